Source: an optimization exercise on an open RTL-to-GDS flow (aim: small area, a short achievable clock period and few clock cycles per item). Production flows keep margins and buffers that such runs may drop. Where RTL was checked, it was by simulation tests only, not by an equivalence proof against the original. Order is by start time. A run may have started before the one above it ended, and the first run may already hold edits. Some runs may be left out. An edit can pass the tests and still lose a function that they never use. Function not checked in runs 9, 10, 17 and 18: the RTL went through the layout flow alone.

**flow/config.mk**
```make
export PLATFORM = sky130hd
export DESIGN_NAME = canser_rx
export DESIGN_NICKNAME = canser_rx
export VERILOG_FILES = /design/flow/design.v
export SDC_FILE = /design/flow/constraint.sdc
export NUM_CORES = 4
export LEC_CHECK = 0
export CAP_MARGIN = 20
export CORE_MARGIN = 2
export CORE_UTILIZATION = 40
export SLEW_MARGIN = 20
```
**flow/constraint.sdc**
```tcl
create_clock -name core_clock -period 10.0 [get_ports {clk}]
set_input_delay 2.0000 -clock core_clock [delete_from_list [all_inputs] [get_ports {clk}]]
set_output_delay 2.0000 -clock core_clock [all_outputs]
set_load 0.01 [all_outputs]
```
**flow/design.v**
```verilog
module ts_dequant (
    input  wire        clk,
    input  wire        rst,
    input  wire        start,      
    input  wire [31:0] k,          
    output wire        done,       
    output wire [63:0] result      
);
    localparam DVD_W = 65;
    reg  [DVD_W-1:0] dvd;
    reg  [9:0]       rem;
    reg  [55:0]      q;
    reg  [5:0]       lz;
    reg              zero;
    reg  [6:0]       iter;
    reg              busy;
    reg              done_q;
    reg [5:0] lz_k;
    integer i;
    always @* begin
        lz_k = 6'd32;
        for (i = 0; i < 32; i = i + 1)
            if (k[i]) lz_k = 6'd31 - i[5:0];
    end
    wire [10:0] trial = {rem, dvd[DVD_W-1]};
    wire        qbit  = trial >= 11'd1000;
    wire [10:0] diff  = trial - 11'd1000;
    always @(posedge clk) begin
        if (rst) begin
            busy   <= 1'b0;
            done_q <= 1'b0;
            iter   <= 7'd0;
        end else if (start) begin
            dvd    <= {k << lz_k, 33'd0};
            rem    <= 10'd0;
            q      <= 56'd0;
            lz     <= lz_k;
            zero   <= (k == 32'd0);
            iter   <= 7'd0;
            busy   <= 1'b1;
            done_q <= 1'b0;
        end else if (busy) begin
            rem  <= qbit ? diff[9:0] : trial[9:0];
            q    <= {q[54:0], qbit};
            dvd  <= dvd << 1;
            iter <= iter + 7'd1;
            if (iter == DVD_W - 1) begin
                busy   <= 1'b0;
                done_q <= 1'b1;
            end
        end
    end
    wire        hi    = q[55];
    wire [52:0] m     = hi ? q[55:3] : q[54:2];
    wire        g     = hi ? q[2] : q[1];
    wire        s     = (hi ? (q[1] | q[0]) : q[0]) | (rem != 10'd0);
    wire        up    = g & (s | m[0]);
    wire [53:0] mr    = {1'b0, m} + {53'd0, up};
    wire        carry = mr[53];
    wire [51:0] frac  = carry ? 52'd0 : mr[51:0];
    wire [10:0] bexp  = (hi ? 11'd1045 : 11'd1044) - {5'd0, lz} + {10'd0, carry};
    assign done   = done_q;
    assign result = zero ? 64'd0 : {1'b0, bexp, frac};
endmodule
module canser_rx (
    input  wire        clk,
    input  wire        rst,
    input  wire        in_valid,
    input  wire [7:0]  in_data,
    output wire        in_ready,
    output wire        out_valid,
    input  wire        out_ready,
    output wire [28:0] out_id,
    output wire [3:0]  out_dlc,
    output wire [63:0] out_data,
    output wire [31:0] out_ts_ms,
    output wire [63:0] out_ts
);
    localparam [7:0] START = 8'hAA;
    localparam [7:0] END   = 8'hBB;
    localparam       BUFN  = 19;         
    localparam [1:0] S_SCAN = 2'd0, S_DIV = 2'd1, S_OUT = 2'd2;
    reg [7:0]  rxb [0:BUFN-1];           
    reg [4:0]  cnt;                      
    reg [4:0]  skip;                     
    reg [1:0]  state;
    reg [28:0] id_q;
    reg [3:0]  dlc_q;
    reg [63:0] data_q;
    reg [31:0] ts_ms_q;
    wire [7:0] dlc_b   = rxb[5];
    wire       is_start = (cnt != 5'd0) && (rxb[0] == START);
    wire       hdr     = cnt >= 5'd11;
    wire       dlc_ok  = dlc_b <= 8'd8;
    wire [4:0] need    = 5'd11 + {1'b0, dlc_b[3:0]};
    wire       full    = cnt >= need;
    reg [7:0] end_b;
    always @* begin
        case (dlc_b[3:0])
            4'd0: end_b = rxb[10];
            4'd1: end_b = rxb[11];
            4'd2: end_b = rxb[12];
            4'd3: end_b = rxb[13];
            4'd4: end_b = rxb[14];
            4'd5: end_b = rxb[15];
            4'd6: end_b = rxb[16];
            4'd7: end_b = rxb[17];
            default: end_b = rxb[18];
        endcase
    end
    wire frame_ok = (rxb[6][7:5] == 3'b000) && (end_b == END);
    wire scan    = (state == S_SCAN) && (skip == 5'd0);
    wire accept  = scan && is_start && hdr && dlc_ok && full && frame_ok;
    wire reject  = scan && (cnt != 5'd0) &&
                   (!is_start || (hdr && (!dlc_ok || (full && !frame_ok))));
    wire drop1   = reject || ((skip != 5'd0) && (cnt != 5'd0));
    assign in_ready = cnt < BUFN;
    wire   in_fire  = in_valid && in_ready;
    wire [4:0] base = drop1 ? cnt - 5'd1 : cnt;
    integer j;
    always @(posedge clk) begin
        for (j = 0; j < BUFN; j = j + 1) begin
            if (in_fire && (j == base))
                rxb[j] <= in_data;
            else if (drop1 && (j < BUFN - 1))
                rxb[j] <= rxb[j + 1];
        end
    end
    always @(posedge clk) begin
        if (rst) begin
            cnt  <= 5'd0;
            skip <= 5'd0;
        end else begin
            cnt <= base + {4'd0, in_fire};
            if (accept)
                skip <= need;
            else if (drop1 && (skip != 5'd0))
                skip <= skip - 5'd1;
        end
    end
    integer k;
    always @(posedge clk) begin
        if (accept) begin
            id_q    <= {rxb[6][4:0], rxb[7], rxb[8], rxb[9]};
            dlc_q   <= dlc_b[3:0];
            ts_ms_q <= {rxb[1], rxb[2], rxb[3], rxb[4]};
            for (k = 0; k < 8; k = k + 1)
                data_q[8*k +: 8] <= (k < dlc_b) ? rxb[10 + k] : 8'd0;
        end
    end
    wire        div_done;
    wire [63:0] div_result;
    ts_dequant u_dequant (
        .clk    (clk),
        .rst    (rst),
        .start  (accept),
        .k      ({rxb[1], rxb[2], rxb[3], rxb[4]}),
        .done   (div_done),
        .result (div_result)
    );
    always @(posedge clk) begin
        if (rst)
            state <= S_SCAN;
        else begin
            case (state)
                S_SCAN: if (accept)    state <= S_DIV;
                S_DIV:  if (div_done)  state <= S_OUT;
                S_OUT:  if (out_ready) state <= S_SCAN;
                default:               state <= S_SCAN;
            endcase
        end
    end
    assign out_valid = (state == S_OUT);
    assign out_id    = id_q;
    assign out_dlc   = dlc_q;
    assign out_data  = data_q;
    assign out_ts_ms = ts_ms_q;
    assign out_ts    = div_result;
endmodule
```
**flow/run.sh**
```bash
#!/bin/bash
# synth_recipe.tcl (not shown) runs the flow's synth.tcl, then flattens the netlist and writes it again
# the make line also repeats each setting of config.mk as NAME=value (left out here)
make -C /OpenROAD-flow-scripts/flow DESIGN_CONFIG=/design/flow/config.mk WORK_HOME=/design/flow/orfs CLKGATE_MAP_FILE= SYNTH_SCRIPT=/design/flow/synth_recipe.tcl finish
```
==> results_dict.tcl, run 1 <==
set metrics [dict create \
    status "timing/DRC/antenna clean" \
    required_ps 8000 \
    die_area_sq_um 56900 \
    syn-cell-area_sq_um 22000 \
    crit_start "u_dequant.q[55]$_SDFFCE_PP0P_" \
    syn_area_per_cell_sq_um 11.9 \
    grt_overflow 0 \
    synth_commonest_cells "edfxtp_1 (386), nor2_1 (142), mux2_2 (132)" \
    antenna_found_initial 0 \
    post-route-drc-count 0 \
    setup_tns_ps 0 \
    cp.arrival_ps 5390 \
    first_iter_violations 1305 \
    vias_per_cell 5.74 \
    synthArstFlopShare 0 \
    netlist_top_cells_area "edfxtp_1 (53%), mux2_2 (6.8%), mux2i_1 (4.3%)" \
    cts-resized-gates 0 \
    timing.critical_path.slowest_cell_delay_ps 590 \
    cts_tree "built" \
    ys.flop_type "edfxtp_1" \
    ys_seq_area_frac 0.546 \
    cts-buffers-inserted 45 \
    finalMaxSlewViolations 0 \
    max_slew_margin 0.201 \
    core-area_sq_um 54000 \
    syn-num-nets 1886 \
    endpoint "out_ts[57]" \
    place_hpwl_um 42100 \
    place_congestion 0.887 \
    postLayoutCellArea_sq_um 25900 \
    grt_usage 0.212 \
    critPathMostFrequentCell "nor2_1" \
    wl_um 61800 \
    finalCriticalPeriod_ps 7390 \
    tightest_slew_ps 1190 \
    n_antenna_cell 0 \
    fin_nets 2056 \
    r2r-end "rxb[7][3]$_DFFE_PP_" \
    post_cts_buffers 0 \
    path_cells "buf_12 -> nand2_1 -> a2111o_1 -> or4_4 -> nor4_4 -> nand2_2 -> nor4b_4 -> o2111a_1 -> ha_1 -> a21oi_1 -> nor2_1 -> a21oi_1 -> nor2_1 -> xnor2_1 -> nor2_1 -> clkdlybuf4s50_1" \
    grt_setup_unrepaired "false" \
    grt_max_degree 105 \
    setup_viol 0 \
    grt_pass1_vias 15300 \
    root_buffer "clkbuf_16" \
    path_clk_slew_ps 60 \
    grt_first_pass_wirelength_um 92900 \
    clk_latency_ps 590 \
    yosysMostFrequentCell "edfxtp_1" \
    worstPathMaxFanout 104 \
    firstDrtPassIters 5 \
    portBuffers 205 \
    rows 85 \
    vias 15700 \
    yosys.area.top_type "edfxtp_1" \
    reg2regPathDepth 11 \
    r2r_start "rxb[5][1]$_DFFE_PP_" \
    synth-seq-cells 407 \
    wl_per_cell_um 22.6 \
    initial_core_util 0.407 \
    r2r_slack_ps 4190 \
    fin_crit_sh 0.739 \
    crit_type "flip-flop to primary output" \
    die_y_um 238 \
    synth_edf_count 386 \
    hold_path.class "flip-flop to flip-flop" \
    synthCells 1846 \
    htreeDepth 2 \
    slowest_stage "or4_4" \
    cts.path.max_buffers 3 \
    ys.warnings.count 3 \
    cts_hold_buf 0 \
    clock_sinks 407 \
    place_area_sq_um 24600 \
    start_kind "flip-flop" \
    fmax_mhz 135 \
    drive_gt1_frac 0.128 \
    skew_ps 24.9 \
    synthToLayoutAreaGrowth_pct 18.0 \
    end_kind "primary output" \
    ant_nets 0 \
    die-width_um 238 \
    hold_violations 0 \
    yosysUniqueCellTypes 95 \
    synth_top_area_frac 0.527 \
    cap_violations 0 \
    boundaryPins 207 \
]
## state kept, by name (all words and copies together), names as in the netlist
name              flops
rxb                 152
data_q               64
u_dequant.q          56
ts_ms_q              32
u_dequant.dvd        32
id_q                 29
u_dequant.rem        10
u_dequant.iter        7
u_dequant.lz          6
cnt                   5
skip                  5
dlc_q                 4
state                 2
u_dequant.busy        1
u_dequant.done_q      1
u_dequant.zero        1
## cells in the final DEF, fill, tap and decap left out, drive strengths merged, types with 7 or more instances in the layout
cell type	instances
edfxtp	386
clkdlybuf4s50	204
mux2	150
nor2	144
nand2	119
mux2i	94
nor2b	87
and2	76
a21oi	61
nand3	57
clkbuf	53
o21ai	51
xnor2	49
inv	48
xor2	47
a211oi	42
ha	27
nor3	27
nor4	23
dfxtp	21
nand4	20
buf	20
clkinv	20
a22oi	14
or2	14
a221oi	12
a21o	12
or4	11
nand2b	10
and3	10
o22ai	9
a21boi	9
o21a	8
o31ai	8
o2111ai	7
## final cells by class
type                    instances  area, sq um
repair buffers                224         2200
clock inverters                23          180
multi-input cells            1291         9330
well taps                     696          871
clock buffers                  53         1170
inverters                      47          181
fillers                      4793        28100
flip-flops and latches        407        12000
## how the worst min path moves through the flow
stage / depth (start not counted) / slack [ps] / endpoint / start
after floorplan: 0 / 420 / id_q[0]$_DFFE_PP_ / rxb[9][0]$_DFFE_PP_
after global placement: 0 / 430 / id_q[6]$_DFFE_PP_ / rxb[9][6]$_DFFE_PP_
after detailed placement: 0 / 430 / id_q[7]$_DFFE_PP_ / rxb[9][7]$_DFFE_PP_
after CTS: 0 / 450 / id_q[6]$_DFFE_PP_ / rxb[9][6]$_DFFE_PP_
after global routing: 0 / 450 / id_q[6]$_DFFE_PP_ / rxb[9][6]$_DFFE_PP_
final: 0 / 450 / id_q[6]$_DFFE_PP_ / rxb[9][6]$_DFFE_PP_
## kinds of logic (layout without fill, tap and decap cells)
family | Yosys count | after routing | share of synthesized area
xor+xnor | 96 | 96 | 0.0382
simple gates | 621 | 621 | 0.149
compound gates | 298 | 298 | 0.0970
other cells | 1 | 1 | 0.000171
flops | 407 | 407 | 0.546
fa+ha+maj | 28 | 28 | 0.0163
buf+inv | 148 | 347 | 0.0302
mux | 247 | 247 | 0.123
## through the flow
step                      utilization  cells  setup slack, ps  hold slack [ps]
after floorplan                     -   1846             2630              422
after detailed placement        0.455   2665             3220              435
after global routing            0.480   2741             2230              455
after global placement          0.455   2665             3310              432
final                           0.480   2741             2610              454
after CTS                       0.480   2741             2560              451
## critical path, delay by kind of cell (launching register included)
kind	cells	cell delay (ps)
compound gates	4	1050
xor+xnor	1	90
fa+ha+maj	1	220
buf+inv	2	960
flops	1	420
simple gates	8	2060
## metal layers
layer,track usage,part of all wire,vias up
li1,-,-,7237
met5,0,0,-
met4,0.0646,0.022,0
met2,0.342,0.47,559
met1,0.296,0.44,7833
met3,0.0325,0.060,95
Testbench counts, summed over its fixed seeds: cycles 137,938, messages 1,995.
Power of run 1 is not shown: the default activity estimate is doubtful for this run.
==> run 2: changes to the inputs <==
==> flow/design.v (replaced) <==
module ts_dequant (
    input  wire        clk,
    input  wire        load,       
    input  wire        step,       
    input  wire [31:0] k,          
    output wire [63:0] result      
);
    reg  [55:0] q;                 
    reg  [6:0]  r;                 
    reg  [10:0] bexp;
    reg [4:0] lz;
    integer i;
    always @* begin
        lz = 5'd0;
        for (i = 0; i < 32; i = i + 1)
            if (k[i]) lz = 5'd31 - i[4:0];
    end
    wire [31:0] kn = k << lz;
    wire        hi = kn[31:25] >= 7'd125;
    reg [6:0] rs;
    reg [6:0] qd;
    reg [7:0] t;
    integer j;
    always @* begin
        rs = r;
        for (j = 0; j < 7; j = j + 1) begin
            t = {rs, q[55 - j]};
            qd[6 - j] = t >= 8'd125;
            rs = qd[6 - j] ? (t - 8'd125) : t[6:0];
        end
    end
    always @(posedge clk) begin
        if (load) begin
            r    <= hi ? {2'b00, kn[31:27]} : {1'b0, kn[31:26]};
            q    <= hi ? {kn[26:0], 21'd0, 8'hFA} : {kn[25:0], 22'd0, 8'hFA};
            bexp <= (k == 32'd0) ? 11'd0 : 11'd1044 + {10'd0, hi} - {6'd0, lz};
        end else if (step) begin
            r    <= rs;
            q    <= {q[48:0], qd};
        end
    end
    assign result = {1'b0, bexp, q[53:2]};
endmodule
module canser_rx (
    input  wire        clk,
    input  wire        rst,
    input  wire        in_valid,
    input  wire [7:0]  in_data,
    output wire        in_ready,
    output wire        out_valid,
    input  wire        out_ready,
    output wire [28:0] out_id,
    output wire [3:0]  out_dlc,
    output wire [63:0] out_data,
    output wire [31:0] out_ts_ms,
    output wire [63:0] out_ts
);
    localparam [7:0] START = 8'hAA;
    localparam [7:0] END   = 8'hBB;
    localparam       BUFN  = 19;         
    localparam [1:0] C_IDLE = 2'd0, C_RUN = 2'd1, C_DONE = 2'd2;
    reg [7:0]  rxb [0:BUFN-1];           
    reg [4:0]  cnt;                      
    reg [4:0]  skip;                     
    reg        held;                     
    reg        ov_q;
    reg        ir_q;
    reg [1:0]  cst;                      
    reg [2:0]  cstep;
    reg [28:0] id_q;
    reg [3:0]  dlc_q;
    reg [63:0] data_q;
    reg [31:0] ts_ms_q;
    wire [7:0] dlc_b   = rxb[5];
    wire       is_start = rxb[0] == START;
    wire       hdr     = cnt >= 5'd11;
    wire       dlc_ok  = dlc_b <= 8'd8;
    wire [4:0] need    = 5'd11 + {1'b0, dlc_b[3:0]};
    wire       full    = cnt >= need;
    reg [7:0] end_b;
    always @* begin
        case (dlc_b[3:0])
            4'd0: end_b = rxb[10];
            4'd1: end_b = rxb[11];
            4'd2: end_b = rxb[12];
            4'd3: end_b = rxb[13];
            4'd4: end_b = rxb[14];
            4'd5: end_b = rxb[15];
            4'd6: end_b = rxb[16];
            4'd7: end_b = rxb[17];
            default: end_b = rxb[18];
        endcase
    end
    wire frame_ok = (rxb[6][7:5] == 3'b000) && (end_b == END);
    wire scan    = (skip == 5'd0) && (cnt != 5'd0);
    wire valid   = is_start && hdr && dlc_ok && full && frame_ok;
    wire accept  = scan && valid && !held;
    wire reject  = scan && (!is_start || (hdr && (!dlc_ok || (full && !frame_ok))));
    wire drop1   = accept || reject || ((skip != 5'd0) && (cnt != 5'd0));
    wire in_fire = in_valid && ir_q;
    wire xfer    = ov_q && out_ready;
    wire [4:0] base = drop1 ? cnt - 5'd1 : cnt;
    integer j;
    always @(posedge clk) begin
        for (j = 0; j < BUFN; j = j + 1) begin
            if (in_fire && (j == base))
                rxb[j] <= in_data;
            else if (drop1 && (j < BUFN - 1))
                rxb[j] <= rxb[j + 1];
        end
    end
    wire [4:0] cnt_n  = base + {4'd0, in_fire};
    wire [4:0] skip_n = accept ? need - 5'd1 :
                        (drop1 && (skip != 5'd0)) ? skip - 5'd1 : skip;
    wire       held_n = accept || (held && !xfer);
    wire c_load = (cst == C_IDLE) && !held && (cnt >= 5'd5) && !(drop1 && !accept);
    wire c_step = (cst == C_RUN);
    reg  [1:0] cst_n;
    always @* begin
        cst_n = cst;
        if ((!held && drop1 && !accept) || xfer)
            cst_n = C_IDLE;
        else if (c_load)
            cst_n = C_RUN;
        else if (c_step && cstep == 3'd7)
            cst_n = C_DONE;
    end
    always @(posedge clk) begin
        if (rst) begin
            cnt   <= 5'd0;
            skip  <= 5'd0;
            held  <= 1'b0;
            ov_q  <= 1'b0;
            ir_q  <= 1'b1;
            cst   <= C_IDLE;
            cstep <= 3'd0;
        end else begin
            cnt   <= cnt_n;
            skip  <= skip_n;
            held  <= held_n;
            ov_q  <= held_n && (cst_n == C_DONE);
            ir_q  <= (cnt_n != BUFN) || (skip_n != 5'd0) || !held_n;
            cst   <= cst_n;
            cstep <= c_load ? 3'd0 : c_step ? cstep + 3'd1 : cstep;
        end
    end
    integer k;
    always @(posedge clk) begin
        if (!held) begin
            id_q    <= {rxb[6][4:0], rxb[7], rxb[8], rxb[9]};
            dlc_q   <= dlc_b[3:0];
            ts_ms_q <= {rxb[1], rxb[2], rxb[3], rxb[4]};
            for (k = 0; k < 8; k = k + 1)
                data_q[8*k +: 8] <= (k < dlc_b[3:0]) ? rxb[10 + k] : 8'd0;
        end
    end
    ts_dequant u_dequant (
        .clk    (clk),
        .load   (c_load),
        .step   (c_step),
        .k      ({rxb[1], rxb[2], rxb[3], rxb[4]}),
        .result (out_ts)
    );
    assign in_ready  = ir_q;
    assign out_valid = ov_q;
    assign out_id    = id_q;
    assign out_dlc   = dlc_q;
    assign out_data  = data_q;
    assign out_ts_ms = ts_ms_q;
endmodule
==> run 2 against run 1 <==
Compared with the run above: still clean on timing, DRC and antenna; flip-flop and latch count shrank 35; non-clock buffer count rose by 8; global-route usage grew 1.4 points; clock skew rose by 6.3 ps; critical path depth up 26; routed wire length about the same; maximum frequency down 19%; largest cell class unchanged.
==> results_dict.tcl, run 2 <==
set metrics [dict create \
    grt_first_pass_wirelength_um 93700 \
    cap_violations 0 \
    slowest_stage "edfxtp_1" \
    layout_common_cells "edfxtp_1 (354), clkdlybuf4s50_1 (204), mux2_2 (150)" \
    post-route-drc-count 0 \
    setup_tns_ps 0 \
    wl_um 61800 \
    critPathMostFrequentCell "inv_1" \
    die_y_um 232 \
    min_from "rxb[9][6]$_DFFE_PP_" \
    antenna_found_initial 2 \
    cts-buffers-inserted 41 \
    grt_pass1_vias 15200 \
    n_antenna_cell 0 \
    tightest_slew_ps 1090 \
    max_slew_margin 0.268 \
    largest_reg_flops 152 \
    status "timing/DRC/antenna clean" \
    r2r-end "u_dequant.r[2]$_DFFE_PP_" \
    clk_latency_ps 590 \
    drive_gt1_frac 0.155 \
    timing.critical_path.slowest_cell_delay_ps 470 \
    setup_viol 0 \
    netlist_top_cells_area "edfxtp_1 (51%), mux2_2 (8.1%), nor2b_1 (2.9%)" \
    post_cts_buffers 0 \
    required_ps 10430 \
    yosysUniqueCellTypes 103 \
    grt_setup_unrepaired "false" \
    clock_sinks 372 \
    mostFrequentLayoutCell "edfxtp_1" \
    vias_per_cell 5.90 \
    syn_area_per_cell_sq_um 11.7 \
    r2r_slack_ps 820 \
    grt_max_degree 76 \
    r2r_start "u_dequant.q[55]$_DFFE_PP_" \
    crit_type "flip-flop to flip-flop" \
    first_iter_violations 1658 \
    finalCriticalPeriod_ps 9180 \
    place_hpwl_um 43100 \
    root_buffer "clkbuf_16" \
    reg2regPathDepth 42 \
    whs_endpoint "id_q[6]$_DFFE_PN_" \
    skew_ps 31.2 \
    cp.arrival_ps 9610 \
    finalMaxSlewViolations 0 \
    synthToLayoutAreaGrowth_pct 17.9 \
    core-area_sq_um 51400 \
    worstPathMaxFanout 9 \
    initial_core_util 0.405 \
    place_congestion 0.927 \
    yosysMostFrequentCell "edfxtp_1" \
    hold_violations 0 \
    grt_usage 0.227 \
    syn-cell-area_sq_um 20800 \
    vias 15400 \
    grt_overflow 0 \
    ant_nets 0 \
    rows 83 \
    ys.warnings.count 3 \
    syn-num-nets 1819 \
    yosys.area.top_type "edfxtp_1" \
    hold_path.class "flip-flop to flip-flop" \
    portBuffers 205 \
    cts.path.max_buffers 3 \
    start_kind "flip-flop" \
    top_regs "rxb (152), data_q (64), u_dequant.q (56)" \
    synth-seq-cells 372 \
    die-width_um 232 \
    synth_edf_count 354 \
    regMostFlops "rxb" \
    fin_nets 1945 \
    cts_tree "built" \
    path_clk_slew_ps 60 \
    wl_per_cell_um 23.7 \
    synthCells 1773 \
    htreeDepth 2 \
    synth_commonest_cells "edfxtp_1 (354), mux2_2 (150), nand2_1 (122)" \
    firstDrtPassIters 9 \
    fmax_mhz 109 \
    fin_crit_sh 0.918 \
    die_area_sq_um 53900 \
    hold_ws_ps 459 \
    whs_path_depth 0 \
    end_kind "flip-flop" \
    ys_seq_area_frac 0.528 \
    boundaryPins 207 \
    synthArstFlopShare 0 \
    synth_top_area_frac 0.511 \
    ys.flop_type "edfxtp_1" \
]
[run 2: final cells by class]
type                            instances  area, sq um
Multi-Input combinational cell       1187         8850
Inverter                               65          250
Fill cell                            4650        26900
Clock inverter                         30          312
Sequential cell                       372        11000
Clock buffer                           44         1040
Timing Repair Buffer                  232         2250
Tap cell                              680          851
[run 2: worst max-delay path, delay by kind of cell, from the launching register on]
kind,cells,cell delay (ps)
flops,1,470
simple gates,15,2770
buf+inv,8,1110
fa+ha+maj,7,1870
compound gates,7,1730
xor+xnor,5,1070
[run 2: per-layer routing]
layer  vias to the layer above  global-route usage  share of wire
met5                         -                   0        0.00044
met4                         4              0.0537          0.017
met3                        84              0.0483          0.083
met2                       686               0.359           0.46
met1                      7617               0.317           0.44
li1                       6995                   -              -
[run 2: worst max path at each step]
stage,startpoint,to,slack (ps),depth (start not counted)
floorplan,u_dequant.q[55]$_DFFE_PP_,u_dequant.r[2]$_DFFE_PP_,1100,43
global placement,u_dequant.r[0]$_DFFE_PP_,u_dequant.r[2]$_DFFE_PP_,670,42
detailed placement,u_dequant.q[55]$_DFFE_PP_,u_dequant.r[2]$_DFFE_PP_,260,42
CTS,u_dequant.q[55]$_DFFE_PP_,u_dequant.r[2]$_DFFE_PP_,210,42
global route,u_dequant.q[55]$_DFFE_PP_,u_dequant.r[1]$_DFFE_PP_,7,42
finish,u_dequant.q[55]$_DFFE_PP_,u_dequant.r[2]$_DFFE_PP_,820,42
[run 2: through the flow]
step	instances	area [sq um]	worst slack [ps]	util
final	2610	24500	825	0.477
after global placement	2536	23200	674	0.450
after detailed placement	2536	23100	261	0.450
after global routing	2610	24500	6.98	0.477
after floorplan	1773	20800	1100	-
after CTS	2610	24500	211	0.477
[run 2: cells by family after synthesis]
kind of cell	after synthesis	synth area share
xor gates and xnor gates	33	0.0142
buffers and inverters	214	0.0491
and+or+nand+nor	496	0.126
muxes	201	0.108
DFF	372	0.528
AOI/OAI and AO/OA	422	0.154
adders and majority gates	34	0.0204
other	1	0.000180
[run 2: what timing repair did]
action,in CTS,in global routing
endpoints found under the hold margin,0,0
hold buffers,0,0
setup endpoints to repair,0,8
gates resized for setup,0,9
Testbench counts for the RTL of run 2, summed over its fixed seeds: cycles 32,291, messages 1,995.
Power of run 2 is left out: the tool's default activity adds up to more than one toggle a clock period on the data nets, which glitch-free logic cannot reach.
==> run 3: changes to the inputs <==
==> flow/design.v (replaced) <==
module ts_dequant (
    input  wire        clk,
    input  wire        load,       
    input  wire        step,       
    input  wire [31:0] k,          
    output wire [63:0] result      
);
    reg  [53:0] q;                 
    reg  [6:0]  r;                 
    reg  [10:0] bexp;
    reg [4:0] lz;
    integer i;
    always @* begin
        lz = 5'd0;
        for (i = 0; i < 32; i = i + 1)
            if (k[i]) lz = 5'd31 - i[4:0];
    end
    wire [31:0] kn = k << lz;
    wire        hi = kn[31:25] >= 7'd125;
    wire [6:0] tm;
    wire [127:0] tm_b0 = 128'h1333333333366666666664cccccccccc;
    assign tm[0] = tm_b0[r];
    wire [127:0] tm_b1 = 128'h0f0f0f0f0f0e1e1e1e1e1c3c3c3c3c3c;
    assign tm[1] = tm_b1[r];
    wire [127:0] tm_b2 = 128'h13cc33cc33c8679867986730cf30cf30;
    assign tm[2] = tm_b2[r];
    wire [127:0] tm_b3 = 128'h1c0fc3f03c0f87e0781f87c0f03f0fc0;
    assign tm[3] = tm_b3[r];
    wire [127:0] tm_b4 = 128'h1ff003ffc00ff8007fe007ff003ff000;
    assign tm[4] = tm_b4[r];
    wire [127:0] tm_b5 = 128'h1ffffc00000fffff800007ffffc00000;
    assign tm[5] = tm_b5[r];
    wire [127:0] tm_b6 = 128'h0aaaaaaaaaa55555555552aaaaaaaaaa;
    assign tm[6] = tm_b6[r];
    wire [6:0] tv;
    wire [127:0] tv_b0 = 128'h0cccccccccc9999999999b3333333333;
    assign tv[0] = tv_b0[r];
    wire [127:0] tv_b1 = 128'h03c3c3c3c3c787878787870f0f0f0f0f;
    assign tv[1] = tv_b1[r];
    wire [127:0] tv_b2 = 128'h0cf30cf30cf619e619e61bcc33cc33cc;
    assign tv[2] = tv_b2[r];
    wire [127:0] tv_b3 = 128'h0f03f0fc0f07e1f81e07e3f03c0fc3f0;
    assign tv[3] = tv_b3[r];
    wire [127:0] tv_b4 = 128'h0ffc00fff007fe001ff803ffc00ffc00;
    assign tv[4] = tv_b4[r];
    wire [127:0] tv_b5 = 128'h0fffff000007ffffe00003fffff00000;
    assign tv[5] = tv_b5[r];
    wire [127:0] tv_b6 = 128'h1aaaaaaaaaad5555555556aaaaaaaaaa;
    assign tv[6] = tv_b6[r];
    wire [5:0] fm;
    wire [127:0] fm_b0 = 128'h1333333333366666666664cccccccccc;
    assign fm[0] = fm_b0[r];
    wire [127:0] fm_b1 = 128'h1c3c3c3c3c387878787878f0f0f0f0f0;
    assign fm[1] = fm_b1[r];
    wire [127:0] fm_b2 = 128'h1fc03fc03fc07f807f807f00ff00ff00;
    assign fm[2] = fm_b2[r];
    wire [127:0] fm_b3 = 128'h1fffc0003fff80007fff8000ffff0000;
    assign fm[3] = fm_b3[r];
    wire [127:0] fm_b4 = 128'h1fffffffc00000007fffffff00000000;
    assign fm[4] = fm_b4[r];
    wire [127:0] fm_b5 = 128'h1fffffffffffffff8000000000000000;
    assign fm[5] = fm_b5[r];
    wire [5:0] f1;
    wire [127:0] f1_b0 = 128'h0cccccccccc9999999999b3333333333;
    assign f1[0] = f1_b0[r];
    wire [127:0] f1_b1 = 128'h0f0f0f0f0f0e1e1e1e1e1c3c3c3c3c3c;
    assign f1[1] = f1_b1[r];
    wire [127:0] f1_b2 = 128'h0ff00ff00ff01fe01fe01fc03fc03fc0;
    assign f1[2] = f1_b2[r];
    wire [127:0] f1_b3 = 128'h0ffff0000fffe0001fffe0003fffc000;
    assign f1[3] = f1_b3[r];
    wire [127:0] f1_b4 = 128'h0ffffffff00000001fffffffc0000000;
    assign f1[4] = f1_b4[r];
    wire [127:0] f1_b5 = 128'h0fffffffffffffffe000000000000000;
    assign f1[5] = f1_b5[r];
    wire [5:0] d  = q[53:48];
    wire [7:0] uv = {1'b0, tv} + {2'b00, d};      
    wire [6:0] ut = tm + {1'b0, d};
    wire       ge = uv[7];
    wire [6:0] rn = ge ? uv[6:0] : ut;
    wire [5:0] dg = ge ? f1 : fm;
    always @(posedge clk) begin
        if (load) begin
            r    <= hi ? {2'b00, kn[31:27]} : {1'b0, kn[31:26]};
            q    <= hi ? {kn[26:0], 20'd0, 7'd62} : {kn[25:0], 21'd0, 7'd62};
            bexp <= (k == 32'd0) ? 11'd0 : 11'd1044 + {10'd0, hi} - {6'd0, lz};
        end else if (step) begin
            r    <= rn;
            q    <= {q[47:0], dg};
        end
    end
    assign result = {1'b0, bexp, q[51:0]};
endmodule
module canser_rx (
    input  wire        clk,
    input  wire        rst,
    input  wire        in_valid,
    input  wire [7:0]  in_data,
    output wire        in_ready,
    output wire        out_valid,
    input  wire        out_ready,
    output wire [28:0] out_id,
    output wire [3:0]  out_dlc,
    output wire [63:0] out_data,
    output wire [31:0] out_ts_ms,
    output wire [63:0] out_ts
);
    localparam [7:0] START = 8'hAA;
    localparam [7:0] END   = 8'hBB;
    localparam       BUFN  = 19;         
    localparam [1:0] C_IDLE = 2'd0, C_RUN = 2'd1, C_DONE = 2'd2;
    reg [7:0]      rxb [0:BUFN-1];       
    reg [BUFN-1:0] occ;                  
    reg [4:0]      skip;                 
    reg            held;                 
    reg            ov_q;
    reg            ir_q;
    reg [1:0]      cst;                  
    reg [3:0]      cstep;
    reg [28:0] id_q;
    reg [3:0]  dlc_q;
    reg [63:0] data_q;
    reg [31:0] ts_ms_q;
    wire [7:0] dlc_b    = rxb[5];
    wire       is_start = rxb[0] == START;
    wire       hdr      = occ[10];
    wire       dlc_ok   = dlc_b <= 8'd8;
    wire       id_ok    = rxb[6][7:5] == 3'b000;
    reg [8:0] dsel;
    reg [8:0] endbb;
    integer e;
    always @* begin
        for (e = 0; e < 9; e = e + 1) begin
            dsel[e]  = dlc_b[3:0] == e[3:0];
            endbb[e] = rxb[10 + e] == END;
        end
    end
    wire full   = |(dsel & occ[18:10]);
    wire end_ok = |(dsel & endbb);
    wire scan   = skip == 5'd0;
    wire cwait  = is_start && (!hdr || (dlc_ok && !full));
    wire valid  = is_start && hdr && dlc_ok && full && end_ok && id_ok;
    wire accept = scan && occ[0] && valid && !held;
    wire drop1  = occ[0] && (!scan || !(cwait || (valid && held)));
    wire in_fire = in_valid && ir_q;
    wire xfer    = ov_q && out_ready;
    wire [BUFN:0] occx = {1'b0, occ};
    integer j;
    always @(posedge clk) begin
        for (j = 0; j < BUFN; j = j + 1) begin
            if (in_fire && (drop1 ? (occx[j] && !occx[j + 1])
                                  : (!occx[j] && (j == 0 || occx[j - 1]))))
                rxb[j] <= in_data;
            else if (drop1 && (j < BUFN - 1))
                rxb[j] <= rxb[j + 1];
        end
    end
    wire [BUFN-1:0] occ_n  = drop1 ? (in_fire ? occ : {1'b0, occ[BUFN-1:1]})
                                   : (in_fire ? {occ[BUFN-2:0], 1'b1} : occ);
    wire [4:0]      skip_n = accept ? 5'd10 + {1'b0, dlc_b[3:0]} :
                             (!scan && occ[0]) ? skip - 5'd1 : skip;
    wire            held_n = accept || (held && !xfer);
    wire c_load = (cst == C_IDLE) && !held && occ[4];
    wire c_step = (cst == C_RUN);
    reg  [1:0] cst_n;
    always @* begin
        cst_n = cst;
        if ((!held && drop1 && !accept) || xfer)
            cst_n = C_IDLE;
        else if (c_load)
            cst_n = C_RUN;
        else if (c_step && cstep == 4'd8)
            cst_n = C_DONE;
    end
    always @(posedge clk) begin
        if (rst) begin
            occ   <= {BUFN{1'b0}};
            skip  <= 5'd0;
            held  <= 1'b0;
            ov_q  <= 1'b0;
            ir_q  <= 1'b1;
            cst   <= C_IDLE;
            cstep <= 4'd0;
        end else begin
            occ   <= occ_n;
            skip  <= skip_n;
            held  <= held_n;
            ov_q  <= held_n && (cst_n == C_DONE);
            ir_q  <= !occ_n[BUFN-1] || (skip_n != 5'd0) || !held_n;
            cst   <= cst_n;
            cstep <= c_load ? 4'd0 : c_step ? cstep + 4'd1 : cstep;
        end
    end
    integer k;
    always @(posedge clk) begin
        if (!held) begin
            id_q    <= {rxb[6][4:0], rxb[7], rxb[8], rxb[9]};
            dlc_q   <= dlc_b[3:0];
            ts_ms_q <= {rxb[1], rxb[2], rxb[3], rxb[4]};
            for (k = 0; k < 8; k = k + 1)
                data_q[8*k +: 8] <= (k < dlc_b[3:0]) ? rxb[10 + k] : 8'd0;
        end
    end
    ts_dequant u_dequant (
        .clk    (clk),
        .load   (c_load),
        .step   (c_step),
        .k      ({rxb[1], rxb[2], rxb[3], rxb[4]}),
        .result (out_ts)
    );
    assign in_ready  = ir_q;
    assign out_valid = ov_q;
    assign out_id    = id_q;
    assign out_dlc   = dlc_q;
    assign out_data  = data_q;
    assign out_ts_ms = ts_ms_q;
endmodule
--- a/flow/config.mk
+++ b/flow/config.mk
@@ -10,2 +10,3 @@
 export CORE_UTILIZATION = 40
+export SETUP_SLACK_MARGIN = 5
 export SLEW_MARGIN = 20
==> run 3 against run 2 <==
Compared with the run above: worst hold slack lost 7.0 ps; worst setup slack better by 4400 ps; via count rose by 4.0%.
==> results_dict.tcl, run 3 <==
set metrics [dict create \
    root_buffer "clkbuf_16" \
    met1_length_um 27600 \
    wl_um 62500 \
    cap_violations 0 \
    start_kind "flip-flop" \
    rows 83 \
    worstPathMaxFanout 32 \
    clk_latency_ps 590 \
    vias 16000 \
    syn-cell-area_sq_um 20800 \
    fin_nets 2068 \
    largest_reg_flops 152 \
    syn-num-nets 1877 \
    synth-seq-cells 385 \
    ys_seq_area_frac 0.539 \
    grt_first_pass_wirelength_um 94000 \
    wl_per_cell_um 22.9 \
    dp_cells 2606 \
    synthCells 1827 \
    grt_max_degree 80 \
    fmax_mhz 209 \
    grt_setup_unrepaired "true" \
    die-width_um 232 \
    seq_area_sq_um 11200 \
    fin_crit_sh 0.478 \
    setup_viol 0 \
    top_layer "met4" \
    yosysMostFrequentCell "edfxtp_1" \
    firstDrtPassIters 5 \
    finalMaxSlewViolations 0 \
    post-route-drc-count 0 \
    finalCriticalPeriod_ps 4780 \
    grt_pass1_vias 15300 \
    synth_commonest_cells "edfxtp_1 (352), nand2_1 (185), mux2_2 (155)" \
    initial_core_util 0.406 \
    synth_top_area_frac 0.507 \
    place_area_sq_um 23300 \
    ys.warnings.count 4 \
    die_y_um 232 \
    crit_type "flip-flop to flip-flop" \
    status "timing/DRC/antenna clean" \
    vias_per_cell 5.86 \
    die_area_sq_um 54000 \
    boundaryPins 207 \
    ant_nets 0 \
    postLayoutCellArea_sq_um 25200 \
    synthToLayoutAreaGrowth_pct 21.1 \
    wl_met2_um 29600 \
    cts-buffers-inserted 43 \
    core-area_sq_um 51400 \
    grt_overflow 0 \
    end_kind "flip-flop" \
    mostFrequentLayoutCell "edfxtp_1" \
    max_slew_margin 0.257 \
    htreeDepth 2 \
    multi_input_area_sq_um 9020 \
    portBuffers 205 \
    synthArstFlopShare 0 \
    cts_hold_buf 0 \
    hold_path.class "flip-flop to flip-flop" \
    yosys.area.top_type "edfxtp_1" \
    layout_common_cells "edfxtp_1 (352), clkdlybuf4s50_1 (203), nand2_1 (185)" \
    grt_usage 0.226 \
    hold_ws_ps 452 \
    wl_met3_um 3430 \
    n_antenna_cell 0 \
    netlist_top_cells_area "edfxtp_1 (51%), mux2_2 (8.4%), nand2_1 (3.3%)" \
    stdcell_count 2730 \
    place_hpwl_um 41800 \
    tightest_slew_ps 1110 \
    cts_tree "built" \
    path_clk_slew_ps 60 \
    setup_tns_ps 0 \
    antenna_found_initial 0 \
    yosysUniqueCellTypes 103 \
    fill_cells 4694 \
    syn_area_per_cell_sq_um 11.4 \
    clock_sinks 385 \
    place_congestion 0.964 \
    top_regs "rxb (152), data_q (64), u_dequant.q (54)" \
    ys.flop_type "edfxtp_1" \
    required_ps 10300 \
    hold_violations 0 \
    drive_gt1_frac 0.186 \
    cp.arrival_ps 5080 \
    regMostFlops "rxb" \
    cts.path.max_buffers 3 \
    first_iter_violations 1401 \
    synth_edf_count 352 \
    skew_ps 32.1 \
]
-- run 3: changes by cell type in the layout (fill, tap and decap cells not counted), moves of 18 or more --
cell | previous run | this run
mux2i_1 | 47 | 26
buf_4 | 27 | 65
o2111ai_1 | 23 | 5
nor2b_1 | 95 | 65
inv_1 | 58 | 33
a21oi_1 | 52 | 110
nand2_1 | 122 | 185
o21ai_0 | 63 | 93
and2_1 | 26 | 50
o211ai_1 | 46 | 18
-- run 3: logic make-up after synthesis --
logic type | Yosys count | share of synthesized area
AO/OA/AOI/OAI | 450 | 0.146
XOR/XNOR | 21 | 0.00882
adder cells (fa/ha/maj) | 39 | 0.0240
buffers and inverters | 174 | 0.0380
flip-flops | 385 | 0.539
multiplexers | 188 | 0.104
other | 1 | 0.000180
AND/OR/NAND/NOR | 569 | 0.140
-- run 3: layer usage --
layer  GRT usage  up-vias
met5           0        -
met4      0.0721        0
met3      0.0311      110
met2       0.364      614
met1       0.316     7986
li1            -     7294
-- run 3: timing repair --
item,in CTS,in global routing
setup buffers,3,41
cloned,1,1
pin swaps,2,3
resized for setup,13,36
endpoints found under the setup margin,17,45
-- run 3: path summary, 6_finish.rpt --
path,from,end,slack (ps),cells past startpoint
max,rxb[3][5]$_DFFE_PP_,u_dequant.bexp[10]$_SDFFCE_PN0P_,5220,18
min,rxb[9][4]$_DFFE_PP_,id_q[4]$_DFFE_PN_,450,0
max reg2reg,rxb[3][5]$_DFFE_PP_,u_dequant.bexp[10]$_SDFFCE_PN0P_,5220,18
min reg2reg,rxb[9][4]$_DFFE_PP_,id_q[4]$_DFFE_PN_,450,0
-- run 3: stage by stage --
stage                     setup WS (ps)  utilization
after detailed placement           4380        0.454
after CTS                          5000        0.482
after floorplan                    5610            -
after global routing               5010        0.491
final                              5220        0.491
after global placement             4420        0.454
-- run 3: critical path: stages (launching register included) --
cell       delay (ps)
edfxtp_1          510
inv_1             230
a21o_1            230
a2111o_1          440
o211ai_4          190
buf_12            240
mux2i_1           470
o21ai_0           160
a21oi_1           340
o21ai_1           230
o2111ai_4         370
nor2_4             60
inv_2             120
ha_1              190
inv_1              50
ha_1              190
o21ai_0           230
and2_1            180
nor2_1             40
-- run 3: area by class of cell --
| type | instances | area share |
|---|---|---|
| multi-input combinational | 1269 | 0.358 |
| timing repair buffer | 276 | 0.104 |
| sequential | 385 | 0.445 |
| clock buffer | 51 | 0.0442 |
| clock inverter | 26 | 0.00872 |
| tap | 680 | 0.0337 |
| timing repair inverter | 1 | 0.000198 |
| inverter | 42 | 0.00709 |
Testbench counts for the RTL of run 3, summed over its fixed seeds: cycles 32,299, messages 1,995.
Power of run 3 is not shown: the default activity estimate is doubtful for this run.
==> run 4: changes to the inputs <==
--- a/flow/design.v
+++ b/flow/design.v
@@ -5,2 +5,3 @@
     input  wire [31:0] k,          
+    input  wire [4:0]  lz,         
     output wire [63:0] result      
@@ -10,11 +11,6 @@
     reg  [10:0] bexp;
-    reg [4:0] lz;
-    integer i;
-    always @* begin
-        lz = 5'd0;
-        for (i = 0; i < 32; i = i + 1)
-            if (k[i]) lz = 5'd31 - i[4:0];
-    end
     wire [31:0] kn = k << lz;
     wire        hi = kn[31:25] >= 7'd125;
+    wire [10:0] e0 = 11'd1044 - {6'd0, lz};
+    wire [10:0] e1 = 11'd1045 - {6'd0, lz};
     wire [6:0] tm;
@@ -85,3 +81,3 @@
             q    <= hi ? {kn[26:0], 20'd0, 7'd62} : {kn[25:0], 21'd0, 7'd62};
-            bexp <= (k == 32'd0) ? 11'd0 : 11'd1044 + {10'd0, hi} - {6'd0, lz};
+            bexp <= (k == 32'd0) ? 11'd0 : hi ? e1 : e0;
         end else if (step) begin
@@ -113,4 +109,13 @@
     reg [BUFN-1:0] occ;                  
+    reg [BUFN-1:0] pres;
+    integer p;
+    always @* begin
+        pres[0] = occ[0];
+        for (p = 1; p < BUFN; p = p + 1)
+            pres[p] = pres[p - 1] && occ[p];
+    end
     reg [4:0]      skip;                 
+    reg            skz;                  
     reg            held;                 
+    reg            tsv;                  
     reg            ov_q;
@@ -123,9 +128,9 @@
     reg [31:0] ts_ms_q;
+    reg [4:0]  lz_q;
     wire [7:0] dlc_b    = rxb[5];
     wire       is_start = rxb[0] == START;
-    wire       hdr      = occ[10];
-    wire       dlc_ok   = dlc_b <= 8'd8;
+    wire       hdr      = pres[10];
     wire       id_ok    = rxb[6][7:5] == 3'b000;
-    reg [8:0] dsel;
-    reg [8:0] endbb;
+    wire       h_ok     = id_ok && held;
+    reg [8:0] dsel, fulls, fstay;
     integer e;
@@ -133,32 +138,38 @@
         for (e = 0; e < 9; e = e + 1) begin
-            dsel[e]  = dlc_b[3:0] == e[3:0];
-            endbb[e] = rxb[10 + e] == END;
-        end
-    end
-    wire full   = |(dsel & occ[18:10]);
-    wire end_ok = |(dsel & endbb);
-    wire scan   = skip == 5'd0;
-    wire cwait  = is_start && (!hdr || (dlc_ok && !full));
-    wire valid  = is_start && hdr && dlc_ok && full && end_ok && id_ok;
-    wire accept = scan && occ[0] && valid && !held;
-    wire drop1  = occ[0] && (!scan || !(cwait || (valid && held)));
+            dsel[e]  = dlc_b == e[7:0];
+            fulls[e] = dsel[e] && pres[10 + e];
+            fstay[e] = fulls[e] && (rxb[10 + e] == END);
+        end
+    end
+    wire dlc_ok = |dsel;
+    wire full   = |fulls;
+    wire valid  = is_start && hdr && (|fstay) && id_ok;
+    wire accept = occ[0] && !skz && valid && !held;
+    wire drop1  = occ[0] && (skz || !is_start || (hdr && (!dlc_ok || (full && !((|fstay) && h_ok)))));
     wire in_fire = in_valid && ir_q;
     wire xfer    = ov_q && out_ready;
-    wire [BUFN:0] occx = {1'b0, occ};
+    wire [BUFN-1:0] mv = {BUFN{drop1}} | ~pres;
     integer j;
     always @(posedge clk) begin
-        for (j = 0; j < BUFN; j = j + 1) begin
-            if (in_fire && (drop1 ? (occx[j] && !occx[j + 1])
-                                  : (!occx[j] && (j == 0 || occx[j - 1]))))
-                rxb[j] <= in_data;
-            else if (drop1 && (j < BUFN - 1))
+        for (j = 0; j < BUFN - 1; j = j + 1)
+            if (mv[j])
                 rxb[j] <= rxb[j + 1];
-        end
-    end
-    wire [BUFN-1:0] occ_n  = drop1 ? (in_fire ? occ : {1'b0, occ[BUFN-1:1]})
-                                   : (in_fire ? {occ[BUFN-2:0], 1'b1} : occ);
+        if (mv[BUFN-1])
+            rxb[BUFN-1] <= in_data;
+    end
+    wire [BUFN-1:0] occ_n = (mv & {in_fire, occ[BUFN-1:1]}) | (~mv & occ);
+    wire            skip1  = skip == 5'd1;
     wire [4:0]      skip_n = accept ? 5'd10 + {1'b0, dlc_b[3:0]} :
-                             (!scan && occ[0]) ? skip - 5'd1 : skip;
+                             (skz && occ[0]) ? skip - 5'd1 : skip;
+    wire            skz_n  = accept || (skz && !(skip1 && occ[0]));
     wire            held_n = accept || (held && !xfer);
-    wire c_load = (cst == C_IDLE) && !held && occ[4];
+    wire [31:0] ts_b = {rxb[1], rxb[2], rxb[3], rxb[4]};
+    reg  [4:0]  lz_b;
+    integer i;
+    always @* begin
+        lz_b = 5'd0;
+        for (i = 0; i < 32; i = i + 1)
+            if (ts_b[i]) lz_b = 5'd31 - i[4:0];
+    end
+    wire c_load = (cst == C_IDLE) && tsv;
     wire c_step = (cst == C_RUN);
@@ -178,3 +189,5 @@
             skip  <= 5'd0;
+            skz   <= 1'b0;
             held  <= 1'b0;
+            tsv   <= 1'b0;
             ov_q  <= 1'b0;
@@ -186,5 +199,7 @@
             skip  <= skip_n;
+            skz   <= skz_n;
             held  <= held_n;
+            tsv   <= !held && pres[4] && !(drop1 && !accept);
             ov_q  <= held_n && (cst_n == C_DONE);
-            ir_q  <= !occ_n[BUFN-1] || (skip_n != 5'd0) || !held_n;
+            ir_q  <= !(&occ_n) || skz_n || !held_n;
             cst   <= cst_n;
@@ -198,3 +213,4 @@
             dlc_q   <= dlc_b[3:0];
-            ts_ms_q <= {rxb[1], rxb[2], rxb[3], rxb[4]};
+            ts_ms_q <= ts_b;
+            lz_q    <= lz_b;
             for (k = 0; k < 8; k = k + 1)
@@ -207,3 +223,4 @@
         .step   (c_step),
-        .k      ({rxb[1], rxb[2], rxb[3], rxb[4]}),
+        .k      (ts_ms_q),
+        .lz     (lz_q),
         .result (out_ts)
==> flow/flow/run.sh (new file) <==
#!/bin/bash
set -euo pipefail
cd "$(dirname "$0")/.."
bash standard.sh SETUP_SLACK_MARGIN=6.5 'BUFFER_PORTS_ARGS=-buffer_cell sky130_fd_sc_hd__buf_1' finish > standard.log 2>&1
==> flow/standard.sh (new file) <==
#!/bin/bash
# synth_recipe.tcl (not shown) runs the flow's synth.tcl, then flattens the netlist and writes it again
# the make line also repeats each setting of config.mk as NAME=value (left out here)
make -C /OpenROAD-flow-scripts/flow DESIGN_CONFIG=/design/flow/config.mk WORK_HOME=/design/flow/orfs CLKGATE_MAP_FILE= SYNTH_SCRIPT=/design/flow/synth_recipe.tcl "${@:-finish}"
--- a/flow/config.mk
+++ b/flow/config.mk
@@ -9,4 +9,3 @@
 export CORE_MARGIN = 2
-export CORE_UTILIZATION = 40
-export SETUP_SLACK_MARGIN = 5
+export CORE_UTILIZATION = 55
 export SLEW_MARGIN = 20
removed: flow/run.sh
==> run 4 against run 3 <==
Compared with the run above: final cell count fell by 17%; synthesized cell count decreased by 16%; register-to-register slack improved by 1100 ps; core utilization is 17 points higher; die area is 33% lower; flip-flop and latch count up 7; critical path type unchanged.
==> results_dict.tcl, run 4 <==
set metrics [dict create \
    status "timing/DRC/antenna clean" \
    layout_common_cells "edfxtp_1 (357), buf_1 (205), nand2_1 (137)" \
    netlist_top_cells_area "edfxtp_1 (56%), dfxtp_1 (3.7%), mux4_2 (3.7%)" \
    clk_latency_ps 550 \
    grt_pass1_vias 13000 \
    grt_usage 0.264 \
    firstDrtPassIters 5 \
    path_clk_slew_ps 60 \
    worstPathMaxFanout 4 \
    top_regs "rxb (152), data_q (64), u_dequant.q (54)" \
    timing.critical_path.slowest_cell_delay_ps 520 \
    initial_core_util 0.554 \
    met2_usage 0.430 \
    yosys.area.top_type "edfxtp_1" \
    max_slew_margin 0.307 \
    cp.depth 16 \
    setup_tns_ps 0 \
    end_kind "flip-flop" \
    fmax_mhz 275 \
    ys.flop_type "edfxtp_1" \
    fin_util 0.656 \
    ys_seq_area_frac 0.601 \
    synth_edf_count 357 \
    boundaryPins 207 \
    grt_max_degree 79 \
    use_met1 0.361 \
    rows 68 \
    place_hpwl_um 32000 \
    largest_reg_flops 152 \
    ant_nets 0 \
    htreeDepth 2 \
    cp_top_family "compound AO/OA/AOI/OAI gates" \
    grt_first_pass_wirelength_um 73600 \
    cp.arrival_ps 3940 \
    crit_type "flip-flop to flip-flop" \
    post-route-drc-count 0 \
    syn-cell-area_sq_um 19000 \
    syn-num-nets 1590 \
    regMostFlops "rxb" \
    die_y_um 190 \
    syn_area_per_cell_sq_um 12.3 \
    cts-buffers-inserted 42 \
    setup_viol 0 \
    place_area_sq_um 20000 \
    finalMaxSlewViolations 0 \
    synthCells 1541 \
    synthToLayoutAreaGrowth_pct 18.4 \
    cts.path.max_buffers 3 \
    skew_ps 20.9 \
    required_ps 10300 \
    die_area_sq_um 36100 \
    whs_path_depth 0 \
    hold_path.class "flip-flop to flip-flop" \
    place_congestion 0.891 \
    vias_per_cell 6.16 \
    r2r_start "u_dequant.r[0]$_DFFE_PP_" \
    synth_top_area_frac 0.564 \
    cts_tree "built" \
    grt_overflow 0 \
    clock_sinks 392 \
    tightest_slew_ps 1030 \
    root_buffer "clkbuf_16" \
    yosysUniqueCellTypes 85 \
    core-area_sq_um 34300 \
    finalCriticalPeriod_ps 3630 \
    r2r_slack_ps 6370 \
    grt_most_used_layer "met2" \
    postLayoutCellArea_sq_um 22500 \
    hold_violations 0 \
    start_kind "flip-flop" \
    drive_gt1_frac 0.153 \
    met3_usage 0.0426 \
    path_buf_inv 2 \
    min_from "rxb[9][7]$_DFFE_PP_" \
    first_iter_violations 1582 \
    cts_hold_buf 0 \
    synthArstFlopShare 0 \
    portBuffers 205 \
    reg2regPathDepth 16 \
    wl_um 49200 \
    synth-seq-cells 392 \
    path_cells "inv_2 -> ha_4 -> mux2_4 -> a311oi_2 -> a22o_1 -> ha_2 -> a21o_1 -> a21oi_2 -> o21a_4 -> a211oi_4 -> maj3_2 -> nand2_2 -> buf_4 -> xnor2_1 -> nor4_1 -> a211o_1" \
    cap_violations 0 \
    yosysMostFrequentCell "edfxtp_1" \
    grt_setup_unrepaired "true" \
    wl_per_cell_um 21.7 \
    fin_nets 1831 \
    die-width_um 190 \
    fin_crit_sh 0.363 \
    ys.warnings.count 3 \
    antenna_found_initial 1 \
    synth_commonest_cells "edfxtp_1 (357), nand2_1 (141), nor2_1 (124)" \
    vias 14000 \
    mostFrequentLayoutCell "edfxtp_1" \
    whs_endpoint "id_q[7]$_DFFE_PN_" \
    slowest_stage "edfxtp_1" \
    r2r-end "u_dequant.q[2]$_SDFFCE_PP1P_" \
]
## run 4: metal layers
| metal | vias up | wire length (um) |
|---|---|---|
| li1 | 6369 | - |
| met3 | 108 | 3460 |
| met1 | 6867 | 20100 |
| met2 | 640 | 24200 |
| met4 | 0 | 1490 |
| met5 | - | 0 |
## run 4: worst max path at each step
stage | start | to | slack [ps]
2_1_floorplan | held$_SDFF_PP0_ | cst[0]$_SDFF_PP0_ | 6110
3_3_place_gp | u_dequant.r[1]$_DFFE_PP_ | u_dequant.q[2]$_SDFFCE_PP1P_ | 5520
3_5_place_dp | u_dequant.r[1]$_DFFE_PP_ | u_dequant.q[2]$_SDFFCE_PP1P_ | 5430
4_1_cts | u_dequant.r[1]$_DFFE_PP_ | u_dequant.q[2]$_SDFFCE_PP1P_ | 6380
5_1_grt | u_dequant.r[0]$_DFFE_PP_ | u_dequant.q[2]$_SDFFCE_PP1P_ | 6170
6_report | u_dequant.r[0]$_DFFE_PP_ | u_dequant.q[2]$_SDFFCE_PP1P_ | 6370
## run 4: what timing repair did
| action | 4_1_cts | 5_1_grt |
|---|---|---|
| setup endpoints to repair | 141 | 81 |
| gates resized for setup | 80 | 53 |
| pin swaps | 28 | 24 |
| setup buffers | 45 | 12 |
| cloned | 4 | 5 |
## run 4: logic make-up (layout without fill, tap and decap cells)
family                     after synthesis  count (layout)  synth area share
muxes                                   72              72            0.0642
adders and majority gates               39              39            0.0262
AOI/OAI and AO/OA                      322             322             0.113
other                                    1               2          0.000197
and+or+nand+nor                        550             553             0.150
DFF                                    392             392             0.601
xor gates and xnor gates                21              21           0.00968
buffers and inverters                  144             413            0.0362
## run 4: area by class of cell
type,instances,area (sq um)
fillers,2690,11800
clock buffers,49,1100
flip-flops and latches,392,11400
inverters,53,245
well taps,455,569
diodes,1,2.50
repair inverters,1,8.76
clock inverters,26,234
multi-input cells,1008,7360
repair buffers,284,1560
## run 4: through the flow
step           hold slack [ps]  instances  setup slack, ps
6_report                   443       2269             6370
5_1_grt                    452       2268             6170
4_1_cts                    443       2251             6380
3_5_place_dp               430       2127             5430
3_3_place_gp               425       2127             5520
2_1_floorplan              421       1541             6110
Testbench counts for the RTL of run 4, summed over its fixed seeds: cycles 32,532, messages 1,995.
Power of run 4 is not shown: the default activity estimate is doubtful for this run.
==> run 5: changes to the inputs <==
==> flow/flow/run.sh (replaced) <==
#!/bin/bash
set -euo pipefail
cd "$(dirname "$0")/.."
bash standard.sh SETUP_SLACK_MARGIN=7 'BUFFER_PORTS_ARGS=-buffer_cell sky130_fd_sc_hd__buf_1' finish > standard.log 2>&1
==> run 5 against run 4 <==
Compared with the run above: still clean on timing, DRC and antenna; count of clock-buffer cells in the layout shrank 2; maximum frequency shrank 1.6%; global-route usage grew 1.3 points; synthesized area is the same; first-iteration DRC count shrank 21%; register-to-register slack lost 60 ps; sequential share of layout area shrank 4.2 points; flip-flop and latch count is the same; worst setup slack lost 58 ps; core utilization grew 5.9 points; critical endpoint unchanged; largest cell class unchanged.
==> results_dict.tcl, run 5 <==
set metrics [dict create \
    finalCriticalPeriod_ps 3690 \
    crit_start "u_dequant.r[0]$_DFFE_PP_" \
    skew_ps 25.0 \
    syn-cell-area_sq_um 19000 \
    die_area_sq_um 36100 \
    cts_tree "built" \
    portBuffers 205 \
    synth_edf_count 357 \
    top_regs "rxb (152), data_q (64), u_dequant.q (54)" \
    ys_seq_area_frac 0.601 \
    clock_sinks 392 \
    grt_overflow 0 \
    n_antenna_cell 0 \
    yosys.area.top_type "edfxtp_1" \
    grt_usage 0.277 \
    worstPathMaxFanout 4 \
    layout_common_cells "edfxtp_1 (357), buf_4 (173), clkbuf_2 (145)" \
    synth_top_area_frac 0.564 \
    ys.flop_type "edfxtp_1" \
    fmax_mhz 271 \
    core-area_sq_um 34300 \
    htreeDepth 2 \
    fin_nets 1975 \
    min_from "rxb[9][1]$_DFFE_PP_" \
    grt_max_degree 79 \
    boundaryPins 207 \
    place_congestion 0.948 \
    synthCells 1541 \
    grt_pass1_vias 13900 \
    firstDrtPassIters 6 \
    place_hpwl_um 32200 \
    synth_commonest_cells "edfxtp_1 (357), nand2_1 (141), nor2_1 (124)" \
    ys.warnings.count 3 \
    drive_gt1_frac 0.339 \
    grt_first_pass_wirelength_um 77600 \
    grt_setup_unrepaired "true" \
    r2r_start "u_dequant.r[0]$_DFFE_PP_" \
    cts-buffers-inserted 41 \
    setup_viol 0 \
    ant_nets 0 \
    cts_hold_buf 0 \
    cp.arrival_ps 3990 \
    yosysUniqueCellTypes 85 \
    syn-num-nets 1590 \
    mostFrequentLayoutCell "edfxtp_1" \
    required_ps 10300 \
    status "timing/DRC/antenna clean" \
    hold_path.class "flip-flop to flip-flop" \
    place_area_sq_um 20100 \
    wl_um 51800 \
    syn_area_per_cell_sq_um 12.3 \
    die_y_um 190 \
    end_kind "flip-flop" \
    root_buffer "clkbuf_16" \
    fin_crit_sh 0.369 \
    cts.path.max_buffers 3 \
    vias 14600 \
    yosysMostFrequentCell "edfxtp_1" \
    synthToLayoutAreaGrowth_pct 29.1 \
    hold_violations 0 \
    netlist_top_cells_area "edfxtp_1 (56%), dfxtp_1 (3.7%), mux4_2 (3.7%)" \
    first_iter_violations 1253 \
    synth-seq-cells 392 \
    tightest_slew_ps 1130 \
    wl_per_cell_um 21.5 \
    regMostFlops "rxb" \
    start_kind "flip-flop" \
    vias_per_cell 6.04 \
    clk_latency_ps 570 \
    die-width_um 190 \
    antenna_found_initial 0 \
    synthArstFlopShare 0 \
    postLayoutCellArea_sq_um 24500 \
    crit_type "flip-flop to flip-flop" \
    rows 68 \
    post-route-drc-count 0 \
    setup_tns_ps 0 \
    cap_violations 0 \
    max_slew_margin 0.242 \
    path_clk_slew_ps 60 \
    finalMaxSlewViolations 0 \
    initial_core_util 0.554 \
    largest_reg_flops 152 \
]
==> run 5: cell families (layout without fill, tap and decap cells) <==
logic type / after synthesis / after routing / share of synthesized area
other: 1 / 1 / 0.000197
and+or+nand+nor: 550 / 555 / 0.150
adders and majority gates: 39 / 39 / 0.0262
buffers and inverters: 144 / 556 / 0.0362
xor gates and xnor gates: 21 / 21 / 0.00968
DFF: 392 / 392 / 0.601
AOI/OAI and AO/OA: 322 / 322 / 0.113
muxes: 72 / 72 / 0.0642
==> run 5: critical path, cell delays in order, from the launching register on <==
cell and delay (ps):
edfxtp_1 520, buf_6 180, inv_6 50, ha_4 150
nor2b_4 160, nor2_2 50, a21oi_2 100, nor2_1 50
a31oi_1 170, o22ai_1 120, or3_1 370, o21ai_2 110
ha_4 240, inv_2 60, o21a_4 140, a211oi_4 40
maj3_2 350, nand2_2 90, mux2i_1 180, o21ai_1 70
a211o_1 250
==> run 5: final cells by class <==
cell class              instances  area (sq um)
flip-flops and latches        392         11400
fillers                      2407          9760
multi-input cells            1010          7860
repair buffers                427          3100
clock buffers                  47          1070
well taps                     455           569
clock inverters                28           251
inverters                      53           244
repair inverters                1          5.00
==> run 5: layer usage <==
layer / part of all wire / GRT usage
met1: 0.40 / 0.357
met2: 0.50 / 0.464
met3: 0.059 / 0.0380
met4: 0.046 / 0.135
met5: 0 / 0
==> run 5: what timing repair did <==
action,4_1_cts,5_1_grt
pin swaps,56,55
setup buffers,145,48
endpoints found under the setup margin,404,354
resized for setup,203,239
cloned,12,3
==> run 5: per-stage QoR <==
stage               instances  utilization  worst slack, ps  hold slack [ps]
CTS                      2362        0.686             6330              443
detailed placement       2130        0.587             5530              430
global placement         2130        0.587             5640              425
global route             2413        0.715             6180              451
floorplan                1541            -             6110              421
finish                   2413        0.715             6310              443
==> run 5: worst paths after layout <==
path	to	slack, ps	cells after the start
setup reg to reg	u_dequant.q[2]$_SDFFCE_PP1P_	6310	20
hold reg to reg	rxb[8][1]$_DFFE_PP_	440	0
setup / recovery	u_dequant.q[2]$_SDFFCE_PP1P_	6310	20
hold / removal	rxb[8][1]$_DFFE_PP_	440	0
Power of run 5 is not shown: the default activity estimate is doubtful for this run.
==> run 6: changes to the inputs <==
==> flow/flow/run.sh (replaced) <==
#!/bin/bash
set -euo pipefail
cd "$(dirname "$0")/.."
bash standard.sh SETUP_SLACK_MARGIN=8 TNS_END_PERCENT=0 'BUFFER_PORTS_ARGS=-buffer_cell sky130_fd_sc_hd__buf_1' finish > standard.log 2>&1
==> run 6 against run 5 <==
Compared with the run above: synthesized area stayed put; flip-flop and latch count stayed put; largest cell class unchanged; synthesized cell count stayed put; global-route usage is 1.1 points lower; critical path depth is 1 lower; highest routed layer is now met5; still clean on timing, DRC and antenna; die area stayed put.
==> results_dict.tcl, run 6 <==
set metrics [dict create \
    cp.arrival_ps 4090 \
    grt_first_pass_wirelength_um 74100 \
    vias_per_cell 6.12 \
    wl_per_cell_um 21.2 \
    wl_um 48000 \
    yosysMostFrequentCell "edfxtp_1" \
    syn_area_per_cell_sq_um 12.3 \
    synth-seq-cells 392 \
    worstPathMaxFanout 5 \
    drive_gt1_frac 0.137 \
    path_buf_inv 3 \
    synth_edf_count 357 \
    synth_top_area_frac 0.564 \
    ant_nets 0 \
    skew_ps 26.0 \
    netlist_top_cells_area "edfxtp_1 (56%), dfxtp_1 (3.7%), mux4_2 (3.7%)" \
    clock_sinks 392 \
    place_congestion 0.899 \
    grt_setup_unrepaired "true" \
    cts_tree "built" \
    first_iter_violations 1455 \
    boundaryPins 207 \
    die_area_sq_um 36100 \
    fmax_mhz 265 \
    hold_path.class "flip-flop to flip-flop" \
    cts-buffers-inserted 42 \
    regMostFlops "rxb" \
    syn-num-nets 1590 \
    top_regs "rxb (152), data_q (64), u_dequant.q (54)" \
    ys.warnings.count 3 \
    whs_path_depth 0 \
    dp_cells 2128 \
    timing.critical_path.slowest_cell_delay_ps 480 \
    start_kind "flip-flop" \
    place_hpwl_um 32000 \
    fin_crit_sh 0.377 \
    post-route-drc-count 0 \
    finalCriticalPeriod_ps 3770 \
    synthArstFlopShare 0 \
    status "timing/DRC/antenna clean" \
    mostFrequentLayoutCell "edfxtp_1" \
    vias 13900 \
    whs_endpoint "id_q[16]$_DFFE_PN_" \
    htreeDepth 2 \
    r2r_slack_ps 6230 \
    end_kind "flip-flop" \
    synth_commonest_cells "edfxtp_1 (357), nand2_1 (141), nor2_1 (124)" \
    cap_violations 0 \
    r2r_start "u_dequant.r[1]$_DFFE_PP_" \
    required_ps 10320 \
    path_cells "buf_6 -> ha_4 -> inv_2 -> ha_4 -> inv_1 -> o21ai_1 -> o21ai_1 -> nand2_1 -> o21ai_2 -> ha_1 -> a21o_1 -> a21oi_2 -> o21a_1 -> a211oi_4 -> maj3_2 -> nand2_2 -> mux2i_1 -> o21ai_1 -> a211o_1" \
    path_clk_slew_ps 60 \
    ys_seq_area_frac 0.601 \
    setup_tns_ps 0 \
    antenna_found_initial 1 \
    crit_start "u_dequant.r[1]$_DFFE_PP_" \
    layout_common_cells "edfxtp_1 (357), buf_1 (205), nand2_1 (137)" \
    stdcell_count 2263 \
    hold_violations 0 \
    firstDrtPassIters 5 \
    tightest_slew_ps 1030 \
    min_from "rxb[7][0]$_DFFE_PP_" \
    max_slew_margin 0.309 \
    grt_max_degree 78 \
    setup_viol 0 \
    synthToLayoutAreaGrowth_pct 16.8 \
    synthCells 1541 \
    cp_top_family "compound AO/OA/AOI/OAI gates" \
    critPathMostFrequentCell "o21ai_1" \
    die_y_um 190 \
    reg2regPathDepth 19 \
    grt_overflow 0 \
    largest_reg_flops 152 \
    rows 68 \
    core-area_sq_um 34300 \
    grt_usage 0.266 \
    n_antenna_cell 0 \
    fill_cells 2657 \
    fin_nets 1825 \
    slowest_stage "edfxtp_1" \
    ys.flop_type "edfxtp_1" \
    hold_ws_ps 442 \
    yosysUniqueCellTypes 85 \
    clk_latency_ps 580 \
    root_buffer "clkbuf_16" \
    initial_core_util 0.554 \
    crit_type "flip-flop to flip-flop" \
    portBuffers 205 \
    yosys.area.top_type "edfxtp_1" \
    finalMaxSlewViolations 0 \
    fin_util 0.647 \
    cts.path.max_buffers 3 \
    die-width_um 190 \
    grt_pass1_vias 12900 \
    r2r-end "u_dequant.q[2]$_SDFFCE_PP1P_" \
    syn-cell-area_sq_um 19000 \
]
-- run 6: repair_timing --
| action | CTS | global route |
|---|---|---|
| pin swaps | 25 | 23 |
| setup buffers | 50 | 6 |
| gates resized for setup | 72 | 28 |
| endpoints found under the setup margin | 520 | 570 |
| cloned | 3 | 0 |
| hold buffers | 0 | 0 |
-- run 6: cell type report --
| cell class | count | area (sq um) | area share |
|---|---|---|---|
| flip-flops and latches | 392 | 11400 | 0.515 |
| multi-input cells | 1007 | 7210 | 0.325 |
| repair buffers | 280 | 1460 | 0.0658 |
| clock buffers | 50 | 1080 | 0.0487 |
| well taps | 455 | 569 | 0.0256 |
| clock inverters | 26 | 224 | 0.0101 |
| inverters | 53 | 224 | 0.0101 |
-- run 6: worst reg2reg max path, cell delays in order, from the launching register on --
cell and delay, ps:
edfxtp_1 480, buf_6 170, ha_4 180, inv_2 90
ha_4 200, inv_1 80, o21ai_1 60, o21ai_1 120
nand2_1 80, o21ai_2 130, ha_1 270, a21o_1 190
a21oi_2 170, o21a_1 230, a211oi_4 60, maj3_2 350
nand2_2 100, mux2i_1 190, o21ai_1 70, a211o_1 290
-- run 6: worst max path at each step --
| stage | endpoint | slack, ps | cells after the start |
|---|---|---|---|
| after detailed placement | u_dequant.q[2]$_SDFFCE_PP1P_ | 5360 | 19 |
| after global routing | u_dequant.q[2]$_SDFFCE_PP1P_ | 6080 | 19 |
| after floorplan | cst[0]$_SDFF_PP0_ | 6110 | 9 |
| final | u_dequant.q[2]$_SDFFCE_PP1P_ | 6230 | 19 |
| after global placement | u_dequant.q[2]$_SDFFCE_PP1P_ | 5430 | 19 |
| after CTS | u_dequant.q[2]$_SDFFCE_PP1P_ | 6350 | 18 |
-- run 6: cells by family (layout without fill, tap and decap cells) --
group                    after synthesis  count (layout)  share of synthesized area
AND/OR/NAND/NOR                      550             552                      0.150
flip-flops                           392             392                      0.601
AO/OA/AOI/OAI                        322             322                      0.113
buffers and inverters                144             409                     0.0362
multiplexers                          72              72                     0.0642
adder cells (fa/ha/maj)               39              39                     0.0262
XOR/XNOR                              21              21                    0.00968
other                                  1               1                   0.000197
-- run 6: layer usage --
layer,vias to the layer above,share of wire,GRT usage
li1,6351,-,-
met1,6807,0.42,0.368
met2,599,0.49,0.431
met3,99,0.065,0.0382
met4,2,0.031,0.0975
met5,-,0.00027,0
-- run 6: through the flow --
step	instance area (sq um)	setup slack [ps]
global placement	20000	5430
finish	22200	6230
CTS	22000	6350
floorplan	19100	6110
global route	22200	6080
detailed placement	20000	5360
Power of run 6 is not shown: the default activity estimate is doubtful for this run.
==> run 7: changes to the inputs <==
==> flow/flow/run.sh (replaced) <==
#!/bin/bash
set -euo pipefail
cd "$(dirname "$0")/.."
bash standard.sh SETUP_SLACK_MARGIN=7 'BUFFER_PORTS_ARGS=-buffer_cell sky130_fd_sc_hd__buf_1' finish > standard.log 2>&1
--- a/flow/config.mk
+++ b/flow/config.mk
@@ -10,2 +10,6 @@
 export CORE_UTILIZATION = 55
+export CTS_BUF_LIST = sky130_fd_sc_hd__clkbuf_8
+export CTS_CLUSTER_DIAMETER = 60
+export CTS_CLUSTER_SIZE = 15
 export SLEW_MARGIN = 20
+export TNS_END_PERCENT = 20
==> run 7 against run 6 <==
Compared with the run above: first-iteration DRC count is 14% lower; via count is 2.7% higher; largest cell class unchanged; global-route usage hardly changed; sequential share of layout area is 2.0 points lower; non-clock buffer count is 97 higher; critical path depth is 1 higher; die area stayed put.
==> results_dict.tcl, run 7 <==
set metrics [dict create \
    grt_first_pass_wirelength_um 75100 \
    syn_area_per_cell_sq_um 12.3 \
    hold_path.class "flip-flop to flip-flop" \
    core-area_sq_um 34300 \
    firstDrtPassIters 6 \
    cts_tree "built" \
    grt_usage 0.266 \
    rows 68 \
    regMostFlops "rxb" \
    yosysUniqueCellTypes 85 \
    antenna_found_initial 0 \
    drive_gt1_frac 0.226 \
    setup_viol 0 \
    first_iter_violations 1246 \
    status "timing/DRC/antenna clean" \
    vias_per_cell 6.06 \
    cp.arrival_ps 3910 \
    layout_common_cells "edfxtp_1 (357), buf_1 (191), nand2_1 (130)" \
    die-width_um 190 \
    hold_ws_ps 451 \
    syn-num-nets 1590 \
    vias 14200 \
    yosys.area.top_type "edfxtp_1" \
    tightest_slew_ps 1150 \
    synthArstFlopShare 0 \
    synth_edf_count 357 \
    ys_seq_area_frac 0.601 \
    initial_core_util 0.554 \
    synthCells 1541 \
    grt_overflow 0 \
    grt_setup_unrepaired "true" \
    synth_commonest_cells "edfxtp_1 (357), nand2_1 (141), nor2_1 (124)" \
    mostFrequentLayoutCell "edfxtp_1" \
    setup_tns_ps 0 \
    crit_type "flip-flop to flip-flop" \
    yosysMostFrequentCell "edfxtp_1" \
    root_buffer "clkbuf_8" \
    wl_per_cell_um 21.4 \
    finalCriticalPeriod_ps 3650 \
    wl_um 50200 \
    boundaryPins 207 \
    top_regs "rxb (152), data_q (64), u_dequant.q (54)" \
    fmax_mhz 274 \
    ys.warnings.count 3 \
    ys.flop_type "edfxtp_1" \
    syn-cell-area_sq_um 19000 \
    die_y_um 190 \
    place_hpwl_um 32200 \
    htreeDepth 2 \
    cts-buffers-inserted 34 \
    postLayoutSetupSlackWorst_ps 6350 \
    required_ps 10260 \
    hold_violations 0 \
    synth_top_area_frac 0.564 \
    cts.path.max_buffers 3 \
    n_antenna_cell 0 \
    synthToLayoutAreaGrowth_pct 21.6 \
    fin_crit_sh 0.365 \
    grt_pass1_vias 13400 \
    clk_latency_ps 570 \
    ant_nets 0 \
    finalMaxSlewViolations 0 \
    grt_max_degree 79 \
    post-place-ws_ps 5530 \
    place_congestion 0.948 \
    skew_ps 41.7 \
    largest_reg_flops 152 \
    post-route-drc-count 0 \
    cap_violations 0 \
    die_area_sq_um 36100 \
    netlist_top_cells_area "edfxtp_1 (56%), dfxtp_1 (3.7%), mux4_2 (3.7%)" \
    worstPathMaxFanout 5 \
    start_kind "flip-flop" \
    max_slew_margin 0.234 \
    end_kind "flip-flop" \
    clock_sinks 392 \
    fin_nets 1919 \
    synth-seq-cells 392 \
    path_clk_slew_ps 100 \
    portBuffers 205 \
]
[run 7: per-stage QoR]
step	cell area, sq um	instances	utilization
6_report	23100	2349	0.674
5_1_grt	23100	2349	0.674
4_1_cts	22200	2279	0.648
3_5_place_dp	20100	2130	0.587
3_3_place_gp	20100	2130	0.587
2_1_floorplan	19200	1541	-
[run 7: cells by family (layout without fill, tap and decap cells)]
group,count (synthesis),after routing,share of synthesized area
muxes,72,72,0.0642
xor gates and xnor gates,21,21,0.00968
AOI/OAI and AO/OA,322,322,0.113
DFF,392,392,0.601
adders and majority gates,39,39,0.0262
other,1,1,0.000197
and+or+nand+nor,550,555,0.150
buffers and inverters,144,492,0.0362
[run 7: metal layers]
layer	part of all wire	wire length [um]	track usage	up-vias
li1	-	-	-	6527
met1	0.40	20100	0.350	6964
met2	0.50	25000	0.449	610
met3	0.059	2980	0.0363	135
met4	0.042	2090	0.110	0
met5	0	0	0	-
[run 7: worst max-delay path, stage by stage (launching register included)]
cell and delay, ps:
edfxtp_1 500, buf_6 170, inv_6 60, ha_4 150
nor2b_4 150, nor2_2 50, a21oi_2 90, nor2_1 50
a31oi_1 160, o22ai_1 110, or3_1 370, o21ai_2 110
ha_4 230, inv_2 60, o21a_4 140, a211oi_4 40
buf_4 160, buf_6 120, maj3_1 330, a31oi_1 230
o21ai_1 80
[run 7: final timing paths]
path / from / end / slack (ps) / cells after the start
worst max register to register: u_dequant.r[0]$_DFFE_PP_ / u_dequant.q[3]$_SDFFCE_PP1P_ / 6350 / 20
worst min-delay path: rxb[8][1]$_DFFE_PP_ / id_q[9]$_DFFE_PN_ / 450 / 0
worst max-delay path: u_dequant.r[0]$_DFFE_PP_ / u_dequant.q[3]$_SDFFCE_PP1P_ / 6350 / 20
worst min register to register: rxb[8][1]$_DFFE_PP_ / id_q[9]$_DFFE_PN_ / 450 / 0
[run 7: repair_timing]
action	4_1_cts	5_1_grt
resized for setup	164	91
pin swaps	55	45
setup buffers	79	67
gates cloned	10	3
hold buffers	0	0
setup endpoints to repair	404	354
[run 7: area by class of cell]
type | count | area [sq um]
Inverter | 53 | 244
Fill cell | 2541 | 11200
Tap cell | 455 | 569
Clock inverter | 25 | 138
Sequential cell | 392 | 11400
Timing Repair Buffer | 377 | 2490
Timing Repair inverter | 2 | 10.0
Multi-Input combinational cell | 1010 | 7750
Clock buffer | 35 | 482
Power of run 7 is not shown: the default activity estimate is doubtful for this run.
==> run 8: changes to the inputs <==
==> flow/flow/run.sh (replaced) <==
#!/bin/bash
set -euo pipefail
cd "$(dirname "$0")/.."
bash standard.sh SETUP_SLACK_MARGIN=6.5 'BUFFER_PORTS_ARGS=-buffer_cell sky130_fd_sc_hd__buf_1' finish > standard.log 2>&1
--- a/flow/config.mk
+++ b/flow/config.mk
@@ -14,2 +14 @@
 export SLEW_MARGIN = 20
-export TNS_END_PERCENT = 20
==> run 8 against run 7 <==
Compared with the run above: core utilization shrank 3.2 points; global-route usage is 0.33 points lower; clock skew decreased by 8.9 ps; routed wire length fell by 1.8%; maximum frequency down 1.6%; still clean; worst setup slack worse by 60 ps; first-iteration DRC count up 38%; critical endpoint is now u_dequant.q[2]$_SDFFCE_PP1P_; worst hold slack lost 3.0 ps; register-to-register slack got worse by 60 ps; count of clock-buffer cells in the layout rose by 1; synthesized area unchanged; sequential share of layout area is 2.5 points higher.
==> results_dict.tcl, run 8 <==
set metrics [dict create \
    wl_um 49300 \
    initial_core_util 0.554 \
    hold_path.class "flip-flop to flip-flop" \
    clk_latency_ps 610 \
    ant_nets 0 \
    largest_reg_flops 152 \
    fin_crit_sh 0.371 \
    fmax_mhz 270 \
    r2r-end "u_dequant.q[2]$_SDFFCE_PP1P_" \
    synthCells 1541 \
    crit_type "flip-flop to flip-flop" \
    r2r_start "u_dequant.r[0]$_DFFE_PP_" \
    root_buffer "clkbuf_8" \
    ys.warnings.count 3 \
    finalCriticalPeriod_ps 3710 \
    die-width_um 190 \
    status "timing/DRC/antenna clean" \
    cts_hold_buf 0 \
    top_regs "rxb (152), data_q (64), u_dequant.q (54)" \
    synth_edf_count 357 \
    slowest_stage "edfxtp_1" \
    drive_gt1_frac 0.156 \
    grt_max_degree 79 \
    worstPathMaxFanout 4 \
    synth_top_area_frac 0.564 \
    syn-num-nets 1590 \
    fin_nets 1842 \
    cts_tree "built" \
    synth_commonest_cells "edfxtp_1 (357), nand2_1 (141), nor2_1 (124)" \
    end_kind "flip-flop" \
    synthArstFlopShare 0 \
    vias_per_cell 6.16 \
    syn-cell-area_sq_um 19000 \
    first_iter_violations 1722 \
    hold_violations 0 \
    hold_ws_ps 448 \
    synth-seq-cells 392 \
    ys_seq_area_frac 0.601 \
    tightest_slew_ps 1070 \
    clock_sinks 392 \
    regMostFlops "rxb" \
    die_area_sq_um 36100 \
    synthToLayoutAreaGrowth_pct 15.8 \
    place_congestion 0.891 \
    setup_tns_ps 0 \
    yosysUniqueCellTypes 85 \
    wl_per_cell_um 21.7 \
    cap_violations 0 \
    core-area_sq_um 34300 \
    timing.critical_path.slowest_cell_delay_ps 500 \
    grt_setup_unrepaired "true" \
    reg2regPathDepth 18 \
    path_buf_inv 2 \
    grt_usage 0.263 \
    cp.arrival_ps 4080 \
    place_hpwl_um 32000 \
    cts-buffers-inserted 35 \
    netlist_top_cells_area "edfxtp_1 (56%), dfxtp_1 (3.7%), mux4_2 (3.7%)" \
    setup_viol 0 \
    grt_overflow 0 \
    path_cells "inv_2 -> ha_4 -> inv_4 -> nor2_1 -> nor2_1 -> xnor2_1 -> a2bb2oi_1 -> o22a_1 -> o21ai_1 -> ha_1 -> a21oi_2 -> o21a_1 -> a211oi_4 -> maj3_2 -> nand2_2 -> mux2i_1 -> o21ai_1 -> a211o_1" \
    vias 14000 \
    yosysMostFrequentCell "edfxtp_1" \
    yosys.area.top_type "edfxtp_1" \
    boundaryPins 207 \
    start_kind "flip-flop" \
    r2r_slack_ps 6290 \
    syn_area_per_cell_sq_um 12.3 \
    skew_ps 32.8 \
    mostFrequentLayoutCell "edfxtp_1" \
    firstDrtPassIters 5 \
    grt_first_pass_wirelength_um 73300 \
    post-route-drc-count 0 \
    cts.path.max_buffers 3 \
    ys.flop_type "edfxtp_1" \
    whs_endpoint "id_q[20]$_DFFE_PN_" \
    antenna_found_initial 1 \
    layout_common_cells "edfxtp_1 (357), buf_1 (205), nand2_1 (136)" \
    required_ps 10370 \
    cp_top_family "compound AO/OA/AOI/OAI gates" \
    portBuffers 205 \
    path_clk_slew_ps 90 \
    min_from "rxb[7][4]$_DFFE_PP_" \
    finalMaxSlewViolations 0 \
    die_y_um 190 \
    whs_path_depth 0 \
    rows 68 \
    max_slew_margin 0.280 \
    grt_pass1_vias 12900 \
    htreeDepth 2 \
]
[run 8: cell counts after synthesis]
No cell type changed its count.
[run 8: worst max path at each step]
stage / cells past startpoint / start / end
after floorplan: 9 / held$_SDFF_PP0_ / cst[0]$_SDFF_PP0_
after global placement: 19 / u_dequant.r[1]$_DFFE_PP_ / u_dequant.q[2]$_SDFFCE_PP1P_
after detailed placement: 19 / u_dequant.r[1]$_DFFE_PP_ / u_dequant.q[2]$_SDFFCE_PP1P_
after CTS: 19 / u_dequant.r[1]$_DFFE_PP_ / u_dequant.q[2]$_SDFFCE_PP1P_
after global routing: 19 / u_dequant.r[0]$_DFFE_PP_ / u_dequant.q[2]$_SDFFCE_PP1P_
final: 18 / u_dequant.r[0]$_DFFE_PP_ / u_dequant.q[2]$_SDFFCE_PP1P_
[run 8: what timing repair did]
action                     in CTS  in global routing
setup buffers                  50                 26
resized for setup              82                 58
pin swaps                      34                 22
gates cloned                    3                  5
setup endpoints to repair     141                 90
[run 8: metal layers]
layer / track usage / share of wire / vias to the layer above / routed length [um]
li1: - / - / 6376 / -
met1: 0.360 / 0.41 / 6846 / 20300
met2: 0.428 / 0.49 / 664 / 24100
met3: 0.0413 / 0.071 / 111 / 3490
met4: 0.0963 / 0.030 / 0 / 1490
met5: 0 / 0 / - / 0
[run 8: cell type report]
type                       instances  area (sq um)
timing repair inverter             1          11.3
fill                            2750         12300
tap                              455           569
sequential                       392         11400
timing repair buffer             302          1720
multi-input combinational       1008          7380
clock buffer                      36           495
inverter                          53           253
clock inverter                    23           154
antenna                            1          2.50
[run 8: metrics by stage]
stage / util / instance area, sq um / worst slack [ps] / std cells
6_report: 0.642 / 22000 / 6290 / 2271
5_1_grt: 0.642 / 22000 / 6130 / 2270
4_1_cts: 0.625 / 21400 / 6320 / 2239
3_5_place_dp: 0.584 / 20000 / 5430 / 2127
3_3_place_gp: 0.584 / 20000 / 5520 / 2127
2_1_floorplan: - / 19100 / 6110 / 1541
[run 8: worst reg2reg max path, cell delays in order, from the launching register on]
cell and delay, ps:
edfxtp_1 500, inv_2 110, ha_4 310, inv_4 40, nor2_1 150, nor2_1 70, xnor2_1 190, a2bb2oi_1 90
o22a_1 160, o21ai_1 90, ha_1 300, a21oi_2 190, o21a_1 230, a211oi_4 70, maj3_2 350, nand2_2 100
mux2i_1 190, o21ai_1 70, a211o_1 260
[run 8: kinds of logic after synthesis]
group / synth area share
DFF: 0.601
xor gates and xnor gates: 0.00968
other: 0.000197
muxes: 0.0642
AOI/OAI and AO/OA: 0.113
buffers and inverters: 0.0362
and+or+nand+nor: 0.150
adders and majority gates: 0.0262
Power of run 8 is not shown: the default activity estimate is doubtful for this run.
==> run 9: changes to the inputs <==
--- a/flow/design.v
+++ b/flow/design.v
@@ -76,11 +76,15 @@
     wire [6:0] rn = ge ? uv[6:0] : ut;
-    wire [5:0] dg = ge ? f1 : fm;
-    always @(posedge clk) begin
+    wire [6:0] r_ld = hi ? {2'b00, kn[31:27]} : {1'b0, kn[31:26]};
+    always @(posedge clk)
+        r <= step ? rn : r_ld;
+    wire [5:0] d1 = load ? 6'b111110 : f1;
+    wire [5:0] d0 = load ? 6'b111110 : fm;
+    always @(posedge clk) begin
+        if (load || step)
+            q[5:0] <= ge ? d1 : d0;
         if (load) begin
-            r    <= hi ? {2'b00, kn[31:27]} : {1'b0, kn[31:26]};
-            q    <= hi ? {kn[26:0], 20'd0, 7'd62} : {kn[25:0], 21'd0, 7'd62};
-            bexp <= (k == 32'd0) ? 11'd0 : hi ? e1 : e0;
+            q[53:6] <= hi ? {kn[26:0], 20'd0, 1'b0} : {kn[25:0], 21'd0, 1'b0};
+            bexp    <= (k == 32'd0) ? 11'd0 : hi ? e1 : e0;
         end else if (step) begin
-            r    <= rn;
-            q    <= {q[47:0], dg};
+            q[53:6] <= q[47:0];
         end
--- a/flow/config.mk
+++ b/flow/config.mk
@@ -9,6 +9,3 @@
 export CORE_MARGIN = 2
-export CORE_UTILIZATION = 55
-export CTS_BUF_LIST = sky130_fd_sc_hd__clkbuf_8
-export CTS_CLUSTER_DIAMETER = 60
-export CTS_CLUSTER_SIZE = 15
+export CORE_UTILIZATION = 70
 export SLEW_MARGIN = 20
==> run 9 against run 8 <==
Compared with the run above: critical path depth fell by 1; synthesized area fell by 0.38%; sequential share of layout area fell by 0.13 points; count of clock-buffer cells in the layout rose by 12; via count fell by 0.56%; global-route usage rose by 5.8 points; critical endpoint is now u_dequant.q[4]$_DFFE_PP_.
==> results_dict.tcl, run 9 <==
set metrics [dict create \
    reg2regPathDepth 17 \
    hold_ws_ps 446 \
    boundaryPins 207 \
    post-route-drc-count 0 \
    largest_reg_flops 152 \
    ys.flop_type "edfxtp_1" \
    wl_um 47100 \
    synth_top_area_frac 0.555 \
    syn-num-nets 1600 \
    max_slew_margin 0.349 \
    grt_first_pass_wirelength_um 71100 \
    grt_usage 0.321 \
    grt_max_degree 89 \
    fin_crit_sh 0.356 \
    finalCriticalPeriod_ps 3560 \
    synth_comb_area_leader "simple AND/OR/NAND/NOR gates" \
    cp.arrival_ps 3830 \
    r2r_slack_ps 6440 \
    required_ps 10270 \
    cts-buffers-inserted 40 \
    end_kind "flip-flop" \
    portBuffers 205 \
    synth-xor-area-share 0.0116 \
    rows 60 \
    yosysUniqueCellTypes 89 \
    multi_input_area_sq_um 7220 \
    fill_cells 1467 \
    clock_sinks 392 \
    yosysMostFrequentCell "edfxtp_1" \
    top_regs "rxb (152), data_q (64), u_dequant.q (54)" \
    syn_area_per_cell_sq_um 12.3 \
    hold_path.class "flip-flop to flip-flop" \
    layout_common_cells "edfxtp_1 (350), buf_1 (205), nor2_1 (127)" \
    cts_tree "built" \
    ys_seq_area_frac 0.600 \
    setup_tns_ps 0 \
    synth_commonest_cells "edfxtp_1 (350), nor2_1 (131), nand2_1 (127)" \
    mostFrequentLayoutCell "edfxtp_1" \
    core-area_sq_um 26700 \
    firstDrtPassIters 6 \
    vias 13900 \
    worstPathMaxFanout 14 \
    synthSimpleGateAreaFrac 0.145 \
    skew_ps 20.1 \
    min_from "rxb[18][6]$_DFFE_PN_" \
    synthCells 1544 \
    root_buffer "clkbuf_16" \
    die-width_um 168 \
    first_iter_violations 1940 \
    synth-adder-area-share 0.0304 \
    place_congestion 0.924 \
    whs_endpoint "rxb[17][6]$_DFFE_PN_" \
    regMostFlops "rxb" \
    tightest_slew_ps 969 \
    drive_gt1_frac 0.131 \
    wl_per_cell_um 22.1 \
    place_hpwl_um 30200 \
    syn-cell-area_sq_um 18900 \
    grt_overflow 0 \
    synth_edf_count 350 \
    grt_setup_unrepaired "true" \
    netlist_top_cells_area "edfxtp_1 (56%), dfxtp_1 (4.4%), mux4_2 (3.6%)" \
    seq_area_sq_um 11400 \
    synthToLayoutAreaGrowth_pct 15.9 \
    start_kind "flip-flop" \
    cap_violations 0 \
    finalMaxSlewViolations 0 \
    synthArstFlopShare 0 \
    cts.path.max_buffers 3 \
    ant_nets 0 \
    status "timing/DRC/antenna clean" \
    ys.warnings.count 3 \
    fin_nets 1818 \
    r2r_start "u_dequant.r[2]$_DFF_P_" \
    path_clk_slew_ps 70 \
    die_y_um 168 \
    clk_latency_ps 550 \
    synthMuxAreaShare 0.0733 \
    htreeDepth 2 \
    cts_hold_buf 0 \
    die_area_sq_um 28400 \
    crit_type "flip-flop to flip-flop" \
    antenna_found_initial 1 \
    yosys.area.top_type "edfxtp_1" \
    synth-seq-cells 392 \
    fmax_mhz 281 \
    initial_core_util 0.708 \
    synth_compound_area_frac 0.108 \
    setup_viol 0 \
    r2r-end "u_dequant.q[4]$_DFFE_PP_" \
    grt_pass1_vias 13000 \
    whs_path_depth 0 \
    vias_per_cell 6.53 \
    hold_violations 0 \
]
==> run 9: changes by cell type after synthesis, sizes merged, moves of 8 or more <==
cell / previous run / this run
a21oi: 83 / 94
and3: 17 / 2
clkbuf: 59 / 50
mux2i: 24 / 55
nand2: 141 / 127
nand4b: 24 / 16
nor2: 125 / 133
nor3: 34 / 42
==> run 9: final cells by class <==
class | count | area share
clock inverter | 23 | 0.0133
timing repair buffer | 264 | 0.0627
multi-input combinational | 1016 | 0.329
tap | 341 | 0.0194
clock buffer | 48 | 0.0479
antenna | 1 | 0.000114
sequential | 392 | 0.518
inverter | 48 | 0.00980
==> run 9: per-layer routing <==
metal  share of wire  global-route usage
met1            0.38               0.425
met2            0.50               0.552
met3           0.086              0.0542
met5               0                   0
met4           0.033              0.0960
==> run 9: through the flow <==
step / std cells / util / cell area (sq um) / worst slack [ps]
after floorplan: 1544 / - / 19000 / 6360
after global placement: 2018 / 0.744 / 19900 / 5070
after detailed placement: 2018 / 0.744 / 19900 / 4980
after CTS: 2107 / 0.806 / 21500 / 6450
after global routing: 2133 / 0.821 / 21900 / 6260
final: 2133 / 0.821 / 21900 / 6440
==> run 9: worst max path at each step <==
stage / startpoint / endpoint / slack, ps
floorplan: u_dequant.r[1]$_DFF_P_ / u_dequant.q[4]$_DFFE_PP_ / 6360
global placement: u_dequant.r[3]$_DFF_P_ / u_dequant.q[5]$_DFFE_PP_ / 5070
detailed placement: u_dequant.r[3]$_DFF_P_ / u_dequant.q[5]$_DFFE_PP_ / 4980
CTS: u_dequant.r[4]$_DFF_P_ / u_dequant.q[5]$_DFFE_PP_ / 6450
global route: u_dequant.r[1]$_DFF_P_ / u_dequant.q[5]$_DFFE_PP_ / 6260
finish: u_dequant.r[2]$_DFF_P_ / u_dequant.q[4]$_DFFE_PP_ / 6440
==> run 9: what timing repair did <==
item	CTS	global route
gates resized for setup	41	41
setup endpoints to repair	92	100
pin swaps	6	15
hold endpoints to repair	0	0
cloned	1	3
setup buffers	17	21
==> run 9: cells by family (layout without fill, tap and decap cells) <==
group	Yosys count	in the layout
AND/OR/NAND/NOR	535	535
flip-flops	392	392
AO/OA/AOI/OAI	310	311
buffers and inverters	137	383
multiplexers	99	99
adder cells (fa/ha/maj)	45	45
XOR/XNOR	25	25
other	1	2
==> run 9: worst max-delay path, cell delays in order (launching register included) <==
cell	delay (ps)
dfxtp_4	370
buf_4	200
nor2_1	350
a21oi_1	110
a311o_1	410
o32ai_2	200
nor2_1	60
a31oi_1	200
ha_1	220
inv_2	50
o21bai_1	150
a21oi_2	80
nor2b_2	220
buf_4	160
o22ai_4	80
buf_6	160
o211ai_1	160
nand3_1	90
Power of run 9 is not shown: the default activity estimate is doubtful for this run.
==> run 10: changes to the inputs <==
--- a/flow/config.mk
+++ b/flow/config.mk
@@ -9,3 +9,3 @@
 export CORE_MARGIN = 2
-export CORE_UTILIZATION = 70
+export CORE_UTILIZATION = 55
 export SLEW_MARGIN = 20
==> run 10 against run 9 <==
Compared with the run above: flip-flop and latch count unchanged; routed wire length shrank 0.28%; clock skew up 2.5 ps; register-to-register slack hardly changed; die area rose by 27%; final cell count rose by 5.5%.
==> results_dict.tcl, run 10 <==
set metrics [dict create \
    status "timing/DRC/antenna clean" \
    synth_top_area_frac 0.555 \
    ys.warnings.count 3 \
    synth-seq-cells 392 \
    crit_type "flip-flop to flip-flop" \
    syn-cell-area_sq_um 18900 \
    grt_setup_unrepaired "true" \
    n_antenna_cell 0 \
    synthArstFlopShare 0 \
    grt_usage 0.256 \
    synthCells 1544 \
    fmax_mhz 281 \
    reg2regPathDepth 17 \
    grt_pass1_vias 12600 \
    first_iter_violations 1184 \
    synth_edf_count 350 \
    wl_per_cell_um 20.9 \
    vias 13500 \
    r2r_start "u_dequant.r[1]$_DFF_P_" \
    fin_crit_sh 0.356 \
    rows 67 \
    syn_area_per_cell_sq_um 12.3 \
    vias_per_cell 6.02 \
    fill_cells 2600 \
    required_ps 10240 \
    hold_violations 0 \
    setup_viol 0 \
    cp_top_family "compound AO/OA/AOI/OAI gates" \
    end_kind "flip-flop" \
    fin_nets 1825 \
    layout_common_cells "edfxtp_1 (350), buf_1 (205), nand2_1 (125)" \
    path_cells "clkinvlp_4 -> buf_12 -> ha_4 -> a21oi_2 -> a311o_1 -> o32ai_2 -> nor2_1 -> a31oi_1 -> ha_1 -> inv_2 -> o21bai_1 -> a21oi_2 -> nor2b_4 -> o22ai_4 -> mux2i_1 -> o21ai_1 -> o311ai_1" \
    cp.arrival_ps 3800 \
    tightest_slew_ps 896 \
    min_from "rxb[6][6]$_DFFE_PP_" \
    endpoint "u_dequant.q[5]$_DFFE_PP_" \
    place_congestion 0.884 \
    hold_path.class "flip-flop to flip-flop" \
    post-route-drc-count 0 \
    finalMaxSlewViolations 0 \
    mostFrequentLayoutCell "edfxtp_1" \
    start_kind "flip-flop" \
    grt_overflow 0 \
    netlist_top_cells_area "edfxtp_1 (56%), dfxtp_1 (4.4%), mux4_2 (3.6%)" \
    crit_start "u_dequant.r[1]$_DFF_P_" \
    yosys.area.top_type "edfxtp_1" \
    cp.depth 17 \
    cap_violations 0 \
    top_regs "rxb (152), data_q (64), u_dequant.q (54)" \
    max_slew_margin 0.398 \
    portBuffers 205 \
    core-area_sq_um 33700 \
    grt_first_pass_wirelength_um 71700 \
    ys.flop_type "edfxtp_1" \
    die_y_um 190 \
    worstPathMaxFanout 5 \
    die_area_sq_um 35900 \
    path_clk_slew_ps 60 \
    clk_latency_ps 550 \
    largest_reg_flops 152 \
    skew_ps 22.6 \
    yosysMostFrequentCell "edfxtp_1" \
    regMostFlops "rxb" \
    cts_tree "built" \
    r2r_slack_ps 6440 \
    drive_gt1_frac 0.139 \
    ys_seq_area_frac 0.600 \
    timing.critical_path.slowest_cell_delay_ps 390 \
    finalCriticalPeriod_ps 3560 \
    path_buf_inv 3 \
    grt_max_degree 88 \
    firstDrtPassIters 5 \
    wl_um 47000 \
    ant_nets 0 \
    root_buffer "clkbuf_16" \
    cts-buffers-inserted 42 \
    yosysUniqueCellTypes 89 \
    initial_core_util 0.562 \
    die-width_um 190 \
    cts.path.max_buffers 3 \
    antenna_found_initial 1 \
    setup_tns_ps 0 \
    synth_commonest_cells "edfxtp_1 (350), nor2_1 (131), nand2_1 (127)" \
    critPathMostFrequentCell "a21oi_2" \
    clock_sinks 392 \
    synthToLayoutAreaGrowth_pct 17.5 \
    slowest_stage "dfxtp_4" \
    syn-num-nets 1600 \
    r2r-end "u_dequant.q[5]$_DFFE_PP_" \
    place_hpwl_um 31700 \
    htreeDepth 2 \
    boundaryPins 207 \
]
## run 10: cell counts after synthesis
Identical to the previous run, type by type.
## run 10: logic make-up after synthesis
| logic type | after synthesis | share of synthesized area |
|---|---|---|
| AND/OR/NAND/NOR | 535 | 0.145 |
| AO/OA/AOI/OAI | 310 | 0.108 |
| buffers and inverters | 137 | 0.0322 |
| adder cells (fa/ha/maj) | 45 | 0.0304 |
| flip-flops | 392 | 0.600 |
| XOR/XNOR | 25 | 0.0116 |
| multiplexers | 99 | 0.0733 |
| other | 1 | 0.000198 |
## run 10: timing repair
action / in CTS / in global routing
cloned: 6 / 1
pin swaps: 7 / 18
resized for setup: 58 / 40
setup endpoints to repair: 112 / 92
setup buffers: 23 / 16
hold buffers: 0 / 0
## run 10: worst min-delay path by stage
| stage | cells after the start | endpoint |
|---|---|---|
| floorplan | 0 | rxb[17][2]$_DFFE_PN_ |
| global placement | 0 | rxb[17][6]$_DFFE_PN_ |
| detailed placement | 0 | rxb[4][7]$_DFFE_PP_ |
| CTS | 0 | rxb[8][4]$_DFFE_PP_ |
| global route | 0 | id_q[12]$_DFFE_PN_ |
| finish | 0 | rxb[5][6]$_DFFE_PP_ |
## run 10: layout make-up
type / count / area [sq um] / share of cell area
clock buffer: 48 / 1070 / 0.0483
tap: 448 / 561 / 0.0252
sequential: 392 / 11400 / 0.511
timing repair buffer: 267 / 1460 / 0.0654
inverter: 48 / 209 / 0.00939
multi-input combinational: 1018 / 7290 / 0.328
clock inverter: 29 / 293 / 0.0132
## run 10: stage by stage
stage	utilization	hold slack (ps)	cells	setup WS, ps	instance area, sq um
6_report	0.660	443	2250	6440	22200
5_1_grt	0.660	448	2250	6290	22200
4_1_cts	0.651	446	2232	6500	21900
3_5_place_dp	0.594	428	2126	4880	20000
3_3_place_gp	0.594	421	2126	5010	20000
2_1_floorplan	-	417	1544	6360	19000
## run 10: per-layer routing
metal | track usage | part of all wire | vias to the layer above
li1 | - | - | 6262
met1 | 0.359 | 0.41 | 6526
met2 | 0.418 | 0.48 | 658
met3 | 0.0454 | 0.084 | 88
met4 | 0.0668 | 0.024 | 2
met5 | 0 | 0.00030 | -
Power of run 10 is not shown: the default activity estimate is doubtful for this run.
==> run 11: changes to the inputs <==
--- a/flow/design.v
+++ b/flow/design.v
@@ -4,2 +4,3 @@
     input  wire        step,       
+    input  wire [3:0]  nstep,      
     input  wire [31:0] k,          
@@ -9,2 +10,3 @@
     reg  [53:0] q;                 
+    reg  [5:0]  d;                 
     reg  [6:0]  r;                 
@@ -71,3 +73,2 @@
     assign f1[5] = f1_b5[r];
-    wire [5:0] d  = q[53:48];
     wire [7:0] uv = {1'b0, tv} + {2'b00, d};      
@@ -76,16 +77,25 @@
     wire [6:0] rn = ge ? uv[6:0] : ut;
-    wire [6:0] r_ld = hi ? {2'b00, kn[31:27]} : {1'b0, kn[31:26]};
+    wire [32:0] z = hi ? {1'b0, kn} : {kn, 1'b0};
+    reg  [5:0]  d_n;
+    always @* begin
+        case (nstep)
+            4'd0:    d_n = z[20:15];
+            4'd1:    d_n = z[14:9];
+            4'd2:    d_n = z[8:3];
+            4'd3:    d_n = {z[2:0], 3'b000};
+            4'd7:    d_n = 6'b111110;
+            default: d_n = 6'b000000;
+        endcase
+    end
     always @(posedge clk)
-        r <= step ? rn : r_ld;
-    wire [5:0] d1 = load ? 6'b111110 : f1;
-    wire [5:0] d0 = load ? 6'b111110 : fm;
-    always @(posedge clk) begin
-        if (load || step)
-            q[5:0] <= ge ? d1 : d0;
+        r <= step ? rn : {1'b0, z[32:27]};
+    always @(posedge clk) begin
         if (load) begin
-            q[53:6] <= hi ? {kn[26:0], 20'd0, 1'b0} : {kn[25:0], 21'd0, 1'b0};
-            bexp    <= (k == 32'd0) ? 11'd0 : hi ? e1 : e0;
+            d    <= z[26:21];
+            bexp <= (k == 32'd0) ? 11'd0 : hi ? e1 : e0;
         end else if (step) begin
-            q[53:6] <= q[47:0];
-        end
+            d    <= d_n;
+        end
+        if (step)
+            q    <= {q[47:0], ge ? f1 : fm};
     end
@@ -227,2 +237,3 @@
         .step   (c_step),
+        .nstep  (cstep),
         .k      (ts_ms_q),
==> flow/flow/run.sh (replaced) <==
#!/bin/bash
set -euo pipefail
cd "$(dirname "$0")/.."
bash standard.sh SETUP_SLACK_MARGIN=7 'BUFFER_PORTS_ARGS=-buffer_cell sky130_fd_sc_hd__buf_1' finish > standard.log 2>&1
--- a/flow/config.mk
+++ b/flow/config.mk
@@ -11 +11,2 @@
 export SLEW_MARGIN = 20
+export TNS_END_PERCENT = 20
==> run 11 against run 10 <==
Compared with the run above: still clean; non-clock buffer count increased by 110; core utilization up 5.4 points; routed wire length rose by 2.8%; highest routed layer is now met4.
==> results_dict.tcl, run 11 <==
set metrics [dict create \
    status "timing/DRC/antenna clean" \
    ys.flop_type "edfxtp_1" \
    syn_area_per_cell_sq_um 12.8 \
    drive_gt1_frac 0.260 \
    fmax_mhz 281 \
    cts-buffers-inserted 40 \
    boundaryPins 207 \
    largest_reg_flops 152 \
    grt_usage 0.261 \
    yosysMostFrequentCell "edfxtp_1" \
    finalCriticalPeriod_ps 3560 \
    regMostFlops "rxb" \
    place_hpwl_um 29200 \
    synthCells 1436 \
    syn-num-nets 1487 \
    grt_first_pass_wirelength_um 72600 \
    core-area_sq_um 32700 \
    synth_edf_count 354 \
    path_clk_slew_ps 60 \
    root_buffer "clkbuf_16" \
    setup_viol 0 \
    synth-seq-cells 396 \
    r2r-end "u_dequant.q[2]$_DFFE_PP_" \
    skew_ps 25.6 \
    post-place-ws_ps 5400 \
    vias 13700 \
    mostFrequentLayoutCell "edfxtp_1" \
    postLayoutSetupSlackWorst_ps 6440 \
    grt_max_degree 92 \
    min_from "rxb[18][2]$_DFFE_PN_" \
    cts.path.max_buffers 3 \
    dp_cells 2021 \
    synthToLayoutAreaGrowth_pct 27.0 \
    crit_type "flip-flop to flip-flop" \
    cap_violations 0 \
    wl_um 48300 \
    die_y_um 187 \
    tightest_slew_ps 1020 \
    wl_per_cell_um 21.4 \
    max_slew_margin 0.319 \
    die-width_um 187 \
    hold_ws_ps 441 \
    clock_sinks 396 \
    fin_crit_sh 0.356 \
    grt_overflow 0 \
    first_iter_violations 1402 \
    vias_per_cell 6.07 \
    initial_core_util 0.562 \
    grt_pass1_vias 12900 \
    grt_setup_unrepaired "true" \
    post-route-drc-count 0 \
    worstPathMaxFanout 6 \
    r2r_start "u_dequant.r[0]$_DFF_P_" \
    required_ps 10280 \
    hold_path.class "flip-flop to flip-flop" \
    synth_commonest_cells "edfxtp_1 (354), nor2_1 (116), a21oi_1 (113)" \
    syn-cell-area_sq_um 18400 \
    cts_tree "built" \
    hold_violations 0 \
    n_antenna_cell 0 \
    r2r_slack_ps 6440 \
    place_congestion 0.884 \
    setup_tns_ps 0 \
    top_regs "rxb (152), data_q (64), u_dequant.q (52)" \
    yosys.area.top_type "edfxtp_1" \
    ys_seq_area_frac 0.624 \
    synthArstFlopShare 0 \
    finalMaxSlewViolations 0 \
    rows 66 \
    fin_nets 1835 \
    clk_latency_ps 560 \
    yosysUniqueCellTypes 97 \
    cts_hold_buf 0 \
    portBuffers 205 \
    ys.warnings.count 3 \
    reg2regPathDepth 16 \
    fill_cells 2290 \
    cp.arrival_ps 3840 \
    ant_nets 0 \
    start_kind "flip-flop" \
    htreeDepth 2 \
    stdcell_count 2256 \
    whs_path_depth 0 \
    synth_top_area_frac 0.578 \
    antenna_found_initial 0 \
    end_kind "flip-flop" \
    layout_common_cells "edfxtp_1 (354), buf_1 (184), buf_4 (143)" \
    die_area_sq_um 34900 \
    netlist_top_cells_area "edfxtp_1 (58%), dfxtp_1 (4.6%), mux4_2 (4.5%)" \
    whs_endpoint "rxb[17][2]$_DFFE_PN_" \
    firstDrtPassIters 5 \
]
[run 11: cells by family after synthesis]
logic type	share of synthesized area
other	0.000204
flip-flops	0.624
AO/OA/AOI/OAI	0.112
AND/OR/NAND/NOR	0.130
buffers and inverters	0.0288
multiplexers	0.0650
XOR/XNOR	0.0110
adder cells (fa/ha/maj)	0.0291
[run 11: per-stage QoR]
step	utilization	area (sq um)
2_1_floorplan	-	18600
3_3_place_gp	0.600	19600
3_5_place_dp	0.600	19600
4_1_cts	0.679	22200
5_1_grt	0.714	23400
6_report	0.714	23400
[run 11: worst max path at each step]
stage	from	to	slack [ps]	depth (start not counted)
after floorplan	held$_SDFF_PP0_	ir_q$_SDFF_PP1_	6650	7
after global placement	u_dequant.r[3]$_DFF_P_	u_dequant.q[2]$_DFFE_PP_	5520	18
after detailed placement	u_dequant.r[3]$_DFF_P_	u_dequant.q[2]$_DFFE_PP_	5400	18
after CTS	u_dequant.r[0]$_DFF_P_	u_dequant.q[2]$_DFFE_PP_	6510	17
after global routing	u_dequant.r[0]$_DFF_P_	u_dequant.q[2]$_DFFE_PP_	6300	18
final	u_dequant.r[0]$_DFF_P_	u_dequant.q[2]$_DFFE_PP_	6440	16
[run 11: routing by layer]
metal / track usage / share of wire / wire, um / vias to the layer above
met4: 0.0861 / 0.028 / 1350 / 0
met1: 0.370 / 0.42 / 20200 / 6790
met5: 0 / 0 / 0 / -
met3: 0.0332 / 0.063 / 3020 / 104
met2: 0.423 / 0.49 / 23600 / 573
li1: - / - / - / 6227
[run 11: cell type report]
cell class,count,area [sq um],share of cell area
multi-input combinational,920,7240,0.310
timing repair buffer,377,2400,0.103
clock inverter,27,387,0.0166
inverter,49,241,0.0103
tap,442,553,0.0237
clock buffer,45,1020,0.0437
sequential,396,11500,0.493
[run 11: worst max-delay path, stage by stage (launching register included)]
cell	delay, ps
dfxtp_4	440
ha_4	180
clkinvlp_4	180
ha_4	290
mux2i_2	200
o22ai_2	100
o22ai_2	170
ha_1	280
a21o_1	190
a21oi_2	180
o21bai_2	100
nand3_2	120
a21oi_4	100
maj3_2	340
nand2_2	70
xnor2_1	60
a311o_1	310
[run 11: what timing repair did]
item	4_1_cts	5_1_grt
endpoints found under the hold margin	0	0
resized for setup	121	114
pin swaps	38	28
setup buffers	66	87
setup endpoints to repair	405	378
cloned	9	1
Testbench counts for the RTL of run 11, summed over its fixed seeds: cycles 32,532, messages 1,995.
Power of run 11 is not shown: the default activity estimate is doubtful for this run.
==> run 12: changes to the inputs <==
==> flow/flow/run.sh (replaced) <==
#!/bin/bash
set -euo pipefail
cd "$(dirname "$0")/.."
bash standard.sh SETUP_SLACK_MARGIN=6.5 'BUFFER_PORTS_ARGS=-buffer_cell sky130_fd_sc_hd__buf_1' finish > standard.log 2>&1
--- a/flow/config.mk
+++ b/flow/config.mk
@@ -11,2 +11 @@
 export SLEW_MARGIN = 20
-export TNS_END_PERCENT = 20
==> run 12 against run 11 <==
Compared with the run above: final cell count is 4.2% lower; worst setup slack got worse by 58 ps; via count decreased by 4.1%; synthesized area stayed put; critical path type unchanged; sequential share of layout area up 3.3 points; core utilization decreased by 4.6 points; global-route usage fell by 1.0 points; still clean; final area fell by 6.5%.
==> results_dict.tcl, run 12 <==
set metrics [dict create \
    status "timing/DRC/antenna clean" \
    post-place-ws_ps 5240 \
    syn-cell-area_sq_um 18400 \
    slowest_stage "dfxtp_4" \
    tightest_slew_ps 970 \
    whs_endpoint "u_dequant.q[45]$_DFFE_PP_" \
    boundaryPins 207 \
    cts.path.max_buffers 3 \
    grt_usage 0.251 \
    rows 66 \
    antenna_found_initial 0 \
    grt_setup_unrepaired "true" \
    place_hpwl_um 29600 \
    synth_commonest_cells "edfxtp_1 (354), nor2_1 (116), a21oi_1 (113)" \
    r2r-end "u_dequant.q[2]$_DFFE_PP_" \
    synthCells 1436 \
    n_antenna_cell 0 \
    grt_first_pass_wirelength_um 69300 \
    path_clk_slew_ps 60 \
    ys_seq_area_frac 0.624 \
    core-area_sq_um 32700 \
    start_kind "flip-flop" \
    finalMaxSlewViolations 0 \
    fmax_mhz 276 \
    clock_sinks 396 \
    drive_gt1_frac 0.159 \
    synth_top_area_frac 0.578 \
    vias 13100 \
    setup_tns_ps 0 \
    firstDrtPassIters 6 \
    max_slew_margin 0.354 \
    mostFrequentLayoutCell "edfxtp_1" \
    postLayoutSetupSlackWorst_ps 6380 \
    place_congestion 0.875 \
    reg2regPathDepth 17 \
    synthToLayoutAreaGrowth_pct 18.8 \
    cts_tree "built" \
    skew_ps 15.6 \
    min_from "u_dequant.q[39]$_DFFE_PP_" \
    synth_edf_count 354 \
    setup_viol 0 \
    dp_cells 2022 \
    die_y_um 187 \
    multi_input_area_sq_um 6670 \
    yosysMostFrequentCell "edfxtp_1" \
    cts_hold_buf 0 \
    netlist_top_cells_area "edfxtp_1 (58%), dfxtp_1 (4.6%), mux4_2 (4.5%)" \
    cp_top_family "compound AO/OA/AOI/OAI gates" \
    path_cells "inv_8 -> ha_4 -> buf_4 -> nand2_1 -> a311oi_2 -> o21ai_0 -> o21ai_0 -> a21oi_1 -> ha_1 -> a21oi_2 -> o21bai_2 -> nand3_2 -> a21oi_4 -> maj3_2 -> nand2_2 -> xnor2_2 -> a311o_1" \
    ys.flop_type "edfxtp_1" \
    vias_per_cell 6.07 \
    grt_max_degree 71 \
    ys.warnings.count 3 \
    cp.arrival_ps 3890 \
    worstPathMaxFanout 10 \
    wl_per_cell_um 21.0 \
    timing.critical_path.slowest_cell_delay_ps 380 \
    syn_area_per_cell_sq_um 12.8 \
    post-route-drc-count 0 \
    synth-seq-cells 396 \
    fin_crit_sh 0.362 \
    hold_violations 0 \
    synthArstFlopShare 0 \
    finalCriticalPeriod_ps 3620 \
    first_iter_violations 1401 \
    die-width_um 187 \
    ant_nets 0 \
    end_kind "flip-flop" \
    cts-buffers-inserted 41 \
    required_ps 10270 \
    hold_ws_ps 444 \
    yosys.area.top_type "edfxtp_1" \
    whs_path_depth 0 \
    path_buf_inv 2 \
    r2r_start "u_dequant.r[0]$_DFF_P_" \
    grt_pass1_vias 12200 \
    root_buffer "clkbuf_16" \
    cap_violations 0 \
    yosysUniqueCellTypes 97 \
    grt_overflow 0 \
    syn-num-nets 1487 \
    portBuffers 205 \
    clk_latency_ps 530 \
    regMostFlops "rxb" \
    seq_area_sq_um 11500 \
    critPathMostFrequentCell "o21ai_0" \
    top_regs "rxb (152), data_q (64), u_dequant.q (52)" \
    die_area_sq_um 34900 \
    r2r_slack_ps 6380 \
    initial_core_util 0.562 \
    crit_start "u_dequant.r[0]$_DFF_P_" \
    hold_path.class "flip-flop to flip-flop" \
    htreeDepth 2 \
    crit_type "flip-flop to flip-flop" \
    wl_um 45500 \
    fill_cells 2507 \
    fin_nets 1742 \
    largest_reg_flops 152 \
    stdcell_count 2162 \
    layout_common_cells "edfxtp_1 (354), buf_1 (205), nor2_1 (111)" \
]
-- run 12: changes by cell type in the layout (fill, tap and decap cells not counted), moves of 11 or more --
cell,delta
buf_4,-75
buf_1,+21
clkbuf_2,-21
o21ai_0,+15
buf_6,-13
a21oi_1,+11
a21oi_2,-11
mux2i_1,+11
-- run 12: timing repair --
action	4_1_cts	5_1_grt
endpoints found under the setup margin	173	40
pin swaps	11	27
setup buffers	30	32
cloned	3	3
gates resized for setup	39	56
-- run 12: area by class of cell --
class                      instances  share of cell area
clock buffer                      44              0.0475
clock inverter                    28              0.0149
inverter                          49              0.0109
multi-input combinational        919               0.305
sequential                       396               0.526
tap                              442              0.0253
timing repair buffer             284              0.0698
-- run 12: worst max-delay path by stage --
stage	end	depth (start not counted)
2_1_floorplan	ir_q$_SDFF_PP1_	7
3_3_place_gp	u_dequant.q[2]$_DFFE_PP_	18
3_5_place_dp	u_dequant.q[2]$_DFFE_PP_	15
4_1_cts	u_dequant.q[2]$_DFFE_PP_	17
5_1_grt	u_dequant.q[2]$_DFFE_PP_	17
6_report	u_dequant.q[2]$_DFFE_PP_	17
-- run 12: cells by family after synthesis --
group,count (synthesis),synth area share
compound gates,323,0.112
xor+xnor,23,0.0110
simple gates,457,0.130
flops,396,0.624
mux,72,0.0650
buf+inv,122,0.0288
fa+ha+maj,42,0.0291
other cells,1,0.000204
-- run 12: worst register-to-register path: stages, from the launching register on --
cell and delay (ps):
dfxtp_4 380, inv_8 100, ha_4 200, buf_4 170, nand2_1 90, a311oi_2 340, o21ai_0 150, o21ai_0 110
a21oi_1 100, ha_1 330, a21oi_2 80, o21bai_2 150, nand3_2 130, a21oi_4 260, maj3_2 280, nand2_2 70
xnor2_2 140, a311o_1 310
-- run 12: per-layer routing --
metal	vias to the layer above	wire, um	GRT usage
met5	-	0	0
met4	0	1380	0.0870
met3	101	2560	0.0330
met2	534	21800	0.401
met1	6463	19700	0.358
li1	6035	-	-
-- run 12: per-stage QoR --
step           utilization  instance area [sq um]
2_1_floorplan            -                  18500
3_3_place_gp         0.597                  19500
3_5_place_dp         0.597                  19500
4_1_cts              0.653                  21400
5_1_grt              0.668                  21800
6_report             0.668                  21800
Power of run 12 is not shown: the default activity estimate is doubtful for this run.
==> run 13: changes to the inputs <==
==> flow/flow/run.sh (replaced) <==
#!/bin/bash
set -euo pipefail
cd "$(dirname "$0")/.."
bash standard.sh SETUP_SLACK_MARGIN=6.8 'BUFFER_PORTS_ARGS=-buffer_cell sky130_fd_sc_hd__buf_1' finish > standard.log 2>&1
--- a/flow/config.mk
+++ b/flow/config.mk
@@ -10,2 +10,5 @@
 export CORE_UTILIZATION = 55
+export CTS_BUF_LIST = sky130_fd_sc_hd__clkbuf_8
+export CTS_CLUSTER_DIAMETER = 60
+export CTS_CLUSTER_SIZE = 15
 export SLEW_MARGIN = 20
==> run 13 against run 12 <==
Compared with the run above: clock skew rose by 12 ps; final area fell by 1.2%; worst hold slack barely moved; non-clock buffer count rose by 29; worst setup slack improved by 120 ps; critical path type unchanged; largest cell class unchanged.
==> results_dict.tcl, run 13 <==
set metrics [dict create \
    status "timing/DRC/antenna clean" \
    mostFrequentLayoutCell "edfxtp_1" \
    syn_area_per_cell_sq_um 12.8 \
    cts_tree "built" \
    cts.path.max_buffers 3 \
    wl_per_cell_um 21.0 \
    synth_commonest_cells "edfxtp_1 (354), nor2_1 (116), a21oi_1 (113)" \
    dp_cells 2021 \
    worstPathMaxFanout 7 \
    root_buffer "clkbuf_8" \
    yosysMostFrequentCell "edfxtp_1" \
    skew_ps 27.1 \
    whs_path_depth 0 \
    finalCriticalPeriod_ps 3500 \
    post-route-drc-count 0 \
    layout_common_cells "edfxtp_1 (354), buf_1 (192), nor2_1 (110)" \
    cp_top_family "compound AO/OA/AOI/OAI gates" \
    fin_crit_sh 0.350 \
    boundaryPins 207 \
    grt_setup_unrepaired "true" \
    synth_edf_count 354 \
    stdcell_count 2183 \
    required_ps 10290 \
    ys.warnings.count 3 \
    ant_nets 0 \
    n_antenna_cell 0 \
    hold_violations 0 \
    grt_max_degree 89 \
    top_regs "rxb (152), data_q (64), u_dequant.q (52)" \
    ys_seq_area_frac 0.624 \
    synth-seq-cells 396 \
    ys.flop_type "edfxtp_1" \
    synthToLayoutAreaGrowth_pct 17.3 \
    setup_tns_ps 0 \
    timing.critical_path.slowest_cell_delay_ps 440 \
    antenna_found_initial 0 \
    place_hpwl_um 29500 \
    start_kind "flip-flop" \
    place_congestion 0.900 \
    yosys.area.top_type "edfxtp_1" \
    largest_reg_flops 152 \
    r2r_slack_ps 6500 \
    firstDrtPassIters 5 \
    hold_path.class "flip-flop to flip-flop" \
    clock_sinks 396 \
    clk_latency_ps 560 \
    syn-cell-area_sq_um 18400 \
    netlist_top_cells_area "edfxtp_1 (58%), dfxtp_1 (4.6%), mux4_2 (4.5%)" \
    fill_cells 2519 \
    fin_nets 1765 \
    finalMaxSlewViolations 0 \
    fin_util 0.660 \
    regMostFlops "rxb" \
    cap_violations 0 \
    cp.arrival_ps 3790 \
    wl_um 45900 \
    synthCells 1436 \
    fmax_mhz 286 \
    tightest_slew_ps 869 \
    max_slew_margin 0.416 \
    cp.depth 17 \
    initial_core_util 0.562 \
    grt_pass1_vias 12500 \
    die_area_sq_um 34900 \
    setup_viol 0 \
    grt_overflow 0 \
    die_y_um 187 \
    end_kind "flip-flop" \
    slowest_stage "dfxtp_4" \
    cts-buffers-inserted 35 \
    reg2regPathDepth 17 \
    synth_top_area_frac 0.578 \
    core-area_sq_um 32700 \
    vias_per_cell 6.05 \
    path_cells "clkinv_4 -> ha_4 -> a21oi_1 -> a311oi_1 -> o21ai_0 -> o21ai_1 -> a21oi_1 -> ha_1 -> a21oi_4 -> o21bai_4 -> nand3_4 -> a21oi_4 -> buf_4 -> o21ai_1 -> o21ai_1 -> a21oi_1 -> a311o_1" \
    grt_first_pass_wirelength_um 70900 \
    rows 66 \
    vias 13200 \
    synthArstFlopShare 0 \
    portBuffers 205 \
    crit_type "flip-flop to flip-flop" \
    htreeDepth 2 \
    drive_gt1_frac 0.183 \
    die-width_um 187 \
    grt_usage 0.255 \
    path_clk_slew_ps 90 \
    path_buf_inv 2 \
    syn-num-nets 1487 \
    yosysUniqueCellTypes 97 \
    first_iter_violations 1414 \
]
[run 13: cell count changes in the layout (fill, tap and decap cells not counted), moves of 12 or more]
cell | previous run | this run
inv_1 | 37 | 52
clkbuf_2 | 0 | 12
clkbuf_8 | 0 | 38
clkbuf_16 | 43 | 4
buf_4 | 68 | 89
buf_1 | 205 | 192
[run 13: area by class of cell]
type | count | area [sq um] | share of cell area
Multi-Input combinational cell | 919 | 6770 | 0.314
Sequential cell | 396 | 11500 | 0.533
Timing Repair Buffer | 313 | 1830 | 0.0847
Tap cell | 442 | 553 | 0.0256
Clock buffer | 38 | 523 | 0.0242
Clock inverter | 26 | 168 | 0.00777
Inverter | 49 | 229 | 0.0106
[run 13: worst paths after layout]
check | start | end
worst min register to register | rxb[8][2]$_DFFE_PP_ | rxb[7][2]$_DFFE_PP_
worst max register to register | u_dequant.r[0]$_DFF_P_ | u_dequant.q[2]$_DFFE_PP_
worst max-delay path | u_dequant.r[0]$_DFF_P_ | u_dequant.q[2]$_DFFE_PP_
worst min-delay path | rxb[8][2]$_DFFE_PP_ | rxb[7][2]$_DFFE_PP_
[run 13: logic make-up after synthesis]
kind of cell,Yosys count,synth area share
xor+xnor,23,0.0110
mux,72,0.0650
flops,396,0.624
simple gates,457,0.130
buf+inv,122,0.0288
compound gates,323,0.112
other cells,1,0.000204
fa+ha+maj,42,0.0291
[run 13: per-stage QoR]
stage	hold WS, ps	setup WS, ps	cell area [sq um]
final	444	6500	21600
after detailed placement	426	5390	19600
after CTS	446	6500	21100
after global placement	426	5480	19600
after floorplan	417	6650	18600
after global routing	456	6350	21600
[run 13: per-layer routing]
metal  share of wire  global-route usage
met1            0.43               0.360
met3           0.066              0.0432
met4           0.025              0.0708
met2            0.48               0.412
met5               0                   0
[run 13: repair_timing]
action,CTS,global route
pin swaps,19,27
hold buffers,0,0
setup buffers,68,22
cloned,4,4
setup endpoints to repair,241,146
resized for setup,56,67
Power of run 13 is not shown: the default activity estimate is doubtful for this run.
==> run 14: changes to the inputs <==
==> flow/flow/run.sh (replaced) <==
#!/bin/bash
set -euo pipefail
cd "$(dirname "$0")/.."
bash standard.sh SETUP_SLACK_MARGIN=6.5 'BUFFER_PORTS_ARGS=-buffer_cell sky130_fd_sc_hd__buf_1' finish > standard.log 2>&1
==> run 14 against run 13 <==
Compared with the run above: register-to-register slack lost 80 ps; count of clock-buffer cells in the layout shrank 2; still clean; first-iteration DRC count fell by 11%; core utilization fell by 1.5 points; maximum frequency fell by 2.1%; synthesized cell count did not move; non-clock buffer count fell by 39; via count decreased by 2.1%.
==> results_dict.tcl, run 14 <==
set metrics [dict create \
    die_y_um 187 \
    boundaryPins 207 \
    path_clk_slew_ps 100 \
    place_congestion 0.875 \
    initial_core_util 0.562 \
    ant_nets 0 \
    portBuffers 205 \
    crit_type "flip-flop to flip-flop" \
    die_area_sq_um 34900 \
    mostFrequentLayoutCell "edfxtp_1" \
    grt_max_degree 71 \
    yosysUniqueCellTypes 97 \
    status "timing/DRC/antenna clean" \
    fill_cells 2583 \
    root_buffer "clkbuf_8" \
    end_kind "flip-flop" \
    grt_overflow 0 \
    wl_per_cell_um 20.9 \
    core-area_sq_um 32700 \
    multi_input_area_sq_um 6660 \
    cts_hold_buf 0 \
    syn_area_per_cell_sq_um 12.8 \
    ys.warnings.count 3 \
    first_iter_violations 1253 \
    cp.arrival_ps 3890 \
    synth-seq-cells 396 \
    syn-num-nets 1487 \
    top_regs "rxb (152), data_q (64), u_dequant.q (52)" \
    clock_sinks 396 \
    fmax_mhz 280 \
    hold_violations 0 \
    finalCriticalPeriod_ps 3580 \
    required_ps 10310 \
    setup_tns_ps 0 \
    netlist_top_cells_area "edfxtp_1 (58%), dfxtp_1 (4.6%), mux4_2 (4.5%)" \
    finalMaxSlewViolations 0 \
    vias 12900 \
    regMostFlops "rxb" \
    synth_top_area_frac 0.578 \
    seq_area_sq_um 11500 \
    ys_seq_area_frac 0.624 \
    cap_violations 0 \
    rows 66 \
    yosys.area.top_type "edfxtp_1" \
    fin_nets 1726 \
    drive_gt1_frac 0.147 \
    synth_commonest_cells "edfxtp_1 (354), nor2_1 (116), a21oi_1 (113)" \
    vias_per_cell 6.03 \
    synthCells 1436 \
    post-route-drc-count 0 \
    r2r_slack_ps 6420 \
    ys.flop_type "edfxtp_1" \
    synth_edf_count 354 \
    start_kind "flip-flop" \
    cts.path.max_buffers 3 \
    setup_viol 0 \
    yosysMostFrequentCell "edfxtp_1" \
    clk_latency_ps 580 \
    antenna_found_initial 0 \
    grt_pass1_vias 12100 \
    largest_reg_flops 152 \
    place_hpwl_um 29600 \
    worstPathMaxFanout 11 \
    synthArstFlopShare 0 \
    grt_setup_unrepaired "true" \
    cts-buffers-inserted 36 \
    syn-cell-area_sq_um 18400 \
    wl_um 44900 \
    cts_tree "built" \
    die-width_um 187 \
    fin_crit_sh 0.358 \
    grt_first_pass_wirelength_um 69000 \
    firstDrtPassIters 6 \
    skew_ps 36.2 \
    n_antenna_cell 0 \
    layout_common_cells "edfxtp_1 (354), buf_1 (205), nor2_1 (111)" \
    hold_path.class "flip-flop to flip-flop" \
    htreeDepth 2 \
    synthToLayoutAreaGrowth_pct 14.7 \
    grt_usage 0.250 \
    tightest_slew_ps 939 \
    max_slew_margin 0.374 \
]
==> run 14: cell count changes in the layout (fill, tap and decap cells not counted), sizes merged <==
| cell | delta |
|---|---|
| buf | -26 |
| clkbuf | -17 |
| bufbuf | +2 |
| inv | +2 |
| clkinvlp | +1 |
| nand3 | -1 |
==> run 14: kinds of logic (layout without fill, tap and decap cells) <==
family	count (synthesis)	in the layout	synth area share
adder cells (fa/ha/maj)	42	42	0.0291
multiplexers	72	72	0.0650
flip-flops	396	396	0.624
XOR/XNOR	23	23	0.0110
AO/OA/AOI/OAI	323	323	0.112
other	1	1	0.000204
AND/OR/NAND/NOR	457	457	0.130
buffers and inverters	122	388	0.0288
==> run 14: timing repair <==
item	in CTS	in global routing
endpoints found under the setup margin	170	37
gates cloned	3	1
pin swaps	10	20
gates resized for setup	41	48
setup buffers	30	23
==> run 14: area by class of cell <==
| type | count | area share |
|---|---|---|
| timing repair buffer | 274 | 0.0679 |
| clock inverter | 29 | 0.0105 |
| sequential | 396 | 0.545 |
| tap | 442 | 0.0262 |
| inverter | 49 | 0.0109 |
| multi-input combinational | 918 | 0.316 |
| clock buffer | 36 | 0.0235 |
==> run 14: layer usage <==
layer  vias to the layer above  GRT usage  wire length, um
li1                       5984          -                -
met1                      6329      0.360            19500
met2                       526      0.399            21400
met3                        90     0.0341             2720
met4                         0     0.0757             1270
met5                         -          0                0
==> run 14: critical path, stage by stage, from the launching register on <==
cell and delay [ps]:
dfxtp_4 400, inv_8 110, ha_4 190, buf_4 160, nand2_1 90, a311oi_2 310, o21ai_0 120, o21ai_0 100
a21oi_1 100, ha_1 330, a21oi_2 90, o21bai_2 160, nand3_2 140, a21oi_4 260, maj3_2 280, nand2_2 70
xnor2_2 140, a311o_1 310
==> run 14: final timing paths <==
check                             endpoint  depth (start not counted)              startpoint
hold / removal        rxb[17][6]$_DFFE_PN_                          0    rxb[18][6]$_DFFE_PN_
hold reg to reg       rxb[17][6]$_DFFE_PN_                          0    rxb[18][6]$_DFFE_PN_
setup reg to reg  u_dequant.q[2]$_DFFE_PP_                         17  u_dequant.r[1]$_DFF_P_
setup / recovery  u_dequant.q[2]$_DFFE_PP_                         17  u_dequant.r[1]$_DFF_P_
==> run 14: per-stage QoR <==
step / instance area (sq um) / hold slack (ps) / utilization / instances / worst slack [ps]
5_1_grt: 21100 / 463 / 0.645 / 2144 / 6300
2_1_floorplan: 18500 / 417 / - / 1436 / 6510
3_5_place_dp: 19500 / 431 / 0.597 / 2022 / 5240
3_3_place_gp: 19500 / 426 / 0.597 / 2022 / 5300
4_1_cts: 20700 / 450 / 0.634 / 2120 / 6440
6_report: 21100 / 451 / 0.645 / 2144 / 6420
Power of run 14 is not shown: the default activity estimate is doubtful for this run.
==> run 15: changes to the inputs <==
--- a/flow/config.mk
+++ b/flow/config.mk
@@ -9,3 +9,3 @@
 export CORE_MARGIN = 2
-export CORE_UTILIZATION = 55
+export CORE_UTILIZATION = 62
 export CTS_BUF_LIST = sky130_fd_sc_hd__clkbuf_8
==> run 15 against run 14 <==
Compared with the run above: still clean on timing, DRC and antenna; critical path depth stayed put; core utilization is 6.6 points higher; final area shrank 0.83%; final cell count fell by 2.9%; register-to-register slack better by 20 ps; synthesized area unchanged; worst hold slack got worse by 1.8 ps.
==> results_dict.tcl, run 15 <==
set metrics [dict create \
    ys_seq_area_frac 0.624 \
    vias 13000 \
    r2r-end "u_dequant.q[2]$_DFFE_PP_" \
    yosysMostFrequentCell "edfxtp_1" \
    wl_um 44200 \
    first_iter_violations 1310 \
    syn-cell-area_sq_um 18400 \
    netlist_top_cells_area "edfxtp_1 (58%), dfxtp_1 (4.6%), mux4_2 (4.5%)" \
    cp.arrival_ps 3860 \
    max_slew_margin 0.292 \
    syn-num-nets 1487 \
    r2r_slack_ps 6450 \
    hold_path.class "flip-flop to flip-flop" \
    setup_tns_ps 0 \
    setup_viol 0 \
    antenna_found_initial 0 \
    hold_violations 0 \
    path_clk_slew_ps 100 \
    layout_common_cells "edfxtp_1 (354), buf_1 (205), nor2_1 (110)" \
    min_from "rxb[8][7]$_DFFE_PP_" \
    whs_path_depth 0 \
    grt_setup_unrepaired "true" \
    synth-seq-cells 396 \
    fill_cells 2060 \
    fin_crit_sh 0.355 \
    required_ps 10310 \
    place_hpwl_um 28700 \
    initial_core_util 0.625 \
    boundaryPins 207 \
    cts-buffers-inserted 35 \
    die-width_um 176 \
    syn_area_per_cell_sq_um 12.8 \
    die_area_sq_um 31100 \
    fmax_mhz 281 \
    vias_per_cell 6.26 \
    status "timing/DRC/antenna clean" \
    whs_endpoint "rxb[7][7]$_DFFE_PP_" \
    clk_latency_ps 560 \
    rows 63 \
    die_y_um 176 \
    clock_sinks 396 \
    grt_overflow 0 \
    fin_nets 1717 \
    r2r_start "u_dequant.r[1]$_DFF_P_" \
    start_kind "flip-flop" \
    grt_max_degree 86 \
    grt_pass1_vias 12000 \
    finalMaxSlewViolations 0 \
    regMostFlops "rxb" \
    synthToLayoutAreaGrowth_pct 13.7 \
    synth_commonest_cells "edfxtp_1 (354), nor2_1 (116), a21oi_1 (113)" \
    synthCells 1436 \
    yosysUniqueCellTypes 97 \
    reg2regPathDepth 17 \
    cap_violations 0 \
    post-route-drc-count 0 \
    skew_ps 22.6 \
    cts.path.max_buffers 3 \
    finalCriticalPeriod_ps 3550 \
    htreeDepth 2 \
    yosys.area.top_type "edfxtp_1" \
    ys.warnings.count 3 \
    crit_type "flip-flop to flip-flop" \
    synthArstFlopShare 0 \
    synth_edf_count 354 \
    drive_gt1_frac 0.138 \
    grt_usage 0.273 \
    core-area_sq_um 29400 \
    tightest_slew_ps 1060 \
    root_buffer "clkbuf_8" \
    cts_tree "built" \
    firstDrtPassIters 8 \
    end_kind "flip-flop" \
    ant_nets 0 \
    cts_hold_buf 0 \
    portBuffers 205 \
    grt_first_pass_wirelength_um 66700 \
    mostFrequentLayoutCell "edfxtp_1" \
    top_regs "rxb (152), data_q (64), u_dequant.q (52)" \
    worstPathMaxFanout 6 \
    largest_reg_flops 152 \
    wl_per_cell_um 21.2 \
    n_antenna_cell 0 \
    ys.flop_type "edfxtp_1" \
    synth_top_area_frac 0.578 \
    place_congestion 0.871 \
]
-- run 15: per-stage QoR --
step           hold WS, ps  setup WS, ps  instances  cell area [sq um]   util
2_1_floorplan          417          6510       1436              18500      -
3_3_place_gp           425          5440       1969              19400  0.661
3_5_place_dp           429          5350       1969              19400  0.661
4_1_cts                451          6340       2060              20500  0.698
5_1_grt                464          6330       2081              20900  0.711
6_report               449          6450       2081              20900  0.711
-- run 15: cell families after synthesis --
kind of cell,synth area share
buffers and inverters,0.0288
other,0.000204
and+or+nand+nor,0.130
AOI/OAI and AO/OA,0.112
DFF,0.624
adders and majority gates,0.0291
xor gates and xnor gates,0.0110
muxes,0.0650
-- run 15: routing by layer --
layer	vias to the layer above	track usage	part of all wire	wire, um
li1	5968	-	-	-
met3	85	0.0362	0.072	3170
met4	0	0.0764	0.024	1080
met2	633	0.443	0.48	21400
met5	-	0	0	0
met1	6346	0.394	0.42	18500
-- run 15: how the worst max path moves through the flow --
stage / from / to / depth (start not counted)
3_5_place_dp: u_dequant.r[2]$_DFF_P_ / u_dequant.q[2]$_DFFE_PP_ / 15
4_1_cts: u_dequant.r[0]$_DFF_P_ / u_dequant.q[2]$_DFFE_PP_ / 16
6_report: u_dequant.r[1]$_DFF_P_ / u_dequant.q[2]$_DFFE_PP_ / 17
5_1_grt: u_dequant.r[1]$_DFF_P_ / u_dequant.q[2]$_DFFE_PP_ / 19
3_3_place_gp: u_dequant.r[3]$_DFF_P_ / u_dequant.q[2]$_DFFE_PP_ / 18
2_1_floorplan: held$_SDFF_PP0_ / ir_q$_SDFF_PP1_ / 7
-- run 15: critical path: stages (launching register included) --
cell	delay [ps]
dfxtp_4	450
ha_4	190
clkinvlp_4	160
ha_4	220
a21o_1	170
a211oi_1	240
a21oi_1	70
nor2_1	90
a21oi_1	60
ha_1	330
inv_2	60
o21bai_4	160
nand3_4	100
a21oi_4	220
maj3_2	260
nand2_2	60
xnor2_1	120
a311o_1	340
-- run 15: layout make-up --
cell class | count | area [sq um] | area share
timing repair buffer | 265 | 1370 | 0.0655
clock inverter | 26 | 181 | 0.00868
inverter | 49 | 230 | 0.0110
sequential | 396 | 11500 | 0.549
clock buffer | 36 | 495 | 0.0237
multi-input combinational | 919 | 6660 | 0.318
tap | 390 | 488 | 0.0233
-- run 15: what timing repair did --
item | in CTS | in global routing
setup buffers | 28 | 17
endpoints found under the setup margin | 164 | 41
gates resized for setup | 36 | 55
pin swaps | 9 | 24
cloned | 1 | 3
Power of run 15 is not shown: the default activity estimate is doubtful for this run.
==> run 16: changes to the inputs <==
==> flow/flow/run.sh (replaced) <==
#!/bin/bash
set -euo pipefail
cd "$(dirname "$0")/.."
bash standard.sh SETUP_SLACK_MARGIN=6.65 'BUFFER_PORTS_ARGS=-buffer_cell sky130_fd_sc_hd__buf_1' finish > standard.log 2>&1
==> run 16 against run 15 <==
Compared with the run above: via count grew 1.2%; sequential share of layout area shrank 0.43 points; synthesized area is the same; largest cell class unchanged.
==> results_dict.tcl, run 16 <==
set metrics [dict create \
    status "timing/DRC/antenna clean" \
    synth-adder-area-share 0.0291 \
    grt_pass1_vias 12100 \
    syn-num-nets 1487 \
    r2r-end "u_dequant.q[2]$_DFFE_PP_" \
    antenna_found_initial 0 \
    initial_core_util 0.625 \
    top_layer "met4" \
    hold_ws_ps 447 \
    ys.flop_type "edfxtp_1" \
    fill_cells 2020 \
    fin_crit_sh 0.359 \
    htreeDepth 2 \
    syn-cell-area_sq_um 18400 \
    synth_top_area_frac 0.578 \
    synthCells 1436 \
    start_kind "flip-flop" \
    drive_gt1_frac 0.151 \
    required_ps 10300 \
    firstDrtPassIters 6 \
    mostFrequentLayoutCell "edfxtp_1" \
    synth_commonest_cells "edfxtp_1 (354), nor2_1 (116), a21oi_1 (113)" \
    yosys.area.top_type "edfxtp_1" \
    root_buffer "clkbuf_8" \
    grt_first_pass_wirelength_um 67600 \
    synthArstFlopShare 0 \
    synthSimpleGateAreaFrac 0.130 \
    core-area_sq_um 29400 \
    max_slew_margin 0.419 \
    place_congestion 0.903 \
    ant_nets 0 \
    synthToLayoutAreaGrowth_pct 14.7 \
    grt_overflow 0 \
    vias 13200 \
    wl_met2_um 21300 \
    place_hpwl_um 28700 \
    wl_met3_um 3040 \
    yosysUniqueCellTypes 97 \
    first_iter_violations 1542 \
    synth-seq-cells 396 \
    n_antenna_cell 0 \
    largest_reg_flops 152 \
    fin_nets 1731 \
    synth_edf_count 354 \
    rows 63 \
    grt_max_degree 89 \
    yosysMostFrequentCell "edfxtp_1" \
    netlist_top_cells_area "edfxtp_1 (58%), dfxtp_1 (4.6%), mux4_2 (4.5%)" \
    syn_area_per_cell_sq_um 12.8 \
    cts_tree "built" \
    postLayoutSetupSlackWorst_ps 6410 \
    crit_type "flip-flop to flip-flop" \
    synth-xor-area-share 0.0110 \
    seq_area_sq_um 11500 \
    synth_compound_area_frac 0.112 \
    die_area_sq_um 31100 \
    post-place-ws_ps 5340 \
    clock_sinks 396 \
    portBuffers 205 \
    setup_viol 0 \
    end_kind "flip-flop" \
    top_regs "rxb (152), data_q (64), u_dequant.q (52)" \
    ys_seq_area_frac 0.624 \
    worstPathMaxFanout 5 \
    tightest_slew_ps 864 \
    wl_per_cell_um 21.2 \
    r2r_slack_ps 6410 \
    cts.path.max_buffers 3 \
    skew_ps 27.8 \
    finalCriticalPeriod_ps 3590 \
    die_y_um 176 \
    die-width_um 176 \
    fmax_mhz 278 \
    layout_common_cells "edfxtp_1 (354), buf_1 (205), nor2_1 (112)" \
    regMostFlops "rxb" \
    crit_start "u_dequant.r[0]$_DFF_P_" \
    reg2regPathDepth 18 \
    hold_violations 0 \
    grt_usage 0.279 \
    r2r_start "u_dequant.r[0]$_DFF_P_" \
    cp.arrival_ps 3890 \
    post-route-drc-count 0 \
    wl_um 44300 \
    met1_length_um 18700 \
    cts-buffers-inserted 35 \
    ys.warnings.count 3 \
    vias_per_cell 6.30 \
    setup_tns_ps 0 \
    finalMaxSlewViolations 0 \
    clk_latency_ps 550 \
    endpoint "u_dequant.q[2]$_DFFE_PP_" \
    hold_path.class "flip-flop to flip-flop" \
    path_clk_slew_ps 90 \
    multi_input_area_sq_um 6650 \
    synthMuxAreaShare 0.0650 \
    synth_comb_area_leader "simple AND/OR/NAND/NOR gates" \
    grt_setup_unrepaired "true" \
    cap_violations 0 \
    boundaryPins 207 \
]
run 16: cell counts after synthesis:
Identical to the previous run, type by type.
run 16: worst max-delay path, cell delays in order, from the launching register on:
cell and delay, ps:
dfxtp_4 450, clkinv_8 80, ha_4 270, a22oi_2 210
o211ai_1 150, a21oi_1 160, nor3_1 60, a21oi_1 180
ha_2 220, a21o_1 150, a21oi_2 80, o21bai_2 200
nand3_2 140, a21oi_4 260, buf_6 150, nor2_2 50
a21oi_2 140, a2111oi_2 60, a311o_1 310
run 16: how the worst min path moves through the flow:
stage,slack (ps),from,endpoint,cells after the start
after CTS,450,rxb[8][3]$_DFFE_PP_,rxb[7][3]$_DFFE_PP_,0
final,450,rxb[8][6]$_DFFE_PP_,id_q[14]$_DFFE_PN_,0
after floorplan,420,rxb[18][2]$_DFFE_PN_,rxb[17][2]$_DFFE_PN_,0
after global placement,420,rxb[18][2]$_DFFE_PN_,rxb[17][2]$_DFFE_PN_,0
after detailed placement,430,rxb[9][7]$_DFFE_PP_,id_q[7]$_DFFE_PN_,0
after global routing,460,u_dequant.q[37]$_DFFE_PP_,u_dequant.q[43]$_DFFE_PP_,0
run 16: logic make-up (layout without fill, tap and decap cells):
group	count (synthesis)	after routing
and+or+nand+nor	457	458
DFF	396	396
AOI/OAI and AO/OA	323	323
buffers and inverters	122	389
muxes	72	72
adders and majority gates	42	42
xor gates and xnor gates	23	23
other	1	1
run 16: per-stage QoR:
| step | utilization | instances | instance area, sq um |
|---|---|---|---|
| after floorplan | - | 1436 | 18500 |
| after global placement | 0.663 | 1970 | 19500 |
| after detailed placement | 0.663 | 1970 | 19500 |
| after CTS | 0.706 | 2071 | 20800 |
| after global routing | 0.718 | 2094 | 21100 |
| final | 0.718 | 2094 | 21100 |
run 16: per-layer routing:
metal  up-vias  track usage
li1       6000            -
met1      6431        0.405
met2       659        0.447
met3        93       0.0353
met4         0       0.0854
met5         -            0
run 16: area by class of cell:
| class | count | share of cell area |
|---|---|---|
| flip-flops and latches | 396 | 0.545 |
| multi-input cells | 919 | 0.315 |
| repair buffers | 279 | 0.0740 |
| clock buffers | 38 | 0.0248 |
| well taps | 390 | 0.0231 |
| inverters | 49 | 0.0113 |
| clock inverters | 23 | 0.00641 |
run 16: what timing repair did:
item / 4_1_cts / 5_1_grt
setup buffers: 35 / 20
gates resized for setup: 52 / 31
cloned: 5 / 3
hold buffers: 0 / 0
endpoints found under the setup margin: 183 / 64
pin swaps: 23 / 20
Power of run 16 is not shown: the default activity estimate is doubtful for this run.
==> run 17: changes to the inputs <==
--- a/flow/design.v
+++ b/flow/design.v
@@ -11,2 +11,5 @@
     reg  [5:0]  d;                 
+    reg  [5:0]  fm_q;              
+    reg         ge_q;              
+    wire [5:0]  f1_q = fm_q + 6'd1;
     reg  [6:0]  r;                 
@@ -60,15 +63,2 @@
     assign fm[5] = fm_b5[r];
-    wire [5:0] f1;
-    wire [127:0] f1_b0 = 128'h0cccccccccc9999999999b3333333333;
-    assign f1[0] = f1_b0[r];
-    wire [127:0] f1_b1 = 128'h0f0f0f0f0f0e1e1e1e1e1c3c3c3c3c3c;
-    assign f1[1] = f1_b1[r];
-    wire [127:0] f1_b2 = 128'h0ff00ff00ff01fe01fe01fc03fc03fc0;
-    assign f1[2] = f1_b2[r];
-    wire [127:0] f1_b3 = 128'h0ffff0000fffe0001fffe0003fffc000;
-    assign f1[3] = f1_b3[r];
-    wire [127:0] f1_b4 = 128'h0ffffffff00000001fffffffc0000000;
-    assign f1[4] = f1_b4[r];
-    wire [127:0] f1_b5 = 128'h0fffffffffffffffe000000000000000;
-    assign f1[5] = f1_b5[r];
     wire [7:0] uv = {1'b0, tv} + {2'b00, d};      
@@ -98,4 +88,7 @@
         end
-        if (step)
-            q    <= {q[47:0], ge ? f1 : fm};
+        if (step) begin
+            fm_q <= fm;
+            ge_q <= ge;
+            q    <= {q[47:0], ge_q ? f1_q : fm_q};
+        end
     end
@@ -196,3 +189,3 @@
             cst_n = C_RUN;
-        else if (c_step && cstep == 4'd8)
+        else if (c_step && cstep == 4'd9)
             cst_n = C_DONE;
==> flow/flow/run.sh (replaced) <==
#!/bin/bash
set -euo pipefail
cd "$(dirname "$0")/.."
bash standard.sh SETUP_SLACK_MARGIN=6.5 'BUFFER_PORTS_ARGS=-buffer_cell sky130_fd_sc_hd__buf_1' finish > standard.log 2>&1
--- a/flow/config.mk
+++ b/flow/config.mk
@@ -9,3 +9,3 @@
 export CORE_MARGIN = 2
-export CORE_UTILIZATION = 62
+export CORE_UTILIZATION = 55
 export CTS_BUF_LIST = sky130_fd_sc_hd__clkbuf_8
==> run 17 against run 16 <==
Compared with the run above: still clean on timing, DRC and antenna; core utilization fell by 7.3 points; synthesized area up 1.3%; sequential share of layout area decreased by 0.26 points; routed wire length up 2.8%; final cell count rose by 3.2%; via count down 1.5%; global-route usage down 3.6 points; worst setup slack improved by 72 ps; critical endpoint is now u_dequant.r[3]$_DFF_P_; largest cell class unchanged.
==> results_dict.tcl, run 17 <==
set metrics [dict create \
    status "timing/DRC/antenna clean" \
    path_buf_inv 3 \
    htreeDepth 2 \
    synth_edf_count 361 \
    worstPathMaxFanout 6 \
    portBuffers 205 \
    n_antenna_cell 0 \
    yosysUniqueCellTypes 78 \
    first_iter_violations 1496 \
    root_buffer "clkbuf_8" \
    syn-num-nets 1481 \
    setup_tns_ps 0 \
    yosys.area.top_type "edfxtp_1" \
    cts_tree "built" \
    fin_nets 1739 \
    cts_hold_buf 0 \
    ant_nets 0 \
    cts.path.max_buffers 3 \
    cts-buffers-inserted 37 \
    hold_violations 0 \
    met2_usage 0.405 \
    tightest_slew_ps 1020 \
    die-width_um 188 \
    antenna_found_initial 0 \
    die_area_sq_um 35400 \
    ys_seq_area_frac 0.627 \
    yosysMostFrequentCell "edfxtp_1" \
    clk_latency_ps 570 \
    grt_most_used_layer "met2" \
    boundaryPins 207 \
    rows 67 \
    fill_cells 2614 \
    met3_usage 0.0391 \
    path_cells "clkinvlp_4 -> buf_6 -> ha_4 -> nand2b_1 -> o21ai_1 -> xnor2_1 -> a21oi_1 -> o21ai_1 -> a21oi_2 -> ha_1 -> a21oi_2 -> o21bai_1 -> a21oi_2 -> nor2b_2 -> o221ai_4 -> buf_12 -> mux2i_1 -> mux2i_1" \
    fin_crit_sh 0.352 \
    synth-seq-cells 403 \
    core-area_sq_um 33400 \
    cp_top_family "compound AO/OA/AOI/OAI gates" \
    ys.flop_type "edfxtp_1" \
    layout_common_cells "edfxtp_1 (361), buf_1 (205), nand2_1 (111)" \
    syn-cell-area_sq_um 18600 \
    mostFrequentLayoutCell "edfxtp_1" \
    fmax_mhz 284 \
    place_hpwl_um 29500 \
    firstDrtPassIters 7 \
    grt_overflow 0 \
    grt_first_pass_wirelength_um 67600 \
    skew_ps 23.3 \
    ys.warnings.count 3 \
    synthArstFlopShare 0 \
    synth_commonest_cells "edfxtp_1 (361), nand2_1 (114), nor2_1 (113)" \
    use_met1 0.335 \
    drive_gt1_frac 0.154 \
    synthCells 1429 \
    crit_type "flip-flop to flip-flop" \
    required_ps 10420 \
    path_clk_slew_ps 90 \
    grt_pass1_vias 12000 \
    finalMaxSlewViolations 0 \
    wl_per_cell_um 21.1 \
    hold_path.class "flip-flop to flip-flop" \
    setup_viol 0 \
    max_slew_margin 0.321 \
    syn_area_per_cell_sq_um 13.0 \
    start_kind "flip-flop" \
    grt_max_degree 78 \
    top_regs "rxb (152), data_q (64), u_dequant.q (52)" \
    cap_violations 0 \
    clock_sinks 403 \
    vias_per_cell 6.01 \
    initial_core_util 0.557 \
    place_congestion 0.902 \
    regMostFlops "rxb" \
    netlist_top_cells_area "edfxtp_1 (58%), dfxtp_1 (4.5%), mux4_2 (2.7%)" \
    critPathMostFrequentCell "a21oi_2" \
    largest_reg_flops 152 \
    wl_um 45500 \
    timing.critical_path.slowest_cell_delay_ps 400 \
    cp.arrival_ps 3940 \
    grt_setup_unrepaired "true" \
    grt_usage 0.243 \
    end_kind "flip-flop" \
    die_y_um 188 \
    finalCriticalPeriod_ps 3520 \
    slowest_stage "dfxtp_4" \
    vias 13000 \
    synthToLayoutAreaGrowth_pct 15.7 \
    post-route-drc-count 0 \
    synth_top_area_frac 0.582 \
]
[run 17: changes by cell type after synthesis, sizes merged, moves of 10 or more]
cell	before	now
nor2b	54	64
mux2	9	20
mux2i	26	40
a21oi	114	89
nand2	98	114
o21ai	72	62
[run 17: final timing paths]
path                           from                     end  slack (ps)  cells after the start
max          u_dequant.r[1]$_DFF_P_  u_dequant.r[3]$_DFF_P_        6480                     18
min            rxb[18][7]$_DFFE_PN_    rxb[17][7]$_DFFE_PN_         440                      0
max reg2reg  u_dequant.r[1]$_DFF_P_  u_dequant.r[3]$_DFF_P_        6480                     18
min reg2reg    rxb[18][7]$_DFFE_PN_    rxb[17][7]$_DFFE_PN_         440                      0
[run 17: layout make-up]
class	instances	area, sq um	area share
Sequential cell	403	11700	0.543
Multi-Input combinational cell	913	6790	0.315
Timing Repair Buffer	290	1600	0.0744
Tap cell	448	561	0.0260
Clock buffer	39	537	0.0249
Clock inverter	26	185	0.00859
Inverter	40	176	0.00818
Timing Repair inverter	2	10.0	0.000464
[run 17: repair_timing]
action	4_1_cts	5_1_grt
cloned	3	6
pin swaps	4	24
hold endpoints to repair	0	0
resized for setup	47	61
setup buffers	29	37
endpoints found under the setup margin	191	155
[run 17: routing by layer]
layer	part of all wire	wire length [um]
met5	0	0
met4	0.023	1050
met3	0.063	2870
met2	0.49	22300
met1	0.42	19400
[run 17: kinds of logic (layout without fill, tap and decap cells)]
group	Yosys count	count (layout)	share of synthesized area
muxes	97	97	0.0824
other	1	1	0.000201
xor gates and xnor gates	30	30	0.0141
buffers and inverters	114	397	0.0271
and+or+nand+nor	459	459	0.125
DFF	403	403	0.627
AOI/OAI and AO/OA	283	284	0.0959
adders and majority gates	42	42	0.0287
[run 17: per-stage QoR]
| step | cells | hold WS [ps] | area [sq um] | utilization | setup WS (ps) |
|---|---|---|---|---|---|
| floorplan | 1429 | 417 | 18700 | - | 6210 |
| global placement | 2021 | 420 | 19800 | 0.591 | 5640 |
| detailed placement | 2021 | 430 | 19800 | 0.591 | 5570 |
| CTS | 2118 | 447 | 21000 | 0.627 | 6500 |
| global route | 2161 | 450 | 21600 | 0.645 | 6340 |
| finish | 2161 | 443 | 21600 | 0.645 | 6480 |
Power of run 17 is not shown: the default activity estimate is doubtful for this run.
==> run 18: changes to the inputs <==
--- a/flow/config.mk
+++ b/flow/config.mk
@@ -9,3 +9,3 @@
 export CORE_MARGIN = 2
-export CORE_UTILIZATION = 55
+export CORE_UTILIZATION = 62
 export CTS_BUF_LIST = sky130_fd_sc_hd__clkbuf_8
==> run 18 against run 17 <==
Compared with the run above: final cell count down 2.6%; maximum frequency up 0.65%; via count up 0.59%; first-iteration DRC count down 7.6%; synthesized cell count unchanged; synthesized area unchanged; global-route usage up 3.0 points; non-clock buffer count down 4; register-to-register slack better by 20 ps; worst hold slack better by 7.0 ps; final area down 0.42%; flip-flop and latch count unchanged; critical path type unchanged.
==> results_dict.tcl, run 18 <==
set metrics [dict create \
    synth-seq-cells 403 \
    die_area_sq_um 31500 \
    fill_cells 2082 \
    timing.critical_path.slowest_cell_delay_ps 540 \
    syn-num-nets 1481 \
    syn-cell-area_sq_um 18600 \
    yosysMostFrequentCell "edfxtp_1" \
    synthCells 1429 \
    hold_violations 0 \
    layout_common_cells "edfxtp_1 (361), buf_1 (205), nand2_1 (112)" \
    synth_commonest_cells "edfxtp_1 (361), nand2_1 (114), nor2_1 (113)" \
    portBuffers 205 \
    antenna_found_initial 1 \
    yosysUniqueCellTypes 78 \
    cts.path.max_buffers 3 \
    status "timing/DRC/antenna clean" \
    core-area_sq_um 29600 \
    required_ps 10440 \
    boundaryPins 207 \
    fin_nets 1737 \
    critPathMostFrequentCell "ha_4" \
    ys.warnings.count 3 \
    path_clk_slew_ps 100 \
    grt_pass1_vias 12100 \
    synthToLayoutAreaGrowth_pct 15.2 \
    cp.arrival_ps 3940 \
    worstPathMaxFanout 6 \
    rows 63 \
    skew_ps 26.6 \
    crit_type "flip-flop to flip-flop" \
    firstDrtPassIters 6 \
    netlist_top_cells_area "edfxtp_1 (58%), dfxtp_1 (4.5%), mux4_2 (2.7%)" \
    cts-buffers-inserted 37 \
    place_hpwl_um 29100 \
    start_kind "flip-flop" \
    setup_viol 0 \
    hold_path.class "flip-flop to flip-flop" \
    ys_seq_area_frac 0.627 \
    grt_setup_unrepaired "true" \
    synthArstFlopShare 0 \
    largest_reg_flops 152 \
    setup_tns_ps 0 \
    ant_nets 0 \
    yosys.area.top_type "edfxtp_1" \
    drive_gt1_frac 0.149 \
    wl_per_cell_um 21.3 \
    clock_sinks 403 \
    grt_first_pass_wirelength_um 66700 \
    cap_violations 0 \
    grt_overflow 0 \
    htreeDepth 2 \
    mostFrequentLayoutCell "edfxtp_1" \
    vias_per_cell 6.20 \
    slowest_stage "mux4_2" \
    fin_crit_sh 0.350 \
    vias 13100 \
    grt_usage 0.273 \
    die-width_um 177 \
    end_kind "flip-flop" \
    max_slew_margin 0.318 \
    cp_top_family "adder cells" \
    finalCriticalPeriod_ps 3500 \
    post-route-drc-count 0 \
    cts_hold_buf 0 \
    regMostFlops "rxb" \
    synth_top_area_frac 0.582 \
    die_y_um 177 \
    path_cells "clkinvlp_4 -> ha_4 -> or2_4 -> a22oi_2 -> o21ai_1 -> mux4_2 -> ha_4 -> fa_2 -> a21oi_2 -> nor2_1 -> nor2_2 -> o21bai_1 -> a21oi_1 -> xnor2_1 -> nand2_1 -> o211a_1" \
    first_iter_violations 1383 \
    place_congestion 0.902 \
    path_buf_inv 1 \
    fmax_mhz 286 \
    ys.flop_type "edfxtp_1" \
    root_buffer "clkbuf_8" \
    cts_tree "built" \
    initial_core_util 0.629 \
    syn_area_per_cell_sq_um 13.0 \
    synth_edf_count 361 \
    grt_max_degree 79 \
    finalMaxSlewViolations 0 \
    wl_um 44800 \
    top_regs "rxb (152), data_q (64), u_dequant.q (52)" \
    tightest_slew_ps 1020 \
    clk_latency_ps 570 \
]
## run 18: cell counts after synthesis
Identical to the previous run, type by type.
## run 18: cell families (layout without fill, tap and decap cells)
logic type,count (synthesis),count (layout),synth area share
DFF,403,403,0.627
xor gates and xnor gates,30,30,0.0141
adders and majority gates,42,42,0.0287
and+or+nand+nor,459,459,0.125
buffers and inverters,114,397,0.0271
other,1,2,0.000201
AOI/OAI and AO/OA,283,285,0.0959
muxes,97,97,0.0824
## run 18: worst paths after layout
kind	depth (start not counted)	start	end	slack, ps
max	16	u_dequant.r[1]$_DFF_P_	u_dequant.r[6]$_SDFF_PN0_	6500
min reg2reg	0	rxb[7][1]$_DFFE_PP_	id_q[17]$_DFFE_PN_	450
max reg2reg	16	u_dequant.r[1]$_DFF_P_	u_dequant.r[6]$_SDFF_PN0_	6500
min	0	rxb[7][1]$_DFFE_PP_	id_q[17]$_DFFE_PN_	450
## run 18: metrics by stage
step	hold WS [ps]	std cells	cell area [sq um]	setup WS, ps	util
after global placement	425	1963	19700	5930	0.665
after CTS	448	2067	20900	6470	0.706
final	450	2105	21500	6500	0.725
after floorplan	417	1429	18700	6210	-
after global routing	449	2104	21500	6340	0.724
after detailed placement	429	1963	19700	5780	0.665
## run 18: area by class of cell
cell class,count,area [sq um],area share
clock buffers,41,564,0.0263
flip-flops and latches,403,11700,0.545
inverters,40,180,0.00839
diodes,1,2.50,0.000117
well taps,390,488,0.0227
repair buffers,286,1560,0.0728
repair inverters,3,17.5,0.000816
clock inverters,27,186,0.00868
multi-input cells,914,6770,0.315
## run 18: metal layers
| layer | global-route usage | wire (um) |
|---|---|---|
| met3 | 0.0521 | 3580 |
| met5 | 0 | 0 |
| met4 | 0.0915 | 1370 |
| met2 | 0.444 | 21500 |
| met1 | 0.373 | 18300 |
## run 18: repair_timing
item | CTS | global route
endpoints found under the setup margin | 181 | 138
setup buffers | 30 | 34
gates resized for setup | 42 | 57
pin swaps | 4 | 23
gates cloned | 6 | 3
Power of run 18 is not shown: the default activity estimate is doubtful for this run.
==> run 19: changes to the inputs <==
--- a/flow/design.v
+++ b/flow/design.v
@@ -11,5 +11,2 @@
     reg  [5:0]  d;                 
-    reg  [5:0]  fm_q;              
-    reg         ge_q;              
-    wire [5:0]  f1_q = fm_q + 6'd1;
     reg  [6:0]  r;                 
@@ -63,2 +60,15 @@
     assign fm[5] = fm_b5[r];
+    wire [5:0] f1;
+    wire [127:0] f1_b0 = 128'h0cccccccccc9999999999b3333333333;
+    assign f1[0] = f1_b0[r];
+    wire [127:0] f1_b1 = 128'h0f0f0f0f0f0e1e1e1e1e1c3c3c3c3c3c;
+    assign f1[1] = f1_b1[r];
+    wire [127:0] f1_b2 = 128'h0ff00ff00ff01fe01fe01fc03fc03fc0;
+    assign f1[2] = f1_b2[r];
+    wire [127:0] f1_b3 = 128'h0ffff0000fffe0001fffe0003fffc000;
+    assign f1[3] = f1_b3[r];
+    wire [127:0] f1_b4 = 128'h0ffffffff00000001fffffffc0000000;
+    assign f1[4] = f1_b4[r];
+    wire [127:0] f1_b5 = 128'h0fffffffffffffffe000000000000000;
+    assign f1[5] = f1_b5[r];
     wire [7:0] uv = {1'b0, tv} + {2'b00, d};      
@@ -88,7 +98,4 @@
         end
-        if (step) begin
-            fm_q <= fm;
-            ge_q <= ge;
-            q    <= {q[47:0], ge_q ? f1_q : fm_q};
-        end
+        if (step)
+            q    <= {q[47:0], ge ? f1 : fm};
     end
@@ -189,3 +196,3 @@
             cst_n = C_RUN;
-        else if (c_step && cstep == 4'd9)
+        else if (c_step && cstep == 4'd8)
             cst_n = C_DONE;
--- a/flow/config.mk
+++ b/flow/config.mk
@@ -13,2 +13,3 @@
 export CTS_CLUSTER_SIZE = 15
+export PLACE_DENSITY = 0.45
 export SLEW_MARGIN = 20
==> run 19 against run 18 <==
Compared with the run above: flip-flop and latch count is 7 lower; clock skew is 4.1 ps lower; die area is 1.3% lower; core utilization is 1.3 points lower; routed wire length is 1.3% lower; global-route usage is 0.079 points higher; synthesized cell count is 0.49% higher; largest cell class unchanged; first-iteration DRC count is 5.3% lower; highest routed layer unchanged.
==> results_dict.tcl, run 19 <==
set metrics [dict create \
    core-area_sq_um 29400 \
    cts_tree "built" \
    cp.arrival_ps 3860 \
    path_clk_slew_ps 100 \
    grt_setup_unrepaired "true" \
    die-width_um 176 \
    hold_path.class "flip-flop to flip-flop" \
    grt_overflow 0 \
    slowest_stage "dfxtp_4" \
    cap_violations 0 \
    wl_um 44200 \
    setup_viol 0 \
    largest_reg_flops 152 \
    synthToLayoutAreaGrowth_pct 13.7 \
    end_kind "flip-flop" \
    die_y_um 176 \
    r2r_slack_ps 6450 \
    ys_seq_area_frac 0.624 \
    status "timing/DRC/antenna clean" \
    whs_path_depth 0 \
    yosysUniqueCellTypes 97 \
    ys.flop_type "edfxtp_1" \
    firstDrtPassIters 8 \
    yosysMostFrequentCell "edfxtp_1" \
    crit_start "u_dequant.r[1]$_DFF_P_" \
    place_congestion 0.871 \
    finalMaxSlewViolations 0 \
    synth-seq-cells 396 \
    cts-buffers-inserted 35 \
    whs_endpoint "rxb[7][7]$_DFFE_PP_" \
    grt_pass1_vias 12000 \
    syn_area_per_cell_sq_um 12.8 \
    reg2regPathDepth 17 \
    r2r_start "u_dequant.r[1]$_DFF_P_" \
    syn-cell-area_sq_um 18400 \
    portBuffers 205 \
    timing.critical_path.slowest_cell_delay_ps 450 \
    syn-num-nets 1487 \
    tightest_slew_ps 1060 \
    drive_gt1_frac 0.138 \
    r2r-end "u_dequant.q[2]$_DFFE_PP_" \
    hold_violations 0 \
    fin_util 0.711 \
    antenna_found_initial 0 \
    cts.path.max_buffers 3 \
    mostFrequentLayoutCell "edfxtp_1" \
    ys.warnings.count 3 \
    vias_per_cell 6.26 \
    finalCriticalPeriod_ps 3550 \
    root_buffer "clkbuf_8" \
    path_cells "ha_4 -> clkinvlp_4 -> ha_4 -> a21o_1 -> a211oi_1 -> a21oi_1 -> nor2_1 -> a21oi_1 -> ha_1 -> inv_2 -> o21bai_4 -> nand3_4 -> a21oi_4 -> maj3_2 -> nand2_2 -> xnor2_1 -> a311o_1" \
    crit_type "flip-flop to flip-flop" \
    htreeDepth 2 \
    synthArstFlopShare 0 \
    synth_edf_count 354 \
    grt_usage 0.273 \
    synth_commonest_cells "edfxtp_1 (354), nor2_1 (116), a21oi_1 (113)" \
    stdcell_count 2081 \
    fin_nets 1717 \
    skew_ps 22.6 \
    vias 13000 \
    dp_cells 1969 \
    start_kind "flip-flop" \
    grt_first_pass_wirelength_um 66700 \
    place_hpwl_um 28700 \
    clock_sinks 396 \
    fill_cells 2060 \
    synth_top_area_frac 0.578 \
    regMostFlops "rxb" \
    worstPathMaxFanout 6 \
    cts_hold_buf 0 \
    post-place-ws_ps 5350 \
    boundaryPins 207 \
    ant_nets 0 \
    n_antenna_cell 0 \
    required_ps 10310 \
    postLayoutSetupSlackWorst_ps 6450 \
    rows 63 \
    setup_tns_ps 0 \
    first_iter_violations 1310 \
    yosys.area.top_type "edfxtp_1" \
    die_area_sq_um 31100 \
    fmax_mhz 281 \
    initial_core_util 0.625 \
    fin_crit_sh 0.355 \
    top_regs "rxb (152), data_q (64), u_dequant.q (52)" \
    wl_per_cell_um 21.2 \
    max_slew_margin 0.292 \
    synthCells 1436 \
    netlist_top_cells_area "edfxtp_1 (58%), dfxtp_1 (4.6%), mux4_2 (4.5%)" \
    layout_common_cells "edfxtp_1 (354), buf_1 (205), nor2_1 (110)" \
    min_from "rxb[8][7]$_DFFE_PP_" \
    clk_latency_ps 560 \
    post-route-drc-count 0 \
    grt_max_degree 86 \
]
[run 19: cell count changes in the layout (fill, tap and decap cells not counted), moves of 11 or more]
| cell | previous run | this run |
|---|---|---|
| buf_4 | 65 | 47 |
| nand2_1 | 112 | 94 |
| mux4_1 | 13 | 0 |
| mux2i_1 | 38 | 25 |
| mux2_2 | 18 | 7 |
| a21oi_1 | 81 | 104 |
| mux4_2 | 24 | 37 |
[run 19: repair_timing]
| item | CTS | global route |
|---|---|---|
| gates cloned | 1 | 3 |
| pin swaps | 9 | 24 |
| setup buffers | 28 | 17 |
| endpoints found under the setup margin | 164 | 41 |
| gates resized for setup | 36 | 55 |
[run 19: final cells by class]
class	count	area (sq um)	area share
inverter	49	230	0.0110
multi-input combinational	919	6660	0.318
timing repair buffer	265	1370	0.0655
sequential	396	11500	0.549
clock buffer	36	495	0.0237
tap	390	488	0.0233
clock inverter	26	181	0.00868
[run 19: layer usage]
| layer | track usage | routed length [um] | vias to the layer above |
|---|---|---|---|
| met1 | 0.394 | 18500 | 6346 |
| met5 | 0 | 0 | - |
| met2 | 0.443 | 21400 | 633 |
| li1 | - | - | 5968 |
| met4 | 0.0764 | 1080 | 0 |
| met3 | 0.0362 | 3170 | 85 |
[run 19: worst max path at each step]
| stage | slack (ps) | endpoint | cells past startpoint |
|---|---|---|---|
| global route | 6330 | u_dequant.q[2]$_DFFE_PP_ | 19 |
| CTS | 6340 | u_dequant.q[2]$_DFFE_PP_ | 16 |
| floorplan | 6510 | ir_q$_SDFF_PP1_ | 7 |
| global placement | 5440 | u_dequant.q[2]$_DFFE_PP_ | 18 |
| detailed placement | 5350 | u_dequant.q[2]$_DFFE_PP_ | 15 |
| finish | 6450 | u_dequant.q[2]$_DFFE_PP_ | 17 |
[run 19: critical path, delay by kind of cell (launching register included)]
| kind | cells | cell delay (ps) |
|---|---|---|
| AND/OR/NAND/NOR | 3 | 250 |
| XOR/XNOR | 1 | 120 |
| AO/OA/AOI/OAI | 7 | 1260 |
| flip-flops | 1 | 450 |
| adder cells (fa/ha/maj) | 4 | 1000 |
| buffers and inverters | 2 | 220 |
[run 19: cells by family (layout without fill, tap and decap cells)]
kind of cell	count (synthesis)	in the layout	share of synthesized area
adder cells (fa/ha/maj)	42	42	0.0291
AO/OA/AOI/OAI	323	323	0.112
AND/OR/NAND/NOR	457	458	0.130
flip-flops	396	396	0.624
multiplexers	72	72	0.0650
XOR/XNOR	23	23	0.0110
buffers and inverters	122	376	0.0288
other	1	1	0.000204
[run 19: metrics by stage]
stage	hold slack [ps]	area, sq um
final	449	20900
after global routing	464	20900
after CTS	451	20500
after detailed placement	429	19400
after global placement	425	19400
after floorplan	417	18500
Testbench counts for the RTL of run 19, summed over its fixed seeds: cycles 32,532, messages 1,995.
Power of run 19 is not shown: the default activity estimate is doubtful for this run.
==> run 20: changes to the inputs <==
--- a/flow/config.mk
+++ b/flow/config.mk
@@ -13,3 +13,3 @@
 export CTS_CLUSTER_SIZE = 15
-export PLACE_DENSITY = 0.45
+export PLACE_DENSITY = 0.75
 export SLEW_MARGIN = 20
==> run 20 against run 19 <==
Compared with the run above: still clean; non-clock buffer count shrank 1; worst setup slack worse by 34 ps; routed wire length down 1.3%; first-iteration DRC count is 5.6% higher; register-to-register slack worse by 30 ps; core utilization is 0.23 points lower; die area unchanged; flip-flop and latch count did not move; sequential share of layout area is 0.20 points higher; via count rose by 0.11%; critical path depth did not move; maximum frequency down 0.94%; critical endpoint unchanged; largest cell class unchanged.
==> results_dict.tcl, run 20 <==
set metrics [dict create \
    status "timing/DRC/antenna clean" \
    wl_per_cell_um 21.0 \
    grt_overflow 0 \
    setup_tns_ps 0 \
    clock_sinks 396 \
    synthCells 1436 \
    top_regs "rxb (152), data_q (64), u_dequant.q (52)" \
    drive_gt1_frac 0.137 \
    htreeDepth 2 \
    grt_setup_unrepaired "true" \
    portBuffers 205 \
    start_kind "flip-flop" \
    crit_type "flip-flop to flip-flop" \
    hold_path.class "flip-flop to flip-flop" \
    cts.path.max_buffers 3 \
    synth_top_area_frac 0.578 \
    netlist_top_cells_area "edfxtp_1 (58%), dfxtp_1 (4.6%), mux4_2 (4.5%)" \
    yosys.area.top_type "edfxtp_1" \
    antenna_found_initial 0 \
    cp.arrival_ps 3890 \
    finalCriticalPeriod_ps 3590 \
    first_iter_violations 1383 \
    vias 13000 \
    ys_seq_area_frac 0.624 \
    fin_crit_sh 0.359 \
    hold_violations 0 \
    wl_um 43600 \
    worstPathMaxFanout 6 \
    skew_ps 28.4 \
    end_kind "flip-flop" \
    syn-cell-area_sq_um 18400 \
    die-width_um 176 \
    cap_violations 0 \
    synthArstFlopShare 0 \
    rows 63 \
    required_ps 10310 \
    setup_viol 0 \
    fmax_mhz 279 \
    ant_nets 0 \
    die_area_sq_um 31100 \
    tightest_slew_ps 1060 \
    post-route-drc-count 0 \
    path_clk_slew_ps 100 \
    place_congestion 0.903 \
    syn-num-nets 1487 \
    synth_commonest_cells "edfxtp_1 (354), nor2_1 (116), a21oi_1 (113)" \
    regMostFlops "rxb" \
    grt_pass1_vias 12200 \
    synth_edf_count 354 \
    cts-buffers-inserted 34 \
    n_antenna_cell 0 \
    syn_area_per_cell_sq_um 12.8 \
    synthToLayoutAreaGrowth_pct 13.4 \
    die_y_um 176 \
    max_slew_margin 0.294 \
    yosysUniqueCellTypes 97 \
    yosysMostFrequentCell "edfxtp_1" \
    vias_per_cell 6.28 \
    boundaryPins 207 \
    place_hpwl_um 28700 \
    mostFrequentLayoutCell "edfxtp_1" \
    finalMaxSlewViolations 0 \
    grt_first_pass_wirelength_um 66600 \
    ys.flop_type "edfxtp_1" \
    largest_reg_flops 152 \
    root_buffer "clkbuf_8" \
    cts_tree "built" \
    grt_usage 0.273 \
    firstDrtPassIters 5 \
    clk_latency_ps 560 \
    ys.warnings.count 3 \
    core-area_sq_um 29400 \
    layout_common_cells "edfxtp_1 (354), buf_1 (205), nor2_1 (111)" \
    initial_core_util 0.625 \
    grt_max_degree 87 \
    fin_nets 1715 \
    fill_cells 2061 \
    synth-seq-cells 396 \
]
run 20: cell counts after synthesis:
Identical to the previous run, type by type.
run 20: layer usage:
metal / part of all wire / track usage / up-vias
li1: - / - / 5959
met3: 0.071 / 0.0385 / 112
met5: 0 / 0 / -
met4: 0.033 / 0.0978 / 0
met1: 0.41 / 0.386 / 6335
met2: 0.48 / 0.437 / 640
run 20: critical path: stages (launching register included):
cell        delay, ps
dfxtp_4           440
ha_4              180
clkinvlp_4        140
ha_1              280
a211oi_2          280
a211oi_2           70
a21oi_1           140
nor2_1             80
a21oi_2           150
ha_1              210
inv_2              70
o21bai_4          170
nand3_4           110
a21oi_4           250
maj3_2            270
nand2_2            60
xnor2_1           120
a311o_1           330
run 20: kinds of logic after synthesis:
kind of cell               share of synthesized area
muxes                                         0.0650
buffers and inverters                         0.0288
and+or+nand+nor                                0.130
other                                       0.000204
DFF                                            0.624
adders and majority gates                     0.0291
AOI/OAI and AO/OA                              0.112
xor gates and xnor gates                      0.0110
run 20: area by class of cell:
type | instances | area, sq um | share of cell area
clock buffers | 36 | 495 | 0.0238
repair buffers | 264 | 1330 | 0.0636
well taps | 390 | 488 | 0.0234
inverters | 49 | 230 | 0.0110
multi-input cells | 919 | 6660 | 0.319
clock inverters | 24 | 154 | 0.00738
flip-flops and latches | 396 | 11500 | 0.551
run 20: path summary, 6_finish.rpt:
path	slack, ps	end	from	depth (start not counted)
setup / recovery	6410	u_dequant.q[2]$_DFFE_PP_	u_dequant.r[0]$_DFF_P_	17
hold / removal	440	u_dequant.q[39]$_DFFE_PP_	u_dequant.q[33]$_DFFE_PP_	0
setup reg to reg	6410	u_dequant.q[2]$_DFFE_PP_	u_dequant.r[0]$_DFF_P_	17
hold reg to reg	440	u_dequant.q[39]$_DFFE_PP_	u_dequant.q[33]$_DFFE_PP_	0
run 20: stage by stage:
step | hold slack (ps) | instance area [sq um] | setup WS [ps] | cells | utilization
final | 440 | 20800 | 6410 | 2078 | 0.709
after global routing | 459 | 20800 | 6290 | 2078 | 0.709
after CTS | 450 | 20500 | 6430 | 2056 | 0.696
after detailed placement | 430 | 19400 | 5290 | 1969 | 0.661
after global placement | 425 | 19400 | 5420 | 1969 | 0.661
after floorplan | 417 | 18500 | 6510 | 1436 | -
run 20: repair_timing:
item,in CTS,in global routing
hold buffers,0,0
gates cloned,1,2
setup endpoints to repair,153,47
pin swaps,9,24
gates resized for setup,35,52
setup buffers,26,19
Power of run 20 is not shown: the default activity estimate is doubtful for this run.
==> run 21: changes to the inputs <==
==> flow/flow/run.sh (replaced) <==
#!/bin/bash
set -euo pipefail
cd "$(dirname "$0")/.."
bash standard.sh SETUP_SLACK_MARGIN=6.55 'BUFFER_PORTS_ARGS=-buffer_cell sky130_fd_sc_hd__buf_1' finish > standard.log 2>&1
--- a/flow/config.mk
+++ b/flow/config.mk
@@ -13,3 +13,2 @@
 export CTS_CLUSTER_SIZE = 15
-export PLACE_DENSITY = 0.75
 export SLEW_MARGIN = 20
==> run 21 against run 20 <==
Compared with the run above: highest routed layer unchanged; largest cell class unchanged; synthesized area did not move; worst hold slack improved by 6.8 ps; first-iteration DRC count rose by 23%; critical endpoint unchanged; routed wire length rose by 0.24%; synthesized cell count did not move; flip-flop and latch count did not move; final area rose by 0.97%; maximum frequency fell by 2.1%; core utilization rose by 0.69 points.
==> results_dict.tcl, run 21 <==
set metrics [dict create \
    status "timing/DRC/antenna clean" \
    yosys.area.top_type "edfxtp_1" \
    syn-cell-area_sq_um 18400 \
    synth-adder-area-share 0.0291 \
    grt_most_used_layer "met2" \
    wl_um 43700 \
    met2_usage 0.427 \
    place_congestion 0.891 \
    path_clk_slew_ps 100 \
    initial_core_util 0.625 \
    syn-num-nets 1487 \
    vias_per_cell 6.25 \
    grt_overflow 0 \
    post-route-drc-count 0 \
    worstPathMaxFanout 5 \
    mostFrequentLayoutCell "edfxtp_1" \
    ys.warnings.count 3 \
    cts_hold_buf 0 \
    fin_crit_sh 0.366 \
    timing.critical_path.slowest_cell_delay_ps 380 \
    place_area_sq_um 19500 \
    crit_type "flip-flop to flip-flop" \
    regMostFlops "rxb" \
    ys.flop_type "edfxtp_1" \
    synthSimpleGateAreaFrac 0.130 \
    vias 13100 \
    skew_ps 25.4 \
    cap_violations 0 \
    largest_reg_flops 152 \
    synth-seq-cells 396 \
    synthArstFlopShare 0 \
    yosysUniqueCellTypes 97 \
    portBuffers 205 \
    core-area_sq_um 29400 \
    rows 63 \
    seq_area_sq_um 11500 \
    first_iter_violations 1698 \
    clk_latency_ps 560 \
    cp.arrival_ps 3980 \
    grt_usage 0.268 \
    firstDrtPassIters 8 \
    netlist_top_cells_area "edfxtp_1 (58%), dfxtp_1 (4.6%), mux4_2 (4.5%)" \
    die_area_sq_um 31100 \
    synth_edf_count 354 \
    antenna_found_initial 0 \
    die_y_um 176 \
    grt_max_degree 83 \
    die-width_um 176 \
    fmax_mhz 273 \
    root_buffer "clkbuf_8" \
    synthToLayoutAreaGrowth_pct 14.5 \
    cts.path.max_buffers 3 \
    postLayoutCellArea_sq_um 21000 \
    start_kind "flip-flop" \
    top_regs "rxb (152), data_q (64), u_dequant.q (52)" \
    synth_comb_area_leader "simple AND/OR/NAND/NOR gates" \
    ys_seq_area_frac 0.624 \
    fin_nets 1728 \
    path_cells "clkinvlp_4 -> ha_4 -> nor2_1 -> a221o_1 -> o21ai_1 -> a21oi_2 -> ha_1 -> inv_1 -> o21bai_2 -> nand3_2 -> a21oi_4 -> maj3_2 -> nand2_2 -> xnor2_1 -> a311o_1" \
    finalMaxSlewViolations 0 \
    synth_commonest_cells "edfxtp_1 (354), nor2_1 (116), a21oi_1 (113)" \
    path_buf_inv 2 \
    wl_per_cell_um 20.9 \
    grt_setup_unrepaired "true" \
    drive_gt1_frac 0.148 \
    met3_usage 0.0340 \
    htreeDepth 2 \
    yosysMostFrequentCell "edfxtp_1" \
    post-place-ws_ps 5270 \
    dp_cells 1970 \
    hold_path.class "flip-flop to flip-flop" \
    place_hpwl_um 28100 \
    setup_viol 0 \
    layout_common_cells "edfxtp_1 (354), buf_1 (205), nor2_1 (108)" \
    finalCriticalPeriod_ps 3660 \
    hold_violations 0 \
    max_slew_margin 0.299 \
    boundaryPins 207 \
    stdcell_count 2094 \
    tightest_slew_ps 1050 \
    ant_nets 0 \
    cts-buffers-inserted 36 \
    synthMuxAreaShare 0.0650 \
    use_met1 0.393 \
    end_kind "flip-flop" \
    slowest_stage "dfxtp_4" \
    synth_top_area_frac 0.578 \
    multi_input_area_sq_um 6680 \
    postLayoutSetupSlackWorst_ps 6340 \
    clock_sinks 396 \
    cts_tree "built" \
    n_antenna_cell 0 \
    synth-xor-area-share 0.0110 \
    setup_tns_ps 0 \
    grt_pass1_vias 11900 \
    synthCells 1436 \
    fill_cells 2069 \
    required_ps 10310 \
    cp_top_family "compound AO/OA/AOI/OAI gates" \
    syn_area_per_cell_sq_um 12.8 \
    grt_first_pass_wirelength_um 65400 \
    synth_compound_area_frac 0.112 \
]
[run 21: cell types whose count changed in the layout (fill, tap and decap cells not counted), sizes merged]
cell,previous run,this run
buf,262,270
bufinv,1,0
clkbuf,37,40
clkinv,3,6
clkinvlp,7,6
inv,62,66
[run 21: area by class of cell]
cell class / count / share of cell area
Multi-Input combinational cell: 919 / 0.317
Inverter: 49 / 0.0115
Clock buffer: 36 / 0.0235
Timing Repair Buffer: 275 / 0.0700
Clock inverter: 29 / 0.00820
Sequential cell: 396 / 0.546
Tap cell: 390 / 0.0232
[run 21: cell families after synthesis]
family	Yosys count
fa+ha+maj	42
mux	72
xor+xnor	23
buf+inv	122
flops	396
other cells	1
compound gates	323
simple gates	457
[run 21: worst paths after layout]
path	start	to	slack [ps]	depth (start not counted)
setup / recovery	u_dequant.r[2]$_DFF_P_	u_dequant.q[2]$_DFFE_PP_	6340	15
hold / removal	rxb[8][2]$_DFFE_PP_	id_q[10]$_DFFE_PN_	450	0
setup reg to reg	u_dequant.r[2]$_DFF_P_	u_dequant.q[2]$_DFFE_PP_	6340	15
hold reg to reg	rxb[8][2]$_DFFE_PP_	id_q[10]$_DFFE_PN_	450	0
[run 21: what timing repair did]
action,in CTS,in global routing
gates resized for setup,33,67
setup endpoints to repair,178,47
pin swaps,8,31
gates cloned,1,5
setup buffers,24,29
endpoints found under the hold margin,0,0
[run 21: per-stage QoR]
stage               hold slack [ps]   util
floorplan                       417      -
global placement                426  0.662
detailed placement              429  0.663
CTS                             447  0.697
global route                    452  0.716
finish                          447  0.716
[run 21: routing by layer]
metal | share of wire | vias to the layer above
met5 | 0 | -
met4 | 0.028 | 0
met3 | 0.077 | 108
met2 | 0.48 | 693
met1 | 0.42 | 6300
li1 | - | 5977
Power of run 21 is not shown: the default activity estimate is doubtful for this run.
==> run 22: changes to the inputs <==
==> flow/flow/run.sh (replaced) <==
#!/bin/bash
set -euo pipefail
cd "$(dirname "$0")/.."
bash standard.sh SETUP_SLACK_MARGIN=6.4 'BUFFER_PORTS_ARGS=-buffer_cell sky130_fd_sc_hd__buf_1' finish > standard.log 2>&1
==> run 22 against run 21 <==
Compared with the run above: still clean on timing, DRC and antenna; final cell count shrank 0.33%; via count shrank 0.39%; worst hold slack lost 1.4 ps; clock skew shrank 1.6 ps; synthesized area is the same; core utilization shrank 0.31 points; global-route usage grew 0.20 points; register-to-register slack gained 40 ps; critical path depth grew 1; critical path type unchanged.
==> results_dict.tcl, run 22 <==
set metrics [dict create \
    fin_crit_sh 0.362 \
    status "timing/DRC/antenna clean" \
    antenna_found_initial 0 \
    rows 63 \
    synth_edf_count 354 \
    die-width_um 176 \
    portBuffers 205 \
    die_area_sq_um 31100 \
    netlist_top_cells_area "edfxtp_1 (58%), dfxtp_1 (4.6%), mux4_2 (4.5%)" \
    ys.flop_type "edfxtp_1" \
    core-area_sq_um 29400 \
    setup_viol 0 \
    post-route-drc-count 0 \
    drive_gt1_frac 0.143 \
    syn_area_per_cell_sq_um 12.8 \
    yosysMostFrequentCell "edfxtp_1" \
    cap_violations 0 \
    wl_um 43500 \
    crit_type "flip-flop to flip-flop" \
    grt_max_degree 71 \
    mostFrequentLayoutCell "edfxtp_1" \
    grt_setup_unrepaired "true" \
    firstDrtPassIters 8 \
    synth-seq-cells 396 \
    wl_per_cell_um 20.9 \
    skew_ps 23.8 \
    grt_pass1_vias 12000 \
    end_kind "flip-flop" \
    worstPathMaxFanout 5 \
    cts_hold_buf 0 \
    hold_violations 0 \
    n_antenna_cell 0 \
    ant_nets 0 \
    required_ps 10300 \
    fmax_mhz 276 \
    ys_seq_area_frac 0.624 \
    grt_first_pass_wirelength_um 65600 \
    clock_sinks 396 \
    vias 13000 \
    cts_tree "built" \
    finalMaxSlewViolations 0 \
    vias_per_cell 6.24 \
    synthCells 1436 \
    synthToLayoutAreaGrowth_pct 14.0 \
    synth_top_area_frac 0.578 \
    cts-buffers-inserted 34 \
    path_clk_slew_ps 100 \
    setup_tns_ps 0 \
    htreeDepth 2 \
    regMostFlops "rxb" \
    hold_path.class "flip-flop to flip-flop" \
    ys.warnings.count 3 \
    place_hpwl_um 28700 \
    yosys.area.top_type "edfxtp_1" \
    stdcell_count 2087 \
    reg2regPathDepth 16 \
    initial_core_util 0.625 \
    cp.arrival_ps 3920 \
    syn-num-nets 1487 \
    fin_nets 1722 \
    grt_overflow 0 \
    whs_path_depth 0 \
    start_kind "flip-flop" \
    boundaryPins 207 \
    first_iter_violations 1298 \
    dp_cells 1972 \
    top_regs "rxb (152), data_q (64), u_dequant.q (52)" \
    place_congestion 0.910 \
    largest_reg_flops 152 \
    clk_latency_ps 560 \
    grt_usage 0.270 \
    yosysUniqueCellTypes 97 \
    tightest_slew_ps 885 \
    synthArstFlopShare 0 \
    cts.path.max_buffers 3 \
    max_slew_margin 0.405 \
    layout_common_cells "edfxtp_1 (354), buf_1 (205), nor2_1 (109)" \
    die_y_um 176 \
    root_buffer "clkbuf_8" \
    finalCriticalPeriod_ps 3620 \
    syn-cell-area_sq_um 18400 \
    synth_commonest_cells "edfxtp_1 (354), nor2_1 (116), a21oi_1 (113)" \
]
[run 22: changes by cell type in the layout (fill, tap and decap cells not counted), moves of 2 or more]
| cell | delta |
|---|---|
| clkinv_8 | -2 |
| nand2b_1 | -2 |
| inv_1 | -2 |
| clkinv_1 | +2 |
| nor4_1 | +2 |
| dfxtp_4 | -3 |
| nand3_2 | -2 |
| dfxtp_2 | +2 |
| a21oi_2 | -2 |
| a21oi_4 | +2 |
| nand2b_4 | +2 |
| inv_8 | -4 |
[run 22: logic make-up (layout without fill, tap and decap cells)]
| family | count (synthesis) | after routing | synth area share |
|---|---|---|---|
| and+or+nand+nor | 457 | 457 | 0.130 |
| DFF | 396 | 396 | 0.624 |
| AOI/OAI and AO/OA | 323 | 323 | 0.112 |
| buffers and inverters | 122 | 383 | 0.0288 |
| muxes | 72 | 72 | 0.0650 |
| adders and majority gates | 42 | 42 | 0.0291 |
| xor gates and xnor gates | 23 | 23 | 0.0110 |
| other | 1 | 1 | 0.000204 |
[run 22: critical path, cell delays in order, from the launching register on]
cell and delay [ps]:
dfxtp_4 420, ha_4 170, clkinvlp_4 150, ha_2 340, mux2i_2 210, o22ai_2 130, o22ai_4 170, ha_1 270
a21o_1 210, a21oi_4 180, o21bai_4 90, nand3_4 110, a21oi_4 90, maj3_2 350, nand2_2 80, xnor2_1 60
a311o_1 340
[run 22: final timing paths]
| check | from | to | slack [ps] |
|---|---|---|---|
| max | u_dequant.r[0]$_DFF_P_ | u_dequant.q[2]$_DFFE_PP_ | 6380 |
| min | rxb[8][6]$_DFFE_PP_ | rxb[7][6]$_DFFE_PP_ | 450 |
| max reg2reg | u_dequant.r[0]$_DFF_P_ | u_dequant.q[2]$_DFFE_PP_ | 6380 |
| min reg2reg | rxb[8][6]$_DFFE_PP_ | rxb[7][6]$_DFFE_PP_ | 450 |
[run 22: timing repair]
| item | 4_1_cts | 5_1_grt |
|---|---|---|
| resized for setup | 40 | 66 |
| pin swaps | 7 | 22 |
| setup buffers | 16 | 33 |
| setup endpoints to repair | 18 | 12 |
| cloned | 1 | 3 |
[run 22: through the flow]
step / worst slack (ps) / hold WS, ps / area [sq um] / utilization
finish: 6380 / 445 / 21000 / 0.713
global route: 6260 / 454 / 21000 / 0.713
CTS: 6290 / 450 / 20400 / 0.693
detailed placement: 5120 / 430 / 19400 / 0.661
global placement: 5140 / 423 / 19400 / 0.661
floorplan: 6430 / 417 / 18400 / -
[run 22: area by class of cell]
class	count	area, sq um
Inverter	49	221
Clock buffer	35	482
Tap cell	390	488
Timing Repair Buffer	272	1430
Sequential cell	396	11500
Clock inverter	27	164
Multi-Input combinational cell	918	6680
Fill cell	2045	8450
[run 22: per-layer routing]
layer  part of all wire  global-route usage
met5                  0                   0
met4              0.029              0.0840
met3              0.068              0.0413
met2               0.48               0.433
met1               0.42               0.385
Power of run 22 is not shown: the default activity estimate is doubtful for this run.

static timing again, ports no longer ideal:
Ports are ideal in the flow. The routed layouts listed here were re-timed in OpenROAD. Step 1 (the two cells are an assumption about what drives the block):
set clk [get_ports {clk}]
set_driving_cell -lib_cell sky130_fd_sc_hd__clkbuf_16 $clk
set_driving_cell -lib_cell sky130_fd_sc_hd__buf_2 [delete_from_list [all_inputs] $clk]
Step 2 times the ports against the registers' clock, not the clock port: input delays grow and output delays shrink by t, the midpoint of the rising clock arrivals with the driver on. a / b / c = no drivers / after step 1 / after step 2; a / b = the first two.
| run | t (ns) | setup slack, ns | hold WS [ns] | worst register clock-pin slew, ns | pins driven straight from the clock port |
|---|---|---|---|---|---|
| run 1 | 0.645 | 2.612 / 2.549 / 3.194 | 0.454 / 0.454 / 0.454 | 0.06 / 0.06 | 1 |
| run 2 | 0.632 | 0.825 / 0.825 / 0.825 | 0.459 / 0.459 / 0.459 | 0.07 / 0.07 | 1 |
| run 3 | 0.638 | 5.225 / 5.225 / 5.225 | 0.452 / 0.452 / 0.452 | 0.06 / 0.06 | 1 |
| run 4 | 0.597 | 6.368 / 6.368 / 6.368 | 0.443 / 0.443 / 0.443 | 0.06 / 0.06 | 1 |
| run 5 | 0.607 | 6.310 / 6.310 / 6.310 | 0.443 / 0.443 / 0.443 | 0.06 / 0.06 | 1 |
| run 6 | 0.623 | 6.230 / 6.230 / 6.230 | 0.442 / 0.442 / 0.442 | 0.06 / 0.06 | 1 |
| run 7 | 0.593 | 6.351 / 6.351 / 6.351 | 0.451 / 0.451 / 0.451 | 0.10 / 0.10 | 1 |
| run 8 | 0.646 | 6.291 / 6.291 / 6.291 | 0.448 / 0.448 / 0.448 | 0.10 / 0.10 | 1 |
| run 9 | 0.591 | 6.440 / 6.440 / 6.272 | 0.446 / 0.446 / 0.446 | 0.07 / 0.07 | 1 |
| run 10 | 0.593 | 6.437 / 6.437 / 6.348 | 0.443 / 0.443 / 0.443 | 0.06 / 0.06 | 1 |
| run 11 | 0.594 | 6.436 / 6.436 / 6.436 | 0.441 / 0.441 / 0.441 | 0.07 / 0.07 | 1 |
| run 12 | 0.577 | 6.378 / 6.378 / 6.271 | 0.444 / 0.444 / 0.444 | 0.06 / 0.06 | 1 |
| run 13 | 0.589 | 6.498 / 6.498 / 6.417 | 0.444 / 0.444 / 0.444 | 0.10 / 0.10 | 1 |
| run 14 | 0.613 | 6.423 / 6.423 / 6.257 | 0.451 / 0.451 / 0.451 | 0.10 / 0.10 | 1 |
| run 15 | 0.601 | 6.447 / 6.447 / 6.122 | 0.449 / 0.449 / 0.449 | 0.10 / 0.10 | 1 |
| run 16 | 0.588 | 6.408 / 6.408 / 6.357 | 0.447 / 0.447 / 0.447 | 0.10 / 0.10 | 1 |
| run 17 | 0.608 | 6.480 / 6.480 / 6.321 | 0.443 / 0.443 / 0.443 | 0.10 / 0.10 | 1 |
| run 18 | 0.601 | 6.503 / 6.503 / 6.331 | 0.450 / 0.450 / 0.450 | 0.10 / 0.10 | 1 |
| run 19 | 0.601 | 6.447 / 6.447 / 6.122 | 0.449 / 0.449 / 0.449 | 0.10 / 0.10 | 1 |
| run 20 | 0.591 | 6.413 / 6.413 / 6.226 | 0.440 / 0.440 / 0.440 | 0.10 / 0.10 | 1 |
| run 21 | 0.595 | 6.337 / 6.337 / 6.337 | 0.447 / 0.447 / 0.447 | 0.10 / 0.10 | 1 |
| run 22 | 0.599 | 6.381 / 6.381 / 6.284 | 0.445 / 0.445 / 0.445 | 0.10 / 0.10 | 1 |
After both steps setup and hold are still met in every run listed.
